This design comes from an exercise in tuning for small area, a short achievable clock period and few clock cycles on the open sky130 flow, not from production work. Where RTL was checked, it was by simulation tests only, not by an equivalence proof against the original. Runs are listed by start time; runs that overlapped did not see each other's results, and the first one shown may already differ from the original design. Not every run is shown, and edits may drop behaviour that the tests do not exercise. No functional check of the RTL was part of run 1.

==> design/flow/design.v <==
module quic_walk (
    input  wire        clk,
    input  wire        rst,
    input  wire        in_valid,
    output wire        in_ready,
    input  wire [31:0] in_data,
    input  wire [2:0]  in_cnt,
    input  wire        in_last,
    output reg         frm_valid,
    output reg  [3:0]  frm_kind,
    output reg  [7:0]  frm_tag,
    output reg  [15:0] frm_off,
    output reg  [15:0] frm_len,
    output reg         done_valid,
    output reg  [7:0]  done_status,
    output reg  [7:0]  done_cause,
    output reg  [15:0] done_nfrm,
    output reg  [15:0] done_nbytes
);
    localparam [7:0] ST_OK         = 8'h00;
    localparam [7:0] ST_PARSE      = 8'h01;
    localparam [7:0] ST_TEXT       = 8'h04;
    localparam [7:0] EC_NONE       = 8'h00;
    localparam [7:0] EC_TRUNCATED  = 8'h02;
    localparam [7:0] EC_RESERVED   = 8'h03;
    localparam [7:0] EC_OVERSHOOT  = 8'h0B;
    localparam [7:0] EC_UTF8       = 8'h20;
    localparam [3:0] K_ACK    = 4'hC;
    localparam [3:0] K_STREAM = 4'hD;
    localparam [2:0] S_TAG  = 3'd0;   
    localparam [2:0] S_SKIP = 3'd1;   
    localparam [2:0] S_CCH  = 3'd2;   
    localparam [2:0] S_UTF  = 3'd3;   
    localparam [2:0] S_ACKH = 3'd4;   
    localparam [2:0] S_STL  = 3'd5;   
    localparam [2:0] S_SD0  = 3'd6;   
    localparam [2:0] S_ERR  = 3'd7;   
    reg        bv;
    reg [31:0] bdata;
    reg [2:0]  bcnt;
    reg        blast;
    reg [1:0]  bidx;
    reg        fin;      
    assign in_ready = !bv && !fin;
    wire       have_byte = bv && ({1'b0, bidx} < bcnt);
    wire       beat_end  = bv && ({1'b0, bidx} + 3'd1 >= bcnt);
    wire [7:0] b         = bdata[8*bidx +: 8];
    reg [2:0]  st;
    reg [15:0] pos;       
    reg [15:0] nfrm;      
    reg [15:0] fstart;    
    reg [7:0]  ftag;
    reg [16:0] cnt;       
    reg [2:0]  hidx;      
    reg [7:0]  hold;      
    reg [7:0]  err_status;
    reg [7:0]  err_cause;
    reg [1:0]  u_need;
    reg [7:0]  u_lo;
    reg [7:0]  u_hi;
    reg        u_bad;
    function [4:0] fixed_len;
        input [7:0] t;
        case (t)
            8'h01:   fixed_len = 5'd17;
            8'h03:   fixed_len = 5'd9;
            8'h04:   fixed_len = 5'd9;
            8'h05:   fixed_len = 5'd13;
            8'h06:   fixed_len = 5'd5;
            8'h09:   fixed_len = 5'd5;
            8'h0b:   fixed_len = 5'd15;
            default: fixed_len = 5'd1;
        endcase
    endfunction
    function [2:0] ack_width;
        input [1:0] c;
        case (c)
            2'd0:    ack_width = 3'd1;
            2'd1:    ack_width = 3'd2;
            default: ack_width = 3'd4;
        endcase
    endfunction
    function [2:0] sid_width;
        input [1:0] c;
        sid_width = {1'b0, c} + 3'd1;
    endfunction
    function [3:0] off_width;
        input [1:0] c;
        case (c)
            2'd0:    off_width = 4'd0;
            2'd1:    off_width = 4'd2;
            2'd2:    off_width = 4'd4;
            default: off_width = 4'd8;
        endcase
    endfunction
    function [3:0] kind_of;
        input [7:0] t;
        if ((t & 8'hE0) == 8'hA0)      kind_of = K_ACK;
        else if ((t & 8'hC0) == 8'hC0) kind_of = K_STREAM;
        else if (t <= 8'h0b)           kind_of = t[3:0];
        else                           kind_of = 4'h0;   
    endfunction
    wire        t_ack    = (b & 8'hE0) == 8'hA0;
    wire        t_stream = (b & 8'hC0) == 8'hC0;
    wire        t_resv   = (b[3:2] == 2'd2) || (b[1:0] == 2'd2);
    wire [4:0]  t_len    = fixed_len(b);
    wire [4:0]  t_hdr    = {1'b0, sid_width(b[1:0])} + {1'b0, off_width(b[3:2])};
    wire        a_n      = ftag[4];
    wire [2:0]  a_lw     = ack_width(ftag[3:2]);
    wire [2:0]  a_mw     = ack_width(ftag[1:0]);
    wire [7:0]  a_nb     = a_n ? hold : 8'd0;
    wire [7:0]  a_nts    = b;
    wire [15:0] a_blocks = a_nb * ({5'd0, a_mw} + 8'd1);
    wire [15:0] a_ts     = (a_nts == 8'd0) ? 16'd0 : 16'd5 + 16'd3 * ({8'd0, a_nts} - 16'd1);
    wire [16:0] a_rest   = {14'd0, a_lw} + 17'd2 + {14'd0, a_mw} + {1'b0, a_blocks} + {1'b0, a_ts};
    wire [16:0] s_rest   = {12'd0, sid_width(ftag[1:0])} + {13'd0, off_width(ftag[3:2])}
                           + {1'b0, hold, b};
    reg [1:0] u_need_n;
    reg [7:0] u_lo_n;
    reg [7:0] u_hi_n;
    reg       u_bad_n;
    always @* begin
        u_need_n = u_need;
        u_lo_n   = 8'h80;
        u_hi_n   = 8'hBF;
        u_bad_n  = u_bad;
        if (u_need == 2'd0) begin
            if (b <= 8'h7F) begin
                u_need_n = 2'd0;
            end else if (b >= 8'hC2 && b <= 8'hDF) begin
                u_need_n = 2'd1;
            end else if (b == 8'hE0) begin
                u_need_n = 2'd2;
                u_lo_n   = 8'hA0;
            end else if ((b >= 8'hE1 && b <= 8'hEC) || b == 8'hEE || b == 8'hEF) begin
                u_need_n = 2'd2;
            end else if (b == 8'hED) begin
                u_need_n = 2'd2;
                u_hi_n   = 8'h9F;
            end else if (b == 8'hF0) begin
                u_need_n = 2'd3;
                u_lo_n   = 8'h90;
            end else if (b >= 8'hF1 && b <= 8'hF3) begin
                u_need_n = 2'd3;
            end else if (b == 8'hF4) begin
                u_need_n = 2'd3;
                u_hi_n   = 8'h8F;
            end else begin
                u_bad_n  = 1'b1;
            end
        end else begin
            if (b < u_lo || b > u_hi)
                u_bad_n = 1'b1;
            u_need_n = u_need - 2'd1;
        end
    end
    always @(posedge clk) begin
        if (rst) begin
            bv          <= 1'b0;
            bdata       <= 32'd0;
            bcnt        <= 3'd0;
            blast       <= 1'b0;
            bidx        <= 2'd0;
            fin         <= 1'b0;
            st          <= S_TAG;
            pos         <= 16'd0;
            nfrm        <= 16'd0;
            fstart      <= 16'd0;
            ftag        <= 8'd0;
            cnt         <= 17'd0;
            hidx        <= 3'd0;
            hold        <= 8'd0;
            err_status  <= ST_OK;
            err_cause   <= EC_NONE;
            u_need      <= 2'd0;
            u_lo        <= 8'h80;
            u_hi        <= 8'hBF;
            u_bad       <= 1'b0;
            frm_valid   <= 1'b0;
            frm_kind    <= 4'd0;
            frm_tag     <= 8'd0;
            frm_off     <= 16'd0;
            frm_len     <= 16'd0;
            done_valid  <= 1'b0;
            done_status <= 8'd0;
            done_cause  <= 8'd0;
            done_nfrm   <= 16'd0;
            done_nbytes <= 16'd0;
        end else begin
            frm_valid  <= 1'b0;
            done_valid <= 1'b0;
            if (in_valid && in_ready) begin
                bv    <= 1'b1;
                bdata <= in_data;
                bcnt  <= in_cnt;
                blast <= in_last;
                bidx  <= 2'd0;
            end
            if (beat_end) begin
                bv <= 1'b0;
                if (blast)
                    fin <= 1'b1;
            end else if (have_byte) begin
                bidx <= bidx + 2'd1;
            end
            if (have_byte) begin
                pos <= pos + 16'd1;
                case (st)
                    S_TAG: begin
                        fstart <= pos;
                        ftag   <= b;
                        hidx   <= 3'd1;
                        if (t_ack) begin
                            if (t_resv) begin
                                err_status <= ST_PARSE;
                                err_cause  <= EC_RESERVED;
                                st         <= S_ERR;
                            end else begin
                                st <= S_ACKH;
                            end
                        end else if (t_stream) begin
                            if (b[4]) begin
                                st <= S_STL;
                            end else begin
                                cnt <= {12'd0, t_hdr};
                                st  <= S_SD0;
                            end
                        end else if (b == 8'h02) begin
                            st <= S_CCH;
                        end else if (t_len == 5'd1) begin
                            frm_valid <= 1'b1;
                            frm_kind  <= kind_of(b);
                            frm_tag   <= b;
                            frm_off   <= pos;
                            frm_len   <= 16'd1;
                            nfrm      <= nfrm + 16'd1;
                        end else begin
                            cnt <= {12'd0, t_len} - 17'd1;
                            st  <= S_SKIP;
                        end
                    end
                    S_SKIP: begin
                        cnt <= cnt - 17'd1;
                        if (cnt == 17'd1) begin
                            frm_valid <= 1'b1;
                            frm_kind  <= kind_of(ftag);
                            frm_tag   <= ftag;
                            frm_off   <= fstart;
                            frm_len   <= pos - fstart + 16'd1;
                            nfrm      <= nfrm + 16'd1;
                            st        <= S_TAG;
                        end
                    end
                    S_CCH: begin
                        hidx <= hidx + 3'd1;
                        if (hidx == 3'd5)
                            hold <= b;
                        if (hidx == 3'd6) begin
                            if ({hold, b} == 16'd0) begin
                                frm_valid <= 1'b1;
                                frm_kind  <= 4'h2;
                                frm_tag   <= ftag;
                                frm_off   <= fstart;
                                frm_len   <= 16'd7;
                                nfrm      <= nfrm + 16'd1;
                                st        <= S_TAG;
                            end else begin
                                cnt    <= {1'b0, hold, b};
                                u_need <= 2'd0;
                                u_lo   <= 8'h80;
                                u_hi   <= 8'hBF;
                                u_bad  <= 1'b0;
                                st     <= S_UTF;
                            end
                        end
                    end
                    S_UTF: begin
                        cnt    <= cnt - 17'd1;
                        u_need <= u_need_n;
                        u_lo   <= u_lo_n;
                        u_hi   <= u_hi_n;
                        u_bad  <= u_bad_n;
                        if (cnt == 17'd1) begin
                            if (u_bad_n || u_need_n != 2'd0) begin
                                err_status <= ST_TEXT;
                                err_cause  <= EC_UTF8;
                                st         <= S_ERR;
                            end else begin
                                frm_valid <= 1'b1;
                                frm_kind  <= 4'h2;
                                frm_tag   <= ftag;
                                frm_off   <= fstart;
                                frm_len   <= pos - fstart + 16'd1;
                                nfrm      <= nfrm + 16'd1;
                                st        <= S_TAG;
                            end
                        end
                    end
                    S_ACKH: begin
                        hidx <= hidx + 3'd1;
                        if (a_n && hidx == 3'd1) begin
                            hold <= b;
                        end else begin
                            cnt <= a_rest;
                            st  <= S_SKIP;
                        end
                    end
                    S_STL: begin
                        hidx <= hidx + 3'd1;
                        if (hidx == 3'd1) begin
                            hold <= b;
                        end else begin
                            cnt <= s_rest;
                            st  <= S_SKIP;
                        end
                    end
                    S_SD0: begin
                        if (cnt != 17'd0)
                            cnt <= cnt - 17'd1;
                    end
                    default: begin
                    end
                endcase
            end
            if (fin) begin
                fin         <= 1'b0;
                done_valid  <= 1'b1;
                done_nbytes <= pos;
                done_nfrm   <= nfrm;
                done_status <= ST_OK;
                done_cause  <= EC_NONE;
                case (st)
                    S_TAG: ;
                    S_SD0: begin
                        if (cnt == 17'd0) begin
                            frm_valid <= 1'b1;
                            frm_kind  <= K_STREAM;
                            frm_tag   <= ftag;
                            frm_off   <= fstart;
                            frm_len   <= pos - fstart;
                            done_nfrm <= nfrm + 16'd1;
                        end else begin
                            done_status <= ST_PARSE;
                            done_cause  <= EC_TRUNCATED;
                        end
                    end
                    S_CCH, S_ACKH, S_STL: begin
                        done_status <= ST_PARSE;
                        done_cause  <= EC_TRUNCATED;
                    end
                    S_SKIP, S_UTF: begin
                        done_status <= ST_PARSE;
                        done_cause  <= EC_OVERSHOOT;
                    end
                    default: begin
                        done_status <= err_status;
                        done_cause  <= err_cause;
                    end
                endcase
                st         <= S_TAG;
                pos        <= 16'd0;
                nfrm       <= 16'd0;
                err_status <= ST_OK;
                err_cause  <= EC_NONE;
            end
        end
    end
endmodule
==> design/flow/run.sh <==
#!/bin/bash
# synth_recipe.tcl (not shown) runs the flow's synth.tcl, then flattens the netlist and writes it again
# the make line also repeats each setting of config.mk as NAME=value (left out here)
make -C /OpenROAD-flow-scripts/flow DESIGN_CONFIG=/design/flow/config.mk WORK_HOME=/design/flow/orfs CLKGATE_MAP_FILE= SYNTH_SCRIPT=/design/flow/synth_recipe.tcl finish
==> design/flow/config.mk <==
export PLATFORM = sky130hd
export DESIGN_NAME = quic_walk
export DESIGN_NICKNAME = quic_walk
export VERILOG_FILES = /design/flow/design.v
export SDC_FILE = /design/flow/constraint.sdc
export NUM_CORES = 4
export LEC_CHECK = 0
export CAP_MARGIN = 20
export CORE_MARGIN = 2
export CORE_UTILIZATION = 40
export PLACE_DENSITY = 0.6
export SLEW_MARGIN = 20
==> design/flow/constraint.sdc <==
create_clock -name core_clock -period 8.0 [get_ports {clk}]
set_input_delay 1.6000 -clock core_clock [delete_from_list [all_inputs] [get_ports {clk}]]
set_output_delay 1.6000 -clock core_clock [all_outputs]
set_load 0.01 [all_outputs]
==> results.sh, run 1 <==
export IMPL_status="complete, no violations"
export IMPL_clkTransAtPathRegs_ns=0.06
export IMPL_antenna_found_initial=0
export IMPL_synth_edf_count=0
export IMPL_cp_top_family="adder cells"
export IMPL_rows=70
export IMPL_crit_fanout=11
export IMPL_critPathSlowestCell="dfxtp_1"
export IMPL_ys_warn_count=1
export IMPL_syn_inst=1865
export IMPL_totalWireLength_um=46170
export IMPL_cts_hold_fix_buffers=0
export IMPL_hpwl_um=33820
export IMPL_synth_ff_type="dfxtp_1"
export IMPL_synth_comb_area_leader="simple AND/OR/NAND/NOR gates"
export IMPL_hold_viol=0
export IMPL_required_ns=8.41
export IMPL_ios=134
export IMPL_setup_viol=0
export IMPL_cts_root_buf="clkbuf_16"
export IMPL_fillers=3644
export IMPL_hold_path_depth=2
export IMPL_r2r_cells=30
export IMPL_h_tree_depth=1
export IMPL_layout_commonest_cell="nand2_1"
export IMPL_critPathKind="flip-flop to flip-flop"
export IMPL_min_period_over_period_pct=91.15
export IMPL_ant_nets=0
export IMPL_ys_ff_latch=220
export IMPL_mostFrequentLayoutCells="nand2_1 (274), dfxtp_1 (219), nor2_1 (174), a21oi_1 (144), clkdlybuf4s50_1 (122)"
export IMPL_slew_limit_headroom_pct=22.33
export IMPL_crit_arrival_ns=7.70
export IMPL_grt_pass1_vias=13290
export IMPL_post_cts_buffers=0
export IMPL_async_flop_share_pct=0
export IMPL_rsz0062_at_grt="no"
export IMPL_cpPeakStageDelay_ns=0.63
export IMPL_fmax_mhz=137.1
export IMPL_startpoint_type="flip-flop"
export IMPL_grt_usage_pct=23.68
export IMPL_grt_first_pass_wirelength_um=73660
export IMPL_drc=0
export IMPL_place_congestion=0.9307
export IMPL_numClockSinks=220
export IMPL_grt_max_degree=78
export IMPL_synth_simple_gate_area_share_pct=21.88
export IMPL_viasPerCell=5.658
export IMPL_clock_skew_ns=0.02224
export IMPL_antennaDiodeCount=0
export IMPL_finalMaxSlewViolations=0
export IMPL_hold_path_class="flip-flop to flip-flop"
export IMPL_netlist_area_mm2=0.01488
export IMPL_coreArea_mm2=0.03661
export IMPL_cts_resized_gates=0
export IMPL_period_needed_ns=7.292
export IMPL_tightest_slew_ns=1.154
export IMPL_drt_initial_drc_count=919
export IMPL_synth_fa_ha_area_share_pct=13.10
export IMPL_die_w_um=196.9
export IMPL_synthToLayoutAreaGrowth_pct=16.28
export IMPL_ys_seq_area_share_pct=29.59
export IMPL_end_kind="flip-flop"
export IMPL_cts_buffers=26
export IMPL_setup_tns_ns=0
export IMPL_synth_xor_area_share_pct=6.474
export IMPL_path_buf_inv=5
export IMPL_synth_compound_area_share_pct=19.55
export IMPL_maxCapViolations=0
export IMPL_syn_area_per_cell_um2=7.980
export IMPL_start_util_pct=40.65
export IMPL_dieArea_mm2=0.03876
export IMPL_path_depth=30
export IMPL_synthDistinctLibCells=82
export IMPL_cts_max_path_buffers=3
export IMPL_wire_per_inst_um=19.07
export IMPL_first_pass_iters=5
export IMPL_final_layout_size_suffix_gt1_share_pct=5.581
export IMPL_port_buffers=123
export IMPL_synth_mux_area_share_pct=3.506
export IMPL_vias=13700
export IMPL_worstSkewPairLatency_ns=0.56
export IMPL_nNetsFinal=2111
export IMPL_grt_overflow=0
export IMPL_cts_tree="done"
export IMPL_crit_top_cell="ha_1"
export IMPL_die_y_um=196.9
[worst register-to-register path, delay by kind of cell (launching register included)]
family / cells / cell delay [ns]
DFF: 1 / 0.63
buffers and inverters: 5 / 0.56
and+or+nand+nor: 4 / 0.38
xor gates and xnor gates: 3 / 0.58
AOI/OAI and AO/OA: 7 / 1.20
muxes: 2 / 0.68
adders and majority gates: 9 / 3.11
[per-layer routing]
| layer | track usage, % | wire length, um |
|---|---|---|
| met5 | 0 | 0 |
| met1 | 33.88 | 22040 |
| met2 | 37.48 | 20430 |
| met3 | 3.114 | 2551 |
| met4 | 6.266 | 1145 |
[cell type report]
class / count / area [um^2] / area share [%]
Clock inverter: 10 / 175.2 / 1.012
Multi-Input combinational cell: 1455 / 9684 / 55.97
Inverter: 87 / 326.6 / 1.887
Sequential cell: 220 / 4405 / 25.46
Tap cell: 468 / 585.6 / 3.384
Timing Repair Buffer: 146 / 1401 / 8.098
Clock buffer: 35 / 725.7 / 4.194
[per-stage QoR]
stage	hold WS (ns)	worst slack, ns	cells	cell area, um^2	utilization (%)
2_1_floorplan	0.4331	1.440	1881	14940	-
3_3_place_gp	0.4389	0.9540	2376	16400	44.79
3_5_place_dp	0.4428	0.7876	2376	16400	44.79
4_1_cts	0.4507	0.7399	2421	17300	47.26
5_1_grt	0.4693	0.2594	2421	17300	47.27
6_report	0.4473	0.7083	2421	17300	47.27
[synth_stat cells, drive strengths merged (10+ instances only)]
cell	instances	area [um^2]
dfxtp	220	4404
a221oi	22	198.9
nor2	176	663.1
a211oi	29	217.7
a31oi	18	112.6
and3	39	249.0
o2bb2ai	16	140.1
nor4	13	115.1
nand2	276	1039
nand3	48	240.2
nor2b	14	87.58
nand2b	12	82.58
or3	10	62.56
a21oi	146	745.7
o21ai	86	437.9
nor3	47	256.5
inv	86	322.8
clkbuf	75	282.8
nand4	17	106.4
nand3b	10	75.07
mux2i	33	330.3
a22oi	28	210.2
a21o	18	135.1
buf	44	260.3
xor2	60	525.5
xnor2	50	437.9
ha	103	1289
and2	14	87.58
fa	33	660.6
[state kept, by name (all words and copies together), names as in the netlist, 16 cells and up]
register,flops
fstart,16
nfrm,16
cnt,17
frm_off,16
done_nbytes,16
done_nfrm,16
bdata,32
pos,16
frm_len,16
[final timing paths]
kind                            slack, ns       endpoint          start
worst min-delay path                 0.45  done_nfrm[15]  done_nfrm[15]
worst max register to register       0.71        cnt[15]        bidx[1]
worst min register to register       0.45  done_nfrm[15]  done_nfrm[15]
worst max-delay path                 0.71        cnt[15]        bidx[1]
[logic make-up (layout without fill, tap and decap cells)]
| kind of cell | after synthesis | count (layout) |
|---|---|---|
| adder cells (fa/ha/maj) | 136 | 136 |
| XOR/XNOR | 110 | 110 |
| buffers and inverters | 206 | 278 |
| AO/OA/AOI/OAI | 448 | 448 |
| multiplexers | 42 | 42 |
| AND/OR/NAND/NOR | 701 | 701 |
| other | 2 | 18 |
| flip-flops | 220 | 220 |
Power of run 1 is not shown: the default activity estimate is doubtful for this run.
==> inputs of run 2 (changes only) <==
==> design/flow/design.v (replaced) <==
module quic_walk (
    input  wire        clk,
    input  wire        rst,
    input  wire        in_valid,
    output wire        in_ready,
    input  wire [31:0] in_data,
    input  wire [2:0]  in_cnt,
    input  wire        in_last,
    output wire        frm_valid,
    output wire [3:0]  frm_kind,
    output wire [7:0]  frm_tag,
    output wire [15:0] frm_off,
    output wire [15:0] frm_len,
    output wire        done_valid,
    output wire [7:0]  done_status,
    output wire [7:0]  done_cause,
    output wire [15:0] done_nfrm,
    output wire [15:0] done_nbytes
);
    localparam [2:0] S_TAG  = 3'd0;   
    localparam [2:0] S_X1   = 3'd1;   
    localparam [2:0] S_X2   = 3'd2;   
    localparam [2:0] S_UTF  = 3'd3;   
    localparam [2:0] S_D0   = 3'd4;   
    localparam [2:0] S_B    = 3'd5;   
    localparam [2:0] S_ERR  = 3'd6;   
    localparam [1:0] E_RESV  = 2'd0;
    localparam [1:0] E_UTF   = 2'd1;
    localparam [1:0] E_TRUNC = 2'd2;
    localparam [2:0] U_ANY = 3'd0;    
    localparam [2:0] U_A0  = 3'd1;    
    localparam [2:0] U_9F  = 3'd2;    
    localparam [2:0] U_90  = 3'd3;    
    localparam [2:0] U_8F  = 3'd4;    
    reg        bv;
    reg [31:0] bdata;
    reg [2:0]  bcnt;
    reg        blast;
    reg [13:0] bpos;      
    reg [2:0]  st;
    reg [16:0] cur;       
    reg        pv;        
    reg [15:0] fstart;    
    reg [7:0]  ftag;
    reg [16:0] flen;      
    reg [7:0]  hold;      
    reg [15:0] nfrm;
    reg [1:0]  ecode;
    reg [1:0]  u_need;
    reg [2:0]  u_rng;
    reg        u_bad;
    wire [1:0]  k        = cur[1:0];
    wire [13:0] bpos1    = bpos + 14'd1;
    wire        at_beat  = (cur[16:2] == {1'b0, bpos});
    wire        cin      = at_beat && ({1'b0, k} < bcnt);    
    wire [16:0] blen     = bcnt[2] ? {1'b0, bpos1, 2'b00} : {1'b0, bpos, bcnt[1:0]};
    wire        cur_eq_len = (cur == blen);
    wire [16:0] nxt_beat = {1'b0, bpos1, 2'b00};
    wire [16:0] fend     = {1'b0, fstart} + flen;
    wire        cur_eq_end = (cur == fend);
    wire [7:0] B0 = bdata[7:0];
    wire [7:0] B1 = bdata[15:8];
    wire [7:0] B2 = bdata[23:16];
    wire [7:0] B3 = bdata[31:24];
    reg [7:0] c0, c1, c2;           
    always @* begin
        case (k)
            2'd0:    begin c0 = B0; c1 = B1; c2 = B2; end
            2'd1:    begin c0 = B1; c1 = B2; c2 = B3; end
            2'd2:    begin c0 = B2; c1 = B3; c2 = B3; end
            default: begin c0 = B3; c1 = B3; c2 = B3; end
        endcase
    end
    wire a1 = ({1'b0, k} + 3'd1) < bcnt;    
    wire a2 = ({1'b0, k} + 3'd2) < bcnt;    
    wire        in_tag = (st == S_TAG);
    wire        in_x1  = (st == S_X1);
    wire [7:0]  t  = in_tag ? c0 : ftag;
    wire [7:0]  x1 = in_tag ? c1 : in_x1 ? c0 : hold;
    wire [7:0]  x2 = in_tag ? c2 : in_x1 ? c1 : c0;
    wire        h1 = in_tag ? a1 : 1'b1;                
    wire        h2 = in_tag ? a2 : in_x1 ? a1 : 1'b1;   
    wire t_ack  = (t[7:5] == 3'b101);
    wire t_str  = (t[7:6] == 2'b11);
    wire t_cc   = (t == 8'h02);
    wire t_resv = (t[3:2] == 2'd2) || (t[1:0] == 2'd2);
    reg [4:0] t_fix;
    always @* begin
        case (t)
            8'h01:   t_fix = 5'd17;
            8'h03:   t_fix = 5'd9;
            8'h04:   t_fix = 5'd9;
            8'h05:   t_fix = 5'd13;
            8'h06:   t_fix = 5'd5;
            8'h09:   t_fix = 5'd5;
            8'h0b:   t_fix = 5'd15;
            default: t_fix = 5'd1;
        endcase
    end
    wire [2:0] sw = {1'b0, t[1:0]} + 3'd1;
    reg  [3:0] ow;
    always @* begin
        case (t[3:2])
            2'd0:    ow = 4'd0;
            2'd1:    ow = 4'd2;
            2'd2:    ow = 4'd4;
            default: ow = 4'd8;
        endcase
    end
    wire [2:0] lw = t[3] ? 3'd4 : t[2] ? 3'd2 : 3'd1;
    wire [2:0] mw = t[1] ? 3'd4 : t[0] ? 3'd2 : 3'd1;
    wire [3:0] d0_min = 4'd1 + {1'b0, sw} + ow;
    wire        a_n   = t[4];
    wire [7:0]  a_nb  = a_n ? x1 : 8'd0;
    wire [7:0]  a_nts = a_n ? x2 : x1;
    wire [10:0] a_blk = (t[1] ? {1'b0, a_nb, 2'b00} : {2'b00, a_nb, 1'b0})
                        + ((t[1] | t[0]) ? {3'd0, a_nb} : 11'd0);
    wire [9:0]  a_ts  = (a_nts == 8'd0) ? 10'd0 : {1'b0, a_nts, 1'b0} + {2'b00, a_nts} + 10'd2;
    wire [3:0]  a_fix = 4'd4 + {3'd0, a_n} + {1'b0, lw} + {1'b0, mw};
    wire [11:0] a_len = {1'b0, a_blk} + {2'b00, a_ts} + {8'd0, a_fix};
    wire [4:0]  l_fix = t_cc ? 5'd7 : 5'd3 + {2'b00, sw} + {1'b0, ow};
    wire [16:0] l_len = {1'b0, x1, x2} + {12'd0, l_fix};
    wire need2  = t_ack ? a_n : 1'b1;            
    wire hdr_ok = need2 ? h2 : h1;               
    wire flen_big = (|flen[16:4]) || (flen[3] && flen[2]);
    wire dl_big = (x1 != 8'd0) || (x2[7:2] != 6'd0) || (x2[1:0] == 2'd3);
    reg [1:0] u_need_n;
    reg [2:0] u_rng_n;
    reg       u_bad_n;
    always @* begin
        u_need_n = u_need;
        u_rng_n  = U_ANY;
        u_bad_n  = u_bad;
        if (u_need == 2'd0) begin
            if (c0 <= 8'h7F) begin
                u_need_n = 2'd0;
            end else if (c0 >= 8'hC2 && c0 <= 8'hDF) begin
                u_need_n = 2'd1;
            end else if (c0 == 8'hE0) begin
                u_need_n = 2'd2;
                u_rng_n  = U_A0;
            end else if ((c0 >= 8'hE1 && c0 <= 8'hEC) || c0 == 8'hEE || c0 == 8'hEF) begin
                u_need_n = 2'd2;
            end else if (c0 == 8'hED) begin
                u_need_n = 2'd2;
                u_rng_n  = U_9F;
            end else if (c0 == 8'hF0) begin
                u_need_n = 2'd3;
                u_rng_n  = U_90;
            end else if (c0 >= 8'hF1 && c0 <= 8'hF3) begin
                u_need_n = 2'd3;
            end else if (c0 == 8'hF4) begin
                u_need_n = 2'd3;
                u_rng_n  = U_8F;
            end else begin
                u_bad_n  = 1'b1;
            end
        end else begin
            case (u_rng)
                U_A0:    if (c0[7:5] != 3'b101) u_bad_n = 1'b1;
                U_9F:    if (c0[7:5] != 3'b100) u_bad_n = 1'b1;
                U_90:    if (c0[7:6] != 2'b10 || c0[5:4] == 2'b00) u_bad_n = 1'b1;
                U_8F:    if (c0[7:4] != 4'b1000) u_bad_n = 1'b1;
                default: if (c0[7:6] != 2'b10) u_bad_n = 1'b1;
            endcase
            u_need_n = u_need - 2'd1;
        end
    end
    wire u_fail = u_bad || (u_need != 2'd0);
    reg         rel;         
    reg         fin;         
    reg [7:0]   d_status;
    reg [7:0]   d_cause;
    reg [2:0]   st_n;
    reg [16:0]  cur_n;
    reg         pv_n;
    reg [4:0]   add_n;       
    reg         set_start;   
    reg         hold_ld;
    reg         flen_ld;
    reg [16:0]  flen_n;
    reg         u_step;
    reg         u_init;
    reg         e_ld;
    reg [1:0]   e_n;
    wire [16:0] sum = cur + {12'd0, add_n};
    wire        d0_ok = (|sum[16:4]) || (sum[3:0] >= d0_min);
    always @* begin
        rel       = 1'b0;
        fin       = 1'b0;
        d_status  = 8'h00;
        d_cause   = 8'h00;
        st_n      = st;
        pv_n      = pv;
        add_n     = 5'd0;
        cur_n     = cur;
        set_start = 1'b0;
        hold_ld   = 1'b0;
        flen_ld   = 1'b0;
        flen_n    = 17'd0;
        u_step    = 1'b0;
        u_init    = 1'b0;
        e_ld      = 1'b0;
        e_n       = E_RESV;
        case (st)
            S_B: begin
                cur_n = fend;
                st_n  = S_TAG;
                pv_n  = 1'b1;
                rel   = bv && !blast && flen_big;
            end
            S_TAG, S_X1, S_X2: if (bv) begin
                if (cin) begin
                    set_start = in_tag;
                    if (in_tag && t_ack && t_resv) begin
                        st_n = S_ERR;
                        e_ld = 1'b1;
                        e_n  = E_RESV;
                        pv_n = 1'b0;
                        rel  = !blast;
                    end else if (in_tag && t_cc) begin
                        add_n = 5'd5;
                        cur_n = sum;
                        st_n  = S_X1;
                        pv_n  = 1'b0;
                        rel   = !blast;
                    end else if (in_tag && t_str && !t[4]) begin
                        cur_n = blast ? {{15{k != 2'd0}}, 2'd0 - k} : {14'd0, 3'd4 - {1'b0, k}};
                        st_n  = S_D0;
                        pv_n  = 1'b0;
                        rel   = !blast;
                    end else if (in_tag && !t_ack && !t_str) begin
                        add_n   = t_fix;
                        cur_n   = sum;
                        flen_ld = 1'b1;
                        flen_n  = {12'd0, t_fix};
                        pv_n    = 1'b1;
                        rel     = !blast && ((t_fix != 5'd1) || (k == 2'd3));
                    end else if (hdr_ok) begin
                        flen_ld = 1'b1;
                        flen_n  = t_ack ? {5'd0, a_len} : l_len;
                        pv_n    = 1'b0;
                        if (t_cc) begin
                            add_n  = in_x1 ? 5'd2 : 5'd1;
                            cur_n  = sum;
                            st_n   = S_UTF;
                            u_init = 1'b1;
                            rel    = !blast && (in_x1 ? k[1] : (k == 2'd3));
                        end else begin
                            st_n   = S_B;
                            rel    = !blast && (in_tag || t_ack || dl_big);
                        end
                    end else begin
                        cur_n = nxt_beat;
                        pv_n  = 1'b0;
                        rel   = !blast;
                        if (in_tag && !(h1 && need2)) begin
                            st_n    = S_X1;
                        end else begin
                            hold_ld = 1'b1;
                            st_n    = S_X2;
                        end
                    end
                end else if (blast) begin
                    if (in_tag && cur_eq_len && pv) begin
                        pv_n = 1'b0;
                    end else begin
                        fin = 1'b1;
                        rel = 1'b1;
                        if (in_tag) begin
                            if (!cur_eq_len) begin
                                d_status = 8'h01;
                                d_cause  = 8'h0B;
                            end
                        end else begin
                            d_status = 8'h01;
                            d_cause  = 8'h02;
                        end
                    end
                end else begin
                    rel = 1'b1;
                end
            end
            S_UTF: begin
                if (cur_eq_end) begin
                    if (u_fail) begin
                        st_n = S_ERR;
                        e_ld = 1'b1;
                        e_n  = E_UTF;
                    end else begin
                        st_n = S_TAG;
                        pv_n = 1'b1;
                    end
                end else if (bv) begin
                    if (cin) begin
                        u_step = 1'b1;
                        add_n  = 5'd1;
                        cur_n  = sum;
                        rel    = !blast && (k == 2'd3);
                    end else if (blast) begin
                        fin = 1'b1;
                        rel = 1'b1;
                        d_status = 8'h01;
                        d_cause  = 8'h0B;
                    end else begin
                        rel = 1'b1;
                    end
                end
            end
            S_D0: if (bv) begin
                add_n = {2'b00, bcnt};
                cur_n = sum;
                if (!blast) begin
                    rel = 1'b1;
                end else begin
                    flen_ld = 1'b1;
                    flen_n  = sum;
                    cur_n   = blen;
                    pv_n    = d0_ok;
                    st_n    = d0_ok ? S_TAG : S_ERR;
                    e_ld    = 1'b1;
                    e_n     = E_TRUNC;
                end
            end
            default: if (bv) begin   
                rel = 1'b1;
                if (blast) begin
                    fin = 1'b1;
                    case (ecode)
                        E_UTF:   begin d_status = 8'h04; d_cause = 8'h20; end
                        E_TRUNC: begin d_status = 8'h01; d_cause = 8'h02; end
                        default: begin d_status = 8'h01; d_cause = 8'h03; end
                    endcase
                end
            end
        endcase
    end
    assign in_ready    = !bv || rel;
    assign frm_valid   = bv && in_tag && pv && (cin || (blast && cur_eq_len));
    assign frm_tag     = ftag;
    assign frm_off     = fstart;
    assign frm_len     = flen[15:0];
    assign frm_kind    = (ftag[7:5] == 3'b101) ? 4'hC :
                         (ftag[7:6] == 2'b11)  ? 4'hD :
                         (ftag <= 8'h0b)       ? ftag[3:0] : 4'h0;
    assign done_valid  = fin;
    assign done_status = d_status;
    assign done_cause  = d_cause;
    assign done_nfrm   = nfrm;
    assign done_nbytes = blen[15:0];
    always @(posedge clk) begin
        if (set_start) begin
            fstart <= cur[15:0];
            ftag   <= c0;
        end
        if (hold_ld)
            hold <= in_x1 ? c0 : c1;
        if (flen_ld)
            flen <= flen_n;
        if (e_ld)
            ecode <= e_n;
        if (in_valid && in_ready) begin
            bdata <= in_data;
            bcnt  <= in_cnt;
            blast <= in_last;
        end
        if (u_step) begin
            u_need <= u_need_n;
            u_rng  <= u_rng_n;
            u_bad  <= u_bad_n;
        end
        if (u_init) begin
            u_need <= 2'd0;
            u_rng  <= U_ANY;
            u_bad  <= 1'b0;
        end
        if (rst) begin
            bv   <= 1'b0;
            bpos <= 14'd0;
            st   <= S_TAG;
            cur  <= 17'd0;
            pv   <= 1'b0;
            nfrm <= 16'd0;
        end else begin
            if (rel)
                bv <= 1'b0;
            if (in_valid && in_ready)
                bv <= 1'b1;
            if (fin) begin
                bpos <= 14'd0;
                st   <= S_TAG;
                cur  <= 17'd0;
                pv   <= 1'b0;
                nfrm <= 16'd0;
            end else begin
                if (rel)
                    bpos <= bpos1;
                st   <= st_n;
                cur  <= cur_n;
                pv   <= pv_n;
                if (frm_valid)
                    nfrm <= nfrm + 16'd1;
            end
        end
    end
endmodule
==> run 2 against run 1 <==
Compared with the run above:
- routed wire length rose by 7.9%
- flip-flop and latch count fell by 75
- count of clock-buffer cells in the layout fell by 13
- worst setup slack got worse by 0.19 ns
- first-iteration DRC count rose by 66%
- via count fell by 2.2%
- core utilization fell by 0.085 points
- design area fell by 8.3%
- sequential share of layout area fell by 1.7 points
- final cell count fell by 8.7%
- worst hold slack improved by 0.033 ns
==> results.sh, run 2 <==
export IMPL_status="complete, no violations"
export IMPL_synthDistinctLibCells=85
export IMPL_yosysMostFrequentCell="nor2_1"
export IMPL_largest_reg_flops=32
export IMPL_cts_hold_fix_buffers=0
export IMPL_antenna_found_initial=0
export IMPL_first_pass_iters=6
export IMPL_port_buffers=123
export IMPL_pre_cts_slack_ns=0.6676
export IMPL_required_ns=8.18
export IMPL_r2r_cells=27
export IMPL_rrSetupSlack_ns=0.52
export IMPL_cts_buffers=17
export IMPL_die_w_um=188.8
export IMPL_layout_commonest_cell="nor2_1"
export IMPL_setup_tns_ns=0
export IMPL_ant_nets=0
export IMPL_grt_first_pass_wirelength_um=76060
export IMPL_netlist_area_mm2=0.01367
export IMPL_cts_tree="done"
export IMPL_clock_skew_ns=0.01488
export IMPL_start_util_pct=40.65
export IMPL_hpwl_um=39360
export IMPL_crit_fanout=12
export IMPL_rsz0062_at_grt="no"
export IMPL_synth_comb_area_leader="compound AO/OA/AOI/OAI gates"
export IMPL_setup_viol=0
export IMPL_r2r_end="flen[11]"
export IMPL_layout_setup_ws_ns=0.5152
export IMPL_clkTransAtPathRegs_ns=0.07
export IMPL_regMostFlops="bdata"
export IMPL_wire_per_inst_um=22.54
export IMPL_end_kind="flip-flop"
export IMPL_slew_limit_headroom_pct=28.55
export IMPL_maxCapViolations=0
export IMPL_synth_edf_count=87
export IMPL_synth_compound_area_share_pct=22.05
export IMPL_h_tree_depth=4
export IMPL_hold_path_class="flip-flop to flip-flop"
export IMPL_finalMaxSlewViolations=0
export IMPL_critPathLaunch="cur[0]"
export IMPL_ys_seq_area_share_pct=27.61
export IMPL_min_period_over_period_pct=93.56
export IMPL_synth_simple_gate_area_share_pct=20.54
export IMPL_hold_path_depth=2
export IMPL_coreArea_mm2=0.03362
export IMPL_nNetsFinal=1895
export IMPL_worstSkewPairLatency_ns=0.45
export IMPL_synth_ff_type="edfxtp_1"
export IMPL_ys_ff_latch=145
export IMPL_worstHoldStart="u_bad"
export IMPL_place_congestion=0.9660
export IMPL_period_needed_ns=7.485
export IMPL_async_flop_share_pct=0
export IMPL_grt_pass1_vias=12560
export IMPL_drc=0
export IMPL_cts_root_buf="clkbuf_16"
export IMPL_synth_mux_area_share_pct=2.802
export IMPL_rr_startpoint="cur[0]"
export IMPL_die_y_um=188.8
export IMPL_syn_area_per_cell_um2=8.183
export IMPL_grt_overflow=0
export IMPL_syn_inst=1670
export IMPL_ios=134
export IMPL_crit_arrival_ns=7.66
export IMPL_startpoint_type="flip-flop"
export IMPL_cts_max_path_buffers=2
export IMPL_synth_fa_ha_area_share_pct=10.90
export IMPL_drt_initial_drc_count=1521
export IMPL_hold_path_end="u_bad"
export IMPL_synth_xor_area_share_pct=8.835
export IMPL_synth_common_cells="nor2_1 (150), nand2_1 (142), a21oi_1 (132)"
export IMPL_viasPerCell=6.061
export IMPL_hold_viol=0
export IMPL_synth_top_area_cell="edfxtp_1"
export IMPL_mostFrequentLayoutCells="nor2_1 (149), nand2_1 (142), a21oi_1 (132), clkdlybuf4s50_1 (123), inv_1 (91)"
export IMPL_vias=13400
export IMPL_numClockSinks=145
export IMPL_final_layout_size_suffix_gt1_share_pct=6.697
export IMPL_netlist_area_leader_share_pct=19.12
export IMPL_totalWireLength_um=49840
export IMPL_fmax_mhz=133.6
export IMPL_ys_warn_count=1
export IMPL_synthToLayoutAreaGrowth_pct=16.06
export IMPL_rows=67
export IMPL_critPathKind="flip-flop to flip-flop"
export IMPL_grt_usage_pct=27.70
export IMPL_yosys_top_cells_area="edfxtp_1 (19%), dfxtp_1 (8.5%), ha_1 (8.0%)"
export IMPL_grt_max_degree=33
export IMPL_dieArea_mm2=0.03566
export IMPL_top_regs="bdata x32, cur x17, flen x17"
export IMPL_tightest_slew_ns=1.069
## run 2: cell count changes after synthesis, sizes merged, moves of 19 or more
cell / before / now
nor2: 176 / 150
buf: 44 / 63
dfxtp: 220 / 58
xnor2: 50 / 70
or3: 10 / 29
a22oi: 28 / 3
and3: 39 / 9
nand2: 276 / 142
edfxtp: 0 / 87
## run 2: repair_timing
item                                    4_1_cts  5_1_grt
endpoints found under the setup margin        0        1
gates resized for setup                       0        1
setup buffers                                 0        0
## run 2: stage by stage
| stage | instances | hold WS (ns) | util, % | cell area, um^2 |
|---|---|---|---|---|
| finish | 2211 | 0.4802 | 47.18 | 15860 |
| detailed placement | 2178 | 0.4710 | 45.46 | 15280 |
| floorplan | 1679 | 0.4029 | - | 13700 |
| global route | 2210 | 0.5385 | 47.17 | 15860 |
| CTS | 2210 | 0.4879 | 47.16 | 15850 |
| global placement | 2178 | 0.4627 | 45.46 | 15280 |
## run 2: layout make-up
| cell class | count | area (um^2) |
|---|---|---|
| fillers | 3274 | 17760 |
| diodes | 1 | 2.502 |
| flip-flops and latches | 145 | 3774 |
| clock buffers | 22 | 496.7 |
| repair buffers | 174 | 1614 |
| inverters | 99 | 371.6 |
| clock inverters | 10 | 73.82 |
| multi-input cells | 1312 | 8967 |
| well taps | 448 | 560.5 |
## run 2: kinds of logic after synthesis
group,count (synthesis)
AO/OA/AOI/OAI,450
XOR/XNOR,131
adder cells (fa/ha/maj),107
buffers and inverters,222
flip-flops,145
multiplexers,37
other,1
AND/OR/NAND/NOR,577
## run 2: worst max-delay path by stage
stage / endpoint / cells past startpoint
2_1_floorplan: flen[11] / 30
3_3_place_gp: flen[11] / 27
3_5_place_dp: flen[10] / 28
4_1_cts: in_ready / 13
5_1_grt: flen[11] / 29
6_report: flen[11] / 27
## run 2: routing by layer
layer  share of wire, %  up-vias  GRT usage, %
li1                   -     6196             -
met1                 46     6424         40.82
met2                 44      700         42.82
met3                7.5       80         2.775
met4                2.6        0         7.933
met5                  0        -             0
## run 2: worst max-delay path, cell delays in order (launching register included)
cell and delay [ns]:
dfxtp_1 0.53, inv_1 0.18, ha_1 0.43, a222oi_1 0.51, mux2_2 0.31, clkinv_1 0.25
a2bb2oi_1 0.61, nor2_1 0.08, a21o_1 0.22, ha_1 0.31, ha_1 0.21, inv_1 0.07
fa_1 0.39, nand2b_1 0.17, fa_1 0.49, inv_1 0.05, fa_1 0.50, ha_1 0.31
a21o_1 0.18, a21oi_1 0.21, o21ai_0 0.11, a21oi_1 0.23, o21bai_1 0.09, a21oi_1 0.22
o21bai_1 0.09, a211o_1 0.29, o21ai_0 0.07, o22ai_1 0.10
Testbench counts for the RTL of run 2, summed over its fixed seeds: cycles 13,121.
Power of run 2 is not shown: default switching activity piles up to over one toggle a cycle in this logic, so the estimate is an artifact.
==> inputs of run 3 (changes only) <==
==> design/flow/design.v (replaced) <==
module quic_walk (
    input  wire        clk,
    input  wire        rst,
    input  wire        in_valid,
    output wire        in_ready,
    input  wire [31:0] in_data,
    input  wire [2:0]  in_cnt,
    input  wire        in_last,
    output wire        frm_valid,
    output wire [3:0]  frm_kind,
    output wire [7:0]  frm_tag,
    output wire [15:0] frm_off,
    output wire [15:0] frm_len,
    output wire        done_valid,
    output wire [7:0]  done_status,
    output wire [7:0]  done_cause,
    output wire [15:0] done_nfrm,
    output wire [15:0] done_nbytes
);
    localparam [2:0] S_TAG  = 3'd0;   
    localparam [2:0] S_X1   = 3'd1;   
    localparam [2:0] S_X2   = 3'd2;   
    localparam [2:0] S_B    = 3'd3;   
    localparam [2:0] S_UTF  = 3'd4;   
    localparam [2:0] S_D0   = 3'd5;   
    localparam [2:0] S_D0OK = 3'd6;   
    localparam [2:0] S_ERR  = 3'd7;   
    localparam [2:0] B_DL  = 3'd0;    
    localparam [2:0] B_NBS = 3'd1;    
    localparam [2:0] B_NB  = 3'd2;    
    localparam [2:0] B_TS2 = 3'd3;    
    localparam [2:0] B_TS1 = 3'd4;    
    localparam [1:0] E_RESV  = 2'd0;
    localparam [1:0] E_UTF   = 2'd1;
    localparam [1:0] E_TRUNC = 2'd2;
    localparam [2:0] U_ANY = 3'd0;    
    localparam [2:0] U_A0  = 3'd1;    
    localparam [2:0] U_9F  = 3'd2;    
    localparam [2:0] U_90  = 3'd3;    
    localparam [2:0] U_8F  = 3'd4;    
    reg        bv;
    reg [31:0] bdata;
    reg [2:0]  bcnt;
    reg        blast;
    reg [13:0] bpos;      
    reg [2:0]  st;
    reg [2:0]  bs;        
    reg [16:0] cur;       
    reg        pv;        
    reg [15:0] fstart;    
    reg [7:0]  ftag;
    reg [7:0]  hold1;     
    reg [7:0]  hold2;     
    reg [15:0] nfrm;
    reg [1:0]  ecode;
    reg [2:0]  ui;        
    reg [1:0]  u_need;
    reg [2:0]  u_rng;
    reg        u_bad;
    wire [1:0]  k        = cur[1:0];
    wire [13:0] bpos1    = bpos + 14'd1;
    wire        at_beat  = (cur[16:2] == {1'b0, bpos});
    wire        cin      = at_beat && ({1'b0, k} < bcnt);    
    wire        bl       = blast && !bcnt[2];
    wire [16:0] blen     = {1'b0, bpos, bcnt[1:0]};
    wire        cur_eq_len = at_beat && (k == bcnt[1:0]);
    wire [16:0] nxt_beat = {1'b0, bpos1, 2'b00};
    wire [7:0] B0 = bdata[7:0];
    wire [7:0] B1 = bdata[15:8];
    wire [7:0] B2 = bdata[23:16];
    wire [7:0] B3 = bdata[31:24];
    reg [7:0] c0, c1, c2;           
    always @* begin
        case (k)
            2'd0:    begin c0 = B0; c1 = B1; c2 = B2; end
            2'd1:    begin c0 = B1; c1 = B2; c2 = B3; end
            2'd2:    begin c0 = B2; c1 = B3; c2 = B3; end
            default: begin c0 = B3; c1 = B3; c2 = B3; end
        endcase
    end
    wire a1 = ({1'b0, k} + 3'd1) < bcnt;    
    wire a2 = ({1'b0, k} + 3'd2) < bcnt;    
    wire        in_tag = (st == S_TAG);
    wire        in_x1  = (st == S_X1);
    wire [7:0]  t  = in_tag ? c0 : ftag;
    wire [7:0]  x1 = in_tag ? c1 : in_x1 ? c0 : hold1;
    wire [7:0]  x2 = in_tag ? c2 : in_x1 ? c1 : c0;
    wire        h1 = in_tag ? a1 : 1'b1;                
    wire        h2 = in_tag ? a2 : in_x1 ? a1 : 1'b1;   
    wire t_ack  = (t[7:5] == 3'b101);
    wire t_str  = (t[7:6] == 2'b11);
    wire t_cc   = (t == 8'h02);
    wire t_resv = (t[3:2] == 2'd2) || (t[1:0] == 2'd2);
    reg [4:0] t_fix;
    always @* begin
        case (t)
            8'h01:   t_fix = 5'd17;
            8'h03:   t_fix = 5'd9;
            8'h04:   t_fix = 5'd9;
            8'h05:   t_fix = 5'd13;
            8'h06:   t_fix = 5'd5;
            8'h09:   t_fix = 5'd5;
            8'h0b:   t_fix = 5'd15;
            default: t_fix = 5'd1;
        endcase
    end
    wire [2:0] sw = {1'b0, t[1:0]} + 3'd1;
    reg  [3:0] ow;
    always @* begin
        case (t[3:2])
            2'd0:    ow = 4'd0;
            2'd1:    ow = 4'd2;
            2'd2:    ow = 4'd4;
            default: ow = 4'd8;
        endcase
    end
    wire [2:0] lw = t[3] ? 3'd4 : t[2] ? 3'd2 : 3'd1;
    wire [2:0] mw = t[1] ? 3'd4 : t[0] ? 3'd2 : 3'd1;
    wire need2  = t_ack ? t[4] : 1'b1;           
    wire hdr_ok = need2 ? h2 : h1;               
    wire [1:0] h_used = in_tag ? (need2 ? 2'd3 : 2'd2) : in_x1 ? (need2 ? 2'd2 : 2'd1) : 2'd1;
    wire [3:0] h_body = t_ack ? {1'b0, lw} + {1'b0, mw} + 4'd2 :
                        t_cc  ? 4'd0 : {1'b0, sw} + ow;
    wire dl_big = (x1 != 8'd0) || (x2[7:2] != 6'd0) || (x2[1:0] == 2'd3);
    wire h_past = (t[3:2] != 2'd0) || t[1] || (in_x1 && t[0]);
    wire [7:0] a_nts = ftag[4] ? hold2 : hold1;
    wire       ts_c  = (a_nts != 8'd0);
    wire [7:0] ub = bdata[8*ui[1:0] +: 8];
    reg [1:0] u_need_n;
    reg [2:0] u_rng_n;
    reg       u_bad_n;
    wire      u_cont = (ub[7:6] == 2'b10);
    reg       u_cont_ok;
    always @* begin
        case (u_rng)
            U_A0:    u_cont_ok = u_cont && ub[5];
            U_9F:    u_cont_ok = u_cont && !ub[5];
            U_90:    u_cont_ok = u_cont && (ub[5:4] != 2'b00);
            U_8F:    u_cont_ok = u_cont && (ub[5:4] == 2'b00);
            default: u_cont_ok = u_cont;
        endcase
    end
    always @* begin
        u_need_n = 2'd0;
        u_rng_n  = U_ANY;
        u_bad_n  = u_bad;
        if (u_need != 2'd0) begin
            u_need_n = u_need - 2'd1;
            if (!u_cont_ok)
                u_bad_n = 1'b1;
        end else if (!ub[7]) begin
            u_need_n = 2'd0;
        end else if (ub[7:5] == 3'b110) begin
            u_need_n = 2'd1;
            if (ub[4:1] == 4'd0)
                u_bad_n = 1'b1;
        end else if (ub[7:4] == 4'b1110) begin
            u_need_n = 2'd2;
            if (ub[3:0] == 4'h0)
                u_rng_n = U_A0;
            else if (ub[3:0] == 4'hD)
                u_rng_n = U_9F;
        end else if (ub[7:3] == 5'b11110 && (ub[2] == 1'b0 || ub[1:0] == 2'b00)) begin
            u_need_n = 2'd3;
            if (ub[2:0] == 3'd0)
                u_rng_n = U_90;
            else if (ub[2])
                u_rng_n = U_8F;
        end else begin
            u_bad_n = 1'b1;
        end
    end
    wire u_fail   = u_bad || (u_need != 2'd0);
    wire u_at_end = at_beat && (k == ui[1:0]) && !ui[2];
    reg         rel;         
    reg         fin;         
    reg [7:0]   d_status;
    reg [7:0]   d_cause;
    reg [2:0]   st_n;
    reg [2:0]   bs_n;
    reg [16:0]  cur_n;
    reg         pv_n;
    reg [16:0]  opnd;        
    reg         cy;
    reg         set_start;   
    reg         hold1_ld;
    reg         hold2_ld;
    reg [2:0]   ui_n;
    reg         u_step;
    reg         u_init;
    reg         e_ld;
    reg [1:0]   e_n;
    wire [16:0] sum = cur + opnd + {16'd0, cy};
    wire [2:0]  x2_idx = in_x1 ? {1'b0, k} + 3'd1 : {1'b0, k};
    always @* begin
        rel       = 1'b0;
        fin       = 1'b0;
        d_status  = 8'h00;
        d_cause   = 8'h00;
        st_n      = st;
        bs_n      = bs;
        pv_n      = pv;
        opnd      = 17'd0;
        cy        = 1'b0;
        cur_n     = cur;
        set_start = 1'b0;
        hold1_ld  = 1'b0;
        hold2_ld  = 1'b0;
        ui_n      = ui;
        u_step    = 1'b0;
        u_init    = 1'b0;
        e_ld      = 1'b0;
        e_n       = E_RESV;
        case (st)
            S_B: begin
                case (bs)
                    B_DL:    opnd = {1'b0, hold1, hold2};
                    B_NBS:   opnd = ftag[1] ? {7'd0, hold1, 2'b00} : {8'd0, hold1, 1'b0};
                    B_NB:    opnd = {9'd0, hold1};
                    B_TS2:   begin opnd = {8'd0, a_nts, 1'b0}; cy = ts_c; end
                    default: begin opnd = {9'd0, a_nts};       cy = ts_c; end
                endcase
                cur_n = sum;
                rel   = bv && !bl && !at_beat && (ftag != 8'h02);
                case (bs)
                    B_NBS:   bs_n = (ftag[1:0] == 2'b00) ? B_TS2 : B_NB;
                    B_NB:    bs_n = B_TS2;
                    B_TS2:   bs_n = B_TS1;
                    default: bs_n = bs;
                endcase
                if (bs == B_DL || bs == B_TS1) begin
                    if (ftag == 8'h02) begin
                        st_n = S_UTF;
                    end else begin
                        st_n = S_TAG;
                        pv_n = 1'b1;
                    end
                end
            end
            S_TAG, S_X1, S_X2: if (bv) begin
                if (cin) begin
                    set_start = in_tag;
                    if (in_tag && t_ack && t_resv) begin
                        st_n = S_ERR;
                        e_ld = 1'b1;
                        e_n  = E_RESV;
                        pv_n = 1'b0;
                        rel  = !bl;
                    end else if (in_tag && t_cc) begin
                        opnd  = 17'd5;
                        cur_n = sum;
                        st_n  = S_X1;
                        pv_n  = 1'b0;
                        rel   = !bl;
                    end else if (in_tag && t_str && !t[4]) begin
                        opnd  = {13'd0, 4'd1 + {1'b0, sw} + ow};
                        cur_n = sum;
                        st_n  = S_D0;
                        pv_n  = 1'b0;
                    end else if (in_tag && !t_ack && !t_str) begin
                        opnd  = {12'd0, t_fix};
                        cur_n = sum;
                        pv_n  = 1'b1;
                        rel   = !bl && ((t_fix != 5'd1) || (k == 2'd3));
                    end else if (hdr_ok) begin
                        opnd     = {12'd0, 3'd0, h_used} + {13'd0, h_body};
                        cur_n    = sum;
                        hold1_ld = (st != S_X2);
                        hold2_ld = 1'b1;
                        pv_n     = 1'b0;
                        st_n     = S_B;
                        bs_n     = !t_ack ? B_DL : t[4] ? B_NBS : B_TS2;
                        if (t_cc) begin
                            ui_n   = (x2_idx == 3'd3 && !bl) ? 3'd0 : x2_idx + 3'd1;
                            u_init = 1'b1;
                            rel    = !bl && (x2_idx == 3'd3);
                        end else begin
                            rel    = !bl && (in_tag || t_ack || (dl_big && h_past));
                        end
                    end else begin
                        cur_n = nxt_beat;
                        pv_n  = 1'b0;
                        rel   = !bl;
                        if (in_tag && !(h1 && need2)) begin
                            st_n     = S_X1;
                        end else begin
                            hold1_ld = 1'b1;
                            st_n     = S_X2;
                        end
                    end
                end else if (bl) begin
                    if (in_tag && cur_eq_len && pv) begin
                        pv_n = 1'b0;
                    end else begin
                        fin = 1'b1;
                        rel = 1'b1;
                        if (in_tag) begin
                            if (!cur_eq_len) begin
                                d_status = 8'h01;
                                d_cause  = 8'h0B;
                            end
                        end else begin
                            d_status = 8'h01;
                            d_cause  = 8'h02;
                        end
                    end
                end else begin
                    rel = 1'b1;
                end
            end
            S_UTF: if (bv) begin
                if (u_at_end) begin
                    if (u_fail) begin
                        st_n = S_ERR;
                        e_ld = 1'b1;
                        e_n  = E_UTF;
                    end else begin
                        st_n = S_TAG;
                        pv_n = 1'b1;
                    end
                end else if (ui < bcnt) begin
                    u_step = 1'b1;
                    ui_n   = ui + 3'd1;
                    if (ui == 3'd3 && !bl) begin
                        rel  = 1'b1;
                        ui_n = 3'd0;
                    end
                end else begin
                    fin = 1'b1;
                    rel = 1'b1;
                    d_status = 8'h01;
                    d_cause  = 8'h0B;
                end
            end
            S_D0: if (bv) begin
                if (cin) begin
                    st_n = S_D0OK;
                    rel  = !bl;
                end else if (bl) begin
                    if (cur_eq_len) begin
                        st_n = S_TAG;
                        pv_n = 1'b1;
                    end else begin
                        fin = 1'b1;
                        rel = 1'b1;
                        d_status = 8'h01;
                        d_cause  = 8'h02;
                    end
                end else begin
                    rel = 1'b1;
                end
            end
            S_D0OK: if (bv) begin
                if (bl) begin
                    cur_n = blen;
                    st_n  = S_TAG;
                    pv_n  = 1'b1;
                end else begin
                    rel = 1'b1;
                end
            end
            default: if (bv) begin   
                rel = 1'b1;
                if (bl) begin
                    fin = 1'b1;
                    case (ecode)
                        E_UTF:   begin d_status = 8'h04; d_cause = 8'h20; end
                        E_TRUNC: begin d_status = 8'h01; d_cause = 8'h02; end
                        default: begin d_status = 8'h01; d_cause = 8'h03; end
                    endcase
                end
            end
        endcase
    end
    wire   to_empty    = blast && bcnt[2];    
    assign in_ready    = !bv || (rel && !to_empty);
    assign frm_valid   = bv && in_tag && pv && (cin || (bl && cur_eq_len));
    assign frm_tag     = ftag;
    assign frm_off     = fstart;
    assign frm_len     = cur[15:0] - fstart;
    assign frm_kind    = (ftag[7:5] == 3'b101) ? 4'hC :
                         (ftag[7:6] == 2'b11)  ? 4'hD :
                         (ftag <= 8'h0b)       ? ftag[3:0] : 4'h0;
    assign done_valid  = fin;
    assign done_status = d_status;
    assign done_cause  = d_cause;
    assign done_nfrm   = nfrm;
    assign done_nbytes = blen[15:0];
    always @(posedge clk) begin
        if (set_start) begin
            fstart <= cur[15:0];
            ftag   <= c0;
        end
        if (hold1_ld)
            hold1 <= in_tag ? c1 : c0;
        if (hold2_ld)
            hold2 <= x2;
        if (e_ld)
            ecode <= e_n;
        if (in_valid && in_ready) begin
            bdata <= in_data;
            bcnt  <= in_cnt;
            blast <= in_last;
        end else if (rel && to_empty) begin
            bcnt  <= 3'd0;
        end
        if (u_step) begin
            u_need <= u_need_n;
            u_rng  <= u_rng_n;
            u_bad  <= u_bad_n;
        end
        if (u_init) begin
            u_need <= 2'd0;
            u_rng  <= U_ANY;
            u_bad  <= 1'b0;
        end
        ui <= ui_n;
        bs <= bs_n;
        if (rst) begin
            bv   <= 1'b0;
            bpos <= 14'd0;
            st   <= S_TAG;
            cur  <= 17'd0;
            pv   <= 1'b0;
            nfrm <= 16'd0;
        end else begin
            if (rel && !to_empty)
                bv <= 1'b0;
            if (in_valid && in_ready)
                bv <= 1'b1;
            if (fin) begin
                bpos <= 14'd0;
                st   <= S_TAG;
                cur  <= 17'd0;
                pv   <= 1'b0;
                nfrm <= 16'd0;
            end else begin
                if (rel)
                    bpos <= bpos1;
                st   <= st_n;
                cur  <= cur_n;
                pv   <= pv_n;
                if (frm_valid)
                    nfrm <= nfrm + 16'd1;
            end
        end
    end
endmodule
--- a/design/flow/config.mk
+++ b/design/flow/config.mk
@@ -5,6 +5,7 @@
 export SDC_FILE = /design/flow/constraint.sdc
 export NUM_CORES = 4
 export LEC_CHECK = 0
+export ABC_AREA = 1
 export CAP_MARGIN = 20
 export CORE_MARGIN = 2
 export CORE_UTILIZATION = 40
==> run 3 against run 2 <==
Compared with the run above:
- non-clock buffer count shrank 43
- design area shrank 17%
- die area shrank 19%
- flip-flop and latch count shrank 4
- still clean on timing, DRC and antenna
- routed wire length shrank 32%
- area after synthesis shrank 19%
- critical path depth grew 8
- highest routed layer unchanged
- largest cell class unchanged
==> results.sh, run 3 <==
export IMPL_hpwl_um=26350
export IMPL_critPathSlowestCell="ha_1"
export IMPL_crit_top_cell="nand2_1"
export IMPL_min_period_over_period_pct=84.46
export IMPL_die_y_um=170.4
export IMPL_wire_per_inst_um=16.66
export IMPL_grt_overflow=0
export IMPL_cp_top_family="compound AO/OA/AOI/OAI gates"
export IMPL_ios=134
export IMPL_synthDistinctLibCells=70
export IMPL_slew_limit_headroom_pct=41.08
export IMPL_place_congestion=0.9540
export IMPL_drc=0
export IMPL_viasPerCell=5.289
export IMPL_layout_commonest_cell="nand2_1"
export IMPL_ys_warn_count=1
export IMPL_design_area_mm2=0.01312
export IMPL_fmax_mhz=148.0
export IMPL_synth_common_cells="nand2_1 (355), inv_1 (185), nor2_1 (157)"
export IMPL_clock_skew_ns=0.01230
export IMPL_yosys_top_cells_area="edfxtp_1 (23%), nand2_1 (12%), dfxtp_1 (10%)"
export IMPL_top_regs="bdata x32, cur x17"
export IMPL_numClockSinks=141
export IMPL_post_cts_buffers=0
export IMPL_finalMaxSlewViolations=0
export IMPL_grt_pass1_vias=9917
export IMPL_syn_area_per_cell_um2=7.259
export IMPL_pre_cts_slack_ns=1.331
export IMPL_required_ns=8.31
export IMPL_netlist_area_leader_share_pct=22.50
export IMPL_crit_arrival_ns=7.07
export IMPL_ys_seq_area_share_pct=32.98
export IMPL_totalWireLength_um=33660
export IMPL_final_layout_size_suffix_gt1_share_pct=7.342
export IMPL_cts_hold_fix_buffers=0
export IMPL_antennaDiodeCount=0
export IMPL_fin_util_pct=48.43
export IMPL_mostFrequentLayoutCells="nand2_1 (355), inv_1 (186), nor2_1 (157), clkdlybuf4s50_1 (123)"
export IMPL_ant_nets=0
export IMPL_setup_tns_ns=0
export IMPL_drt_initial_drc_count=787
export IMPL_synth_ff_type="edfxtp_1"
export IMPL_hold_path_class="flip-flop to flip-flop"
export IMPL_regMostFlops="bdata"
export IMPL_h_tree_depth=4
export IMPL_yosysMostFrequentCell="nand2_1"
export IMPL_grt_first_pass_wirelength_um=53640
export IMPL_first_pass_iters=5
export IMPL_netlist_area_mm2=0.01108
export IMPL_clkTransAtPathRegs_ns=0.06
export IMPL_worstSkewPairLatency_ns=0.43
export IMPL_grt_usage_pct=23.42
export IMPL_cts_buffers=17
export IMPL_synth_top_area_cell="edfxtp_1"
export IMPL_maxCapViolations=0
export IMPL_die_w_um=170.4
export IMPL_nNetsFinal=1740
export IMPL_cts_resized_gates=0
export IMPL_async_flop_share_pct=0
export IMPL_crit_fanout=17
export IMPL_cts_root_buf="clkbuf_16"
export IMPL_critPathKind="flip-flop to flip-flop"
export IMPL_grt_max_degree=41
export IMPL_synth_edf_count=83
export IMPL_cts_max_path_buffers=2
export IMPL_ys_ff_latch=141
export IMPL_start_util_pct=40.87
export IMPL_dieArea_mm2=0.02904
export IMPL_coreArea_mm2=0.02710
export IMPL_port_buffers=123
export IMPL_vias=10680
export IMPL_cpPeakStageDelay_ns=0.61
export IMPL_hold_viol=0
export IMPL_rsz0062_at_grt="no"
export IMPL_period_needed_ns=6.757
export IMPL_cts_tree="done"
export IMPL_fillers=2754
export IMPL_layout_setup_ws_ns=1.243
export IMPL_rows=60
export IMPL_largest_reg_flops=32
export IMPL_synthToLayoutAreaGrowth_pct=18.48
export IMPL_status="complete, no violations"
export IMPL_place_area_mm2=0.01255
export IMPL_tightest_slew_ns=0.8806
export IMPL_end_kind="flip-flop"
export IMPL_antenna_found_initial=0
export IMPL_setup_viol=0
export IMPL_syn_inst=1526
export IMPL_startpoint_type="flip-flop"
export IMPL_path_buf_inv=3
## run 3: changes by cell type after synthesis, moves of 19 or more
| cell | change |
|---|---|
| clkbuf_1 | -43 |
| nand2_1 | +213 |
| a21oi_1 | -28 |
| o21ai_0 | +31 |
| ha_1 | -27 |
| a21o_1 | -31 |
| inv_1 | +94 |
| or3_1 | -29 |
| nor2b_1 | -21 |
| xor2_1 | -21 |
| xnor2_1 | -59 |
| a211oi_1 | -22 |
| mux2i_1 | -27 |
| and2_1 | -19 |
## run 3: tightest hold or removal path: stages, from the launching register on
cell and delay [ns]:
dfxtp_1 0.33, nand2_1 0.07, a21oi_1 0.05
## run 3: metal layers
| metal | vias to the layer above | GRT usage [%] | wire (um) |
|---|---|---|---|
| met3 | 45 | 3.209 | 1698 |
| met5 | - | 0 | 0 |
| met4 | 0 | 7.321 | 779 |
| met2 | 371 | 39.86 | 16000 |
| met1 | 4935 | 30.79 | 15180 |
| li1 | 5333 | - | - |
## run 3: area by class of cell
cell class,count,area (um^2),area share [%]
clock buffers,18,439.2,3.346
clock inverters,14,130.1,0.9915
inverters,205,777.0,5.921
multi-input cells,1139,6367,48.52
flip-flops and latches,141,3654,27.84
well taps,372,465.4,3.547
repair buffers,131,1291,9.839
## run 3: worst paths after layout
check | start | endpoint | slack, ns | cells after the start
max | cur[1] | cur[15] | 1.24 | 35
min | nfrm[12] | nfrm[12] | 0.49 | 2
max reg2reg | cur[1] | cur[15] | 1.24 | 35
min reg2reg | nfrm[12] | nfrm[12] | 0.49 | 2
## run 3: cell families after synthesis
group / synth area share (%)
compound gates: 17.69
xor+xnor: 3.716
fa+ha+maj: 7.862
buf+inv: 9.884
flops: 32.98
other cells: 0.03385
simple gates: 27.83
## run 3: stage by stage
step,hold WS (ns),std cells
2_1_floorplan,0.4590,1535
3_3_place_gp,0.4863,1988
3_5_place_dp,0.4913,1988
4_1_cts,0.5014,2020
5_1_grt,0.5100,2020
6_report,0.4921,2020
Testbench counts for the RTL of run 3, summed over its fixed seeds: cycles 13,428.
Power of run 3 is not shown: the default activity estimate is doubtful for this run.
==> inputs of run 4 (changes only) <==
--- a/design/flow/design.v
+++ b/design/flow/design.v
@@ -60,7 +60,7 @@
     wire [1:0]  k        = cur[1:0];
     wire [13:0] bpos1    = bpos + 14'd1;
     wire        at_beat  = (cur[16:2] == {1'b0, bpos});
-    wire        cin      = at_beat && ({1'b0, k} < bcnt);    
+    wire        cin      = at_beat && (bcnt[2] || ({1'b0, k} < bcnt));    
     wire        bl       = blast && !bcnt[2];
     wire [16:0] blen     = {1'b0, bpos, bcnt[1:0]};
     wire        cur_eq_len = at_beat && (k == bcnt[1:0]);
@@ -78,8 +78,10 @@
             default: begin c0 = B3; c1 = B3; c2 = B3; end
         endcase
     end
-    wire a1 = ({1'b0, k} + 3'd1) < bcnt;    
-    wire a2 = ({1'b0, k} + 3'd2) < bcnt;    
+    wire ge2 = bcnt[2] || bcnt[1];
+    wire ge3 = bcnt[2] || (bcnt[1] && bcnt[0]);
+    wire a1  = (k == 2'd0) ? ge2 : (k == 2'd1) ? ge3 : (k == 2'd2) ? bcnt[2] : 1'b0;
+    wire a2  = (k == 2'd0) ? ge3 : (k == 2'd1) ? bcnt[2] : 1'b0;
     wire        in_tag = (st == S_TAG);
     wire        in_x1  = (st == S_X1);
     wire [7:0]  t  = in_tag ? c0 : ftag;
@@ -118,9 +120,49 @@
     wire [2:0] mw = t[1] ? 3'd4 : t[0] ? 3'd2 : 3'd1;
     wire need2  = t_ack ? t[4] : 1'b1;           
     wire hdr_ok = need2 ? h2 : h1;               
-    wire [1:0] h_used = in_tag ? (need2 ? 2'd3 : 2'd2) : in_x1 ? (need2 ? 2'd2 : 2'd1) : 2'd1;
-    wire [3:0] h_body = t_ack ? {1'b0, lw} + {1'b0, mw} + 4'd2 :
-                        t_cc  ? 4'd0 : {1'b0, sw} + ow;
+    function [4:0] ow_of;
+        input [1:0] c;
+        ow_of = (c == 2'd0) ? 5'd0 : (5'd1 << c);
+    endfunction
+    function [4:0] aw_of;
+        input [1:0] c;
+        aw_of = c[1] ? 5'd4 : c[0] ? 5'd2 : 5'd1;
+    endfunction
+    function [319:0] mk_str_tab;
+        input dummy;
+        integer i;
+        begin
+            mk_str_tab = 320'd0;
+            for (i = 0; i < 64; i = i + 1)
+                mk_str_tab[5*i +: 5] = 5'd3 - i[5:4] + {3'd0, i[1:0]} + 5'd1 + ow_of(i[3:2]);
+        end
+    endfunction
+    function [639:0] mk_ack_tab;
+        input dummy;
+        integer i;
+        begin
+            mk_ack_tab = 640'd0;
+            for (i = 0; i < 128; i = i + 1)
+                mk_ack_tab[5*i +: 5] = ((i[6:5] == 2'd2) ? 5'd1 : 5'd2 - i[6:5] + i[4])
+                                       + aw_of(i[3:2]) + aw_of(i[1:0]) + 5'd2;
+        end
+    endfunction
+    function [63:0] mk_d0_tab;
+        input dummy;
+        integer i;
+        begin
+            mk_d0_tab = 64'd0;
+            for (i = 0; i < 16; i = i + 1)
+                mk_d0_tab[4*i +: 4] = 4'd2 + i[1:0] + ow_of(i[3:2]);
+        end
+    endfunction
+    localparam [319:0] STR_TAB = mk_str_tab(1'b0);
+    localparam [639:0] ACK_TAB = mk_ack_tab(1'b0);
+    localparam [63:0]  D0_TAB  = mk_d0_tab(1'b0);
+    wire [4:0] str_step = STR_TAB[5*{st[1:0], t[3:0]} +: 5];
+    wire [4:0] ack_step = ACK_TAB[5*{st[1:0], t[4:0]} +: 5];
+    wire [3:0] d0_min   = D0_TAB[4*t[3:0] +: 4];
+    wire [4:0] h_step   = t_ack ? ack_step : t_cc ? (in_x1 ? 5'd2 : 5'd1) : str_step;
     wire dl_big = (x1 != 8'd0) || (x2[7:2] != 6'd0) || (x2[1:0] == 2'd3);
     wire h_past = (t[3:2] != 2'd0) || t[1] || (in_x1 && t[0]);
     wire [7:0] a_nts = ftag[4] ? hold2 : hold1;
@@ -253,7 +295,7 @@
                         pv_n  = 1'b0;
                         rel   = !bl;
                     end else if (in_tag && t_str && !t[4]) begin
-                        opnd  = {13'd0, 4'd1 + {1'b0, sw} + ow};
+                        opnd  = {13'd0, d0_min};
                         cur_n = sum;
                         st_n  = S_D0;
                         pv_n  = 1'b0;
@@ -263,7 +305,7 @@
                         pv_n  = 1'b1;
                         rel   = !bl && ((t_fix != 5'd1) || (k == 2'd3));
                     end else if (hdr_ok) begin
-                        opnd     = {12'd0, 3'd0, h_used} + {13'd0, h_body};
+                        opnd     = {12'd0, h_step};
                         cur_n    = sum;
                         hold1_ld = (st != S_X2);
                         hold2_ld = 1'b1;
==> run 4 against run 3 <==
Compared with the run above:
- core utilization shrank 0.085 points
- largest cell class unchanged
- via count grew 8.6%
- still clean
- critical endpoint is now in_ready
- critical path type is now flip-flop to primary output
- critical path depth shrank 10
- worst hold slack lost 0.022 ns
==> results.sh, run 4 <==
export IMPL_clkTransAtPathRegs_ns=0.06
export IMPL_cts_hold_fix_buffers=0
export IMPL_largest_reg_flops=32
export IMPL_ys_seq_area_share_pct=31.88
export IMPL_yosysMostFrequentCell="nand2_1"
export IMPL_hold_path_class="flip-flop to flip-flop"
export IMPL_clock_skew_ns=0.01733
export IMPL_yosys_top_cells_area="edfxtp_1 (22%), nand2_1 (12%), dfxtp_1 (10%)"
export IMPL_ys_ff_latch=141
export IMPL_hpwl_um=30080
export IMPL_coreArea_mm2=0.02801
export IMPL_layout_cells_non_filler=2127
export IMPL_synthToLayoutAreaGrowth_pct=18.16
export IMPL_setup_viol=0
export IMPL_crit_top_cell="nand2_1"
export IMPL_status="complete, no violations"
export IMPL_crit_fanout=22
export IMPL_setup_tns_ns=0
export IMPL_critPathKind="flip-flop to primary output"
export IMPL_synth_top_area_cell="edfxtp_1"
export IMPL_worstSkewPairLatency_ns=0.44
export IMPL_startpoint_type="flip-flop"
export IMPL_hold_slack_ns=0.4702
export IMPL_port_buffers=123
export IMPL_hold_viol=0
export IMPL_rsz0062_at_grt="no"
export IMPL_rows=61
export IMPL_cpPeakStageDelay_ns=0.76
export IMPL_die_y_um=173.3
export IMPL_wire_per_inst_um=18.19
export IMPL_ys_warn_count=1
export IMPL_fmax_mhz=149.2
export IMPL_final_layout_size_suffix_gt1_share_pct=6.861
export IMPL_die_w_um=173.3
export IMPL_finalMaxSlewViolations=0
export IMPL_grt_max_degree=46
export IMPL_drt_initial_drc_count=964
export IMPL_pre_cts_slack_ns=1.564
export IMPL_syn_inst=1632
export IMPL_cts_resized_gates=0
export IMPL_rrSetupSlack_ns=1.40
export IMPL_period_needed_ns=6.701
export IMPL_cts_root_buf="clkbuf_16"
export IMPL_nNetsFinal=1831
export IMPL_slew_limit_headroom_pct=45.12
export IMPL_async_flop_share_pct=0
export IMPL_viasPerCell=5.457
export IMPL_min_period_over_period_pct=83.77
export IMPL_start_util_pct=40.91
export IMPL_fillers=2813
export IMPL_netlist_area_mm2=0.01146
export IMPL_antennaDiodeCount=0
export IMPL_post_cts_buffers=0
export IMPL_totalWireLength_um=38680
export IMPL_end_kind="primary output"
export IMPL_cts_max_path_buffers=2
export IMPL_synth_edf_count=83
export IMPL_crit_arrival_ns=5.10
export IMPL_grt_usage_pct=25.28
export IMPL_critPathSlowestCell="ha_1"
export IMPL_netlist_area_leader_share_pct=21.75
export IMPL_antenna_found_initial=0
export IMPL_ios=134
export IMPL_dieArea_mm2=0.03002
export IMPL_layout_commonest_cell="nand2_1"
export IMPL_synthDistinctLibCells=70
export IMPL_required_ns=6.40
export IMPL_vias=11610
export IMPL_cts_tree="done"
export IMPL_syn_area_per_cell_um2=7.022
export IMPL_dp_cells=2095
export IMPL_ant_nets=0
export IMPL_synth_common_cells="nand2_1 (381), inv_1 (214), nor2_1 (159)"
export IMPL_mostFrequentLayoutCells="nand2_1 (381), inv_1 (214), nor2_1 (158), clkdlybuf4s50_1 (123), o21ai_0 (115)"
export IMPL_h_tree_depth=4
export IMPL_numClockSinks=141
export IMPL_maxCapViolations=0
export IMPL_first_pass_iters=6
export IMPL_drc=0
export IMPL_cts_buffers=17
export IMPL_top_regs="bdata x32, cur x17"
export IMPL_grt_pass1_vias=10930
export IMPL_layout_setup_ws_ns=1.299
export IMPL_synth_ff_type="edfxtp_1"
export IMPL_grt_first_pass_wirelength_um=60230
export IMPL_tightest_slew_ns=0.8231
export IMPL_place_congestion=0.9915
export IMPL_grt_overflow=0
export IMPL_regMostFlops="bdata"
## run 4: cell types whose count changed in the layout (fill, tap and decap cells not counted), sizes merged, moves of 5 or more
cell	delta
o211ai	+10
nor3	+7
a211oi	+10
ha	-7
nand2	+26
nor2	+6
inv	+19
nand3b	-5
o21ai	+21
nand3	+12
## run 4: final timing paths
kind / cells after the start / from / end
worst min register to register: 2 / u_need[1] / u_need[1]
worst max register to register: 32 / cur[1] / cur[14]
worst max-delay path: 25 / cur[1] / in_ready
worst min-delay path: 2 / u_need[1] / u_need[1]
## run 4: final cells by class
cell class                 instances  area [um^2]  share of cell area (%)
clock inverter                    15        175.2                   1.294
sequential                       141         3654                   26.98
multi-input combinational       1217         6636                   49.01
inverter                         224        855.8                   6.320
clock buffer                      17        425.4                   3.142
tap                              378        473.0                   3.493
timing repair buffer             135         1321                   9.758
## run 4: through the flow
stage / utilization (%) / area (um^2)
2_1_floorplan: - / 11490
4_1_cts: 48.34 / 13540
3_3_place_gp: 46.20 / 12940
3_5_place_dp: 46.20 / 12940
5_1_grt: 48.34 / 13540
6_report: 48.34 / 13540
## run 4: kinds of logic after synthesis
kind of cell | share of synthesized area, %
and+or+nand+nor | 28.05
AOI/OAI and AO/OA | 19.70
buffers and inverters | 10.58
DFF | 31.88
adders and majority gates | 6.311
xor gates and xnor gates | 3.363
other | 0.03272
muxes | 0.08735
## run 4: worst max-delay path, delay by kind of cell, from the launching register on
| family | cells | cell delay (ns) |
|---|---|---|
| AO/OA/AOI/OAI | 2 | 0.45 |
| buffers and inverters | 3 | 0.99 |
| adder cells (fa/ha/maj) | 2 | 1.05 |
| AND/OR/NAND/NOR | 18 | 1.75 |
| flip-flops | 1 | 0.40 |
## run 4: metal layers
layer,up-vias,GRT usage [%],share of wire (%)
met5,-,0,0
met4,0,10.10,3.6
met3,79,3.443,6.3
met2,503,41.87,46
met1,5343,33.34,44
li1,5682,-,-
Testbench counts for the RTL of run 4, summed over its fixed seeds: cycles 13,428.
Power of run 4 is not shown: the default activity estimate is doubtful for this run.
==> inputs of run 5 (changes only) <==
--- a/design/flow/design.v
+++ b/design/flow/design.v
@@ -57,10 +57,25 @@
     reg [1:0]  u_need;
     reg [2:0]  u_rng;
     reg        u_bad;
+    function [15:0] inc16;
+        input [15:0] v;
+        integer i;
+        begin
+            for (i = 0; i < 16; i = i + 1)
+                inc16[i] = v[i] ^ (&(v | ~((16'd1 << i) - 16'd1)));
+        end
+    endfunction
+    function lt4;
+        input [2:0] v;
+        input [2:0] c;
+        lt4 = !v[2] && (c[2] || (c[1] && c[0] && !(v[1] && v[0])) || (c[1] && !c[0] && !v[1])
+                        || (!c[1] && c[0] && v[1:0] == 2'd0));
+    endfunction
     wire [1:0]  k        = cur[1:0];
-    wire [13:0] bpos1    = bpos + 14'd1;
+    wire [15:0] bpos1w   = inc16({2'b00, bpos});
+    wire [13:0] bpos1    = bpos1w[13:0];
     wire        at_beat  = (cur[16:2] == {1'b0, bpos});
-    wire        cin      = at_beat && (bcnt[2] || ({1'b0, k} < bcnt));    
+    wire        cin      = at_beat && lt4({1'b0, k}, bcnt);    
     wire        bl       = blast && !bcnt[2];
     wire [16:0] blen     = {1'b0, bpos, bcnt[1:0]};
     wire        cur_eq_len = at_beat && (k == bcnt[1:0]);
@@ -106,18 +121,6 @@
             default: t_fix = 5'd1;
         endcase
     end
-    wire [2:0] sw = {1'b0, t[1:0]} + 3'd1;
-    reg  [3:0] ow;
-    always @* begin
-        case (t[3:2])
-            2'd0:    ow = 4'd0;
-            2'd1:    ow = 4'd2;
-            2'd2:    ow = 4'd4;
-            default: ow = 4'd8;
-        endcase
-    end
-    wire [2:0] lw = t[3] ? 3'd4 : t[2] ? 3'd2 : 3'd1;
-    wire [2:0] mw = t[1] ? 3'd4 : t[0] ? 3'd2 : 3'd1;
     wire need2  = t_ack ? t[4] : 1'b1;           
     wire hdr_ok = need2 ? h2 : h1;               
     function [4:0] ow_of;
@@ -233,7 +236,9 @@
     reg         e_ld;
     reg [1:0]   e_n;
     wire [16:0] sum = cur + opnd + {16'd0, cy};
-    wire [2:0]  x2_idx = in_x1 ? {1'b0, k} + 3'd1 : {1'b0, k};
+    wire [1:0]  k1     = {k[1] ^ k[0], ~k[0]};
+    wire [2:0]  x2_idx = in_x1 ? {k == 2'd3, k1} : {1'b0, k};
+    wire [2:0]  x2_nx  = in_x1 ? {k[1], ~k[1], k[0]} : {k == 2'd3, k1};    
     always @* begin
         rel       = 1'b0;
         fin       = 1'b0;
@@ -313,7 +318,7 @@
                         st_n     = S_B;
                         bs_n     = !t_ack ? B_DL : t[4] ? B_NBS : B_TS2;
                         if (t_cc) begin
-                            ui_n   = (x2_idx == 3'd3 && !bl) ? 3'd0 : x2_idx + 3'd1;
+                            ui_n   = (x2_idx == 3'd3 && !bl) ? 3'd0 : x2_nx;
                             u_init = 1'b1;
                             rel    = !bl && (x2_idx == 3'd3);
                         end else begin
@@ -360,9 +365,9 @@
                         st_n = S_TAG;
                         pv_n = 1'b1;
                     end
-                end else if (ui < bcnt) begin
+                end else if (lt4(ui, bcnt)) begin
                     u_step = 1'b1;
-                    ui_n   = ui + 3'd1;
+                    ui_n   = {ui[1] & ui[0], ui[1] ^ ui[0], ~ui[0]};
                     if (ui == 3'd3 && !bl) begin
                         rel  = 1'b1;
                         ui_n = 3'd0;
@@ -483,7 +488,7 @@
                 cur  <= cur_n;
                 pv   <= pv_n;
                 if (frm_valid)
-                    nfrm <= nfrm + 16'd1;
+                    nfrm <= inc16(nfrm);
             end
         end
     end
==> run 5 against run 4 <==
Compared with the run above:
- via count fell by 4.5%
- still clean
- critical path type unchanged
- routed wire length is 3.8% lower
- core utilization fell by 0.27 points
- register-to-register slack better by 0.19 ns
==> results.sh, run 5 <==
export IMPL_status="complete, no violations"
export IMPL_wire_per_inst_um=18.56
export IMPL_crit_top_cell="nand2_1"
export IMPL_cts_buffers=17
export IMPL_synth_edf_count=83
export IMPL_grt_pass1_vias=10380
export IMPL_ys_warn_count=1
export IMPL_antennaDiodeCount=0
export IMPL_period_needed_ns=6.885
export IMPL_mostFrequentLayoutCells="nand2_1 (367), inv_1 (195), nor2_1 (170), clkdlybuf4s50_1 (123), o21ai_0 (115)"
export IMPL_synth_common_cells="nand2_1 (367), inv_1 (195), nor2_1 (171)"
export IMPL_critPathSlowestCell="ha_1"
export IMPL_path_buf_inv=5
export IMPL_cts_root_buf="clkbuf_16"
export IMPL_cts_resized_gates=0
export IMPL_viasPerCell=5.528
export IMPL_cp_top_family="simple AND/OR/NAND/NOR gates"
export IMPL_synthDistinctLibCells=63
export IMPL_coreArea_mm2=0.02703
export IMPL_grt_usage_pct=25.88
export IMPL_ys_seq_area_share_pct=33.16
export IMPL_async_flop_share_pct=0
export IMPL_h_tree_depth=4
export IMPL_syn_area_per_cell_um2=7.099
export IMPL_numClockSinks=141
export IMPL_drc=0
export IMPL_place_congestion=0.9427
export IMPL_route_met3_wl_um=2492
export IMPL_ios=134
export IMPL_vias=11080
export IMPL_ant_nets=0
export IMPL_start_util_pct=40.77
export IMPL_met2_length_um=17670
export IMPL_hold_path_class="flip-flop to flip-flop"
export IMPL_totalWireLength_um=37210
export IMPL_syn_inst=1552
export IMPL_cts_hold_fix_buffers=0
export IMPL_crit_fanout=22
export IMPL_grt_overflow=0
export IMPL_yosys_top_cells_area="edfxtp_1 (23%), nand2_1 (13%), dfxtp_1 (11%)"
export IMPL_hpwl_um=28690
export IMPL_layout_commonest_cell="nand2_1"
export IMPL_drt_initial_drc_count=862
export IMPL_netlist_area_leader_share_pct=22.62
export IMPL_setup_tns_ns=0
export IMPL_first_pass_iters=6
export IMPL_grt_first_pass_wirelength_um=57400
export IMPL_grt_max_degree=34
export IMPL_top_layer_used="met4"
export IMPL_synth_top_area_cell="edfxtp_1"
export IMPL_synth_ff_type="edfxtp_1"
export IMPL_rsz0062_at_grt="no"
export IMPL_final_layout_size_suffix_gt1_share_pct=5.469
export IMPL_synthToLayoutAreaGrowth_pct=17.91
export IMPL_fmax_mhz=145.2
export IMPL_min_period_over_period_pct=86.07
export IMPL_netlist_area_mm2=0.01102
export IMPL_ys_ff_latch=141
export IMPL_clock_skew_ns=0.01327
export IMPL_crit_arrival_ns=5.29
export IMPL_required_ns=6.40
export IMPL_cpPeakStageDelay_ns=0.83
export IMPL_end_kind="primary output"
export IMPL_startpoint_type="flip-flop"
export IMPL_die_w_um=170.0
export IMPL_maxCapViolations=0
export IMPL_finalMaxSlewViolations=0
export IMPL_worstSkewPairLatency_ns=0.44
export IMPL_slew_limit_headroom_pct=31.94
export IMPL_die_y_um=170.0
export IMPL_top_regs="bdata x32, cur x17"
export IMPL_clkTransAtPathRegs_ns=0.07
export IMPL_largest_reg_flops=32
export IMPL_dieArea_mm2=0.02889
export IMPL_nNetsFinal=1747
export IMPL_setup_viol=0
export IMPL_yosysMostFrequentCell="nand2_1"
export IMPL_post_cts_buffers=0
export IMPL_tightest_slew_ns=1.017
export IMPL_met1_length_um=15950
export IMPL_port_buffers=123
export IMPL_regMostFlops="bdata"
export IMPL_antenna_found_initial=0
export IMPL_critPathKind="flip-flop to primary output"
export IMPL_cts_tree="done"
export IMPL_rows=60
export IMPL_cts_max_path_buffers=2
export IMPL_hold_viol=0
run 5: area by class of cell:
class	instances	area, um^2
Inverter	210	793.3
Sequential cell	141	3654
Multi-Input combinational cell	1151	6247
Tap cell	341	426.7
Fill cell	2764	14030
Clock buffer	21	494.2
Timing Repair Buffer	130	1284
Clock inverter	11	92.59
run 5: cell families after synthesis:
logic type / share of synthesized area (%)
flip-flops: 33.16
other: 0.03404
AND/OR/NAND/NOR: 28.12
AO/OA/AOI/OAI: 18.07
XOR/XNOR: 3.418
adder cells (fa/ha/maj): 6.677
buffers and inverters: 10.53
run 5: layer usage:
layer | track usage, % | up-vias
li1 | - | 5400
met1 | 32.70 | 5162
met2 | 44.69 | 445
met3 | 4.233 | 76
met4 | 9.179 | 0
met5 | 0 | -
run 5: worst register-to-register path: cells and delay by family (launching register included):
| kind | cells | cell delay, ns |
|---|---|---|
| AND/OR/NAND/NOR | 14 | 1.74 |
| adder cells (fa/ha/maj) | 4 | 1.73 |
| AO/OA/AOI/OAI | 9 | 1.32 |
| buffers and inverters | 6 | 0.89 |
| flip-flops | 1 | 0.41 |
| XOR/XNOR | 1 | 0.20 |
run 5: per-stage QoR:
step / worst slack, ns / utilization [%] / instance area [um^2] / hold slack (ns) / cells
finish: 1.115 / 48.07 / 12990 / 0.4838 / 2005
global route: 0.6276 / 48.07 / 12990 / 0.5169 / 2005
CTS: 1.154 / 48.07 / 12990 / 0.4871 / 2005
detailed placement: 1.595 / 45.90 / 12400 / 0.4755 / 1973
global placement: 1.688 / 45.90 / 12400 / 0.4706 / 1973
floorplan: 3.152 / - / 11050 / 0.4545 / 1561
run 5: final timing paths:
check,startpoint,slack (ns),end,cells after the start
setup / recovery,cur[1],1.11,in_ready,26
hold / removal,u_rng[0],0.48,u_rng[0],2
setup reg to reg,cur[1],1.59,cur[12],34
hold reg to reg,u_rng[0],0.48,u_rng[0],2
Testbench counts for the RTL of run 5, summed over its fixed seeds: cycles 13,428.
Power of run 5 is not shown: the default activity estimate is doubtful for this run.
==> inputs of run 6 (changes only) <==
--- a/design/flow/config.mk
+++ b/design/flow/config.mk
@@ -8,6 +8,7 @@
 export ABC_AREA = 1
 export CAP_MARGIN = 20
 export CORE_MARGIN = 2
-export CORE_UTILIZATION = 40
-export PLACE_DENSITY = 0.6
+export CORE_UTILIZATION = 60
+export CTS_BUF_LIST = sky130_fd_sc_hd__clkbuf_8
+export PLACE_DENSITY = 0.7
 export SLEW_MARGIN = 20
==> run 6 against run 5 <==
Compared with the run above:
- area after synthesis did not move
- non-clock buffer count down 2
- global-route usage grew 10 points
- design area shrank 2.5%
- synthesized cell count unchanged
- sequential share of layout area is 0.73 points higher
==> results.sh, run 6 <==
export IMPL_status="complete, no violations"
export IMPL_crit_fanout=18
export IMPL_viasPerCell=6.008
export IMPL_regMostFlops="bdata"
export IMPL_first_pass_iters=6
export IMPL_yosysMostFrequentCell="nand2_1"
export IMPL_end_kind="primary output"
export IMPL_netlist_area_leader_share_pct=22.62
export IMPL_ys_warn_count=1
export IMPL_dieArea_mm2=0.01946
export IMPL_synth_top_area_cell="edfxtp_1"
export IMPL_rrSetupSlack_ns=1.71
export IMPL_antennaDiodeCount=0
export IMPL_syn_inst=1552
export IMPL_layout_cells_non_filler=1891
export IMPL_multi_input_area_mm2=0.006265
export IMPL_critPathSlowestCell="ha_1"
export IMPL_min_period_over_period_pct=85.52
export IMPL_tightest_slew_ns=1.005
export IMPL_h_tree_depth=4
export IMPL_r2r_end="cur[15]"
export IMPL_setup_viol=0
export IMPL_synthToLayoutAreaGrowth_pct=14.94
export IMPL_largest_reg_flops=32
export IMPL_startpoint_type="flip-flop"
export IMPL_r2r_cells=33
export IMPL_antenna_found_initial=0
export IMPL_drt_initial_drc_count=1263
export IMPL_cts_hold_fix_buffers=0
export IMPL_finalMaxSlewViolations=0
export IMPL_async_flop_share_pct=0
export IMPL_synthDistinctLibCells=63
export IMPL_cts_buffers=17
export IMPL_die_y_um=139.5
export IMPL_cts_root_buf="clkbuf_8"
export IMPL_slew_limit_headroom_pct=32.28
export IMPL_seq_area_mm2=0.003654
export IMPL_grt_overflow=0
export IMPL_synth_common_cells="nand2_1 (367), inv_1 (195), nor2_1 (171)"
export IMPL_layout_commonest_cell="nand2_1"
export IMPL_worstSkewPairLatency_ns=0.48
export IMPL_rsz0062_at_grt="no"
export IMPL_vias=11360
export IMPL_crit_top_cell="nand2_1"
export IMPL_cpPeakStageDelay_ns=0.65
export IMPL_grt_usage_pct=36.33
export IMPL_synth_ff_type="edfxtp_1"
export IMPL_numClockSinks=141
export IMPL_period_needed_ns=6.842
export IMPL_rows=49
export IMPL_hold_path_depth=2
export IMPL_worstHoldStart="pv"
export IMPL_mostFrequentLayoutCells="nand2_1 (367), inv_1 (195), nor2_1 (170), clkdlybuf4s50_1 (123), o21ai_0 (115)"
export IMPL_fillers=1512
export IMPL_drc=0
export IMPL_cp_top_family="simple AND/OR/NAND/NOR gates"
export IMPL_syn_area_per_cell_um2=7.099
export IMPL_grt_max_degree=34
export IMPL_cts_max_path_buffers=2
export IMPL_ys_ff_latch=141
export IMPL_ios=134
export IMPL_nNetsFinal=1745
export IMPL_maxCapViolations=0
export IMPL_hold_path_end="pv"
export IMPL_critPathKind="flip-flop to primary output"
export IMPL_ant_nets=0
export IMPL_hold_path_class="flip-flop to flip-flop"
export IMPL_required_ns=6.40
export IMPL_path_buf_inv=5
export IMPL_hold_viol=0
export IMPL_clock_skew_ns=0.01351
export IMPL_dp_cells=1859
export IMPL_ys_seq_area_share_pct=33.16
export IMPL_coreArea_mm2=0.01796
export IMPL_wire_per_inst_um=18.59
export IMPL_grt_first_pass_wirelength_um=56460
export IMPL_die_w_um=139.5
export IMPL_grt_pass1_vias=10920
export IMPL_cts_tree="done"
export IMPL_synth_edf_count=83
export IMPL_top_regs="bdata x32, cur x17"
export IMPL_setup_tns_ns=0
export IMPL_port_buffers=123
export IMPL_yosys_top_cells_area="edfxtp_1 (23%), nand2_1 (13%), dfxtp_1 (11%)"
export IMPL_final_layout_size_suffix_gt1_share_pct=5.355
export IMPL_post_cts_buffers=0
export IMPL_place_congestion=0.9982
export IMPL_hpwl_um=26620
export IMPL_crit_arrival_ns=5.24
export IMPL_netlist_area_mm2=0.01102
export IMPL_path_depth=26
export IMPL_rr_startpoint="cur[1]"
export IMPL_cts_resized_gates=0
export IMPL_clkTransAtPathRegs_ns=0.09
export IMPL_start_util_pct=61.34
export IMPL_fmax_mhz=146.2
export IMPL_totalWireLength_um=35150
[run 6: worst reg2reg max path: cells and delay by family, from the launching register on]
kind                       cells  cell delay, ns
DFF                            1            0.41
AOI/OAI and AO/OA             11            2.28
adders and majority gates      3            1.12
and+or+nand+nor               13            1.33
xor gates and xnor gates       1            0.14
buffers and inverters          5            0.90
[run 6: per-layer routing]
metal,part of all wire [%],up-vias,GRT usage [%]
met5,0,-,0
met4,5.6,0,20.79
met3,9.0,132,5.919
met2,48,699,60.53
met1,37,5131,44.79
li1,-,5400,-
[run 6: worst max-delay path by stage]
| stage | from | end | slack (ns) |
|---|---|---|---|
| after detailed placement | cur[1] | in_ready | 1.76 |
| final | cur[1] | in_ready | 1.16 |
| after global routing | cur[1] | in_ready | 0.72 |
| after CTS | cur[1] | in_ready | 1.25 |
| after floorplan | cur[1] | cur[15] | 3.15 |
| after global placement | cur[1] | in_ready | 1.89 |
[run 6: kinds of logic after synthesis]
family                   count (synthesis)  share of synthesized area [%]
buffers and inverters                  269                          10.53
flip-flops                             141                          33.16
AND/OR/NAND/NOR                        712                          28.12
other                                    1                        0.03404
AO/OA/AOI/OAI                          329                          18.07
XOR/XNOR                                43                          3.418
adder cells (fa/ha/maj)                 57                          6.677
[run 6: stage by stage]
| step | area, um^2 | hold WS, ns | util, % | setup WS, ns |
|---|---|---|---|---|
| after CTS | 12650 | 0.4891 | 70.43 | 1.250 |
| final | 12660 | 0.4932 | 70.50 | 1.158 |
| after detailed placement | 12250 | 0.4747 | 68.22 | 1.765 |
| after floorplan | 11050 | 0.4545 | - | 3.152 |
| after global routing | 12660 | 0.5091 | 70.50 | 0.7243 |
| after global placement | 12250 | 0.4685 | 68.22 | 1.893 |
[run 6: layout make-up]
| type | instances | share of cell area [%] |
|---|---|---|
| multi-input cells | 1151 | 49.47 |
| flip-flops and latches | 141 | 28.85 |
| clock buffers | 18 | 1.956 |
| repair buffers | 128 | 10.02 |
| clock inverters | 14 | 1.186 |
| well taps | 229 | 2.262 |
| inverters | 210 | 6.264 |
Power of run 6 is not shown: the default activity estimate is doubtful for this run.
==> inputs of run 7 (changes only) <==
--- a/design/flow/design.v
+++ b/design/flow/design.v
@@ -43,9 +43,11 @@
     reg [2:0]  bcnt;
     reg        blast;
     reg [13:0] bpos;      
+    reg [2:0]  brel;      
     reg [2:0]  st;
     reg [2:0]  bs;        
     reg [16:0] cur;       
+    reg [3:0]  kh;        
     reg        pv;        
     reg [15:0] fstart;    
     reg [7:0]  ftag;
@@ -75,28 +77,23 @@
     wire [15:0] bpos1w   = inc16({2'b00, bpos});
     wire [13:0] bpos1    = bpos1w[13:0];
     wire        at_beat  = (cur[16:2] == {1'b0, bpos});
-    wire        cin      = at_beat && lt4({1'b0, k}, bcnt);    
+    wire        ge1      = bcnt != 3'd0;
+    wire        ge2      = bcnt[2] || bcnt[1];
+    wire        ge3      = bcnt[2] || (bcnt[1] && bcnt[0]);
+    wire        cin      = at_beat && ((kh[0] && ge1) || (kh[1] && ge2) || (kh[2] && ge3) || (kh[3] && bcnt[2]));
     wire        bl       = blast && !bcnt[2];
     wire [16:0] blen     = {1'b0, bpos, bcnt[1:0]};
-    wire        cur_eq_len = at_beat && (k == bcnt[1:0]);
+    wire        cur_eq_len = at_beat && (kh[bcnt[1:0]]);
     wire [16:0] nxt_beat = {1'b0, bpos1, 2'b00};
     wire [7:0] B0 = bdata[7:0];
     wire [7:0] B1 = bdata[15:8];
     wire [7:0] B2 = bdata[23:16];
     wire [7:0] B3 = bdata[31:24];
-    reg [7:0] c0, c1, c2;           
-    always @* begin
-        case (k)
-            2'd0:    begin c0 = B0; c1 = B1; c2 = B2; end
-            2'd1:    begin c0 = B1; c1 = B2; c2 = B3; end
-            2'd2:    begin c0 = B2; c1 = B3; c2 = B3; end
-            default: begin c0 = B3; c1 = B3; c2 = B3; end
-        endcase
-    end
-    wire ge2 = bcnt[2] || bcnt[1];
-    wire ge3 = bcnt[2] || (bcnt[1] && bcnt[0]);
-    wire a1  = (k == 2'd0) ? ge2 : (k == 2'd1) ? ge3 : (k == 2'd2) ? bcnt[2] : 1'b0;
-    wire a2  = (k == 2'd0) ? ge3 : (k == 2'd1) ? bcnt[2] : 1'b0;
+    wire [7:0] c0 = ({8{kh[0]}} & B0) | ({8{kh[1]}} & B1) | ({8{kh[2]}} & B2) | ({8{kh[3]}} & B3);
+    wire [7:0] c1 = ({8{kh[0]}} & B1) | ({8{kh[1]}} & B2) | ({8{kh[2]}} & B3);
+    wire [7:0] c2 = ({8{kh[0]}} & B2) | ({8{kh[1]}} & B3);
+    wire a1  = (kh[0] && ge2) || (kh[1] && ge3) || (kh[2] && bcnt[2]);
+    wire a2  = (kh[0] && ge3) || (kh[1] && bcnt[2]);
     wire        in_tag = (st == S_TAG);
     wire        in_x1  = (st == S_X1);
     wire [7:0]  t  = in_tag ? c0 : ftag;
@@ -104,6 +101,12 @@
     wire [7:0]  x2 = in_tag ? c2 : in_x1 ? c1 : c0;
     wire        h1 = in_tag ? a1 : 1'b1;                
     wire        h2 = in_tag ? a2 : in_x1 ? a1 : 1'b1;   
+    function one_byte;
+        input [7:0] b;
+        one_byte = (b == 8'h00) || (b == 8'h07) || (b == 8'h08) || (b == 8'h0a) ||
+                   (b[7:4] == 4'h0 && b[3:2] == 2'b11) ||           
+                   (!b[7] && b[6:4] != 3'd0) || (b[7:5] == 3'b100);  
+    endfunction
     wire t_ack  = (t[7:5] == 3'b101);
     wire t_str  = (t[7:6] == 2'b11);
     wire t_cc   = (t == 8'h02);
@@ -166,7 +169,6 @@
     wire [4:0] ack_step = ACK_TAB[5*{st[1:0], t[4:0]} +: 5];
     wire [3:0] d0_min   = D0_TAB[4*t[3:0] +: 4];
     wire [4:0] h_step   = t_ack ? ack_step : t_cc ? (in_x1 ? 5'd2 : 5'd1) : str_step;
-    wire dl_big = (x1 != 8'd0) || (x2[7:2] != 6'd0) || (x2[1:0] == 2'd3);
     wire h_past = (t[3:2] != 2'd0) || t[1] || (in_x1 && t[0]);
     wire [7:0] a_nts = ftag[4] ? hold2 : hold1;
     wire       ts_c  = (a_nts != 8'd0);
@@ -216,7 +218,7 @@
         end
     end
     wire u_fail   = u_bad || (u_need != 2'd0);
-    wire u_at_end = at_beat && (k == ui[1:0]) && !ui[2];
+    wire u_at_end = at_beat && kh[ui[1:0]] && !ui[2];
     reg         rel;         
     reg         fin;         
     reg [7:0]   d_status;
@@ -236,9 +238,12 @@
     reg         e_ld;
     reg [1:0]   e_n;
     wire [16:0] sum = cur + opnd + {16'd0, cy};
-    wire [1:0]  k1     = {k[1] ^ k[0], ~k[0]};
-    wire [2:0]  x2_idx = in_x1 ? {k == 2'd3, k1} : {1'b0, k};
-    wire [2:0]  x2_nx  = in_x1 ? {k[1], ~k[1], k[0]} : {k == 2'd3, k1};    
+    wire        x2_end = in_x1 ? kh[2] : kh[3];
+    wire [2:0]  x2_nx  = in_x1 ? {kh[2] | kh[3], kh[0] | kh[1], kh[1] | kh[3]}
+                               : {kh[3], kh[1] | kh[2], kh[0] | kh[2]};
+    wire        d0_here = (t[3:2] == 2'd0) &&
+                          ((kh[0] && t[1:0] != 2'd3) || (kh[1] && !t[1]) || (kh[2] && t[1:0] == 2'd0));
+    wire        tag_rel = (kh[0] && brel[0]) || (kh[1] && brel[1]) || (kh[2] && brel[2]) || kh[3];
     always @* begin
         rel       = 1'b0;
         fin       = 1'b0;
@@ -302,13 +307,14 @@
                     end else if (in_tag && t_str && !t[4]) begin
                         opnd  = {13'd0, d0_min};
                         cur_n = sum;
-                        st_n  = S_D0;
+                        st_n  = (d0_here && !bl) ? S_D0OK : S_D0;
                         pv_n  = 1'b0;
+                        rel   = !bl;
                     end else if (in_tag && !t_ack && !t_str) begin
                         opnd  = {12'd0, t_fix};
                         cur_n = sum;
                         pv_n  = 1'b1;
-                        rel   = !bl && ((t_fix != 5'd1) || (k == 2'd3));
+                        rel   = !bl && tag_rel;
                     end else if (hdr_ok) begin
                         opnd     = {12'd0, h_step};
                         cur_n    = sum;
@@ -318,11 +324,11 @@
                         st_n     = S_B;
                         bs_n     = !t_ack ? B_DL : t[4] ? B_NBS : B_TS2;
                         if (t_cc) begin
-                            ui_n   = (x2_idx == 3'd3 && !bl) ? 3'd0 : x2_nx;
+                            ui_n   = (x2_end && !bl) ? 3'd0 : x2_nx;
                             u_init = 1'b1;
-                            rel    = !bl && (x2_idx == 3'd3);
+                            rel    = !bl && x2_end;
                         end else begin
-                            rel    = !bl && (in_tag || t_ack || (dl_big && h_past));
+                            rel    = !bl && (in_tag || t_ack || h_past);
                         end
                     end else begin
                         cur_n = nxt_beat;
@@ -427,7 +433,7 @@
     assign frm_len     = cur[15:0] - fstart;
     assign frm_kind    = (ftag[7:5] == 3'b101) ? 4'hC :
                          (ftag[7:6] == 2'b11)  ? 4'hD :
-                         (ftag <= 8'h0b)       ? ftag[3:0] : 4'h0;
+                         (ftag[7:4] == 4'h0 && ftag[3:2] != 2'b11) ? ftag[3:0] : 4'h0;
     assign done_valid  = fin;
     assign done_status = d_status;
     assign done_cause  = d_cause;
@@ -446,6 +452,7 @@
             ecode <= e_n;
         if (in_valid && in_ready) begin
             bdata <= in_data;
+            brel  <= {!one_byte(in_data[23:16]), !one_byte(in_data[15:8]), !one_byte(in_data[7:0])};
             bcnt  <= in_cnt;
             blast <= in_last;
         end else if (rel && to_empty) begin
@@ -468,6 +475,7 @@
             bpos <= 14'd0;
             st   <= S_TAG;
             cur  <= 17'd0;
+            kh   <= 4'b0001;
             pv   <= 1'b0;
             nfrm <= 16'd0;
         end else begin
@@ -479,6 +487,7 @@
                 bpos <= 14'd0;
                 st   <= S_TAG;
                 cur  <= 17'd0;
+                kh   <= 4'b0001;
                 pv   <= 1'b0;
                 nfrm <= 16'd0;
             end else begin
@@ -486,6 +495,7 @@
                     bpos <= bpos1;
                 st   <= st_n;
                 cur  <= cur_n;
+                kh   <= 4'b0001 << cur_n[1:0];
                 pv   <= pv_n;
                 if (frm_valid)
                     nfrm <= inc16(nfrm);
--- a/design/flow/config.mk
+++ b/design/flow/config.mk
@@ -8,7 +8,6 @@
 export ABC_AREA = 1
 export CAP_MARGIN = 20
 export CORE_MARGIN = 2
-export CORE_UTILIZATION = 60
-export CTS_BUF_LIST = sky130_fd_sc_hd__clkbuf_8
-export PLACE_DENSITY = 0.7
+export CORE_UTILIZATION = 40
+export PLACE_DENSITY = 0.6
 export SLEW_MARGIN = 20
==> run 7 against run 6 <==
Compared with the run above:
- still clean
- core utilization shrank 22 points
- final cell count grew 10%
- worst hold slack got worse by 0.0013 ns
- worst setup slack better by 0.79 ns
- flip-flop and latch count grew 7
- clock skew up 0.0016 ns
- critical endpoint unchanged
==> results.sh, run 7 <==
export IMPL_crit_arrival_ns=4.45
export IMPL_r2r_end="cur[13]"
export IMPL_setup_viol=0
export IMPL_ys_ff_latch=148
export IMPL_rsz0062_at_grt="no"
export IMPL_hold_viol=0
export IMPL_clock_skew_ns=0.01514
export IMPL_post_cts_buffers=0
export IMPL_synth_common_cells="nand2_1 (370), inv_1 (212), nor2_1 (124)"
export IMPL_status="complete, no violations"
export IMPL_hold_path_depth=2
export IMPL_grt_usage_pct=25.19
export IMPL_nNetsFinal=1787
export IMPL_end_kind="primary output"
export IMPL_synth_mux_area_share_pct=0.1747
export IMPL_clkTransAtPathRegs_ns=0.07
export IMPL_cts_resized_gates=0
export IMPL_rr_startpoint="kh[2]"
export IMPL_vias=11420
export IMPL_largest_reg_flops=32
export IMPL_startpoint_type="flip-flop"
export IMPL_fin_util_pct=48.05
export IMPL_die_y_um=173.2
export IMPL_coreArea_mm2=0.02801
export IMPL_netlist_area_leader_share_pct=22.54
export IMPL_hold_path_end="u_bad"
export IMPL_synth_compound_area_share_pct=18.73
export IMPL_port_buffers=123
export IMPL_crit_fanout=19
export IMPL_synth_comb_area_leader="simple AND/OR/NAND/NOR gates"
export IMPL_regMostFlops="bdata"
export IMPL_yosysMostFrequentCell="nand2_1"
export IMPL_drt_initial_drc_count=1148
export IMPL_critPathKind="flip-flop to primary output"
export IMPL_netlist_area_mm2=0.01146
export IMPL_yosys_top_cells_area="edfxtp_1 (23%), nand2_1 (12%), dfxtp_1 (11%)"
export IMPL_cts_tree="done"
export IMPL_r2r_cells=29
export IMPL_dieArea_mm2=0.03001
export IMPL_synth_simple_gate_area_share_pct=27.49
export IMPL_grt_overflow=0
export IMPL_grt_pass1_vias=10740
export IMPL_cts_max_path_buffers=2
export IMPL_grt_max_degree=37
export IMPL_crit_top_cell="nand2_1"
export IMPL_synthDistinctLibCells=65
export IMPL_antenna_found_initial=0
export IMPL_fmax_mhz=165.2
export IMPL_rrSetupSlack_ns=2.12
export IMPL_cts_hold_fix_buffers=0
export IMPL_place_congestion=0.9368
export IMPL_layout_commonest_cell="nand2_1"
export IMPL_finalMaxSlewViolations=0
export IMPL_h_tree_depth=4
export IMPL_slew_limit_headroom_pct=26.64
export IMPL_rows=61
export IMPL_die_w_um=173.2
export IMPL_cts_buffers=17
export IMPL_top_regs="bdata x32, cur x17"
export IMPL_hpwl_um=30350
export IMPL_wire_per_inst_um=18.25
export IMPL_fillers=2858
export IMPL_worstHoldStart="u_bad"
export IMPL_grt_first_pass_wirelength_um=59840
export IMPL_totalWireLength_um=38070
export IMPL_numClockSinks=148
export IMPL_min_period_over_period_pct=75.66
export IMPL_async_flop_share_pct=0
export IMPL_synth_top_area_cell="edfxtp_1"
export IMPL_period_needed_ns=6.053
export IMPL_synth_ff_type="edfxtp_1"
export IMPL_hold_path_class="flip-flop to flip-flop"
export IMPL_synth_fa_ha_area_share_pct=5.984
export IMPL_synth_edf_count=86
export IMPL_first_pass_iters=5
export IMPL_cpPeakStageDelay_ns=0.73
export IMPL_mostFrequentLayoutCells="nand2_1 (370), inv_1 (212), nor2_1 (123), clkdlybuf4s50_1 (123), o21ai_0 (118)"
export IMPL_ios=134
export IMPL_cts_root_buf="clkbuf_16"
export IMPL_maxCapViolations=0
export IMPL_final_layout_size_suffix_gt1_share_pct=7.553
export IMPL_tightest_slew_ns=1.092
export IMPL_worstSkewPairLatency_ns=0.44
export IMPL_syn_inst=1595
export IMPL_ys_warn_count=1
export IMPL_setup_tns_ns=0
export IMPL_drc=0
export IMPL_synthToLayoutAreaGrowth_pct=17.47
export IMPL_synth_xor_area_share_pct=3.593
export IMPL_antennaDiodeCount=0
export IMPL_critPathSlowestCell="dfxtp_1"
export IMPL_ys_seq_area_share_pct=33.37
export IMPL_required_ns=6.40
export IMPL_ant_nets=0
export IMPL_crit_chain="clkinv_1, o22ai_1, nor2_1, a21oi_1, inv_1, ha_1, inv_1, nor2_4, nand2_4, nand2_1, nand3_1, nand2_1, nand2_1, nand2_1, nand2_1, nand2_2, nand2_4, nand2_2, nand2_2, clkdlybuf4s50_1"
export IMPL_start_util_pct=40.90
export IMPL_viasPerCell=5.474
export IMPL_syn_area_per_cell_um2=7.183
run 7: final cells by class:
class / instances / area [um^2] / area share (%)
multi-input combinational: 1176 / 6459 / 47.99
sequential: 148 / 3824 / 28.41
timing repair buffer: 128 / 1269 / 9.426
inverter: 224 / 845.8 / 6.284
tap: 378 / 473.0 / 3.514
clock buffer: 17 / 425.4 / 3.161
clock inverter: 15 / 163.9 / 1.218
run 7: critical path, delay by kind of cell (launching register included):
family	cells	cell delay [ns]
and+or+nand+nor	13	1.06
DFF	1	0.73
AOI/OAI and AO/OA	2	0.64
adders and majority gates	1	0.26
buffers and inverters	4	1.32
run 7: worst max-delay path by stage:
stage | from | endpoint | slack, ns
floorplan | st[2] | cur[13] | 3.28
global placement | kh[2] | cur[13] | 2.37
detailed placement | kh[2] | cur[13] | 2.20
CTS | kh[0] | in_ready | 1.96
global route | kh[0] | cur[13] | 1.33
finish | kh[2] | in_ready | 1.95
run 7: logic make-up (layout without fill, tap and decap cells):
group                      count (synthesis)  after routing
xor gates and xnor gates                  47             47
adders and majority gates                 53             53
AOI/OAI and AO/OA                        368            368
DFF                                      148            148
muxes                                      2              2
other                                      1             10
and+or+nand+nor                          696            696
buffers and inverters                    280            384
run 7: stage by stage:
| step | area, um^2 | hold WS (ns) | cells | worst slack, ns |
|---|---|---|---|---|
| after floorplan | 11490 | 0.4305 | 1604 | 3.279 |
| after global placement | 12860 | 0.4616 | 2053 | 2.375 |
| after detailed placement | 12870 | 0.4803 | 2054 | 2.199 |
| after CTS | 13460 | 0.4910 | 2086 | 1.963 |
| after global routing | 13460 | 0.5148 | 2086 | 1.326 |
| final | 13460 | 0.4918 | 2086 | 1.947 |
run 7: layer usage:
layer  global-route usage [%]  up-vias  part of all wire, %
met3                    2.829       74                  6.0
met2                    43.15      473                   48
met5                        0        -                    0
li1                         -     5545                    -
met4                    7.627        0                  2.6
met1                    33.38     5327                   44
Testbench counts for the RTL of run 7, summed over its fixed seeds: cycles 13,372.
Power of run 7 is not shown: the default activity estimate is doubtful for this run.
==> inputs of run 8 (changes only) <==
==> design/flow/flow/run.sh (new file) <==
#!/bin/bash
# The standard layout (standard.sh, all steps), with the port buffers
# that buffer_ports inserts made plain sky130_fd_sc_hd__buf_1 cells: every
# input and output port still gets its own buffer. The full output of make and
# of the DEF export goes to flow_make.log; ORFS keeps each step's own log
# under orfs/logs/.
set -euo pipefail
export BUFFER_PORTS_ARGS="-buffer_cell sky130_fd_sc_hd__buf_1"
bash standard.sh > flow_make.log 2>&1
==> design/flow/standard.sh (new file) <==
#!/bin/bash
# synth_recipe.tcl (not shown) runs the flow's synth.tcl, then flattens the netlist and writes it again
# the make line also repeats each setting of config.mk as NAME=value (left out here)
make -C /OpenROAD-flow-scripts/flow DESIGN_CONFIG=/design/flow/config.mk WORK_HOME=/design/flow/orfs CLKGATE_MAP_FILE= SYNTH_SCRIPT=/design/flow/synth_recipe.tcl "${@:-finish}"
removed: design/flow/run.sh
==> run 8 against run 7 <==
Compared with the run above:
- maximum frequency rose by 1.3%
- sequential share of layout area up 1.7 points
- core utilization shrank 2.7 points
- largest cell class unchanged
- still clean on timing, DRC and antenna
- flip-flop and latch count did not move
- synthesized cell count unchanged
- critical path depth grew 8
- non-clock buffer count stayed put
- routed wire length fell by 4.2%
- critical path type is now flip-flop to flip-flop
- worst setup slack better by 0.079 ns
==> results.sh, run 8 <==
export IMPL_synthToLayoutAreaGrowth_pct=10.79
export IMPL_antennaDiodeCount=0
export IMPL_cts_max_path_buffers=2
export IMPL_maxCapViolations=0
export IMPL_netlist_area_leader_share_pct=22.54
export IMPL_async_flop_share_pct=0
export IMPL_rrSetupSlack_ns=2.03
export IMPL_final_layout_size_suffix_gt1_share_pct=7.436
export IMPL_totalWireLength_um=36460
export IMPL_period_needed_ns=5.974
export IMPL_cts_buffers=17
export IMPL_post_cts_buffers=0
export IMPL_grt_usage_pct=24.13
export IMPL_antenna_found_initial=0
export IMPL_synth_edf_count=86
export IMPL_h_tree_depth=4
export IMPL_fmax_mhz=167.4
export IMPL_clock_skew_ns=0.01935
export IMPL_r2r_end="cur[13]"
export IMPL_critPathKind="flip-flop to flip-flop"
export IMPL_critPathLaunch="kh[2]"
export IMPL_dieArea_mm2=0.03001
export IMPL_rsz0062_at_grt="no"
export IMPL_syn_inst=1595
export IMPL_layout_commonest_cell="nand2_1"
export IMPL_startpoint_type="flip-flop"
export IMPL_rows=61
export IMPL_cts_hold_fix_buffers=0
export IMPL_die_w_um=173.2
export IMPL_end_kind="flip-flop"
export IMPL_netlist_area_mm2=0.01146
export IMPL_yosysMostFrequentCell="nand2_1"
export IMPL_worstSkewPairLatency_ns=0.45
export IMPL_slew_limit_headroom_pct=33.79
export IMPL_coreArea_mm2=0.02801
export IMPL_ios=134
export IMPL_ant_nets=0
export IMPL_cts_root_buf="clkbuf_16"
export IMPL_place_congestion=0.9439
export IMPL_cpPeakStageDelay_ns=0.74
export IMPL_viasPerCell=5.377
export IMPL_syn_area_per_cell_um2=7.183
export IMPL_synthDistinctLibCells=65
export IMPL_hold_path_class="flip-flop to flip-flop"
export IMPL_cts_resized_gates=0
export IMPL_drt_initial_drc_count=878
export IMPL_die_y_um=173.2
export IMPL_crit_fanout=18
export IMPL_tightest_slew_ns=0.9856
export IMPL_status="complete, no violations"
export IMPL_required_ns=8.37
export IMPL_hpwl_um=28580
export IMPL_crit_top_cell="inv_1"
export IMPL_largest_reg_flops=32
export IMPL_min_period_over_period_pct=74.67
export IMPL_port_buffers=123
export IMPL_ys_ff_latch=148
export IMPL_crit_end="cur[13]"
export IMPL_synth_top_area_cell="edfxtp_1"
export IMPL_drc=0
export IMPL_mostFrequentLayoutCells="nand2_1 (370), inv_1 (212), nor2_1 (123), buf_1 (123), o21ai_0 (118)"
export IMPL_grt_max_degree=37
export IMPL_hold_path_depth=2
export IMPL_regMostFlops="bdata"
export IMPL_start_util_pct=40.90
export IMPL_synth_ff_type="edfxtp_1"
export IMPL_rr_startpoint="kh[2]"
export IMPL_finalMaxSlewViolations=0
export IMPL_top_regs="bdata x32, cur x17"
export IMPL_numClockSinks=148
export IMPL_vias=11220
export IMPL_cts_tree="done"
export IMPL_hold_viol=0
export IMPL_nNetsFinal=1787
export IMPL_clkTransAtPathRegs_ns=0.07
export IMPL_grt_pass1_vias=10590
export IMPL_yosys_top_cells_area="edfxtp_1 (23%), nand2_1 (12%), dfxtp_1 (11%)"
export IMPL_wire_per_inst_um=17.48
export IMPL_grt_overflow=0
export IMPL_critPathSlowestCell="dfxtp_1"
export IMPL_setup_viol=0
export IMPL_ys_seq_area_share_pct=33.37
export IMPL_synth_common_cells="nand2_1 (370), inv_1 (212), nor2_1 (124)"
export IMPL_setup_tns_ns=0
export IMPL_ys_warn_count=1
export IMPL_crit_arrival_ns=6.34
export IMPL_first_pass_iters=7
export IMPL_grt_first_pass_wirelength_um=57650
export IMPL_r2r_cells=28
[run 8: how the worst min path moves through the flow]
| stage | start | end | slack [ns] |
|---|---|---|---|
| 2_1_floorplan | cur[0] | fstart[0] | 0.43 |
| 3_3_place_gp | u_bad | u_bad | 0.46 |
| 3_5_place_dp | u_bad | u_bad | 0.47 |
| 4_1_cts | u_bad | u_bad | 0.48 |
| 5_1_grt | u_bad | u_bad | 0.51 |
| 6_report | u_bad | u_bad | 0.48 |
[run 8: routing by layer]
layer  up-vias  track usage (%)  share of wire, %
met3        64            3.684               6.0
met1      5188            31.66                44
met2       415            39.98                46
li1       5550                -                 -
met5         -                0                 0
met4         0            9.463               3.2
[run 8: cells by family after synthesis]
family / synth area share (%)
and+or+nand+nor: 27.49
AOI/OAI and AO/OA: 18.73
buffers and inverters: 10.63
DFF: 33.37
adders and majority gates: 5.985
xor gates and xnor gates: 3.593
muxes: 0.1747
other: 0.03273
[run 8: per-stage QoR]
stage          hold slack (ns)  worst slack [ns]  std cells  util (%)  area (um^2)
6_report                0.4819             2.026       2086     45.32        12690
5_1_grt                 0.5127             1.365       2086     45.32        12690
4_1_cts                 0.4832             2.173       2086     45.31        12690
3_5_place_dp            0.4730             2.183       2054     43.19        12100
3_3_place_gp            0.4627             2.392       2053     43.17        12090
2_1_floorplan           0.4305             3.279       1604         -        11490
[run 8: final cells by class]
class | instances | area, um^2
inverters | 224 | 845.8
repair buffers | 128 | 499.2
clock inverters | 13 | 160.2
multi-input cells | 1176 | 6459
fillers | 2895 | 15320
clock buffers | 19 | 432.9
flip-flops and latches | 148 | 3824
well taps | 378 | 473.0
[run 8: critical path, delay by kind of cell (launching register included)]
| family | cells | cell delay, ns |
|---|---|---|
| and+or+nand+nor | 9 | 1.18 |
| DFF | 1 | 0.74 |
| AOI/OAI and AO/OA | 9 | 2.05 |
| adders and majority gates | 2 | 0.66 |
| buffers and inverters | 8 | 1.26 |
Power of run 8 is not shown: the default activity estimate is doubtful for this run.
==> inputs of run 9 (changes only) <==
--- a/design/flow/design.v
+++ b/design/flow/design.v
@@ -273,7 +273,7 @@
                     default: begin opnd = {9'd0, a_nts};       cy = ts_c; end
                 endcase
                 cur_n = sum;
-                rel   = bv && !bl && !at_beat && (ftag != 8'h02);
+                rel   = bv && !bl && (!at_beat || (opnd[16:2] != 15'd0)) && (ftag != 8'h02);
                 case (bs)
                     B_NBS:   bs_n = (ftag[1:0] == 2'b00) ? B_TS2 : B_NB;
                     B_NB:    bs_n = B_TS2;
==> design/flow/run.sh (new file) <==
#!/bin/bash
# synth_recipe.tcl (not shown) runs the flow's synth.tcl, then flattens the netlist and writes it again
# the make line also repeats each setting of config.mk as NAME=value (left out here)
make -C /OpenROAD-flow-scripts/flow DESIGN_CONFIG=/design/flow/config.mk WORK_HOME=/design/flow/orfs CLKGATE_MAP_FILE= SYNTH_SCRIPT=/design/flow/synth_recipe.tcl finish
--- a/design/flow/config.mk
+++ b/design/flow/config.mk
@@ -8,6 +8,8 @@
 export ABC_AREA = 1
 export CAP_MARGIN = 20
 export CORE_MARGIN = 2
-export CORE_UTILIZATION = 40
-export PLACE_DENSITY = 0.6
+export CORE_UTILIZATION = 60
+export CTS_BUF_LIST = sky130_fd_sc_hd__clkbuf_8
+export PLACE_DENSITY = 0.7
+export SETUP_SLACK_MARGIN = 2.5
 export SLEW_MARGIN = 20
removed: design/flow/flow/run.sh
removed: design/flow/standard.sh
==> run 9 against run 8 <==
Compared with the run above:
- first-iteration DRC count rose by 54%
- count of clock-buffer cells in the layout decreased by 2
- final cell count down 4.7%
- routed wire length shrank 0.20%
- worst hold slack got worse by 0.041 ns
- maximum frequency up 11%
- core utilization rose by 25 points
- clock skew is 0.00098 ns lower
- sequential share of layout area fell by 0.96 points
==> results.sh, run 9 <==
export IMPL_multi_input_area_mm2=0.006446
export IMPL_synth_common_cells="nand2_1 (425), inv_1 (206), nor2_1 (131)"
export IMPL_numClockSinks=148
export IMPL_period_needed_ns=5.396
export IMPL_rrSetupSlack_ns=2.91
export IMPL_end_kind="primary output"
export IMPL_cts_hold_fix_buffers=0
export IMPL_status="complete, no violations"
export IMPL_hold_path_class="flip-flop to flip-flop"
export IMPL_place_congestion=0.9895
export IMPL_viasPerCell=6.021
export IMPL_clkTransAtPathRegs_ns=0.10
export IMPL_rsz0062_at_grt="yes"
export IMPL_hpwl_um=28010
export IMPL_r2r_cells=32
export IMPL_ys_seq_area_share_pct=33.65
export IMPL_tightest_slew_ns=0.9390
export IMPL_coreArea_mm2=0.01864
export IMPL_first_pass_iters=7
export IMPL_worstSkewPairLatency_ns=0.48
export IMPL_wire_per_inst_um=18.31
export IMPL_ys_warn_count=1
export IMPL_setup_viol=0
export IMPL_critPathKind="flip-flop to primary output"
export IMPL_maxCapViolations=0
export IMPL_grt_max_degree=36
export IMPL_largest_reg_flops=32
export IMPL_totalWireLength_um=36390
export IMPL_cts_buffers=17
export IMPL_dieArea_mm2=0.02005
export IMPL_critPathSlowestCell="clkdlybuf4s50_1"
export IMPL_startpoint_type="flip-flop"
export IMPL_vias=11960
export IMPL_slew_limit_headroom_pct=36.98
export IMPL_h_tree_depth=4
export IMPL_regMostFlops="bdata"
export IMPL_rr_startpoint="st[1]"
export IMPL_synthDistinctLibCells=60
export IMPL_r2r_end="cur[11]"
export IMPL_port_buffers=123
export IMPL_start_util_pct=60.95
export IMPL_synth_top_area_cell="edfxtp_1"
export IMPL_finalMaxSlewViolations=0
export IMPL_grt_usage_pct=36.57
export IMPL_hold_viol=0
export IMPL_synth_ff_type="edfxtp_1"
export IMPL_die_y_um=141.6
export IMPL_clock_skew_ns=0.01836
export IMPL_final_layout_size_suffix_gt1_share_pct=6.845
export IMPL_die_w_um=141.6
export IMPL_syn_inst=1635
export IMPL_top_regs="bdata x32, cur x17"
export IMPL_cts_root_buf="clkbuf_8"
export IMPL_seq_area_mm2=0.003845
export IMPL_drt_initial_drc_count=1355
export IMPL_crit_chain="inv_2, o22ai_1, or2_2, o21ai_4, ha_1, inv_1, nor2_1, nand2_2, nand2_1, nand2_1, nand2_1, nand3_1, nand2_1, nand2_2, nand2_8, nand2_1, nand2_2, clkdlybuf4s50_1"
export IMPL_ys_ff_latch=148
export IMPL_cts_max_path_buffers=2
export IMPL_crit_arrival_ns=3.80
export IMPL_netlist_area_mm2=0.01136
export IMPL_netlist_area_leader_share_pct=22.73
export IMPL_antennaDiodeCount=0
export IMPL_crit_fanout=18
export IMPL_required_ns=6.40
export IMPL_cts_tree="done"
export IMPL_layout_commonest_cell="nand2_1"
export IMPL_grt_first_pass_wirelength_um=57660
export IMPL_rows=50
export IMPL_setup_tns_ns=0
export IMPL_nNetsFinal=1832
export IMPL_ios=134
export IMPL_async_flop_share_pct=0
export IMPL_path_depth=18
export IMPL_cp_top_family="simple AND/OR/NAND/NOR gates"
export IMPL_fillers=1582
export IMPL_crit_top_cell="nand2_1"
export IMPL_mostFrequentLayoutCells="nand2_1 (422), inv_1 (202), nor2_1 (130), a21oi_1 (129), clkdlybuf4s50_1 (123)"
export IMPL_synthToLayoutAreaGrowth_pct=16.03
export IMPL_grt_overflow=0
export IMPL_path_buf_inv=3
export IMPL_synth_edf_count=86
export IMPL_antenna_found_initial=0
export IMPL_fmax_mhz=185.3
export IMPL_yosysMostFrequentCell="nand2_1"
export IMPL_crit_end="in_ready"
export IMPL_grt_pass1_vias=11200
export IMPL_drc=0
export IMPL_yosys_top_cells_area="edfxtp_1 (23%), nand2_1 (14%), dfxtp_1 (11%)"
export IMPL_cpPeakStageDelay_ns=0.54
export IMPL_syn_area_per_cell_um2=6.949
export IMPL_min_period_over_period_pct=67.45
export IMPL_critPathLaunch="kh[2]"
export IMPL_ant_nets=0
-- run 9: final cells by class --
cell class                      count  area share, %
Clock buffer                       17          1.775
Clock inverter                     15          1.480
Inverter                          224          6.520
Multi-Input combinational cell   1215          48.89
Sequential cell                   148          29.16
Tap cell                          234          2.221
Timing Repair Buffer              133          9.908
Timing Repair inverter              1        0.03796
-- run 9: worst min path at each step --
stage / start / to / slack [ns] / depth (start not counted)
after global routing: cur[0] / fstart[0] / 0.47 / 0
after floorplan: cur[0] / fstart[0] / 0.41 / 0
final: cur[0] / fstart[0] / 0.44 / 0
after global placement: cur[0] / fstart[0] / 0.41 / 0
after detailed placement: cur[0] / fstart[0] / 0.42 / 0
after CTS: cur[0] / fstart[0] / 0.45 / 0
-- run 9: cell families after synthesis --
| family | share of synthesized area (%) |
|---|---|
| XOR/XNOR | 3.546 |
| flip-flops | 33.65 |
| other | 0.03300 |
| AO/OA/AOI/OAI | 18.48 |
| adder cells (fa/ha/maj) | 6.035 |
| buffers and inverters | 10.42 |
| AND/OR/NAND/NOR | 27.84 |
-- run 9: routing by layer --
metal  GRT usage, %  wire, um  part of all wire [%]  vias to the layer above
met2          62.26     17230                    47                      683
li1               -         -                     -                     5663
met4          18.21      1966                   5.4                        0
met1          44.89     14270                    39                     5475
met5              0         0                     0                        -
met3          6.379      2929                   8.0                      143
-- run 9: per-stage QoR --
stage | cell area, um^2 | utilization (%) | instances | setup slack [ns] | hold slack (ns)
2_1_floorplan | 11400 | - | 1644 | 3.532 | 0.4082
3_3_place_gp | 12600 | 67.61 | 1946 | 2.523 | 0.4141
3_5_place_dp | 12600 | 67.61 | 1946 | 2.349 | 0.4229
5_1_grt | 13180 | 70.72 | 1987 | 2.419 | 0.4651
6_report | 13180 | 70.72 | 1987 | 2.604 | 0.4406
4_1_cts | 13100 | 70.28 | 1982 | 2.503 | 0.4461
-- run 9: what timing repair did --
action | 4_1_cts | 5_1_grt
setup endpoints to repair | 3 | 3
endpoints found under the hold margin | 0 | 0
setup buffers | 3 | 4
pin swaps | 0 | 2
cloned | 1 | 1
resized for setup | 14 | 16
Testbench counts for the RTL of run 9, summed over its fixed seeds: cycles 13,227.
Power of run 9 is not shown: the default activity estimate is doubtful for this run.
==> inputs of run 10 (changes only) <==
==> design/flow/flow/run.sh (new file) <==
#!/bin/bash
# The standard layout (standard.sh, all steps), with the port buffers
# that buffer_ports inserts made plain sky130_fd_sc_hd__buf_1 cells: every
# input and output port still gets its own buffer. The full output of make and
# of the DEF export goes to flow_make.log; ORFS keeps each step's own log
# under orfs/logs/.
set -euo pipefail
export BUFFER_PORTS_ARGS="-buffer_cell sky130_fd_sc_hd__buf_1"
bash standard.sh > flow_make.log 2>&1
==> design/flow/standard.sh (new file) <==
#!/bin/bash
# synth_recipe.tcl (not shown) runs the flow's synth.tcl, then flattens the netlist and writes it again
# the make line also repeats each setting of config.mk as NAME=value (left out here)
make -C /OpenROAD-flow-scripts/flow DESIGN_CONFIG=/design/flow/config.mk WORK_HOME=/design/flow/orfs CLKGATE_MAP_FILE= SYNTH_SCRIPT=/design/flow/synth_recipe.tcl "${@:-finish}"
--- a/design/flow/config.mk
+++ b/design/flow/config.mk
@@ -11,5 +11,4 @@
 export CORE_UTILIZATION = 60
 export CTS_BUF_LIST = sky130_fd_sc_hd__clkbuf_8
 export PLACE_DENSITY = 0.7
-export SETUP_SLACK_MARGIN = 2.5
 export SLEW_MARGIN = 20
removed: design/flow/run.sh
==> run 10 against run 9 <==
Compared with the run above:
- still clean
- register-to-register slack got worse by 0.68 ns
- worst setup slack worse by 0.66 ns
- non-clock buffer count is 6 lower
==> results.sh, run 10 <==
export IMPL_status="complete, no violations"
export IMPL_cpPeakStageDelay_ns=0.71
export IMPL_crit_top_cell="nand3_1"
export IMPL_largest_reg_flops=32
export IMPL_netlist_area_leader_share_pct=22.73
export IMPL_grt_max_degree=36
export IMPL_hpwl_um=27500
export IMPL_wire_per_inst_um=17.78
export IMPL_drt_initial_drc_count=1423
export IMPL_end_kind="primary output"
export IMPL_synth_ff_type="edfxtp_1"
export IMPL_fillers=1720
export IMPL_critPathSlowestCell="o21ai_0"
export IMPL_min_period_over_period_pct=75.71
export IMPL_grt_pass1_vias=10720
export IMPL_seq_area_mm2=0.003824
export IMPL_critPathKind="flip-flop to primary output"
export IMPL_async_flop_share_pct=0
export IMPL_setup_tns_ns=0
export IMPL_cts_max_path_buffers=2
export IMPL_layout_cells_non_filler=1979
export IMPL_first_pass_iters=7
export IMPL_hold_path_class="flip-flop to flip-flop"
export IMPL_crit_arrival_ns=4.46
export IMPL_antenna_found_initial=0
export IMPL_grt_first_pass_wirelength_um=55350
export IMPL_hold_viol=0
export IMPL_synthDistinctLibCells=60
export IMPL_startpoint_type="flip-flop"
export IMPL_yosysMostFrequentCell="nand2_1"
export IMPL_rsz0062_at_grt="no"
export IMPL_finalMaxSlewViolations=0
export IMPL_cts_tree="done"
export IMPL_post_cts_buffers=0
export IMPL_multi_input_area_mm2=0.006391
export IMPL_layout_setup_ws_ns=1.943
export IMPL_nNetsFinal=1824
export IMPL_required_ns=6.40
export IMPL_period_needed_ns=6.057
export IMPL_ys_seq_area_share_pct=33.65
export IMPL_antennaDiodeCount=0
export IMPL_synth_common_cells="nand2_1 (425), inv_1 (206), nor2_1 (131)"
export IMPL_layout_commonest_cell="nand2_1"
export IMPL_ys_warn_count=1
export IMPL_worstSkewPairLatency_ns=0.49
export IMPL_tightest_slew_ns=0.9728
export IMPL_totalWireLength_um=35190
export IMPL_ys_ff_latch=148
export IMPL_slew_limit_headroom_pct=34.71
export IMPL_die_w_um=141.6
export IMPL_clock_skew_ns=0.01641
export IMPL_crit_fanout=21
export IMPL_pre_cts_slack_ns=2.426
export IMPL_start_util_pct=60.95
export IMPL_ios=134
export IMPL_regMostFlops="bdata"
export IMPL_drc=0
export IMPL_syn_area_per_cell_um2=6.949
export IMPL_netlist_area_mm2=0.01136
export IMPL_numClockSinks=148
export IMPL_cts_buffers=17
export IMPL_h_tree_depth=4
export IMPL_vias=11710
export IMPL_synth_top_area_cell="edfxtp_1"
export IMPL_syn_inst=1635
export IMPL_clkTransAtPathRegs_ns=0.10
export IMPL_ant_nets=0
export IMPL_cts_resized_gates=0
export IMPL_crit_chain="inv_1, o22ai_1, or2_2, o21ai_0, ha_1, inv_1, nor2_1, nand3_1, nand3_1, nand3_1, nand2_1, nand2_2, nand2_4, nand2_1, nand2_2, buf_1"
export IMPL_rows=50
export IMPL_dieArea_mm2=0.02005
export IMPL_dp_cells=1947
export IMPL_synth_edf_count=86
export IMPL_grt_overflow=0
export IMPL_fin_util_pct=65.66
export IMPL_coreArea_mm2=0.01864
export IMPL_maxCapViolations=0
export IMPL_final_layout_size_suffix_gt1_share_pct=5.501
export IMPL_place_congestion=0.9826
export IMPL_grt_usage_pct=35.25
export IMPL_mostFrequentLayoutCells="nand2_1 (425), inv_1 (206), nor2_1 (130), a21oi_1 (129), buf_1 (123)"
export IMPL_fmax_mhz=165.1
export IMPL_viasPerCell=5.919
export IMPL_yosys_top_cells_area="edfxtp_1 (23%), nand2_1 (14%), dfxtp_1 (11%)"
export IMPL_cts_hold_fix_buffers=0
export IMPL_cts_root_buf="clkbuf_8"
export IMPL_setup_viol=0
export IMPL_synthToLayoutAreaGrowth_pct=7.731
export IMPL_port_buffers=123
export IMPL_die_y_um=141.6
export IMPL_top_regs="bdata x32, cur x17"
==> run 10: path summary, 6_finish.rpt <==
kind,slack [ns],start,endpoint,depth (start not counted)
worst max-delay path,1.94,kh[1],in_ready,16
worst min-delay path,0.45,cur[0],fstart[0],0
worst max register to register,2.23,kh[1],cur[11],27
worst min register to register,0.45,cur[0],fstart[0],0
==> run 10: final cells by class <==
type	instances	share of cell area, %
Clock buffer	17	1.911
Clock inverter	15	1.339
Inverter	224	6.889
Multi-Input combinational cell	1214	52.21
Sequential cell	148	31.24
Tap cell	234	2.392
Timing Repair Buffer	127	4.017
==> run 10: logic make-up (layout without fill, tap and decap cells) <==
group,Yosys count,after routing,share of synthesized area (%)
compound gates,364,364,18.48
xor+xnor,46,46,3.546
fa+ha+maj,53,53,6.035
buf+inv,282,383,10.42
flops,148,148,33.65
other cells,1,10,0.03300
simple gates,741,741,27.84
==> run 10: critical path: cells and delay by family, from the launching register on <==
family / cells / cell delay [ns]
simple gates: 10 / 1.57
compound gates: 2 / 0.88
buf+inv: 3 / 0.71
flops: 1 / 0.46
fa+ha+maj: 1 / 0.33
==> run 10: metrics by stage <==
step | instance area (um^2) | hold WS (ns)
after floorplan | 11400 | 0.4082
after global placement | 11840 | 0.4163
after detailed placement | 11840 | 0.4242
after CTS | 12240 | 0.4494
after global routing | 12240 | 0.4675
final | 12240 | 0.4453
==> run 10: routing by layer <==
layer / track usage (%) / share of wire (%)
met2: 59.53 / 47
met4: 18.21 / 5.4
met3: 5.299 / 7.6
met5: 0 / 0
met1: 43.95 / 39
Power of run 10 is not shown: the default activity estimate is doubtful for this run.
==> inputs of run 11 (changes only) <==
--- a/design/flow/config.mk
+++ b/design/flow/config.mk
@@ -11,4 +11,5 @@
 export CORE_UTILIZATION = 60
 export CTS_BUF_LIST = sky130_fd_sc_hd__clkbuf_8
 export PLACE_DENSITY = 0.7
+export SETUP_SLACK_MARGIN = 3.0
 export SLEW_MARGIN = 20
==> run 11 against run 10 <==
Compared with the run above:
- largest cell class unchanged
- final cell count grew 1.1%
- global-route usage grew 0.32 points
- core utilization is 1.5 points higher
- clock skew fell by 0.0032 ns
- die area unchanged
- routed wire length is 2.0% higher
- worst setup slack improved by 1.2 ns
- still clean on timing, DRC and antenna
==> results.sh, run 11 <==
export IMPL_rows=50
export IMPL_netlist_area_mm2=0.01136
export IMPL_rrSetupSlack_ns=3.33
export IMPL_place_area_mm2=0.01184
export IMPL_synthDistinctLibCells=60
export IMPL_worstHoldStart="cur[0]"
export IMPL_vias=11910
export IMPL_largest_reg_flops=32
export IMPL_finalMaxSlewViolations=0
export IMPL_ant_nets=0
export IMPL_grt_max_degree=36
export IMPL_fmax_mhz=204.8
export IMPL_drt_initial_drc_count=1349
export IMPL_rsz0062_at_grt="no"
export IMPL_worstSkewPairLatency_ns=0.48
export IMPL_ys_ff_latch=148
export IMPL_totalWireLength_um=35890
export IMPL_cts_tree="done"
export IMPL_regMostFlops="bdata"
export IMPL_place_congestion=0.9826
export IMPL_mostFrequentLayoutCells="nand2_1 (422), inv_1 (200), nor2_1 (128), a21oi_1 (126), buf_1 (123)"
export IMPL_port_buffers=123
export IMPL_hold_path_class="flip-flop to flip-flop"
export IMPL_top_regs="bdata x32, cur x17"
export IMPL_cts_buffers=17
export IMPL_startpoint_type="flip-flop"
export IMPL_coreArea_mm2=0.01864
export IMPL_ios=134
export IMPL_tightest_slew_ns=0.9655
export IMPL_period_needed_ns=4.883
export IMPL_fillers=1678
export IMPL_r2r_end="cur[11]"
export IMPL_synth_top_area_cell="edfxtp_1"
export IMPL_synth_ff_type="edfxtp_1"
export IMPL_clkTransAtPathRegs_ns=0.10
export IMPL_die_y_um=141.6
export IMPL_cts_hold_fix_buffers=0
export IMPL_min_period_over_period_pct=61.03
export IMPL_yosys_top_cells_area="edfxtp_1 (23%), nand2_1 (14%), dfxtp_1 (11%)"
export IMPL_die_w_um=141.6
export IMPL_status="complete, no violations"
export IMPL_yosysMostFrequentCell="nand2_1"
export IMPL_critPathKind="flip-flop to primary output"
export IMPL_setup_tns_ns=0
export IMPL_rr_startpoint="st[1]"
export IMPL_numClockSinks=148
export IMPL_grt_overflow=0
export IMPL_antenna_found_initial=0
export IMPL_ys_seq_area_share_pct=33.65
export IMPL_async_flop_share_pct=0
export IMPL_slew_limit_headroom_pct=35.20
export IMPL_synthToLayoutAreaGrowth_pct=10.22
export IMPL_maxCapViolations=0
export IMPL_grt_usage_pct=35.57
export IMPL_antennaDiodeCount=0
export IMPL_hpwl_um=27500
export IMPL_r2r_cells=29
export IMPL_h_tree_depth=4
export IMPL_clock_skew_ns=0.01324
export IMPL_required_ns=6.40
export IMPL_ys_warn_count=1
export IMPL_synth_edf_count=86
export IMPL_crit_arrival_ns=3.28
export IMPL_grt_first_pass_wirelength_um=55830
export IMPL_wire_per_inst_um=17.95
export IMPL_setup_viol=0
export IMPL_nNetsFinal=1845
export IMPL_design_area_mm2=0.01252
export IMPL_grt_pass1_vias=10860
export IMPL_hold_path_depth=0
export IMPL_cts_max_path_buffers=2
export IMPL_hold_viol=0
export IMPL_syn_area_per_cell_um2=6.949
export IMPL_viasPerCell=5.956
export IMPL_syn_inst=1635
export IMPL_final_layout_size_suffix_gt1_share_pct=8.097
export IMPL_crit_fanout=18
export IMPL_dieArea_mm2=0.02005
export IMPL_start_util_pct=60.95
export IMPL_hold_slack_ns=0.4441
export IMPL_synth_common_cells="nand2_1 (425), inv_1 (206), nor2_1 (131)"
export IMPL_first_pass_iters=6
export IMPL_drc=0
export IMPL_hold_path_end="fstart[0]"
export IMPL_layout_commonest_cell="nand2_1"
export IMPL_netlist_area_leader_share_pct=22.73
export IMPL_critPathLaunch="bdata[24]"
export IMPL_end_kind="primary output"
export IMPL_cts_root_buf="clkbuf_8"
run 11: cell types whose count changed in the layout (fill, tap and decap cells not counted), sizes merged:
cell,previous run,this run
buf,127,146
clkinvlp,2,6
inv,228,225
nand2,439,440
run 11: logic make-up (layout without fill, tap and decap cells):
group                    Yosys count  count (layout)  synth area share [%]
adder cells (fa/ha/maj)           53              53                 6.035
flip-flops                       148             148                 33.65
AND/OR/NAND/NOR                  741             742                 27.84
AO/OA/AOI/OAI                    364             364                 18.48
buffers and inverters            282             403                 10.42
other                              1              10               0.03300
XOR/XNOR                          46              46                 3.546
run 11: how the worst max path moves through the flow:
stage	endpoint	slack (ns)	cells after the start
after floorplan	cur[10]	3.53	31
after global placement	cur[11]	2.53	26
after detailed placement	cur[11]	2.43	29
after CTS	in_ready	3.01	16
after global routing	cur[14]	3.00	27
final	in_ready	3.12	18
run 11: what timing repair did:
action                                  in CTS  in global routing
resized for setup                           20                 27
pin swaps                                    1                  3
gates cloned                                 2                  0
setup buffers                                6                 13
endpoints found under the setup margin      15                  9
run 11: routing by layer:
layer  part of all wire [%]  wire, um  GRT usage (%)
met2                     48     17140          60.48
met5                      0         0              0
met4                    5.5      1962          19.11
met1                     39     13960          43.63
met3                    7.9      2836          5.467
run 11: area by class of cell:
type	instances	area, um^2	share of cell area [%]
Clock buffer	17	234.0	1.868
Clock inverter	15	163.9	1.309
Inverter	224	864.6	6.904
Multi-Input combinational cell	1215	6489	51.81
Sequential cell	148	3840	30.66
Tap cell	234	292.8	2.338
Timing Repair Buffer	146	634.4	5.065
Timing Repair inverter	1	5.005	0.03996
run 11: stage by stage:
step / worst slack [ns] / std cells / utilization (%)
global route: 2.997 / 2000 / 67.17
finish: 3.117 / 2000 / 67.17
global placement: 2.532 / 1947 / 63.52
detailed placement: 2.426 / 1947 / 63.52
CTS: 3.014 / 1987 / 66.30
floorplan: 3.532 / 1644 / -
run 11: critical path, stage by stage, from the launching register on:
cell and delay (ns):
edfxtp_1 0.45, inv_1 0.15, o22ai_1 0.08, or2_2 0.33, o21ai_4 0.25, ha_2 0.23, inv_1 0.05, nor2_2 0.17
nand2_2 0.13, nand2_1 0.10, nand2_1 0.05, nand2_1 0.07, nand3_1 0.09, nand2_1 0.10, nand2_2 0.08, nand2_8 0.13
nand2_1 0.08, nand2_2 0.08, buf_1 0.15
Power of run 11 is not shown: the default activity estimate is doubtful for this run.
==> inputs of run 12 (changes only) <==
--- a/design/flow/design.v
+++ b/design/flow/design.v
@@ -172,6 +172,16 @@
     wire h_past = (t[3:2] != 2'd0) || t[1] || (in_x1 && t[0]);
     wire [7:0] a_nts = ftag[4] ? hold2 : hold1;
     wire       ts_c  = (a_nts != 8'd0);
+    reg        b_big;
+    always @* begin
+        case (bs)
+            B_DL:    b_big = (hold1 != 8'd0) || (hold2[7:2] != 6'd0);
+            B_NBS:   b_big = ftag[1] ? (hold1 != 8'd0) : (hold1[7:1] != 7'd0);
+            B_NB:    b_big = (hold1[7:2] != 6'd0);
+            B_TS2:   b_big = (a_nts[7:1] != 7'd0);
+            default: b_big = (a_nts[7:2] != 6'd0) || (a_nts[1:0] == 2'd3);
+        endcase
+    end
     wire [7:0] ub = bdata[8*ui[1:0] +: 8];
     reg [1:0] u_need_n;
     reg [2:0] u_rng_n;
@@ -273,7 +283,7 @@
                     default: begin opnd = {9'd0, a_nts};       cy = ts_c; end
                 endcase
                 cur_n = sum;
-                rel   = bv && !bl && (!at_beat || (opnd[16:2] != 15'd0)) && (ftag != 8'h02);
+                rel   = bv && !bl && (!at_beat || b_big) && (ftag != 8'h02);
                 case (bs)
                     B_NBS:   bs_n = (ftag[1:0] == 2'b00) ? B_TS2 : B_NB;
                     B_NB:    bs_n = B_TS2;
--- a/design/flow/config.mk
+++ b/design/flow/config.mk
@@ -11,5 +11,5 @@
 export CORE_UTILIZATION = 60
 export CTS_BUF_LIST = sky130_fd_sc_hd__clkbuf_8
 export PLACE_DENSITY = 0.7
-export SETUP_SLACK_MARGIN = 3.0
+export SETUP_SLACK_MARGIN = 3.5
 export SLEW_MARGIN = 20
==> run 12 against run 11 <==
Compared with the run above:
- register-to-register slack improved by 0.31 ns
- synthesized cell count is 0.18% higher
- still clean
- die area up 1.8%
- non-clock buffer count rose by 33
- clock skew rose by 0.0095 ns
- maximum frequency increased by 7.6%
==> results.sh, run 12 <==
export IMPL_synth_edf_count=86
export IMPL_setup_viol=0
export IMPL_crit_chain="inv_2, o22ai_2, or2_4, o21ai_4, ha_4, inv_2, nor2_4, nand2_4, nand2_2, nand3_2, nand2_1, nand2_1, nand2_1, nand2_1, nand2_2, nand2_8, nand2_4, nand2_4, buf_6"
export IMPL_synth_ff_type="edfxtp_1"
export IMPL_h_tree_depth=4
export IMPL_cpPeakStageDelay_ns=0.49
export IMPL_ys_seq_area_share_pct=33.03
export IMPL_nNetsFinal=1882
export IMPL_async_flop_share_pct=0
export IMPL_syn_area_per_cell_um2=7.066
export IMPL_setup_tns_ns=0
export IMPL_cts_max_path_buffers=2
export IMPL_hold_viol=0
export IMPL_first_pass_iters=8
export IMPL_fillers=1637
export IMPL_mostFrequentLayoutCells="nand2_1 (399), inv_1 (206), nor2_1 (142), buf_1 (120)"
export IMPL_antenna_found_initial=1
export IMPL_port_buffers=123
export IMPL_synthDistinctLibCells=65
export IMPL_critPathSlowestCell="edfxtp_1"
export IMPL_regMostFlops="bdata"
export IMPL_finalMaxSlewViolations=0
export IMPL_yosysMostFrequentCell="nand2_1"
export IMPL_vias=12160
export IMPL_multi_input_area_mm2=0.006849
export IMPL_cp_top_family="simple AND/OR/NAND/NOR gates"
export IMPL_design_area_mm2=0.01332
export IMPL_top_regs="bdata x32, cur x17"
export IMPL_crit_arrival_ns=2.94
export IMPL_pre_cts_slack_ns=2.576
export IMPL_critPathKind="flip-flop to primary output"
export IMPL_cts_tree="done"
export IMPL_maxCapViolations=0
export IMPL_layout_setup_ws_ns=3.462
export IMPL_grt_max_degree=37
export IMPL_ios=134
export IMPL_end_kind="primary output"
export IMPL_slew_limit_headroom_pct=26.40
export IMPL_ys_ff_latch=148
export IMPL_rsz0062_at_grt="yes"
export IMPL_fmax_mhz=220.4
export IMPL_netlist_area_leader_share_pct=22.31
export IMPL_totalWireLength_um=36510
export IMPL_synth_top_area_cell="edfxtp_1"
export IMPL_period_needed_ns=4.538
export IMPL_path_buf_inv=3
export IMPL_crit_fanout=3
export IMPL_largest_reg_flops=32
export IMPL_required_ns=6.40
export IMPL_grt_usage_pct=35.03
export IMPL_hpwl_um=27330
export IMPL_antennaDiodeCount=0
export IMPL_wire_per_inst_um=17.70
export IMPL_viasPerCell=5.893
export IMPL_seq_area_mm2=0.003855
export IMPL_cts_root_buf="clkbuf_8"
export IMPL_numClockSinks=148
export IMPL_grt_first_pass_wirelength_um=55670
export IMPL_crit_top_cell="nand2_1"
export IMPL_clkTransAtPathRegs_ns=0.11
export IMPL_grt_overflow=0
export IMPL_synthToLayoutAreaGrowth_pct=15.10
export IMPL_grt_pass1_vias=10920
export IMPL_netlist_area_mm2=0.01157
export IMPL_min_period_over_period_pct=56.73
export IMPL_cts_buffers=17
export IMPL_final_layout_size_suffix_gt1_share_pct=13.42
export IMPL_start_util_pct=61.47
export IMPL_layout_commonest_cell="nand2_1"
export IMPL_place_area_mm2=0.01206
export IMPL_hold_path_class="flip-flop to flip-flop"
export IMPL_rows=50
export IMPL_dieArea_mm2=0.02042
export IMPL_cts_hold_fix_buffers=0
export IMPL_clock_skew_ns=0.02270
export IMPL_yosys_top_cells_area="edfxtp_1 (22%), nand2_1 (13%), dfxtp_1 (11%)"
export IMPL_die_y_um=142.9
export IMPL_synth_common_cells="nand2_1 (405), inv_1 (214), nor2_1 (147)"
export IMPL_place_congestion=1.014
export IMPL_die_w_um=142.9
export IMPL_ant_nets=0
export IMPL_worstSkewPairLatency_ns=0.47
export IMPL_ys_warn_count=1
export IMPL_tightest_slew_ns=1.100
export IMPL_startpoint_type="flip-flop"
export IMPL_status="complete, no violations"
export IMPL_coreArea_mm2=0.01883
export IMPL_drc=0
export IMPL_drt_initial_drc_count=1139
export IMPL_syn_inst=1638
-- run 12: final cells by class --
class                           count  area share [%]
Sequential cell                   148           28.93
Inverter                          233           6.903
Timing Repair Buffer              179           7.062
Tap cell                          260           2.442
Timing Repair inverter              2          0.1033
Clock inverter                     15           1.390
Multi-Input combinational cell   1209           51.41
Clock buffer                       17           1.756
-- run 12: what timing repair did --
item | CTS | global route
setup buffers | 22 | 32
resized for setup | 65 | 59
gates cloned | 2 | 0
pin swaps | 12 | 27
setup endpoints to repair | 69 | 22
-- run 12: metal layers --
| metal | up-vias | routed length, um | track usage (%) |
|---|---|---|---|
| li1 | 5778 | - | - |
| met1 | 5537 | 14210 | 42.37 |
| met2 | 698 | 17440 | 61.06 |
| met3 | 143 | 2993 | 6.003 |
| met4 | 2 | 1866 | 15.95 |
| met5 | - | 7 | 0 |
-- run 12: metrics by stage --
step,instances,hold WS (ns),util [%]
final,2063,0.4928,70.75
after global routing,2063,0.5244,70.75
after CTS,2031,0.4956,68.25
after detailed placement,1975,0.4814,64.05
after global placement,1975,0.4665,64.00
after floorplan,1647,0.4625,-
-- run 12: final timing paths --
kind | startpoint | endpoint | slack (ns) | depth (start not counted)
max reg2reg | bdata[16] | cur[12] | 3.64 | 31
min reg2reg | nfrm[1] | nfrm[1] | 0.49 | 2
min | nfrm[1] | nfrm[1] | 0.49 | 2
max | bdata[16] | in_ready | 3.46 | 19
-- run 12: kinds of logic after synthesis --
family | synth area share, %
xor+xnor | 3.254
fa+ha+maj | 5.924
simple gates | 28.17
compound gates | 18.85
other cells | 0.03240
buf+inv | 10.73
flops | 33.03
-- run 12: worst register-to-register path, delay by kind of cell, from the launching register on --
| family | cells | cell delay (ns) |
|---|---|---|
| buffers and inverters | 5 | 0.48 |
| flip-flops | 1 | 0.49 |
| AO/OA/AOI/OAI | 10 | 1.20 |
| adder cells (fa/ha/maj) | 3 | 0.84 |
| AND/OR/NAND/NOR | 13 | 1.23 |
Testbench counts for the RTL of run 12, summed over its fixed seeds: cycles 13,226.
Power of run 12 is not shown: the default activity estimate is doubtful for this run.
==> inputs of run 13 (changes only) <==
--- a/design/flow/design.v
+++ b/design/flow/design.v
@@ -50,6 +50,7 @@
     reg [3:0]  kh;        
     reg        pv;        
     reg [15:0] fstart;    
+    reg [15:0] flen;      
     reg [7:0]  ftag;
     reg [7:0]  hold1;     
     reg [7:0]  hold2;     
@@ -84,7 +85,17 @@
     wire        bl       = blast && !bcnt[2];
     wire [16:0] blen     = {1'b0, bpos, bcnt[1:0]};
     wire        cur_eq_len = at_beat && (kh[bcnt[1:0]]);
-    wire [16:0] nxt_beat = {1'b0, bpos1, 2'b00};
+    wire [2:0]  rest4    = {kh[0], kh[1] | kh[2], kh[1] | kh[3]};
+    reg  [2:0]  rest_l;
+    always @* begin
+        case (bcnt[1:0])
+            2'd1:    rest_l = {2'b00, kh[0]};
+            2'd2:    rest_l = {1'b0, kh[0], kh[1]};
+            2'd3:    rest_l = {1'b0, kh[0] | kh[1], kh[0] | kh[2]};
+            default: rest_l = 3'd0;
+        endcase
+    end
+    wire [2:0]  beat_rest = bl ? rest_l : rest4;
     wire [7:0] B0 = bdata[7:0];
     wire [7:0] B1 = bdata[15:8];
     wire [7:0] B2 = bdata[23:16];
@@ -239,6 +250,7 @@
     reg         pv_n;
     reg [16:0]  opnd;        
     reg         cy;
+    reg         use_sum;     
     reg         set_start;   
     reg         hold1_ld;
     reg         hold2_ld;
@@ -264,6 +276,7 @@
         pv_n      = pv;
         opnd      = 17'd0;
         cy        = 1'b0;
+        use_sum   = 1'b0;
         cur_n     = cur;
         set_start = 1'b0;
         hold1_ld  = 1'b0;
@@ -282,7 +295,7 @@
                     B_TS2:   begin opnd = {8'd0, a_nts, 1'b0}; cy = ts_c; end
                     default: begin opnd = {9'd0, a_nts};       cy = ts_c; end
                 endcase
-                cur_n = sum;
+                use_sum = 1'b1;
                 rel   = bv && !bl && (!at_beat || b_big) && (ftag != 8'h02);
                 case (bs)
                     B_NBS:   bs_n = (ftag[1:0] == 2'b00) ? B_TS2 : B_NB;
@@ -310,24 +323,24 @@
                         rel  = !bl;
                     end else if (in_tag && t_cc) begin
                         opnd  = 17'd5;
-                        cur_n = sum;
+                        use_sum = 1'b1;
                         st_n  = S_X1;
                         pv_n  = 1'b0;
                         rel   = !bl;
                     end else if (in_tag && t_str && !t[4]) begin
-                        opnd  = {13'd0, d0_min};
-                        cur_n = sum;
+                        opnd  = (d0_here && !bl) ? {14'd0, rest4} : {13'd0, d0_min};
+                        use_sum = 1'b1;
                         st_n  = (d0_here && !bl) ? S_D0OK : S_D0;
                         pv_n  = 1'b0;
                         rel   = !bl;
                     end else if (in_tag && !t_ack && !t_str) begin
                         opnd  = {12'd0, t_fix};
-                        cur_n = sum;
+                        use_sum = 1'b1;
                         pv_n  = 1'b1;
                         rel   = !bl && tag_rel;
                     end else if (hdr_ok) begin
                         opnd     = {12'd0, h_step};
-                        cur_n    = sum;
+                        use_sum  = 1'b1;
                         hold1_ld = (st != S_X2);
                         hold2_ld = 1'b1;
                         pv_n     = 1'b0;
@@ -341,7 +354,8 @@
                             rel    = !bl && (in_tag || t_ack || h_past);
                         end
                     end else begin
-                        cur_n = nxt_beat;
+                        opnd  = {14'd0, rest4};
+                        use_sum = 1'b1;
                         pv_n  = 1'b0;
                         rel   = !bl;
                         if (in_tag && !(h1 && need2)) begin
@@ -397,8 +411,11 @@
             end
             S_D0: if (bv) begin
                 if (cin) begin
-                    st_n = S_D0OK;
-                    rel  = !bl;
+                    opnd    = {14'd0, beat_rest};
+                    use_sum = 1'b1;
+                    st_n    = bl ? S_TAG : S_D0OK;
+                    pv_n    = bl;
+                    rel     = !bl;
                 end else if (bl) begin
                     if (cur_eq_len) begin
                         st_n = S_TAG;
@@ -414,8 +431,9 @@
                 end
             end
             S_D0OK: if (bv) begin
+                opnd    = {14'd0, bl ? bcnt : 3'd4};
+                use_sum = 1'b1;
                 if (bl) begin
-                    cur_n = blen;
                     st_n  = S_TAG;
                     pv_n  = 1'b1;
                 end else begin
@@ -434,13 +452,15 @@
                 end
             end
         endcase
+        if (use_sum)
+            cur_n = sum;
     end
     wire   to_empty    = blast && bcnt[2];    
     assign in_ready    = !bv || (rel && !to_empty);
     assign frm_valid   = bv && in_tag && pv && (cin || (bl && cur_eq_len));
     assign frm_tag     = ftag;
     assign frm_off     = fstart;
-    assign frm_len     = cur[15:0] - fstart;
+    assign frm_len     = flen;
     assign frm_kind    = (ftag[7:5] == 3'b101) ? 4'hC :
                          (ftag[7:6] == 2'b11)  ? 4'hD :
                          (ftag[7:4] == 4'h0 && ftag[3:2] != 2'b11) ? ftag[3:0] : 4'h0;
@@ -454,6 +474,10 @@
             fstart <= cur[15:0];
             ftag   <= c0;
         end
+        if (set_start)
+            flen <= opnd[15:0];
+        else if (use_sum)
+            flen <= flen + opnd[15:0] + {15'd0, cy};
         if (hold1_ld)
             hold1 <= in_tag ? c1 : c0;
         if (hold2_ld)
==> run 13 against run 12 <==
Compared with the run above:
- still clean
- design area grew 11%
- via count increased by 4.9%
- clock skew decreased by 0.0029 ns
- final cell count increased by 4.7%
- critical path depth rose by 3
==> results.sh, run 13 <==
export IMPL_status="complete, no violations"
export IMPL_r2r_cells=38
export IMPL_synth_edf_count=102
export IMPL_vias=12750
export IMPL_netlist_area_leader_share_pct=26.05
export IMPL_rr_startpoint="st[0]"
export IMPL_hpwl_um=26770
export IMPL_syn_inst=1605
export IMPL_clkTransAtPathRegs_ns=0.11
export IMPL_die_w_um=144.0
export IMPL_cts_hold_fix_buffers=0
export IMPL_start_util_pct=60.82
export IMPL_async_flop_share_pct=0
export IMPL_hold_path_class="flip-flop to flip-flop"
export IMPL_cts_root_buf="clkbuf_8"
export IMPL_min_period_over_period_pct=60.53
export IMPL_worstSkewPairLatency_ns=0.50
export IMPL_layout_commonest_cell="nand2_1"
export IMPL_antennaDiodeCount=0
export IMPL_h_tree_depth=4
export IMPL_ys_ff_latch=164
export IMPL_synth_common_cells="nand2_1 (359), inv_1 (212), nor2_1 (167)"
export IMPL_cts_tree="done"
export IMPL_first_pass_iters=13
export IMPL_critPathKind="flip-flop to primary output"
export IMPL_grt_usage_pct=37.95
export IMPL_syn_area_per_cell_um2=7.326
export IMPL_end_kind="primary output"
export IMPL_drc=0
export IMPL_ios=134
export IMPL_cts_buffers=17
export IMPL_place_congestion=1.009
export IMPL_clock_skew_ns=0.01983
export IMPL_ys_seq_area_share_pct=36.60
export IMPL_antenna_found_initial=0
export IMPL_regMostFlops="bdata"
export IMPL_grt_overflow=0
export IMPL_cts_max_path_buffers=2
export IMPL_wire_per_inst_um=18.30
export IMPL_rrSetupSlack_ns=3.17
export IMPL_r2r_end="bpos[13]"
export IMPL_required_ns=6.40
export IMPL_hold_path_depth=1
export IMPL_period_needed_ns=4.842
export IMPL_hold_path_end="nfrm[15]"
export IMPL_viasPerCell=5.905
export IMPL_numClockSinks=164
export IMPL_design_area_mm2=0.01484
export IMPL_critPathSlowestCell="dfxtp_4"
export IMPL_nNetsFinal=1973
export IMPL_totalWireLength_um=39510
export IMPL_grt_first_pass_wirelength_um=60630
export IMPL_worstHoldStart="nfrm[15]"
export IMPL_die_y_um=144.0
export IMPL_yosys_top_cells_area="edfxtp_1 (26%), nand2_1 (11%), dfxtp_1 (11%)"
export IMPL_hold_viol=0
export IMPL_mostFrequentLayoutCells="nand2_1 (315), inv_1 (190), buf_4 (161), nor2_1 (160), buf_1 (122)"
export IMPL_crit_fanout=8
export IMPL_crit_chain="nor2_4, nand2_8, buf_6, nand2_1, nand2_4, nor2_4, nand3_2, nand2_2, buf_4, nand2_4, nand2_4, nor2_1, o21ai_1, o21ai_2, nand2_1, nand2_1, nand3_1, nand4_1, nand2_4, nand2_1, nand2_2, buf_6"
export IMPL_synth_top_area_cell="edfxtp_1"
export IMPL_ys_warn_count=1
export IMPL_startpoint_type="flip-flop"
export IMPL_tightest_slew_ns=1.042
export IMPL_rsz0062_at_grt="yes"
export IMPL_cpPeakStageDelay_ns=0.37
export IMPL_yosysMostFrequentCell="nand2_1"
export IMPL_fmax_mhz=206.5
export IMPL_setup_tns_ns=0
export IMPL_netlist_area_mm2=0.01176
export IMPL_grt_max_degree=37
export IMPL_synth_ff_type="edfxtp_1"
export IMPL_ant_nets=0
export IMPL_maxCapViolations=0
export IMPL_setup_viol=0
export IMPL_dieArea_mm2=0.02073
export IMPL_largest_reg_flops=32
export IMPL_port_buffers=123
export IMPL_synthToLayoutAreaGrowth_pct=26.19
export IMPL_rows=51
export IMPL_top_regs="bdata x32, cur x17"
export IMPL_synthDistinctLibCells=64
export IMPL_grt_pass1_vias=11590
export IMPL_slew_limit_headroom_pct=30.08
export IMPL_crit_arrival_ns=3.24
export IMPL_final_layout_size_suffix_gt1_share_pct=22.23
export IMPL_coreArea_mm2=0.01933
export IMPL_drt_initial_drc_count=1598
export IMPL_finalMaxSlewViolations=0
export IMPL_place_area_mm2=0.01233
==> run 13: worst max-delay path by stage <==
stage                  start  endpoint  slack, ns
finish                 st[0]  in_ready       3.16
global route        bdata[8]  flen[14]       2.97
CTS                    kh[0]  flen[14]       3.38
detailed placement     st[2]  flen[14]       2.29
global placement       st[2]  flen[14]       2.41
floorplan              st[0]  flen[14]       3.52
==> run 13: logic make-up after synthesis <==
logic type               share of synthesized area [%]
other                                          0.03189
flip-flops                                       36.60
buffers and inverters                            10.00
AO/OA/AOI/OAI                                    17.65
AND/OR/NAND/NOR                                  27.41
multiplexers                                   0.08513
XOR/XNOR                                         2.383
adder cells (fa/ha/maj)                          5.831
==> run 13: layer usage <==
layer / track usage, % / wire, um / vias up
met5: 0 / 0 / -
met4: 22.45 / 2482 / 0
met3: 8.179 / 3725 / 180
met2: 59.62 / 17810 / 776
met1: 48.23 / 15480 / 5830
li1: - / - / 5962
==> run 13: worst max-delay path: cells and delay by family (launching register included) <==
family,cells,cell delay [ns]
flip-flops,1,0.37
AND/OR/NAND/NOR,17,1.81
AO/OA/AOI/OAI,2,0.17
buffers and inverters,3,0.39
==> run 13: cell type report <==
cell class                 instances  area [um^2]
timing repair buffer             300         1861
timing repair inverter             2        17.52
clock inverter                    15        156.4
inverter                         225        917.1
sequential                       164         4330
tap                              265        331.6
fill                            1440         4497
clock buffer                      17        234.0
multi-input combinational       1171         6990
==> run 13: what timing repair did <==
item | in CTS | in global routing
setup endpoints to repair | 70 | 33
setup buffers | 144 | 29
pin swaps | 94 | 69
resized for setup | 168 | 59
cloned | 3 | 1
==> run 13: stage by stage <==
step	util (%)	hold slack (ns)	worst slack, ns	std cells
detailed placement	63.76	0.4736	2.293	1950
floorplan	-	0.4367	3.521	1614
finish	76.74	0.5000	3.158	2159
CTS	74.52	0.4987	3.383	2129
global route	76.74	0.5240	2.970	2159
global placement	63.76	0.4664	2.409	1950
Testbench counts for the RTL of run 13, summed over its fixed seeds: cycles 13,225.
Power of run 13 is not shown: the default activity estimate is doubtful for this run.
==> inputs of run 14 (changes only) <==
--- a/design/flow/config.mk
+++ b/design/flow/config.mk
@@ -10,6 +10,8 @@
 export CORE_MARGIN = 2
 export CORE_UTILIZATION = 60
 export CTS_BUF_LIST = sky130_fd_sc_hd__clkbuf_8
+export CTS_CLUSTER_DIAMETER = 120
+export CTS_CLUSTER_SIZE = 40
 export PLACE_DENSITY = 0.7
-export SETUP_SLACK_MARGIN = 3.5
+export SETUP_SLACK_MARGIN = 3.0
 export SLEW_MARGIN = 20
==> run 14 against run 13 <==
Compared with the run above:
- count of clock-buffer cells in the layout stayed put
- sequential share of layout area increased by 1.2 points
- still clean on timing, DRC and antenna
- critical path depth down 4
- critical path type unchanged
==> results.sh, run 14 <==
export IMPL_hold_slack_ns=0.4828
export IMPL_grt_pass1_vias=10420
export IMPL_cts_buffers=17
export IMPL_netlist_area_leader_share_pct=26.05
export IMPL_worstSkewPairLatency_ns=0.49
export IMPL_synthToLayoutAreaGrowth_pct=21.08
export IMPL_totalWireLength_um=37390
export IMPL_period_needed_ns=4.915
export IMPL_setup_viol=0
export IMPL_synth_common_cells="nand2_1 (359), inv_1 (212), nor2_1 (167)"
export IMPL_hold_path_class="flip-flop to flip-flop"
export IMPL_ys_seq_area_share_pct=36.60
export IMPL_crit_arrival_ns=3.31
export IMPL_largest_reg_flops=32
export IMPL_synth_ff_type="edfxtp_1"
export IMPL_cts_root_buf="clkbuf_8"
export IMPL_finalMaxSlewViolations=0
export IMPL_mostFrequentLayoutCells="nand2_1 (325), inv_1 (196), nor2_1 (157), buf_1 (122), o21ai_0 (111)"
export IMPL_layout_cells_non_filler=2096
export IMPL_first_pass_iters=7
export IMPL_regMostFlops="bdata"
export IMPL_setup_tns_ns=0
export IMPL_grt_usage_pct=34.01
export IMPL_cts_max_path_buffers=2
export IMPL_numClockSinks=164
export IMPL_status="complete, no violations"
export IMPL_drc=0
export IMPL_end_kind="primary output"
export IMPL_syn_area_per_cell_um2=7.326
export IMPL_ant_nets=0
export IMPL_clock_skew_ns=0.02991
export IMPL_viasPerCell=5.838
export IMPL_synth_top_area_cell="edfxtp_1"
export IMPL_fmax_mhz=203.5
export IMPL_cts_tree="done"
export IMPL_async_flop_share_pct=0
export IMPL_ys_warn_count=1
export IMPL_yosys_top_cells_area="edfxtp_1 (26%), nand2_1 (11%), dfxtp_1 (11%)"
export IMPL_vias=12240
export IMPL_grt_first_pass_wirelength_um=54360
export IMPL_coreArea_mm2=0.01933
export IMPL_antenna_found_initial=0
export IMPL_rows=51
export IMPL_dieArea_mm2=0.02073
export IMPL_port_buffers=123
export IMPL_maxCapViolations=0
export IMPL_ios=134
export IMPL_grt_overflow=0
export IMPL_top_regs="bdata x32, cur x17"
export IMPL_start_util_pct=60.82
export IMPL_nNetsFinal=1910
export IMPL_antennaDiodeCount=0
export IMPL_critPathKind="flip-flop to primary output"
export IMPL_die_w_um=144.0
export IMPL_netlist_area_mm2=0.01176
export IMPL_grt_max_degree=37
export IMPL_wire_per_inst_um=17.84
export IMPL_startpoint_type="flip-flop"
export IMPL_ys_ff_latch=164
export IMPL_place_congestion=1.090
export IMPL_hold_viol=0
export IMPL_syn_inst=1605
export IMPL_place_area_mm2=0.01229
export IMPL_synth_edf_count=102
export IMPL_slew_limit_headroom_pct=35.17
export IMPL_min_period_over_period_pct=61.43
export IMPL_rsz0062_at_grt="yes"
export IMPL_die_y_um=144.0
export IMPL_h_tree_depth=4
export IMPL_layout_commonest_cell="nand2_1"
export IMPL_fillers=1520
export IMPL_yosysMostFrequentCell="nand2_1"
export IMPL_final_layout_size_suffix_gt1_share_pct=18.41
export IMPL_clkTransAtPathRegs_ns=0.10
export IMPL_drt_initial_drc_count=1317
export IMPL_required_ns=6.40
export IMPL_crit_fanout=7
export IMPL_design_area_mm2=0.01424
export IMPL_synthDistinctLibCells=64
export IMPL_hpwl_um=26770
export IMPL_dp_cells=1950
export IMPL_tightest_slew_ns=0.9724
## run 14: path summary, 6_finish.rpt
check / start / end / slack, ns / cells past startpoint
setup / recovery: ftag[1] / in_ready / 3.09 / 18
hold / removal: cur[11] / fstart[11] / 0.48 / 0
setup reg to reg: ftag[1] / flen[14] / 3.14 / 36
hold reg to reg: cur[11] / fstart[11] / 0.48 / 0
## run 14: metal layers
| layer | GRT usage [%] | vias up | wire length (um) |
|---|---|---|---|
| li1 | - | 5807 | - |
| met1 | 46.43 | 5567 | 15390 |
| met2 | 52.31 | 713 | 16510 |
| met3 | 4.768 | 149 | 3189 |
| met4 | 18.63 | 0 | 2303 |
| met5 | 0 | - | 0 |
## run 14: cell families after synthesis
family                   synth area share, %
AO/OA/AOI/OAI                          17.65
XOR/XNOR                               2.383
adder cells (fa/ha/maj)                5.831
buffers and inverters                  10.00
flip-flops                             36.60
multiplexers                         0.08513
other                                0.03189
AND/OR/NAND/NOR                        27.41
## run 14: timing repair
action                                  CTS  global route
hold buffers                              0             0
setup buffers                            28            83
gates cloned                              2             1
resized for setup                        47           148
endpoints found under the setup margin   60            13
pin swaps                                 8            74
## run 14: per-stage QoR
stage | util, % | worst slack [ns]
2_1_floorplan | - | 3.074
3_3_place_gp | 63.55 | 1.974
3_5_place_dp | 63.55 | 1.725
4_1_cts | 67.66 | 2.997
5_1_grt | 73.64 | 2.804
6_report | 73.64 | 3.085
## run 14: worst max-delay path, cell delays in order, from the launching register on
cell and delay [ns]:
edfxtp_1 0.53, clkinvlp_4 0.28, o21ai_4 0.30, ha_4 0.20, inv_1 0.07, nor2_4 0.13
nand2_4 0.11, buf_4 0.16, nor3_1 0.12, o21ai_1 0.09, o21ai_1 0.10, nand2_1 0.07
nand2_1 0.06, nand3_1 0.07, nand4_1 0.16, nand2_4 0.08, nand2_1 0.06, nand2_1 0.09
clkbuf_2 0.17
## run 14: final cells by class
class	instances	area, um^2	area share (%)
Clock buffer	17	234.0	1.643
Clock inverter	15	181.4	1.274
Sequential cell	164	4330	30.42
Inverter	225	913.4	6.415
Timing Repair inverter	2	20.02	0.1406
Timing Repair Buffer	238	1355	9.518
Tap cell	265	331.6	2.329
Multi-Input combinational cell	1170	6872	48.26
Power of run 14 is not shown: the default activity estimate is doubtful for this run.
==> inputs of run 15 (changes only) <==
--- a/design/flow/design.v
+++ b/design/flow/design.v
@@ -33,11 +33,15 @@
     localparam [1:0] E_RESV  = 2'd0;
     localparam [1:0] E_UTF   = 2'd1;
     localparam [1:0] E_TRUNC = 2'd2;
-    localparam [2:0] U_ANY = 3'd0;    
-    localparam [2:0] U_A0  = 3'd1;    
-    localparam [2:0] U_9F  = 3'd2;    
-    localparam [2:0] U_90  = 3'd3;    
-    localparam [2:0] U_8F  = 3'd4;    
+    localparam [3:0] U_OK   = 4'd0;   
+    localparam [3:0] U_C1   = 4'd1;   
+    localparam [3:0] U_C2   = 4'd2;   
+    localparam [3:0] U_C2A0 = 4'd3;   
+    localparam [3:0] U_C29F = 4'd4;   
+    localparam [3:0] U_C3   = 4'd5;   
+    localparam [3:0] U_C390 = 4'd6;   
+    localparam [3:0] U_C38F = 4'd7;   
+    localparam [3:0] U_BAD  = 4'd8;   
     reg        bv;
     reg [31:0] bdata;
     reg [2:0]  bcnt;
@@ -50,16 +54,13 @@
     reg [3:0]  kh;        
     reg        pv;        
     reg [15:0] fstart;    
-    reg [15:0] flen;      
     reg [7:0]  ftag;
     reg [7:0]  hold1;     
     reg [7:0]  hold2;     
     reg [15:0] nfrm;
     reg [1:0]  ecode;
     reg [2:0]  ui;        
-    reg [1:0]  u_need;
-    reg [2:0]  u_rng;
-    reg        u_bad;
+    reg [3:0]  u_st;
     function [15:0] inc16;
         input [15:0] v;
         integer i;
@@ -85,17 +86,7 @@
     wire        bl       = blast && !bcnt[2];
     wire [16:0] blen     = {1'b0, bpos, bcnt[1:0]};
     wire        cur_eq_len = at_beat && (kh[bcnt[1:0]]);
-    wire [2:0]  rest4    = {kh[0], kh[1] | kh[2], kh[1] | kh[3]};
-    reg  [2:0]  rest_l;
-    always @* begin
-        case (bcnt[1:0])
-            2'd1:    rest_l = {2'b00, kh[0]};
-            2'd2:    rest_l = {1'b0, kh[0], kh[1]};
-            2'd3:    rest_l = {1'b0, kh[0] | kh[1], kh[0] | kh[2]};
-            default: rest_l = 3'd0;
-        endcase
-    end
-    wire [2:0]  beat_rest = bl ? rest_l : rest4;
+    wire [16:0] nxt_beat = {1'b0, bpos1, 2'b00};
     wire [7:0] B0 = bdata[7:0];
     wire [7:0] B1 = bdata[15:8];
     wire [7:0] B2 = bdata[23:16];
@@ -194,51 +185,33 @@
         endcase
     end
     wire [7:0] ub = bdata[8*ui[1:0] +: 8];
-    reg [1:0] u_need_n;
-    reg [2:0] u_rng_n;
-    reg       u_bad_n;
+    reg [3:0] u_st_n;
     wire      u_cont = (ub[7:6] == 2'b10);
-    reg       u_cont_ok;
     always @* begin
-        case (u_rng)
-            U_A0:    u_cont_ok = u_cont && ub[5];
-            U_9F:    u_cont_ok = u_cont && !ub[5];
-            U_90:    u_cont_ok = u_cont && (ub[5:4] != 2'b00);
-            U_8F:    u_cont_ok = u_cont && (ub[5:4] == 2'b00);
-            default: u_cont_ok = u_cont;
+        case (u_st)
+            U_OK: begin
+                if (!ub[7])
+                    u_st_n = U_OK;
+                else if (ub[7:5] == 3'b110)
+                    u_st_n = (ub[4:1] == 4'd0) ? U_BAD : U_C1;
+                else if (ub[7:4] == 4'b1110)
+                    u_st_n = (ub[3:0] == 4'h0) ? U_C2A0 : (ub[3:0] == 4'hD) ? U_C29F : U_C2;
+                else if (ub[7:3] == 5'b11110 && (ub[2] == 1'b0 || ub[1:0] == 2'b00))
+                    u_st_n = (ub[2:0] == 3'd0) ? U_C390 : ub[2] ? U_C38F : U_C3;
+                else
+                    u_st_n = U_BAD;
+            end
+            U_C1:    u_st_n = u_cont ? U_OK : U_BAD;
+            U_C2:    u_st_n = u_cont ? U_C1 : U_BAD;
+            U_C2A0:  u_st_n = (u_cont && ub[5]) ? U_C1 : U_BAD;
+            U_C29F:  u_st_n = (u_cont && !ub[5]) ? U_C1 : U_BAD;
+            U_C3:    u_st_n = u_cont ? U_C2 : U_BAD;
+            U_C390:  u_st_n = (u_cont && ub[5:4] != 2'b00) ? U_C2 : U_BAD;
+            U_C38F:  u_st_n = (u_cont && ub[5:4] == 2'b00) ? U_C2 : U_BAD;
+            default: u_st_n = U_BAD;
         endcase
     end
-    always @* begin
-        u_need_n = 2'd0;
-        u_rng_n  = U_ANY;
-        u_bad_n  = u_bad;
-        if (u_need != 2'd0) begin
-            u_need_n = u_need - 2'd1;
-            if (!u_cont_ok)
-                u_bad_n = 1'b1;
-        end else if (!ub[7]) begin
-            u_need_n = 2'd0;
-        end else if (ub[7:5] == 3'b110) begin
-            u_need_n = 2'd1;
-            if (ub[4:1] == 4'd0)
-                u_bad_n = 1'b1;
-        end else if (ub[7:4] == 4'b1110) begin
-            u_need_n = 2'd2;
-            if (ub[3:0] == 4'h0)
-                u_rng_n = U_A0;
-            else if (ub[3:0] == 4'hD)
-                u_rng_n = U_9F;
-        end else if (ub[7:3] == 5'b11110 && (ub[2] == 1'b0 || ub[1:0] == 2'b00)) begin
-            u_need_n = 2'd3;
-            if (ub[2:0] == 3'd0)
-                u_rng_n = U_90;
-            else if (ub[2])
-                u_rng_n = U_8F;
-        end else begin
-            u_bad_n = 1'b1;
-        end
-    end
-    wire u_fail   = u_bad || (u_need != 2'd0);
+    wire u_fail   = (u_st != U_OK);
     wire u_at_end = at_beat && kh[ui[1:0]] && !ui[2];
     reg         rel;         
     reg         fin;         
@@ -250,7 +223,6 @@
     reg         pv_n;
     reg [16:0]  opnd;        
     reg         cy;
-    reg         use_sum;     
     reg         set_start;   
     reg         hold1_ld;
     reg         hold2_ld;
@@ -276,7 +248,6 @@
         pv_n      = pv;
         opnd      = 17'd0;
         cy        = 1'b0;
-        use_sum   = 1'b0;
         cur_n     = cur;
         set_start = 1'b0;
         hold1_ld  = 1'b0;
@@ -295,7 +266,7 @@
                     B_TS2:   begin opnd = {8'd0, a_nts, 1'b0}; cy = ts_c; end
                     default: begin opnd = {9'd0, a_nts};       cy = ts_c; end
                 endcase
-                use_sum = 1'b1;
+                cur_n = sum;
                 rel   = bv && !bl && (!at_beat || b_big) && (ftag != 8'h02);
                 case (bs)
                     B_NBS:   bs_n = (ftag[1:0] == 2'b00) ? B_TS2 : B_NB;
@@ -323,24 +294,24 @@
                         rel  = !bl;
                     end else if (in_tag && t_cc) begin
                         opnd  = 17'd5;
-                        use_sum = 1'b1;
+                        cur_n = sum;
                         st_n  = S_X1;
                         pv_n  = 1'b0;
                         rel   = !bl;
                     end else if (in_tag && t_str && !t[4]) begin
-                        opnd  = (d0_here && !bl) ? {14'd0, rest4} : {13'd0, d0_min};
-                        use_sum = 1'b1;
+                        opnd  = {13'd0, d0_min};
+                        cur_n = sum;
                         st_n  = (d0_here && !bl) ? S_D0OK : S_D0;
                         pv_n  = 1'b0;
                         rel   = !bl;
                     end else if (in_tag && !t_ack && !t_str) begin
                         opnd  = {12'd0, t_fix};
-                        use_sum = 1'b1;
+                        cur_n = sum;
                         pv_n  = 1'b1;
                         rel   = !bl && tag_rel;
                     end else if (hdr_ok) begin
                         opnd     = {12'd0, h_step};
-                        use_sum  = 1'b1;
+                        cur_n    = sum;
                         hold1_ld = (st != S_X2);
                         hold2_ld = 1'b1;
                         pv_n     = 1'b0;
@@ -354,8 +325,7 @@
                             rel    = !bl && (in_tag || t_ack || h_past);
                         end
                     end else begin
-                        opnd  = {14'd0, rest4};
-                        use_sum = 1'b1;
+                        cur_n = nxt_beat;
                         pv_n  = 1'b0;
                         rel   = !bl;
                         if (in_tag && !(h1 && need2)) begin
@@ -411,11 +381,8 @@
             end
             S_D0: if (bv) begin
                 if (cin) begin
-                    opnd    = {14'd0, beat_rest};
-                    use_sum = 1'b1;
-                    st_n    = bl ? S_TAG : S_D0OK;
-                    pv_n    = bl;
-                    rel     = !bl;
+                    st_n = S_D0OK;
+                    rel  = !bl;
                 end else if (bl) begin
                     if (cur_eq_len) begin
                         st_n = S_TAG;
@@ -431,9 +398,8 @@
                 end
             end
             S_D0OK: if (bv) begin
-                opnd    = {14'd0, bl ? bcnt : 3'd4};
-                use_sum = 1'b1;
                 if (bl) begin
+                    cur_n = blen;
                     st_n  = S_TAG;
                     pv_n  = 1'b1;
                 end else begin
@@ -452,15 +418,15 @@
                 end
             end
         endcase
-        if (use_sum)
-            cur_n = sum;
+        if (st == S_TAG && bv && cin)
+            rel = !bl && tag_rel;
     end
     wire   to_empty    = blast && bcnt[2];    
     assign in_ready    = !bv || (rel && !to_empty);
     assign frm_valid   = bv && in_tag && pv && (cin || (bl && cur_eq_len));
     assign frm_tag     = ftag;
     assign frm_off     = fstart;
-    assign frm_len     = flen;
+    assign frm_len     = cur[15:0] - fstart;
     assign frm_kind    = (ftag[7:5] == 3'b101) ? 4'hC :
                          (ftag[7:6] == 2'b11)  ? 4'hD :
                          (ftag[7:4] == 4'h0 && ftag[3:2] != 2'b11) ? ftag[3:0] : 4'h0;
@@ -474,10 +440,6 @@
             fstart <= cur[15:0];
             ftag   <= c0;
         end
-        if (set_start)
-            flen <= opnd[15:0];
-        else if (use_sum)
-            flen <= flen + opnd[15:0] + {15'd0, cy};
         if (hold1_ld)
             hold1 <= in_tag ? c1 : c0;
         if (hold2_ld)
@@ -493,14 +455,10 @@
             bcnt  <= 3'd0;
         end
         if (u_step) begin
-            u_need <= u_need_n;
-            u_rng  <= u_rng_n;
-            u_bad  <= u_bad_n;
+            u_st <= u_st_n;
         end
         if (u_init) begin
-            u_need <= 2'd0;
-            u_rng  <= U_ANY;
-            u_bad  <= 1'b0;
+            u_st <= U_OK;
         end
         ui <= ui_n;
         bs <= bs_n;
--- a/design/flow/config.mk
+++ b/design/flow/config.mk
@@ -10,8 +10,6 @@
 export CORE_MARGIN = 2
 export CORE_UTILIZATION = 60
 export CTS_BUF_LIST = sky130_fd_sc_hd__clkbuf_8
-export CTS_CLUSTER_DIAMETER = 120
-export CTS_CLUSTER_SIZE = 40
 export PLACE_DENSITY = 0.7
 export SETUP_SLACK_MARGIN = 3.0
 export SLEW_MARGIN = 20
==> run 15 against run 14 <==
Compared with the run above:
- routed wire length rose by 1.6%
- worst hold slack improved by 0.00064 ns
- non-clock buffer count decreased by 84
- via count rose by 0.94%
- maximum frequency increased by 1.3%
==> results.sh, run 15 <==
export IMPL_grt_first_pass_wirelength_um=58430
export IMPL_hpwl_um=28900
export IMPL_start_util_pct=61.60
export IMPL_synth_top_area_cell="edfxtp_1"
export IMPL_grt_max_degree=40
export IMPL_wire_per_inst_um=18.55
export IMPL_die_w_um=143.0
export IMPL_rrSetupSlack_ns=3.40
export IMPL_cts_buffers=17
export IMPL_numClockSinks=146
export IMPL_finalMaxSlewViolations=0
export IMPL_syn_area_per_cell_um2=7.043
export IMPL_maxCapViolations=0
export IMPL_crit_fanout=39
export IMPL_hold_path_class="flip-flop to flip-flop"
export IMPL_vias=12350
export IMPL_drt_initial_drc_count=1580
export IMPL_synth_edf_count=86
export IMPL_cts_max_path_buffers=2
export IMPL_rows=50
export IMPL_seq_area_mm2=0.003810
export IMPL_grt_overflow=0
export IMPL_required_ns=6.40
export IMPL_ys_ff_latch=146
export IMPL_crit_arrival_ns=3.25
export IMPL_rsz0062_at_grt="no"
export IMPL_dieArea_mm2=0.02046
export IMPL_yosys_top_cells_area="edfxtp_1 (22%), nand2_1 (13%), dfxtp_1 (10%)"
export IMPL_grt_usage_pct=36.85
export IMPL_hold_slack_ns=0.4834
export IMPL_design_area_mm2=0.01286
export IMPL_ant_nets=0
export IMPL_antennaDiodeCount=0
export IMPL_fillers=1617
export IMPL_ys_warn_count=1
export IMPL_totalWireLength_um=37990
export IMPL_slew_limit_headroom_pct=22.25
export IMPL_fmax_mhz=206.1
export IMPL_nNetsFinal=1867
export IMPL_fin_util_pct=68.29
export IMPL_setup_viol=0
export IMPL_port_buffers=123
export IMPL_netlist_area_mm2=0.01160
export IMPL_netlist_area_leader_share_pct=22.26
export IMPL_r2r_end="cur[14]"
export IMPL_synth_common_cells="nand2_1 (414), inv_1 (219), nor2_1 (145)"
export IMPL_clock_skew_ns=0.01928
export IMPL_setup_tns_ns=0
export IMPL_yosysMostFrequentCell="nand2_1"
export IMPL_place_congestion=1.046
export IMPL_worstSkewPairLatency_ns=0.49
export IMPL_die_y_um=143.0
export IMPL_period_needed_ns=4.852
export IMPL_crit_end="in_ready"
export IMPL_multi_input_area_mm2=0.006688
export IMPL_status="complete, no violations"
export IMPL_ys_seq_area_share_pct=32.62
export IMPL_coreArea_mm2=0.01883
export IMPL_startpoint_type="flip-flop"
export IMPL_grt_pass1_vias=10940
export IMPL_viasPerCell=6.031
export IMPL_tightest_slew_ns=1.156
export IMPL_end_kind="primary output"
export IMPL_synthDistinctLibCells=66
export IMPL_final_layout_size_suffix_gt1_share_pct=10.29
export IMPL_mostFrequentLayoutCells="nand2_1 (412), inv_1 (214), nor2_1 (140), buf_1 (122), o21ai_0 (118)"
export IMPL_hold_viol=0
export IMPL_antenna_found_initial=0
export IMPL_min_period_over_period_pct=60.65
export IMPL_drc=0
export IMPL_critPathKind="flip-flop to primary output"
export IMPL_largest_reg_flops=32
export IMPL_h_tree_depth=4
export IMPL_cts_tree="done"
export IMPL_top_regs="bdata x32, cur x17"
export IMPL_syn_inst=1647
export IMPL_rr_startpoint="st[0]"
export IMPL_cts_hold_fix_buffers=0
export IMPL_regMostFlops="bdata"
export IMPL_critPathLaunch="st[0]"
export IMPL_async_flop_share_pct=0
export IMPL_place_area_mm2=0.01209
export IMPL_first_pass_iters=5
export IMPL_layout_commonest_cell="nand2_1"
export IMPL_clkTransAtPathRegs_ns=0.11
export IMPL_synth_ff_type="edfxtp_1"
export IMPL_ios=134
export IMPL_r2r_cells=31
export IMPL_cts_root_buf="clkbuf_8"
export IMPL_synthToLayoutAreaGrowth_pct=10.85
-- run 15: cell families after synthesis --
family                     count (synthesis)  share of synthesized area (%)
muxes                                      1                        0.08629
adders and majority gates                 53                          5.911
buffers and inverters                    290                          10.88
DFF                                      146                          32.62
other                                      1                        0.03233
xor gates and xnor gates                  32                          2.416
AOI/OAI and AO/OA                        350                          18.14
and+or+nand+nor                          774                          29.91
-- run 15: worst max-delay path, cell delays in order, from the launching register on --
cell,delay (ns)
dfxtp_4,0.45
nor2_8,0.07
nand2_8,0.15
clkinv_16,0.13
nand2_1,0.14
nand2_4,0.10
inv_2,0.15
ha_2,0.21
inv_1,0.08
nor2_4,0.17
nand3_2,0.16
nand2_1,0.13
nor2_1,0.05
nand2_1,0.07
nand2_1,0.05
nand2_1,0.07
nand2_1,0.06
nand2_2,0.13
nand3_1,0.12
nand2_2,0.12
clkbuf_2,0.14
-- run 15: area by class of cell --
| class | count | area share, % |
|---|---|---|
| Clock inverter | 15 | 1.255 |
| Inverter | 235 | 7.278 |
| Timing Repair Buffer | 154 | 5.439 |
| Multi-Input combinational cell | 1220 | 52.01 |
| Sequential cell | 146 | 29.63 |
| Timing Repair inverter | 1 | 0.03892 |
| Clock buffer | 17 | 1.820 |
| Tap cell | 260 | 2.530 |
-- run 15: what timing repair did --
action | 4_1_cts | 5_1_grt
gates resized for setup | 18 | 45
pin swaps | 0 | 7
cloned | 1 | 0
endpoints found under the setup margin | 15 | 14
setup buffers | 1 | 25
-- run 15: layer usage --
| layer | vias up | wire [um] | global-route usage [%] |
|---|---|---|---|
| met5 | - | 0 | 0 |
| met4 | 0 | 1430 | 16.10 |
| met3 | 99 | 4283 | 8.786 |
| met2 | 775 | 16280 | 53.61 |
| met1 | 5694 | 15990 | 52.12 |
| li1 | 5783 | - | - |
-- run 15: stage by stage --
| stage | worst slack [ns] | instances |
|---|---|---|
| finish | 3.148 | 2048 |
| global route | 3.003 | 2048 |
| CTS | 2.970 | 2023 |
| detailed placement | 2.334 | 1989 |
| global placement | 2.534 | 1989 |
| floorplan | 3.391 | 1656 |
-- run 15: worst min path at each step --
| stage | startpoint | to | slack, ns | depth (start not counted) |
|---|---|---|---|---|
| floorplan | cur[16] | cur[16] | 0.45 | 2 |
| global placement | cur[16] | cur[16] | 0.47 | 2 |
| detailed placement | cur[16] | cur[16] | 0.47 | 2 |
| CTS | cur[16] | cur[16] | 0.49 | 2 |
| global route | cur[16] | cur[16] | 0.51 | 2 |
| finish | cur[16] | cur[16] | 0.48 | 2 |
Testbench counts for the RTL of run 15, summed over its fixed seeds: cycles 13,226.
Power of run 15 is not shown: the default activity estimate is doubtful for this run.
==> inputs of run 16 (changes only) <==
--- a/design/flow/design.v
+++ b/design/flow/design.v
@@ -174,6 +174,7 @@
     wire h_past = (t[3:2] != 2'd0) || t[1] || (in_x1 && t[0]);
     wire [7:0] a_nts = ftag[4] ? hold2 : hold1;
     wire       ts_c  = (a_nts != 8'd0);
+    wire [8:0] a_nts1 = {1'b0, a_nts} + {8'd0, ts_c};    
     reg        b_big;
     always @* begin
         case (bs)
@@ -222,7 +223,6 @@
     reg [16:0]  cur_n;
     reg         pv_n;
     reg [16:0]  opnd;        
-    reg         cy;
     reg         set_start;   
     reg         hold1_ld;
     reg         hold2_ld;
@@ -231,7 +231,7 @@
     reg         u_init;
     reg         e_ld;
     reg [1:0]   e_n;
-    wire [16:0] sum = cur + opnd + {16'd0, cy};
+    wire [16:0] sum = cur + opnd;
     wire        x2_end = in_x1 ? kh[2] : kh[3];
     wire [2:0]  x2_nx  = in_x1 ? {kh[2] | kh[3], kh[0] | kh[1], kh[1] | kh[3]}
                                : {kh[3], kh[1] | kh[2], kh[0] | kh[2]};
@@ -247,7 +247,6 @@
         bs_n      = bs;
         pv_n      = pv;
         opnd      = 17'd0;
-        cy        = 1'b0;
         cur_n     = cur;
         set_start = 1'b0;
         hold1_ld  = 1'b0;
@@ -263,8 +262,8 @@
                     B_DL:    opnd = {1'b0, hold1, hold2};
                     B_NBS:   opnd = ftag[1] ? {7'd0, hold1, 2'b00} : {8'd0, hold1, 1'b0};
                     B_NB:    opnd = {9'd0, hold1};
-                    B_TS2:   begin opnd = {8'd0, a_nts, 1'b0}; cy = ts_c; end
-                    default: begin opnd = {9'd0, a_nts};       cy = ts_c; end
+                    B_TS2:   opnd = {8'd0, a_nts, ts_c};
+                    default: opnd = {8'd0, a_nts1};
                 endcase
                 cur_n = sum;
                 rel   = bv && !bl && (!at_beat || b_big) && (ftag != 8'h02);
==> run 16 against run 15 <==
Compared with the run above:
- clock skew shrank 0.0044 ns
- final cell count is 3.0% lower
- worst hold slack improved by 0.0070 ns
- flip-flop and latch count unchanged
- largest cell class unchanged
- sequential share of layout area grew 0.57 points
- critical path depth grew 3
- worst setup slack got worse by 0.013 ns
- area after synthesis is 1.4% lower
- register-to-register slack barely moved
- routed wire length is 8.5% lower
==> results.sh, run 16 <==
export IMPL_status="complete, no violations"
export IMPL_hpwl_um=26710
export IMPL_synth_ff_type="edfxtp_1"
export IMPL_cts_hold_fix_buffers=0
export IMPL_cts_tree="done"
export IMPL_synth_edf_count=86
export IMPL_rr_startpoint="bdata[16]"
export IMPL_grt_first_pass_wirelength_um=54280
export IMPL_drt_initial_drc_count=1401
export IMPL_hold_path_class="flip-flop to flip-flop"
export IMPL_grt_max_degree=43
export IMPL_slew_limit_headroom_pct=28.90
export IMPL_cts_buffers=17
export IMPL_hold_viol=0
export IMPL_crit_chain="inv_1, o22ai_1, nor2_1, inv_1, o21ai_4, ha_2, inv_1, nor2_4, nand2_4, clkinv_4, nand2_4, nand2_1, nor2_1, nand2_1, nand2_1, nand2_1, nand2_1, nand2_1, nand2_2, nand2_8, nand2_1, nand2_2, clkbuf_2"
export IMPL_fin_util_pct=67.40
export IMPL_cts_root_buf="clkbuf_8"
export IMPL_synthDistinctLibCells=59
export IMPL_place_congestion=1.041
export IMPL_syn_inst=1619
export IMPL_netlist_area_mm2=0.01144
export IMPL_tightest_slew_ns=1.065
export IMPL_yosysMostFrequentCell="nand2_1"
export IMPL_end_kind="primary output"
export IMPL_ys_seq_area_share_pct=33.07
export IMPL_worstSkewPairLatency_ns=0.47
export IMPL_required_ns=6.40
export IMPL_ys_ff_latch=146
export IMPL_regMostFlops="bdata"
export IMPL_clkTransAtPathRegs_ns=0.09
export IMPL_ys_warn_count=1
export IMPL_critPathLaunch="bdata[16]"
export IMPL_ant_nets=0
export IMPL_netlist_area_leader_share_pct=22.57
export IMPL_top_regs="bdata x32, cur x17"
export IMPL_viasPerCell=5.953
export IMPL_final_layout_size_suffix_gt1_share_pct=8.785
export IMPL_crit_top_cell="nand2_1"
export IMPL_syn_area_per_cell_um2=7.066
export IMPL_totalWireLength_um=34760
export IMPL_antennaDiodeCount=0
export IMPL_first_pass_iters=6
export IMPL_min_period_over_period_pct=60.81
export IMPL_path_buf_inv=5
export IMPL_synth_top_area_cell="edfxtp_1"
export IMPL_cp_top_family="simple AND/OR/NAND/NOR gates"
export IMPL_antenna_found_initial=0
export IMPL_vias=11830
export IMPL_largest_reg_flops=32
export IMPL_r2r_cells=28
export IMPL_crit_fanout=6
export IMPL_finalMaxSlewViolations=0
export IMPL_numClockSinks=146
export IMPL_worstHoldStart="nfrm[1]"
export IMPL_die_y_um=142.1
export IMPL_fmax_mhz=205.5
export IMPL_critPathKind="flip-flop to primary output"
export IMPL_wire_per_inst_um=17.50
export IMPL_yosys_top_cells_area="edfxtp_1 (23%), nand2_1 (12%), dfxtp_1 (10%)"
export IMPL_hold_path_depth=2
export IMPL_mostFrequentLayoutCells="nand2_1 (375), inv_1 (211), nor2_1 (147), buf_1 (122), o21ai_0 (111)"
export IMPL_drc=0
export IMPL_maxCapViolations=0
export IMPL_coreArea_mm2=0.01871
export IMPL_ios=134
export IMPL_crit_arrival_ns=3.27
export IMPL_layout_setup_ws_ns=3.135
export IMPL_start_util_pct=61.16
export IMPL_grt_overflow=0
export IMPL_rows=50
export IMPL_nNetsFinal=1835
export IMPL_grt_pass1_vias=10380
export IMPL_path_depth=23
export IMPL_rsz0062_at_grt="yes"
export IMPL_dieArea_mm2=0.02019
export IMPL_port_buffers=123
export IMPL_startpoint_type="flip-flop"
export IMPL_setup_viol=0
export IMPL_die_w_um=142.1
export IMPL_critPathSlowestCell="edfxtp_1"
export IMPL_layout_commonest_cell="nand2_1"
export IMPL_clock_skew_ns=0.01485
export IMPL_setup_tns_ns=0
export IMPL_synthToLayoutAreaGrowth_pct=10.22
export IMPL_pre_cts_slack_ns=2.411
export IMPL_synth_common_cells="nand2_1 (375), inv_1 (217), nor2_1 (150)"
export IMPL_h_tree_depth=4
export IMPL_async_flop_share_pct=0
export IMPL_period_needed_ns=4.865
export IMPL_cpPeakStageDelay_ns=0.46
export IMPL_cts_max_path_buffers=2
export IMPL_grt_usage_pct=34.31
[run 16: cell families after synthesis]
kind of cell / synth area share, %
flip-flops: 33.07
other: 0.03278
XOR/XNOR: 3.369
adder cells (fa/ha/maj): 6.256
AND/OR/NAND/NOR: 27.97
buffers and inverters: 10.65
AO/OA/AOI/OAI: 18.65
[run 16: routing by layer]
metal	vias up	track usage, %	part of all wire, %
met4	0	13.32	3.4
met2	670	53.85	45
met1	5371	47.69	42
met5	-	0	0
met3	104	5.552	9.6
li1	5683	-	-
[run 16: layout make-up]
cell class	instances	area (um^2)
multi-input cells	1195	6548
repair buffers	149	658.1
well taps	234	292.8
fillers	1704	6097
clock inverters	13	121.4
flip-flops and latches	146	3807
inverters	231	919.6
clock buffers	19	261.5
[run 16: worst min-delay path, cell delays in order, from the launching register on]
cell	delay [ns]
dfxtp_1	0.33
nand2_1	0.07
a21oi_1	0.05
[run 16: what timing repair did]
item	in CTS	in global routing
endpoints found under the setup margin	13	7
setup buffers	10	12
gates resized for setup	28	29
pin swaps	0	6
[run 16: path summary, 6_finish.rpt]
check	endpoint	slack (ns)
setup / recovery	in_ready	3.13
hold / removal	nfrm[1]	0.49
setup reg to reg	cur[16]	3.41
hold reg to reg	nfrm[1]	0.49
[run 16: stage by stage]
stage	hold slack, ns	cell area [um^2]	std cells
2_1_floorplan	0.4525	11470	1628
3_3_place_gp	0.4613	11920	1933
3_5_place_dp	0.4779	11920	1933
4_1_cts	0.4912	12440	1975
5_1_grt	0.5081	12610	1987
6_report	0.4904	12610	1987
Testbench counts for the RTL of run 16, summed over its fixed seeds: cycles 13,226.
Power of run 16 is not shown: the default activity estimate is doubtful for this run.
==> inputs of run 17 (changes only) <==
--- a/design/flow/design.v
+++ b/design/flow/design.v
@@ -222,7 +222,7 @@
     reg [2:0]   bs_n;
     reg [16:0]  cur_n;
     reg         pv_n;
-    reg [16:0]  opnd;        
+    reg [4:0]   opnd;        
     reg         set_start;   
     reg         hold1_ld;
     reg         hold2_ld;
@@ -231,7 +231,20 @@
     reg         u_init;
     reg         e_ld;
     reg [1:0]   e_n;
-    wire [16:0] sum = cur + opnd;
+    wire [5:0]  sum_lo  = {1'b0, cur[4:0]} + {1'b0, opnd};
+    wire [15:0] cur_hi1 = inc16({4'd0, cur[16:5]});
+    wire [16:0] sum     = {sum_lo[5] ? cur_hi1[11:0] : cur[16:5], sum_lo[4:0]};
+    reg  [16:0] opb;
+    always @* begin
+        case (bs)
+            B_DL:    opb = {1'b0, hold1, hold2};
+            B_NBS:   opb = ftag[1] ? {7'd0, hold1, 2'b00} : {8'd0, hold1, 1'b0};
+            B_NB:    opb = {9'd0, hold1};
+            B_TS2:   opb = {8'd0, a_nts, ts_c};
+            default: opb = {8'd0, a_nts1};
+        endcase
+    end
+    wire [16:0] sum_b   = cur + opb;
     wire        x2_end = in_x1 ? kh[2] : kh[3];
     wire [2:0]  x2_nx  = in_x1 ? {kh[2] | kh[3], kh[0] | kh[1], kh[1] | kh[3]}
                                : {kh[3], kh[1] | kh[2], kh[0] | kh[2]};
@@ -246,7 +259,7 @@
         st_n      = st;
         bs_n      = bs;
         pv_n      = pv;
-        opnd      = 17'd0;
+        opnd      = 5'd0;
         cur_n     = cur;
         set_start = 1'b0;
         hold1_ld  = 1'b0;
@@ -258,14 +271,7 @@
         e_n       = E_RESV;
         case (st)
             S_B: begin
-                case (bs)
-                    B_DL:    opnd = {1'b0, hold1, hold2};
-                    B_NBS:   opnd = ftag[1] ? {7'd0, hold1, 2'b00} : {8'd0, hold1, 1'b0};
-                    B_NB:    opnd = {9'd0, hold1};
-                    B_TS2:   opnd = {8'd0, a_nts, ts_c};
-                    default: opnd = {8'd0, a_nts1};
-                endcase
-                cur_n = sum;
+                cur_n = sum_b;
                 rel   = bv && !bl && (!at_beat || b_big) && (ftag != 8'h02);
                 case (bs)
                     B_NBS:   bs_n = (ftag[1:0] == 2'b00) ? B_TS2 : B_NB;
@@ -292,24 +298,24 @@
                         pv_n = 1'b0;
                         rel  = !bl;
                     end else if (in_tag && t_cc) begin
-                        opnd  = 17'd5;
+                        opnd  = 5'd5;
                         cur_n = sum;
                         st_n  = S_X1;
                         pv_n  = 1'b0;
                         rel   = !bl;
                     end else if (in_tag && t_str && !t[4]) begin
-                        opnd  = {13'd0, d0_min};
+                        opnd  = {1'b0, d0_min};
                         cur_n = sum;
                         st_n  = (d0_here && !bl) ? S_D0OK : S_D0;
                         pv_n  = 1'b0;
                         rel   = !bl;
                     end else if (in_tag && !t_ack && !t_str) begin
-                        opnd  = {12'd0, t_fix};
+                        opnd  = t_fix;
                         cur_n = sum;
                         pv_n  = 1'b1;
                         rel   = !bl && tag_rel;
                     end else if (hdr_ok) begin
-                        opnd     = {12'd0, h_step};
+                        opnd     = h_step;
                         cur_n    = sum;
                         hold1_ld = (st != S_X2);
                         hold2_ld = 1'b1;
--- a/design/flow/config.mk
+++ b/design/flow/config.mk
@@ -11,5 +11,5 @@
 export CORE_UTILIZATION = 60
 export CTS_BUF_LIST = sky130_fd_sc_hd__clkbuf_8
 export PLACE_DENSITY = 0.7
-export SETUP_SLACK_MARGIN = 3.0
+export SETUP_SLACK_MARGIN = 3.5
 export SLEW_MARGIN = 20
==> run 17 against run 16 <==
Compared with the run above:
- maximum frequency increased by 7.3%
- still clean
- synthesized cell count increased by 2.8%
- count of clock-buffer cells in the layout decreased by 2
- final cell count increased by 7.8%
- worst hold slack improved by 0.016 ns
- worst setup slack improved by 0.33 ns
- area after synthesis increased by 3.2%
- highest routed layer unchanged
- critical endpoint unchanged
- design area increased by 11%
- routed wire length increased by 8.2%
==> results.sh, run 17 <==
export IMPL_synthDistinctLibCells=62
export IMPL_status="complete, no violations"
export IMPL_drt_initial_drc_count=1298
export IMPL_numClockSinks=146
export IMPL_synth_compound_area_share_pct=20.38
export IMPL_grt_pass1_vias=11380
export IMPL_drc=0
export IMPL_setup_tns_ns=0
export IMPL_crit_fanout=8
export IMPL_grt_usage_pct=35.39
export IMPL_antenna_found_initial=0
export IMPL_ys_seq_area_share_pct=32.04
export IMPL_fmax_mhz=220.5
export IMPL_netlist_area_leader_share_pct=21.87
export IMPL_grt_max_degree=37
export IMPL_hpwl_um=27260
export IMPL_startpoint_type="flip-flop"
export IMPL_hold_path_depth=2
export IMPL_cts_hold_fix_buffers=0
export IMPL_synthToLayoutAreaGrowth_pct=18.36
export IMPL_synth_ff_type="edfxtp_1"
export IMPL_synth_simple_gate_area_share_pct=26.27
export IMPL_yosysMostFrequentCell="nand2_1"
export IMPL_first_pass_iters=6
export IMPL_ys_warn_count=1
export IMPL_dieArea_mm2=0.02082
export IMPL_antennaDiodeCount=0
export IMPL_cts_tree="done"
export IMPL_ys_ff_latch=146
export IMPL_netlist_area_mm2=0.01181
export IMPL_synth_common_cells="nand2_1 (355), inv_1 (216), nor2_1 (160)"
export IMPL_finalMaxSlewViolations=0
export IMPL_clock_skew_ns=0.01751
export IMPL_rsz0062_at_grt="yes"
export IMPL_clkTransAtPathRegs_ns=0.10
export IMPL_place_congestion=1.023
export IMPL_final_layout_size_suffix_gt1_share_pct=15.46
export IMPL_ant_nets=0
export IMPL_synth_top_area_cell="edfxtp_1"
export IMPL_synth_comb_area_leader="simple AND/OR/NAND/NOR gates"
export IMPL_coreArea_mm2=0.01940
export IMPL_cts_root_buf="clkbuf_8"
export IMPL_maxCapViolations=0
export IMPL_vias=12660
export IMPL_r2r_cells=29
export IMPL_synth_mux_area_share_pct=0.2543
export IMPL_wire_per_inst_um=17.57
export IMPL_crit_arrival_ns=2.93
export IMPL_worstSkewPairLatency_ns=0.48
export IMPL_hold_path_class="flip-flop to flip-flop"
export IMPL_die_w_um=144.3
export IMPL_setup_viol=0
export IMPL_synth_xor_area_share_pct=3.486
export IMPL_layout_commonest_cell="nand2_1"
export IMPL_critPathKind="flip-flop to primary output"
export IMPL_grt_overflow=0
export IMPL_port_buffers=123
export IMPL_period_needed_ns=4.534
export IMPL_totalWireLength_um=37630
export IMPL_required_ns=6.40
export IMPL_viasPerCell=5.912
export IMPL_end_kind="primary output"
export IMPL_syn_area_per_cell_um2=7.092
export IMPL_die_y_um=144.3
export IMPL_h_tree_depth=4
export IMPL_async_flop_share_pct=0
export IMPL_slew_limit_headroom_pct=32.12
export IMPL_grt_first_pass_wirelength_um=57200
export IMPL_regMostFlops="bdata"
export IMPL_ios=134
export IMPL_fillers=1648
export IMPL_rows=51
export IMPL_synth_edf_count=86
export IMPL_min_period_over_period_pct=56.68
export IMPL_mostFrequentLayoutCells="nand2_1 (346), inv_1 (202), nor2_1 (147), a21oi_1 (134), buf_1 (118)"
export IMPL_hold_viol=0
export IMPL_hold_slack_ns=0.5060
export IMPL_start_util_pct=60.87
export IMPL_synth_fa_ha_area_share_pct=7.290
export IMPL_tightest_slew_ns=1.014
export IMPL_yosys_top_cells_area="edfxtp_1 (22%), nand2_1 (11%), dfxtp_1 (10%)"
export IMPL_cts_max_path_buffers=2
export IMPL_syn_inst=1665
export IMPL_largest_reg_flops=32
export IMPL_top_regs="bdata x32, cur x17"
export IMPL_cts_buffers=17
export IMPL_nNetsFinal=1969
[run 17: cell count changes after synthesis, sizes merged, moves of 4 or more]
cell / before / now
o21ai: 134 / 138
a21oi: 100 / 137
nand2: 396 / 377
o2111ai: 12 / 5
nand4: 21 / 12
a21boi: 5 / 0
xnor2: 14 / 20
nor2: 171 / 177
nor3: 34 / 30
a32oi: 2 / 7
nand3: 77 / 85
a31oi: 9 / 14
ha: 54 / 64
o221ai: 8 / 13
[run 17: layer usage]
layer | vias to the layer above | share of wire, % | GRT usage [%]
li1 | 6059 | - | -
met1 | 5790 | 39 | 42.18
met2 | 661 | 48 | 62.11
met3 | 148 | 7.5 | 5.563
met4 | 0 | 5.2 | 17.42
met5 | - | 0 | 0
[run 17: what timing repair did]
item | CTS | global route
cloned | 3 | 1
gates resized for setup | 88 | 58
pin swaps | 18 | 29
endpoints found under the setup margin | 66 | 19
setup buffers | 49 | 45
[run 17: final timing paths]
path	startpoint	to	slack, ns
setup / recovery	st[0]	in_ready	3.47
hold / removal	nfrm[8]	nfrm[8]	0.51
setup reg to reg	st[0]	cur[12]	3.66
hold reg to reg	nfrm[8]	nfrm[8]	0.51
[run 17: kinds of logic (layout without fill, tap and decap cells)]
| group | after synthesis | after routing |
|---|---|---|
| AO/OA/AOI/OAI | 407 | 407 |
| XOR/XNOR | 47 | 47 |
| adder cells (fa/ha/maj) | 67 | 67 |
| buffers and inverters | 286 | 487 |
| flip-flops | 146 | 146 |
| multiplexers | 3 | 3 |
| other | 1 | 10 |
| AND/OR/NAND/NOR | 708 | 709 |
[run 17: stage by stage]
stage / instance area [um^2] / instances / setup slack, ns / util, %
2_1_floorplan: 11840 / 1674 / 3.571 / -
3_3_place_gp: 12340 / 2011 / 2.457 / 63.63
3_5_place_dp: 12350 / 2011 / 2.238 / 63.65
4_1_cts: 13440 / 2095 / 3.469 / 69.26
5_1_grt: 13980 / 2141 / 3.335 / 72.05
6_report: 13980 / 2141 / 3.466 / 72.05
[run 17: cell type report]
type	count	area [um^2]	share of cell area [%]
Clock inverter	15	188.9	1.352
Timing Repair inverter	3	26.28	0.1880
Inverter	228	912.1	6.526
Timing Repair Buffer	224	1289	9.220
Clock buffer	17	234.0	1.674
Tap cell	265	331.6	2.372
Sequential cell	146	3826	27.37
Multi-Input combinational cell	1243	7169	51.29
[run 17: worst max-delay path, cell delays in order, from the launching register on]
cell and delay [ns]:
dfxtp_4 0.39, nor2_4 0.17, nand2_8 0.15, buf_6 0.17
o21ai_4 0.17, ha_4 0.17, inv_4 0.04, nor2_4 0.13
nand2_4 0.08, inv_4 0.07, nand2_4 0.06, nand2_4 0.08
nor2_2 0.03, nand2_1 0.08, nand2_1 0.06, nand2_1 0.08
nand2_1 0.05, nand2_1 0.06, nand2_2 0.07, nand2_4 0.10
nand2_4 0.06, nand2_4 0.06, buf_6 0.10
Testbench counts for the RTL of run 17, summed over its fixed seeds: cycles 13,226.
Power of run 17 is not shown: the default activity estimate is doubtful for this run.
==> inputs of run 18 (changes only) <==
==> design/flow/design.v: back to that of run 16 <==
--- a/design/flow/config.mk
+++ b/design/flow/config.mk
@@ -6,10 +6,10 @@
 export NUM_CORES = 4
 export LEC_CHECK = 0
 export ABC_AREA = 1
-export CAP_MARGIN = 20
+export CAP_MARGIN = 5
 export CORE_MARGIN = 2
 export CORE_UTILIZATION = 60
 export CTS_BUF_LIST = sky130_fd_sc_hd__clkbuf_8
 export PLACE_DENSITY = 0.7
-export SETUP_SLACK_MARGIN = 3.5
-export SLEW_MARGIN = 20
+export SETUP_SLACK_MARGIN = 3.25
+export SLEW_MARGIN = 5
==> run 18 against run 17 <==
Compared with the run above:
- still clean on timing, DRC and antenna
- non-clock buffer count decreased by 33
- global-route usage decreased by 0.83 points
- maximum frequency decreased by 2.5%
- design area decreased by 6.2%
- flip-flop and latch count unchanged
- routed wire length decreased by 4.9%
- worst setup slack got worse by 0.12 ns
- register-to-register slack got worse by 0.24 ns
- synthesized cell count decreased by 2.8%
- largest cell class unchanged
- highest routed layer is now met5
==> results.sh, run 18 <==
export IMPL_crit_arrival_ns=3.05
export IMPL_synth_common_cells="nand2_1 (375), inv_1 (217), nor2_1 (150)"
export IMPL_end_kind="primary output"
export IMPL_port_buffers=123
export IMPL_min_period_over_period_pct=58.13
export IMPL_wire_per_inst_um=17.62
export IMPL_design_area_mm2=0.01310
export IMPL_place_congestion=1.041
export IMPL_async_flop_share_pct=0
export IMPL_setup_viol=0
export IMPL_rsz0062_at_grt="yes"
export IMPL_ys_ff_latch=146
export IMPL_fmax_mhz=215.0
export IMPL_setup_tns_ns=0
export IMPL_multi_input_area_mm2=0.006691
export IMPL_antennaDiodeCount=0
export IMPL_regMostFlops="bdata"
export IMPL_dieArea_mm2=0.02019
export IMPL_largest_reg_flops=32
export IMPL_h_tree_depth=4
export IMPL_seq_area_mm2=0.003817
export IMPL_fillers=1629
export IMPL_rr_startpoint="kh[0]"
export IMPL_viasPerCell=5.922
export IMPL_hpwl_um=26710
export IMPL_top_regs="bdata x32, cur x17"
export IMPL_coreArea_mm2=0.01871
export IMPL_start_util_pct=61.16
export IMPL_grt_pass1_vias=10490
export IMPL_clock_skew_ns=0.01522
export IMPL_status="complete, no violations"
export IMPL_synthDistinctLibCells=59
export IMPL_syn_area_per_cell_um2=7.066
export IMPL_synth_top_area_cell="edfxtp_1"
export IMPL_netlist_area_leader_share_pct=22.57
export IMPL_totalWireLength_um=35780
export IMPL_finalMaxSlewViolations=0
export IMPL_slew_limit_headroom_pct=28.01
export IMPL_nNetsFinal=1879
export IMPL_startpoint_type="flip-flop"
export IMPL_drt_initial_drc_count=1419
export IMPL_period_needed_ns=4.650
export IMPL_yosysMostFrequentCell="nand2_1"
export IMPL_worstSkewPairLatency_ns=0.47
export IMPL_ys_warn_count=1
export IMPL_vias=12030
export IMPL_tightest_slew_ns=1.079
export IMPL_maxCapViolations=0
export IMPL_grt_usage_pct=34.56
export IMPL_hold_path_depth=1
export IMPL_die_y_um=142.1
export IMPL_final_layout_size_suffix_gt1_share_pct=12.63
export IMPL_critPathLaunch="bdata[16]"
export IMPL_antenna_found_initial=1
export IMPL_yosys_top_cells_area="edfxtp_1 (23%), nand2_1 (12%), dfxtp_1 (10%)"
export IMPL_required_ns=6.40
export IMPL_synthToLayoutAreaGrowth_pct=14.55
export IMPL_cts_root_buf="clkbuf_8"
export IMPL_grt_first_pass_wirelength_um=54650
export IMPL_grt_max_degree=37
export IMPL_critPathKind="flip-flop to primary output"
export IMPL_cts_buffers=17
export IMPL_cts_hold_fix_buffers=0
export IMPL_mostFrequentLayoutCells="nand2_1 (372), inv_1 (207), nor2_1 (147), buf_1 (120)"
export IMPL_crit_fanout=6
export IMPL_r2r_cells=28
export IMPL_ant_nets=0
export IMPL_layout_commonest_cell="nand2_1"
export IMPL_numClockSinks=146
export IMPL_grt_overflow=0
export IMPL_hold_path_class="flip-flop to flip-flop"
export IMPL_clkTransAtPathRegs_ns=0.08
export IMPL_die_w_um=142.1
export IMPL_syn_inst=1619
export IMPL_cts_max_path_buffers=2
export IMPL_hold_viol=0
export IMPL_first_pass_iters=6
export IMPL_netlist_area_mm2=0.01144
export IMPL_cts_tree="done"
export IMPL_ios=134
export IMPL_synth_edf_count=86
export IMPL_synth_ff_type="edfxtp_1"
export IMPL_rows=50
export IMPL_ys_seq_area_share_pct=33.07
export IMPL_drc=0
export IMPL_worstHoldStart="nfrm[14]"
export IMPL_place_area_mm2=0.01192
[run 18: changes by cell type after synthesis, sizes merged, moves of 4 or more]
cell     previous run  this run
a21oi             137       100
nand2             377       396
ha                 64        54
nand4              12        21
nand3              85        77
o2111ai             5        12
nor2              177       171
xnor2              20        14
a21boi              0         5
a31oi              14         9
a32oi               7         2
o221ai             13         8
nor3               30        34
o21ai             138       134
[run 18: path summary, 6_finish.rpt]
check	slack [ns]	endpoint
hold reg to reg	0.49	nfrm[14]
setup / recovery	3.35	in_ready
setup reg to reg	3.42	cur[16]
hold / removal	0.49	nfrm[14]
[run 18: layout make-up]
type | count | area share (%)
repair buffers | 191 | 7.524
multi-input cells | 1195 | 51.06
inverters | 231 | 6.989
clock buffers | 19 | 1.996
well taps | 234 | 2.234
clock inverters | 13 | 0.9262
repair inverters | 2 | 0.1337
flip-flops and latches | 146 | 29.13
[run 18: cell families (layout without fill, tap and decap cells)]
| family | after synthesis | in the layout | share of synthesized area [%] |
|---|---|---|---|
| fa+ha+maj | 56 | 56 | 6.256 |
| simple gates | 727 | 727 | 27.97 |
| other cells | 1 | 10 | 0.03278 |
| xor+xnor | 44 | 44 | 3.369 |
| buf+inv | 287 | 456 | 10.65 |
| compound gates | 358 | 358 | 18.65 |
| flops | 146 | 146 | 33.07 |
[run 18: what timing repair did]
action | 4_1_cts | 5_1_grt
endpoints found under the setup margin | 26 | 15
gates resized for setup | 46 | 71
cloned | 1 | 1
pin swaps | 6 | 23
setup buffers | 16 | 48
endpoints found under the hold margin | 0 | 0
[run 18: per-layer routing]
metal | part of all wire, % | GRT usage (%) | routed length (um)
met1 | 42 | 47.70 | 15140
met2 | 45 | 54.13 | 16110
met3 | 9.3 | 5.922 | 3345
met4 | 3.3 | 13.95 | 1172
met5 | 0.036 | 0 | 13
[run 18: worst max-delay path, stage by stage, from the launching register on]
cell      delay (ns)
edfxtp_1        0.46
inv_2           0.11
o22ai_1         0.08
nor2_1          0.18
inv_1           0.11
o21ai_4         0.19
ha_4            0.17
inv_2           0.05
nor2_4          0.13
nand2_4         0.09
clkinv_4        0.08
nand2_4         0.06
nand2_1         0.08
nor2_1          0.05
nand2_1         0.08
nand2_1         0.05
nand2_1         0.07
nand2_1         0.04
nand2_1         0.06
nand2_2         0.08
nand2_8         0.07
nand2_1         0.07
nand2_2         0.09
buf_6           0.11
[run 18: through the flow]
| step | worst slack [ns] | cells | hold slack (ns) | util, % |
|---|---|---|---|---|
| finish | 3.350 | 2031 | 0.4901 | 70.05 |
| global route | 3.131 | 2031 | 0.5081 | 70.05 |
| CTS | 3.166 | 1982 | 0.4912 | 67.06 |
| detailed placement | 2.411 | 1933 | 0.4779 | 63.73 |
| global placement | 2.576 | 1933 | 0.4613 | 63.73 |
| floorplan | 3.308 | 1628 | 0.4525 | - |
Testbench counts for the RTL of run 18, summed over its fixed seeds: cycles 13,226.
Power of run 18 is not shown: the default activity estimate is doubtful for this run.
==> inputs of run 19 (changes only) <==
==> design/flow/config.mk (replaced) <==
export PLATFORM = sky130hd
export DESIGN_NAME = quic_walk
export DESIGN_NICKNAME = quic_walk
export VERILOG_FILES = /design/flow/design.v
export SDC_FILE = /design/flow/constraint.sdc
export NUM_CORES = 4
export LEC_CHECK = 0
export ABC_AREA = 0
export CAP_MARGIN = 20
export CORE_MARGIN = 2
export CORE_UTILIZATION = 60
export CTS_BUF_LIST = sky130_fd_sc_hd__clkbuf_8
export PLACE_DENSITY = 0.7
export SETUP_SLACK_MARGIN = 3.0
export SLEW_MARGIN = 20
==> run 19 against run 18 <==
Compared with the run above:
- final cell count is 16% lower
- core utilization is 0.54 points lower
- area after synthesis is 0.11% lower
- largest cell class unchanged
==> results.sh, run 19 <==
export IMPL_drc=0
export IMPL_totalWireLength_um=35950
export IMPL_cts_root_buf="clkbuf_8"
export IMPL_finalMaxSlewViolations=0
export IMPL_viasPerCell=6.780
export IMPL_regMostFlops="bdata"
export IMPL_ios=134
export IMPL_rr_startpoint="st[0]"
export IMPL_async_flop_share_pct=0
export IMPL_port_buffers=123
export IMPL_crit_arrival_ns=3.30
export IMPL_required_ns=6.40
export IMPL_tightest_slew_ns=1.082
export IMPL_grt_first_pass_wirelength_um=55930
export IMPL_coreArea_mm2=0.01871
export IMPL_mostFrequentLayoutCells="nor2_1 (132), buf_1 (122), a21oi_1 (121), nand2_1 (117), edfxtp_1 (86)"
export IMPL_cts_hold_fix_buffers=0
export IMPL_place_area_mm2=0.01191
export IMPL_period_needed_ns=4.899
export IMPL_cts_tree="done"
export IMPL_synth_ff_type="edfxtp_1"
export IMPL_maxCapViolations=0
export IMPL_startpoint_type="flip-flop"
export IMPL_worstSkewPairLatency_ns=0.48
export IMPL_largest_reg_flops=32
export IMPL_syn_area_per_cell_um2=8.547
export IMPL_clock_skew_ns=0.02061
export IMPL_synthDistinctLibCells=93
export IMPL_synth_top_area_cell="edfxtp_1"
export IMPL_rows=50
export IMPL_setup_tns_ns=0
export IMPL_pre_cts_slack_ns=1.946
export IMPL_min_period_over_period_pct=61.24
export IMPL_die_w_um=142.0
export IMPL_synth_edf_count=86
export IMPL_ys_warn_count=1
export IMPL_hold_path_class="flip-flop to flip-flop"
export IMPL_worstHoldStart="cur[0]"
export IMPL_rsz0062_at_grt="no"
export IMPL_hold_slack_ns=0.4935
export IMPL_layout_commonest_cell="nor2_1"
export IMPL_critPathKind="flip-flop to primary output"
export IMPL_hpwl_um=25760
export IMPL_hold_viol=0
export IMPL_crit_fanout=10
export IMPL_slew_limit_headroom_pct=27.86
export IMPL_grt_overflow=0
export IMPL_top_regs="bdata x32, cur x17"
export IMPL_fmax_mhz=204.1
export IMPL_die_y_um=142.0
export IMPL_start_util_pct=61.09
export IMPL_design_area_mm2=0.01300
export IMPL_setup_viol=0
export IMPL_synth_common_cells="nor2_1 (137), a21oi_1 (123), nand2_1 (121)"
export IMPL_cts_buffers=17
export IMPL_ys_seq_area_share_pct=33.11
export IMPL_final_layout_size_suffix_gt1_share_pct=13.74
export IMPL_layout_setup_ws_ns=3.101
export IMPL_dieArea_mm2=0.02017
export IMPL_first_pass_iters=9
export IMPL_grt_usage_pct=35.40
export IMPL_yosys_top_cells_area="edfxtp_1 (23%), dfxtp_1 (11%), ha_1 (5.9%)"
export IMPL_clkTransAtPathRegs_ns=0.09
export IMPL_wire_per_inst_um=21.18
export IMPL_grt_max_degree=52
export IMPL_nNetsFinal=1545
export IMPL_syn_inst=1337
export IMPL_h_tree_depth=4
export IMPL_antenna_found_initial=0
export IMPL_yosysMostFrequentCell="nor2_1"
export IMPL_ant_nets=0
export IMPL_critPathLaunch="bcnt[0]"
export IMPL_cts_max_path_buffers=2
export IMPL_antennaDiodeCount=0
export IMPL_netlist_area_mm2=0.01143
export IMPL_vias=11510
export IMPL_numClockSinks=146
export IMPL_drt_initial_drc_count=1520
export IMPL_ys_ff_latch=146
export IMPL_status="complete, no violations"
export IMPL_grt_pass1_vias=10210
export IMPL_synthToLayoutAreaGrowth_pct=13.80
export IMPL_place_congestion=0.9617
export IMPL_netlist_area_leader_share_pct=22.60
export IMPL_end_kind="primary output"
-- run 19: cell count changes in the layout (fill, tap and decap cells not counted), sizes merged, moves of 16 or more --
cell,change
o21ai,-73
and2,+26
a21oi,+25
nand3,-34
mux2i,+26
nor2,-34
a22oi,+16
or3,+17
inv,-165
xnor2,+20
a222oi,+16
nand2,-273
buf,-22
-- run 19: worst paths after layout --
path	depth (start not counted)	slack, ns	to
max	10	3.10	in_ready
min	0	0.49	fstart[0]
max reg2reg	23	3.20	cur[16]
min reg2reg	0	0.49	fstart[0]
-- run 19: per-stage QoR --
step / cells / utilization (%)
2_1_floorplan: 1346 / -
3_3_place_gp: 1630 / 63.65
3_5_place_dp: 1630 / 63.67
4_1_cts: 1681 / 67.97
5_1_grt: 1697 / 69.52
6_report: 1697 / 69.52
-- run 19: logic make-up (layout without fill, tap and decap cells) --
| logic type | after synthesis | after routing | synth area share, % |
|---|---|---|---|
| AO/OA/AOI/OAI | 398 | 399 | 23.99 |
| buffers and inverters | 148 | 262 | 5.836 |
| multiplexers | 50 | 50 | 5.727 |
| AND/OR/NAND/NOR | 476 | 478 | 20.29 |
| XOR/XNOR | 62 | 62 | 4.752 |
| flip-flops | 146 | 146 | 33.11 |
| other | 1 | 10 | 0.03282 |
| adder cells (fa/ha/maj) | 56 | 56 | 6.263 |
-- run 19: area by class of cell --
cell class / instances / area [um^2]
clock buffer: 17 / 234.0
clock inverter: 15 / 170.2
fill: 1547 / 5702
inverter: 61 / 236.5
multi-input combinational: 1055 / 7356
sequential: 146 / 3811
tap: 234 / 292.8
timing repair buffer: 169 / 903.4
-- run 19: per-layer routing --
layer / share of wire, % / vias to the layer above / track usage [%]
li1: - / 5248 / -
met1: 43 / 5400 / 51.18
met2: 45 / 749 / 54.72
met4: 3.0 / 0 / 11.84
met5: 0 / - / 0
met3: 9.3 / 108 / 5.114
-- run 19: timing repair --
| item | in CTS | in global routing |
|---|---|---|
| pin swaps | 9 | 16 |
| endpoints found under the setup margin | 23 | 9 |
| cloned | 2 | 3 |
| setup buffers | 17 | 13 |
| resized for setup | 56 | 43 |
-- run 19: critical path, cell delays in order (launching register included) --
cell       delay [ns]
edfxtp_1         0.58
mux4_2           0.52
and2_1           0.20
a31o_2           0.19
nand3_1          0.20
a2111oi_4        0.35
o221ai_2         0.19
a31oi_4          0.27
o31a_4           0.17
inv_2            0.03
buf_1            0.11
Power of run 19 is not shown: the default activity estimate is doubtful for this run.
==> inputs of run 20 (changes only) <==
==> design/flow/config.mk (replaced) <==
export PLATFORM = sky130hd
export DESIGN_NAME = quic_walk
export DESIGN_NICKNAME = quic_walk
export VERILOG_FILES = /design/flow/design.v
export SDC_FILE = /design/flow/constraint.sdc
export NUM_CORES = 4
export LEC_CHECK = 0
export ABC_AREA = 1
export CAP_MARGIN = 5
export CORE_MARGIN = 2
export CORE_UTILIZATION = 60
export CTS_BUF_LIST = sky130_fd_sc_hd__clkbuf_8
export PLACE_DENSITY = 0.7
export SETUP_SLACK_MARGIN = 3.5
export SLEW_MARGIN = 5
==> run 20 against run 19 <==
Compared with the run above:
- critical path depth is 4 higher
- first-iteration DRC count is 1.6% lower
- still clean on timing, DRC and antenna
- count of clock-buffer cells in the layout is 2 higher
- die area is 0.11% higher
- worst hold slack worse by 0.013 ns
- final cell count is 22% higher
- routed wire length is 8.5% higher
- sequential share of layout area is 1.5 points lower
==> results.sh, run 20 <==
export IMPL_yosys_top_cells_area="edfxtp_1 (23%), nand2_1 (12%), dfxtp_1 (10%)"
export IMPL_synth_comb_area_leader="simple AND/OR/NAND/NOR gates"
export IMPL_layout_setup_ws_ns=3.394
export IMPL_fmax_mhz=217.1
export IMPL_ys_ff_latch=146
export IMPL_grt_pass1_vias=11230
export IMPL_hold_viol=0
export IMPL_ios=134
export IMPL_final_layout_size_suffix_gt1_share_pct=17.09
export IMPL_die_w_um=142.1
export IMPL_tightest_slew_ns=1.063
export IMPL_syn_area_per_cell_um2=7.066
export IMPL_synth_xor_area_share_pct=3.369
export IMPL_cts_buffers=17
export IMPL_dieArea_mm2=0.02019
export IMPL_min_period_over_period_pct=57.58
export IMPL_synth_common_cells="nand2_1 (375), inv_1 (217), nor2_1 (150)"
export IMPL_port_buffers=123
export IMPL_netlist_area_mm2=0.01144
export IMPL_layout_commonest_cell="nand2_1"
export IMPL_place_congestion=1.047
export IMPL_cts_root_buf="clkbuf_8"
export IMPL_top_regs="bdata x32, cur x17"
export IMPL_worstHoldStart="nfrm[14]"
export IMPL_synth_fa_ha_area_share_pct=6.256
export IMPL_mostFrequentLayoutCells="nand2_1 (362), inv_1 (202), nor2_1 (144), buf_1 (120), buf_4 (101)"
export IMPL_syn_inst=1619
export IMPL_required_ns=6.40
export IMPL_largest_reg_flops=32
export IMPL_hold_slack_ns=0.4805
export IMPL_drc=0
export IMPL_r2r_cells=32
export IMPL_netlist_area_leader_share_pct=22.57
export IMPL_end_kind="primary output"
export IMPL_cts_max_path_buffers=2
export IMPL_grt_usage_pct=37.54
export IMPL_regMostFlops="bdata"
export IMPL_antenna_found_initial=0
export IMPL_hold_path_depth=1
export IMPL_synth_mux_area_share_pct=0
export IMPL_synth_top_area_cell="edfxtp_1"
export IMPL_rsz0062_at_grt="yes"
export IMPL_crit_arrival_ns=3.01
export IMPL_start_util_pct=61.16
export IMPL_die_y_um=142.1
export IMPL_drt_initial_drc_count=1495
export IMPL_ant_nets=0
export IMPL_hpwl_um=27830
export IMPL_critPathKind="flip-flop to primary output"
export IMPL_rows=50
export IMPL_setup_tns_ns=0
export IMPL_h_tree_depth=4
export IMPL_crit_fanout=8
export IMPL_synthToLayoutAreaGrowth_pct=20.16
export IMPL_hold_path_end="nfrm[14]"
export IMPL_rrSetupSlack_ns=3.64
export IMPL_coreArea_mm2=0.01871
export IMPL_yosysMostFrequentCell="nand2_1"
export IMPL_numClockSinks=146
export IMPL_cts_tree="done"
export IMPL_slew_limit_headroom_pct=29.06
export IMPL_first_pass_iters=6
export IMPL_startpoint_type="flip-flop"
export IMPL_maxCapViolations=0
export IMPL_synth_simple_gate_area_share_pct=27.97
export IMPL_finalMaxSlewViolations=0
export IMPL_wire_per_inst_um=18.84
export IMPL_clock_skew_ns=0.01453
export IMPL_fillers=1516
export IMPL_hold_path_class="flip-flop to flip-flop"
export IMPL_synthDistinctLibCells=59
export IMPL_synth_ff_type="edfxtp_1"
export IMPL_ys_warn_count=1
export IMPL_synth_compound_area_share_pct=18.65
export IMPL_grt_first_pass_wirelength_um=59140
export IMPL_vias=12570
export IMPL_period_needed_ns=4.606
export IMPL_antennaDiodeCount=0
export IMPL_r2r_end="cur[16]"
export IMPL_clkTransAtPathRegs_ns=0.09
export IMPL_status="complete, no violations"
export IMPL_async_flop_share_pct=0
export IMPL_synth_edf_count=86
export IMPL_grt_max_degree=37
export IMPL_setup_viol=0
export IMPL_pre_cts_slack_ns=2.570
export IMPL_grt_overflow=0
export IMPL_rr_startpoint="bdata[8]"
export IMPL_viasPerCell=6.069
export IMPL_ys_seq_area_share_pct=33.07
export IMPL_totalWireLength_um=39020
export IMPL_nNetsFinal=1919
export IMPL_worstSkewPairLatency_ns=0.47
[run 20: critical path, cell delays in order, from the launching register on]
cell      delay (ns)
edfxtp_1        0.40
buf_4           0.18
buf_4           0.17
o21ai_1         0.20
inv_1           0.12
ha_1            0.27
o21ai_0         0.18
nand4_1         0.28
a21oi_2         0.25
nand2_1         0.09
nand2_2         0.11
nand2_8         0.06
nand2_4         0.06
nand2_4         0.05
buf_6           0.13
[run 20: per-stage QoR]
| stage | instances | util [%] | area, um^2 |
|---|---|---|---|
| after global placement | 1933 | 63.75 | 11930 |
| final | 2071 | 73.48 | 13750 |
| after detailed placement | 1933 | 63.75 | 11930 |
| after CTS | 2021 | 69.10 | 12930 |
| after floorplan | 1628 | - | 11480 |
| after global routing | 2071 | 73.48 | 13750 |
[run 20: area by class of cell]
class	instances	area (um^2)	area share (%)
repair buffers	230	1309	9.521
inverters	231	945.9	6.881
repair inverters	2	20.02	0.1456
well taps	234	292.8	2.130
clock buffers	19	261.5	1.902
multi-input cells	1196	6948	50.55
clock inverters	13	143.9	1.047
flip-flops and latches	146	3825	27.83
[run 20: cells by family (layout without fill, tap and decap cells)]
group,count (synthesis),in the layout
AOI/OAI and AO/OA,358,358
xor gates and xnor gates,44,44
adders and majority gates,56,56
buffers and inverters,287,495
DFF,146,146
other,1,10
and+or+nand+nor,727,728
[run 20: routing by layer]
metal / vias to the layer above / global-route usage, % / part of all wire [%]
met5: - / 0 / 0
met4: 0 / 14.05 / 3.7
met3: 111 / 6.696 / 10
met2: 804 / 60.51 / 46
met1: 5800 / 50.63 / 40
li1: 5853 / - / -
[run 20: worst max path at each step]
stage                       start  endpoint  slack [ns]  cells past startpoint
after floorplan             kh[2]   cur[16]        3.53                     34
after global placement      kh[0]   cur[16]        2.79                     31
after detailed placement    kh[0]   cur[16]        2.57                     31
after CTS                 bcnt[0]  in_ready        3.36                     18
after global routing        st[1]  in_ready        3.27                     19
final                     ftag[4]  in_ready        3.39                     14
[run 20: timing repair]
action	in CTS	in global routing
endpoints found under the setup margin	34	25
pin swaps	20	47
setup buffers	55	48
hold buffers	0	0
endpoints found under the hold margin	0	0
resized for setup	81	106
gates cloned	1	2
Power of run 20 is not shown: the default activity estimate is doubtful for this run.
==> inputs of run 21 (changes only) <==
==> design/flow/config.mk (replaced) <==
export PLATFORM = sky130hd
export DESIGN_NAME = quic_walk
export DESIGN_NICKNAME = quic_walk
export VERILOG_FILES = /design/flow/design.v
export SDC_FILE = /design/flow/constraint.sdc
export NUM_CORES = 4
export LEC_CHECK = 0
export ABC_AREA = 1
export CAP_MARGIN = 20
export CORE_MARGIN = 2
export CORE_UTILIZATION = 50
export CTS_BUF_LIST = sky130_fd_sc_hd__clkbuf_8
export PLACE_DENSITY = 0.6
export SETUP_SLACK_MARGIN = 3.5
export SLEW_MARGIN = 20
==> run 21 against run 20 <==
Compared with the run above:
- final cell count is 1.3% higher
- routed wire length is 1.5% higher
- critical path type unchanged
- worst hold slack worse by 0.0027 ns
- via count is 3.8% lower
- critical path depth is 4 higher
- register-to-register slack better by 0.02 ns
- highest routed layer unchanged
- first-iteration DRC count is 10% lower
==> results.sh, run 21 <==
export IMPL_status="complete, no violations"
export IMPL_worstHoldStart="nfrm[14]"
export IMPL_cpPeakStageDelay_ns=0.40
export IMPL_hold_viol=0
export IMPL_dieArea_mm2=0.02411
export IMPL_largest_reg_flops=32
export IMPL_grt_overflow=0
export IMPL_async_flop_share_pct=0
export IMPL_fillers=2147
export IMPL_totalWireLength_um=39600
export IMPL_first_pass_iters=6
export IMPL_synth_edf_count=86
export IMPL_layout_commonest_cell="nand2_1"
export IMPL_rows=55
export IMPL_wire_per_inst_um=18.88
export IMPL_cts_max_path_buffers=2
export IMPL_critPathKind="flip-flop to primary output"
export IMPL_start_util_pct=50.68
export IMPL_required_ns=6.40
export IMPL_ys_seq_area_share_pct=33.07
export IMPL_rrSetupSlack_ns=3.66
export IMPL_grt_pass1_vias=10910
export IMPL_synth_ff_type="edfxtp_1"
export IMPL_critPathLaunch="st[1]"
export IMPL_cp_top_family="simple AND/OR/NAND/NOR gates"
export IMPL_netlist_area_mm2=0.01144
export IMPL_place_congestion=0.9654
export IMPL_yosysMostFrequentCell="nand2_1"
export IMPL_seq_area_mm2=0.003826
export IMPL_fmax_mhz=217.7
export IMPL_final_layout_size_suffix_gt1_share_pct=16.44
export IMPL_netlist_area_leader_share_pct=22.57
export IMPL_regMostFlops="bdata"
export IMPL_finalMaxSlewViolations=0
export IMPL_crit_top_cell="inv_1"
export IMPL_hold_path_class="flip-flop to flip-flop"
export IMPL_coreArea_mm2=0.02257
export IMPL_period_needed_ns=4.593
export IMPL_tightest_slew_ns=1.030
export IMPL_nNetsFinal=1895
export IMPL_ys_ff_latch=146
export IMPL_synth_top_area_cell="edfxtp_1"
export IMPL_synthToLayoutAreaGrowth_pct=18.87
export IMPL_crit_arrival_ns=2.99
export IMPL_hpwl_um=28930
export IMPL_antennaDiodeCount=0
export IMPL_setup_tns_ns=0
export IMPL_critPathSlowestCell="dfxtp_4"
export IMPL_crit_chain="buf_4, inv_1, nor2_1, inv_1, nor2_1, inv_1, a21oi_1, nor2_1, nand3_1, nand2_1, inv_1, nand2_1, nand2_1, nand2_2, nand2_8, nand2_4, nand2_4, buf_6"
export IMPL_min_period_over_period_pct=57.41
export IMPL_mostFrequentLayoutCells="nand2_1 (365), inv_1 (200), nor2_1 (143), buf_1 (119), o21ai_0 (94)"
export IMPL_path_buf_inv=6
export IMPL_cts_root_buf="clkbuf_8"
export IMPL_drt_initial_drc_count=1345
export IMPL_grt_max_degree=37
export IMPL_rr_startpoint="st[1]"
export IMPL_h_tree_depth=4
export IMPL_drc=0
export IMPL_worstSkewPairLatency_ns=0.47
export IMPL_yosys_top_cells_area="edfxtp_1 (23%), nand2_1 (12%), dfxtp_1 (10%)"
export IMPL_clkTransAtPathRegs_ns=0.10
export IMPL_maxCapViolations=0
export IMPL_clock_skew_ns=0.01848
export IMPL_syn_area_per_cell_um2=7.066
export IMPL_setup_viol=0
export IMPL_top_regs="bdata x32, cur x17"
export IMPL_rsz0062_at_grt="yes"
export IMPL_startpoint_type="flip-flop"
export IMPL_ys_warn_count=1
export IMPL_multi_input_area_mm2=0.006940
export IMPL_crit_fanout=10
export IMPL_synth_common_cells="nand2_1 (375), inv_1 (217), nor2_1 (150)"
export IMPL_synthDistinctLibCells=59
export IMPL_ant_nets=0
export IMPL_end_kind="primary output"
export IMPL_syn_inst=1619
export IMPL_ios=134
export IMPL_cts_buffers=17
export IMPL_die_y_um=155.3
export IMPL_grt_first_pass_wirelength_um=60380
export IMPL_die_w_um=155.3
export IMPL_grt_usage_pct=32.27
export IMPL_slew_limit_headroom_pct=31.25
export IMPL_vias=12090
export IMPL_cts_tree="done"
export IMPL_viasPerCell=5.762
export IMPL_antenna_found_initial=0
export IMPL_port_buffers=123
export IMPL_numClockSinks=146
-- run 21: final timing paths --
path | endpoint | depth (start not counted)
worst max register to register | cur[13] | 30
worst min-delay path | nfrm[14] | 1
worst max-delay path | in_ready | 18
worst min register to register | nfrm[14] | 1
-- run 21: cell type report --
class / instances / area share (%)
well taps: 285 / 2.622
flip-flops and latches: 146 / 28.14
clock buffers: 17 / 1.721
multi-input cells: 1195 / 51.04
repair buffers: 207 / 8.438
inverters: 231 / 6.754
clock inverters: 15 / 1.159
repair inverters: 2 / 0.1288
-- run 21: stage by stage --
step	setup slack, ns	std cells	util (%)	cell area [um^2]	hold slack [ns]
after global routing	3.241	2098	60.24	13600	0.5136
after global placement	2.781	1984	53.12	11990	0.4540
after floorplan	3.525	1628	-	11480	0.4525
after detailed placement	2.649	1984	53.12	11990	0.4624
final	3.407	2098	60.24	13600	0.4778
after CTS	3.452	2073	58.07	13110	0.4781
-- run 21: layer usage --
layer,global-route usage (%),part of all wire (%),wire length (um),vias to the layer above
met1,45.83,44,17450,5579
met4,13.15,4.0,1567,0
met2,49.38,44,17410,592
met5,0,0,0,-
li1,-,-,-,5818
met3,4.930,8.0,3172,100
-- run 21: timing repair --
action / 4_1_cts / 5_1_grt
resized for setup: 116 / 73
gates cloned: 2 / 0
setup endpoints to repair: 32 / 19
hold buffers: 0 / 0
setup buffers: 55 / 25
endpoints found under the hold margin: 0 / 0
pin swaps: 29 / 41
-- run 21: kinds of logic after synthesis --
| logic type | after synthesis | synth area share [%] |
|---|---|---|
| AO/OA/AOI/OAI | 358 | 18.65 |
| XOR/XNOR | 44 | 3.369 |
| adder cells (fa/ha/maj) | 56 | 6.256 |
| buffers and inverters | 287 | 10.65 |
| flip-flops | 146 | 33.07 |
| other | 1 | 0.03278 |
| AND/OR/NAND/NOR | 727 | 27.97 |
Power of run 21 is not shown: the default activity estimate is doubtful for this run.
==> inputs of run 22 (changes only) <==
==> design/flow/flow/run.sh (replaced) <==
#!/bin/bash
# The standard layout (standard.sh, all steps), with two changes to
# how it is built: the port buffers that buffer_ports inserts are plain
# sky130_fd_sc_hd__buf_1 cells (every input and output port still gets its
# own buffer), and clock tree synthesis adds no dummy loads to its leaves.
# The full output of make and of the DEF export goes to flow_make.log; ORFS
# keeps each step's own log under orfs/logs/.
set -euo pipefail
export BUFFER_PORTS_ARGS="-buffer_cell sky130_fd_sc_hd__buf_1"
export CTS_ARGS="-sink_clustering_enable -repair_clock_nets -buf_list sky130_fd_sc_hd__clkbuf_8 -dont_use_dummy_load"
bash standard.sh > flow_make.log 2>&1
--- a/design/flow/config.mk
+++ b/design/flow/config.mk
@@ -8,8 +8,8 @@
 export ABC_AREA = 1
 export CAP_MARGIN = 20
 export CORE_MARGIN = 2
-export CORE_UTILIZATION = 50
+export CORE_UTILIZATION = 60
 export CTS_BUF_LIST = sky130_fd_sc_hd__clkbuf_8
-export PLACE_DENSITY = 0.6
+export PLACE_DENSITY = 0.7
 export SETUP_SLACK_MARGIN = 3.5
 export SLEW_MARGIN = 20
==> run 22 against run 21 <==
Compared with the run above:
- flip-flop and latch count unchanged
- critical path depth decreased by 4
- largest cell class unchanged
- area after synthesis unchanged
==> results.sh, run 22 <==
export IMPL_status="complete, no violations"
export IMPL_syn_area_per_cell_um2=7.066
export IMPL_critPathKind="flip-flop to primary output"
export IMPL_cts_max_path_buffers=2
export IMPL_synthDistinctLibCells=59
export IMPL_cts_tree="done"
export IMPL_drc=0
export IMPL_setup_tns_ns=0
export IMPL_port_buffers=123
export IMPL_netlist_area_mm2=0.01144
export IMPL_synth_edf_count=86
export IMPL_yosys_top_cells_area="edfxtp_1 (23%), nand2_1 (12%), dfxtp_1 (10%)"
export IMPL_ys_ff_latch=146
export IMPL_antennaDiodeCount=0
export IMPL_coreArea_mm2=0.01871
export IMPL_vias=12600
export IMPL_nNetsFinal=1925
export IMPL_crit_arrival_ns=2.97
export IMPL_synthToLayoutAreaGrowth_pct=18.89
export IMPL_first_pass_iters=6
export IMPL_die_w_um=142.1
export IMPL_end_kind="primary output"
export IMPL_numClockSinks=146
export IMPL_syn_inst=1619
export IMPL_regMostFlops="bdata"
export IMPL_finalMaxSlewViolations=0
export IMPL_drt_initial_drc_count=1550
export IMPL_slew_limit_headroom_pct=31.87
export IMPL_dieArea_mm2=0.02019
export IMPL_totalWireLength_um=38920
export IMPL_period_needed_ns=4.570
export IMPL_place_congestion=1.047
export IMPL_hold_viol=0
export IMPL_fmax_mhz=218.8
export IMPL_antenna_found_initial=0
export IMPL_clkTransAtPathRegs_ns=0.07
export IMPL_die_y_um=142.1
export IMPL_rsz0062_at_grt="yes"
export IMPL_netlist_area_leader_share_pct=22.57
export IMPL_synth_ff_type="edfxtp_1"
export IMPL_grt_max_degree=37
export IMPL_synth_top_area_cell="edfxtp_1"
export IMPL_ant_nets=0
export IMPL_cts_root_buf="clkbuf_8"
export IMPL_h_tree_depth=4
export IMPL_worstSkewPairLatency_ns=0.47
export IMPL_ios=134
export IMPL_hold_path_class="flip-flop to flip-flop"
export IMPL_rows=50
export IMPL_viasPerCell=6.113
export IMPL_ys_warn_count=1
export IMPL_clock_skew_ns=0.02743
export IMPL_required_ns=6.40
export IMPL_mostFrequentLayoutCells="nand2_1 (360), inv_1 (201), nor2_1 (142), buf_1 (120), buf_4 (107)"
export IMPL_final_layout_size_suffix_gt1_share_pct=16.96
export IMPL_min_period_over_period_pct=57.13
export IMPL_layout_commonest_cell="nand2_1"
export IMPL_top_regs="bdata x32, cur x17"
export IMPL_ys_seq_area_share_pct=33.07
export IMPL_start_util_pct=61.16
export IMPL_grt_usage_pct=37.26
export IMPL_startpoint_type="flip-flop"
export IMPL_grt_overflow=0
export IMPL_wire_per_inst_um=18.88
export IMPL_layout_cells_non_filler=2062
export IMPL_cts_buffers=17
export IMPL_yosysMostFrequentCell="nand2_1"
export IMPL_maxCapViolations=0
export IMPL_largest_reg_flops=32
export IMPL_setup_viol=0
export IMPL_tightest_slew_ns=1.021
export IMPL_grt_first_pass_wirelength_um=58710
export IMPL_cts_hold_fix_buffers=0
export IMPL_synth_common_cells="nand2_1 (375), inv_1 (217), nor2_1 (150)"
export IMPL_grt_pass1_vias=11140
export IMPL_dp_cells=1933
export IMPL_hpwl_um=27830
export IMPL_async_flop_share_pct=0
export IMPL_crit_fanout=8
[run 22: changes by cell type in the layout (fill, tap and decap cells not counted), sizes merged]
cell      change
buf          +30
inv          -14
clkinv        -2
clkinvlp      +1
[run 22: worst max-delay path: stages, from the launching register on]
cell	delay, ns
edfxtp_1	0.39
buf_4	0.18
buf_4	0.17
o21ai_1	0.21
inv_1	0.12
ha_1	0.25
o21ai_0	0.19
nand4_1	0.27
a21oi_2	0.25
nand2_1	0.09
nand2_2	0.11
nand2_8	0.06
nand2_4	0.06
nand2_4	0.05
buf_6	0.13
[run 22: routing by layer]
metal	share of wire, %	up-vias	track usage (%)
met4	4.1	0	14.42
met1	41	5828	50.53
met5	0	-	0
met2	45	806	59.83
met3	10	133	6.225
li1	-	5837	-
[run 22: final timing paths]
check / from / to / cells past startpoint / slack (ns)
min: nfrm[14] / nfrm[14] / 1 / 0.48
max reg2reg: bdata[8] / cur[10] / 30 / 3.58
min reg2reg: nfrm[14] / nfrm[14] / 1 / 0.48
max: ftag[4] / in_ready / 14 / 3.43
[run 22: cell families (layout without fill, tap and decap cells)]
family | after synthesis | after routing | synth area share (%)
and+or+nand+nor | 727 | 727 | 27.97
AOI/OAI and AO/OA | 358 | 358 | 18.65
buffers and inverters | 287 | 487 | 10.65
DFF | 146 | 146 | 33.07
adders and majority gates | 56 | 56 | 6.256
xor gates and xnor gates | 44 | 44 | 3.369
other | 1 | 10 | 0.03278
[run 22: repair_timing]
action                                  CTS  global route
resized for setup                        81           106
setup buffers                            52            58
endpoints found under the setup margin   33            23
pin swaps                                19            48
gates cloned                              1             1
[run 22: final cells by class]
class                   count  area, um^2
fillers                  1542        5105
clock buffers              17       234.0
repair inverters            2       20.02
repair buffers            237        1356
well taps                 234       292.8
flip-flops and latches    146        3822
multi-input cells        1195        6942
inverters                 231       933.4
[run 22: through the flow]
stage | hold slack, ns | setup WS (ns) | utilization (%) | cell area (um^2)
after floorplan | 0.4525 | 3.525 | - | 11480
after global placement | 0.4615 | 2.793 | 63.75 | 11930
after detailed placement | 0.4679 | 2.570 | 63.75 | 11930
after CTS | 0.4841 | 3.369 | 68.18 | 12750
after global routing | 0.5073 | 3.275 | 72.71 | 13600
final | 0.4804 | 3.430 | 72.71 | 13600
Power of run 22 is not shown: the default activity estimate is doubtful for this run.
==> inputs of run 23 (changes only) <==
==> design/flow/design.v: back to that of run 12 <==
==> run 23 against run 22 <==
Compared with the run above:
- register-to-register slack improved by 0.07 ns
- maximum frequency barely moved
- non-clock buffer count fell by 64
- clock skew rose by 0.023 ns
- sequential share of layout area rose by 1.5 points
- routed wire length fell by 8.0%
- core utilization fell by 3.6 points
- die area rose by 1.2%
- largest cell class unchanged
- highest routed layer unchanged
==> results.sh, run 23 <==
export IMPL_status="complete, no violations"
export IMPL_rr_startpoint="st[0]"
export IMPL_cts_hold_fix_buffers=0
export IMPL_syn_inst=1638
export IMPL_path_buf_inv=2
export IMPL_grt_overflow=0
export IMPL_required_ns=6.40
export IMPL_synthDistinctLibCells=65
export IMPL_rows=50
export IMPL_numClockSinks=148
export IMPL_antenna_found_initial=0
export IMPL_hpwl_um=27330
export IMPL_viasPerCell=5.871
export IMPL_synthToLayoutAreaGrowth_pct=12.49
export IMPL_synth_common_cells="nand2_1 (405), inv_1 (214), nor2_1 (147)"
export IMPL_grt_pass1_vias=10800
export IMPL_dieArea_mm2=0.02042
export IMPL_yosys_top_cells_area="edfxtp_1 (22%), nand2_1 (13%), dfxtp_1 (11%)"
export IMPL_ys_seq_area_share_pct=33.03
export IMPL_tightest_slew_ns=1.076
export IMPL_cts_root_buf="clkbuf_8"
export IMPL_synth_ff_type="edfxtp_1"
export IMPL_port_buffers=123
export IMPL_nNetsFinal=1876
export IMPL_fillers=1687
export IMPL_clock_skew_ns=0.05019
export IMPL_coreArea_mm2=0.01883
export IMPL_start_util_pct=61.47
export IMPL_regMostFlops="bdata"
export IMPL_slew_limit_headroom_pct=28.01
export IMPL_hold_path_class="flip-flop to flip-flop"
export IMPL_antennaDiodeCount=0
export IMPL_ios=134
export IMPL_cts_tree="done"
export IMPL_syn_area_per_cell_um2=7.066
export IMPL_h_tree_depth=4
export IMPL_pre_cts_slack_ns=2.576
export IMPL_fmax_mhz=218.9
export IMPL_grt_first_pass_wirelength_um=55410
export IMPL_period_needed_ns=4.569
export IMPL_rsz0062_at_grt="yes"
export IMPL_ys_ff_latch=148
export IMPL_netlist_area_leader_share_pct=22.31
export IMPL_layout_setup_ws_ns=3.431
export IMPL_finalMaxSlewViolations=0
export IMPL_drt_initial_drc_count=1030
export IMPL_multi_input_area_mm2=0.006822
export IMPL_seq_area_mm2=0.003855
export IMPL_setup_tns_ns=0
export IMPL_cts_buffers=17
export IMPL_first_pass_iters=6
export IMPL_totalWireLength_um=35810
export IMPL_vias=11990
export IMPL_crit_fanout=7
export IMPL_die_w_um=142.9
export IMPL_startpoint_type="flip-flop"
export IMPL_crit_chain="inv_1, a21oi_1, o21ai_0, o21ai_1, nand3_1, nor2_1, nand3_1, a21oi_1, nand2_1, nand2_2, nand2_8, nand2_4, nand2_4, buf_6"
export IMPL_ys_warn_count=1
export IMPL_critPathKind="flip-flop to primary output"
export IMPL_end_kind="primary output"
export IMPL_worstSkewPairLatency_ns=0.47
export IMPL_critPathLaunch="bcnt[0]"
export IMPL_synth_edf_count=86
export IMPL_grt_max_degree=37
export IMPL_ant_nets=0
export IMPL_mostFrequentLayoutCells="nand2_1 (399), inv_1 (204), nor2_1 (141), buf_1 (120), o21ai_0 (112)"
export IMPL_crit_arrival_ns=2.97
export IMPL_synth_top_area_cell="edfxtp_1"
export IMPL_layout_commonest_cell="nand2_1"
export IMPL_maxCapViolations=0
export IMPL_setup_viol=0
export IMPL_drc=0
export IMPL_clkTransAtPathRegs_ns=0.08
export IMPL_async_flop_share_pct=0
export IMPL_min_period_over_period_pct=57.12
export IMPL_cpPeakStageDelay_ns=0.56
export IMPL_cts_max_path_buffers=2
export IMPL_top_regs="bdata x32, cur x17"
export IMPL_yosysMostFrequentCell="nand2_1"
export IMPL_die_y_um=142.9
export IMPL_grt_usage_pct=34.89
export IMPL_wire_per_inst_um=17.54
export IMPL_cp_top_family="simple AND/OR/NAND/NOR gates"
export IMPL_worstHoldStart="nfrm[1]"
export IMPL_final_layout_size_suffix_gt1_share_pct=12.23
export IMPL_largest_reg_flops=32
export IMPL_hold_viol=0
export IMPL_place_congestion=1.014
export IMPL_netlist_area_mm2=0.01157
export IMPL_critPathSlowestCell="edfxtp_1"
## run 23: cell types whose count changed in the layout (fill, tap and decap cells not counted), sizes merged, moves of 5 or more
cell / delta
buf: -64
nand2: +32
a21oi: +19
nand4: -12
o21ai: +9
xor2: -7
inv: +6
or2: -6
xnor2: +6
a31oi: -5
nor3: -5
## run 23: logic make-up (layout without fill, tap and decap cells)
group                      after synthesis  in the layout  synth area share, %
and+or+nand+nor                        735            735                28.17
AOI/OAI and AO/OA                      368            368                18.85
buffers and inverters                  290            425                10.73
DFF                                    148            148                33.03
adders and majority gates               53             53                5.924
xor gates and xnor gates                43             43                3.254
other                                    1             10              0.03240
## run 23: final timing paths
check / depth (start not counted) / slack (ns) / to
worst max-delay path: 14 / 3.43 / in_ready
worst min-delay path: 2 / 0.49 / nfrm[1]
worst max register to register: 29 / 3.65 / cur[12]
worst min register to register: 2 / 0.49 / nfrm[1]
## run 23: worst reg2reg max path: cells and delay by family, from the launching register on
| family | cells | cell delay (ns) |
|---|---|---|
| fa+ha+maj | 3 | 0.95 |
| flops | 1 | 0.40 |
| compound gates | 9 | 1.29 |
| buf+inv | 3 | 0.33 |
| simple gates | 14 | 1.28 |
## run 23: layer usage
layer	share of wire, %	track usage (%)	wire, um
met1	40	42.90	14170
met2	48	60.48	17040
met3	7.9	5.600	2839
met4	4.9	15.42	1765
met5	0	0	0
## run 23: repair_timing
action,CTS,global route
resized for setup,58,57
setup buffers,17,31
pin swaps,10,28
cloned,2,0
setup endpoints to repair,68,24
## run 23: final cells by class
cell class / instances / share of cell area [%]
Timing Repair inverter: 2 / 0.1057
Sequential cell: 148 / 29.61
Timing Repair Buffer: 173 / 6.564
Multi-Input combinational cell: 1209 / 52.39
Clock buffer: 17 / 1.797
Tap cell: 260 / 2.499
Inverter: 233 / 7.034
## run 23: stage by stage
stage               std cells  util (%)  hold WS [ns]  area, um^2
floorplan                1647         -        0.4625       11610
global placement         1975     64.00        0.4665       12050
detailed placement       1975     64.05        0.4814       12060
CTS                      2011     66.82        0.4936       12580
global route             2042     69.14        0.5211       13020
finish                   2042     69.14        0.4915       13020
Testbench counts for the RTL of run 23, summed over its fixed seeds: cycles 13,226.
Power of run 23 is not shown: the default activity estimate is doubtful for this run.
==> inputs of run 24 (changes only) <==
--- a/design/flow/config.mk
+++ b/design/flow/config.mk
@@ -11,5 +11,5 @@
 export CORE_UTILIZATION = 60
 export CTS_BUF_LIST = sky130_fd_sc_hd__clkbuf_8
 export PLACE_DENSITY = 0.7
-export SETUP_SLACK_MARGIN = 3.5
+export SETUP_SLACK_MARGIN = 3.25
 export SLEW_MARGIN = 20
==> run 24 against run 23 <==
Compared with the run above:
- still clean
- non-clock buffer count is 19 lower
- die area stayed put
- final cell count is 0.98% lower
- clock skew is 0.00087 ns higher
- routed wire length is 0.82% lower
- critical path depth stayed put
- sequential share of layout area is 0.64 points higher
- worst setup slack worse by 0.21 ns
- area after synthesis stayed put
- largest cell class unchanged
==> results.sh, run 24 <==
export IMPL_slew_limit_headroom_pct=26.43
export IMPL_die_y_um=142.9
export IMPL_coreArea_mm2=0.01883
export IMPL_async_flop_share_pct=0
export IMPL_rows=50
export IMPL_nNetsFinal=1856
export IMPL_cts_root_buf="clkbuf_8"
export IMPL_status="complete, no violations"
export IMPL_clock_skew_ns=0.05106
export IMPL_synthDistinctLibCells=65
export IMPL_met2_usage_pct=59.49
export IMPL_grt_max_degree=39
export IMPL_vias=11830
export IMPL_netlist_area_mm2=0.01157
export IMPL_crit_arrival_ns=3.18
export IMPL_critPathKind="flip-flop to primary output"
export IMPL_die_w_um=142.9
export IMPL_netlist_area_leader_share_pct=22.31
export IMPL_port_buffers=123
export IMPL_synthToLayoutAreaGrowth_pct=10.07
export IMPL_fillers=1702
export IMPL_layout_cells_non_filler=2022
export IMPL_cpPeakStageDelay_ns=0.57
export IMPL_dieArea_mm2=0.02042
export IMPL_ys_seq_area_share_pct=33.03
export IMPL_synth_ff_type="edfxtp_1"
export IMPL_antenna_found_initial=0
export IMPL_startpoint_type="flip-flop"
export IMPL_layout_commonest_cell="nand2_1"
export IMPL_crit_chain="inv_1, a21oi_1, o21ai_0, o21ai_0, nand3_1, nor2_1, nand3_1, a21oi_1, nand2_1, nand2_2, nand2_8, nand2_2, nand2_4, clkbuf_2"
export IMPL_rsz0062_at_grt="yes"
export IMPL_yosys_top_cells_area="edfxtp_1 (22%), nand2_1 (13%), dfxtp_1 (11%)"
export IMPL_required_ns=6.40
export IMPL_finalMaxSlewViolations=0
export IMPL_first_pass_iters=8
export IMPL_mostFrequentLayoutCells="nand2_1 (404), inv_1 (208), nor2_1 (144), buf_1 (121)"
export IMPL_drt_initial_drc_count=1058
export IMPL_cts_buffers=17
export IMPL_syn_area_per_cell_um2=7.066
export IMPL_worstSkewPairLatency_ns=0.47
export IMPL_hpwl_um=27330
export IMPL_antennaDiodeCount=0
export IMPL_use_met3_pct=5.433
export IMPL_cts_tree="done"
export IMPL_multi_input_area_mm2=0.006673
export IMPL_maxCapViolations=0
export IMPL_start_util_pct=61.47
export IMPL_ant_nets=0
export IMPL_regMostFlops="bdata"
export IMPL_h_tree_depth=4
export IMPL_syn_inst=1638
export IMPL_drc=0
export IMPL_hold_viol=0
export IMPL_period_needed_ns=4.780
export IMPL_viasPerCell=5.850
export IMPL_seq_area_mm2=0.003854
export IMPL_grt_first_pass_wirelength_um=54750
export IMPL_min_period_over_period_pct=59.75
export IMPL_top_usage_layer="met2"
export IMPL_end_kind="primary output"
export IMPL_grt_overflow=0
export IMPL_ys_ff_latch=148
export IMPL_grtUsageMet1_pct=42.53
export IMPL_synth_common_cells="nand2_1 (405), inv_1 (214), nor2_1 (147)"
export IMPL_crit_fanout=7
export IMPL_synth_edf_count=86
export IMPL_totalWireLength_um=35520
export IMPL_final_layout_size_suffix_gt1_share_pct=9.478
export IMPL_top_regs="bdata x32, cur x17"
export IMPL_ys_warn_count=1
export IMPL_dp_cells=1975
export IMPL_grt_usage_pct=34.46
export IMPL_place_congestion=1.014
export IMPL_setup_viol=0
export IMPL_ios=134
export IMPL_largest_reg_flops=32
export IMPL_critPathSlowestCell="edfxtp_1"
export IMPL_hold_path_class="flip-flop to flip-flop"
export IMPL_clkTransAtPathRegs_ns=0.08
export IMPL_yosysMostFrequentCell="nand2_1"
export IMPL_synth_top_area_cell="edfxtp_1"
export IMPL_tightest_slew_ns=1.099
export IMPL_numClockSinks=148
export IMPL_setup_tns_ns=0
export IMPL_cts_hold_fix_buffers=0
export IMPL_fin_util_pct=67.66
export IMPL_fmax_mhz=209.2
export IMPL_grt_pass1_vias=10720
export IMPL_cts_max_path_buffers=2
export IMPL_wire_per_inst_um=17.57
## run 24: cell counts after synthesis
No cell type changed its count.
## run 24: layout make-up
| type | count | share of cell area (%) |
|---|---|---|
| multi-input cells | 1209 | 52.37 |
| flip-flops and latches | 148 | 30.25 |
| inverters | 233 | 7.287 |
| repair buffers | 154 | 5.666 |
| well taps | 260 | 2.553 |
| clock buffers | 17 | 1.836 |
| repair inverters | 1 | 0.03928 |
## run 24: per-stage QoR
stage	worst slack [ns]	hold WS, ns	instance area (um^2)
after detailed placement	2.576	0.4814	12060
after floorplan	3.599	0.4625	11610
after CTS	3.190	0.4936	12430
after global routing	3.220	0.5152	12740
final	3.220	0.4910	12740
after global placement	2.696	0.4665	12050
## run 24: worst paths after layout
path              from  cells after the start  slack, ns       end
max            bcnt[0]                     14       3.22  in_ready
min            nfrm[1]                      2       0.49   nfrm[1]
max reg2reg  bdata[16]                     29       3.56   cur[12]
min reg2reg    nfrm[1]                      2       0.49   nfrm[1]
## run 24: kinds of logic (layout without fill, tap and decap cells)
kind of cell | Yosys count | count (layout) | share of synthesized area, %
adder cells (fa/ha/maj) | 53 | 53 | 5.924
AND/OR/NAND/NOR | 735 | 735 | 28.17
XOR/XNOR | 43 | 43 | 3.254
AO/OA/AOI/OAI | 368 | 368 | 18.85
other | 1 | 10 | 0.03240
buffers and inverters | 290 | 405 | 10.73
flip-flops | 148 | 148 | 33.03
## run 24: metal layers
| layer | part of all wire [%] | wire (um) |
|---|---|---|
| met1 | 40 | 14240 |
| met2 | 48 | 16900 |
| met3 | 7.8 | 2774 |
| met4 | 4.5 | 1601 |
| met5 | 0 | 0 |
## run 24: critical path, delay by kind of cell, from the launching register on
family	cells	cell delay, ns
AND/OR/NAND/NOR	8	1.14
AO/OA/AOI/OAI	4	0.73
flip-flops	1	0.57
buffers and inverters	2	0.30
## run 24: repair_timing
item	in CTS	in global routing
pin swaps	2	12
gates cloned	1	0
gates resized for setup	35	36
endpoints found under the setup margin	24	18
setup buffers	4	25
Power of run 24 is not shown: the default activity estimate is doubtful for this run.
==> inputs of run 25 (changes only) <==
--- a/design/flow/config.mk
+++ b/design/flow/config.mk
@@ -8,8 +8,8 @@
 export ABC_AREA = 1
 export CAP_MARGIN = 20
 export CORE_MARGIN = 2
-export CORE_UTILIZATION = 60
+export CORE_UTILIZATION = 65
 export CTS_BUF_LIST = sky130_fd_sc_hd__clkbuf_8
-export PLACE_DENSITY = 0.7
-export SETUP_SLACK_MARGIN = 3.25
+export PLACE_DENSITY = 0.75
+export SETUP_SLACK_MARGIN = 3.5
 export SLEW_MARGIN = 20
==> run 25 against run 24 <==
Compared with the run above:
- first-iteration DRC count rose by 55%
- still clean on timing, DRC and antenna
- core utilization up 8.9 points
- via count increased by 5.5%
- worst setup slack improved by 0.28 ns
- count of clock-buffer cells in the layout stayed put
- die area down 7.5%
- largest cell class unchanged
==> results.sh, run 25 <==
export IMPL_synthToLayoutAreaGrowth_pct=14.78
export IMPL_netlist_area_leader_share_pct=22.31
export IMPL_drc=0
export IMPL_die_y_um=137.4
export IMPL_numClockSinks=148
export IMPL_wire_per_inst_um=18.37
export IMPL_coreArea_mm2=0.01736
export IMPL_synth_ff_type="edfxtp_1"
export IMPL_cts_root_buf="clkbuf_8"
export IMPL_async_flop_share_pct=0
export IMPL_ys_warn_count=1
export IMPL_clock_skew_ns=0.04192
export IMPL_synth_top_area_cell="edfxtp_1"
export IMPL_cts_max_path_buffers=2
export IMPL_h_tree_depth=4
export IMPL_first_pass_iters=6
export IMPL_die_w_um=137.4
export IMPL_netlist_area_mm2=0.01157
export IMPL_min_period_over_period_pct=56.24
export IMPL_critPathKind="flip-flop to primary output"
export IMPL_ys_seq_area_share_pct=33.03
export IMPL_drt_initial_drc_count=1640
export IMPL_period_needed_ns=4.499
export IMPL_syn_area_per_cell_um2=7.066
export IMPL_maxCapViolations=0
export IMPL_grt_pass1_vias=11090
export IMPL_place_congestion=0.9978
export IMPL_ios=134
export IMPL_ys_ff_latch=148
export IMPL_rows=48
export IMPL_status="complete, no violations"
export IMPL_cts_buffers=17
export IMPL_end_kind="primary output"
export IMPL_antenna_found_initial=0
export IMPL_setup_tns_ns=0
export IMPL_regMostFlops="bdata"
export IMPL_crit_fanout=4
export IMPL_startpoint_type="flip-flop"
export IMPL_grt_usage_pct=37.93
export IMPL_largest_reg_flops=32
export IMPL_clkTransAtPathRegs_ns=0.07
export IMPL_rrSetupSlack_ns=3.69
export IMPL_crit_arrival_ns=2.90
export IMPL_syn_inst=1638
export IMPL_synth_edf_count=86
export IMPL_critPathLaunch="cur[0]"
export IMPL_rsz0062_at_grt="yes"
export IMPL_mostFrequentLayoutCells="nand2_1 (395), inv_1 (203), nor2_1 (141), buf_1 (120), o21ai_0 (111)"
export IMPL_antennaDiodeCount=0
export IMPL_final_layout_size_suffix_gt1_share_pct=14.21
export IMPL_ant_nets=0
export IMPL_setup_viol=0
export IMPL_vias=12480
export IMPL_worstSkewPairLatency_ns=0.49
export IMPL_r2r_end="cur[16]"
export IMPL_yosysMostFrequentCell="nand2_1"
export IMPL_crit_end="frm_len[14]"
export IMPL_slew_limit_headroom_pct=23.20
export IMPL_rr_startpoint="st[0]"
export IMPL_hold_viol=0
export IMPL_synthDistinctLibCells=65
export IMPL_start_util_pct=66.69
export IMPL_totalWireLength_um=37360
export IMPL_top_regs="bdata x32, cur x17"
export IMPL_grt_first_pass_wirelength_um=55280
export IMPL_cts_tree="done"
export IMPL_fmax_mhz=222.3
export IMPL_hpwl_um=26920
export IMPL_yosys_top_cells_area="edfxtp_1 (22%), nand2_1 (13%), dfxtp_1 (11%)"
export IMPL_tightest_slew_ns=1.150
export IMPL_port_buffers=123
export IMPL_grt_overflow=0
export IMPL_viasPerCell=6.138
export IMPL_hold_path_class="flip-flop to flip-flop"
export IMPL_layout_commonest_cell="nand2_1"
export IMPL_nNetsFinal=1902
export IMPL_finalMaxSlewViolations=0
export IMPL_synth_common_cells="nand2_1 (405), inv_1 (214), nor2_1 (147)"
export IMPL_dieArea_mm2=0.01889
export IMPL_grt_max_degree=37
export IMPL_required_ns=6.40
export IMPL_r2r_cells=31
## run 25: what timing repair did
| item | 4_1_cts | 5_1_grt |
|---|---|---|
| pin swaps | 12 | 39 |
| hold buffers | 0 | 0 |
| setup buffers | 27 | 47 |
| gates cloned | 2 | 0 |
| setup endpoints to repair | 68 | 22 |
| gates resized for setup | 68 | 71 |
## run 25: layer usage
metal	up-vias	wire length [um]	track usage, %
met5	-	0	0
met4	0	2071	22.62
met2	805	17860	63.21
li1	5790	-	-
met3	189	3475	6.990
met1	5695	13950	45.69
## run 25: area by class of cell
class | count | area (um^2)
Multi-Input combinational cell | 1209 | 6899
Timing Repair Buffer | 199 | 1071
Tap cell | 225 | 281.5
Fill cell | 1325 | 4071
Inverter | 233 | 922.1
Clock buffer | 17 | 234.0
Sequential cell | 148 | 3864
Timing Repair inverter | 2 | 13.76
## run 25: metrics by stage
step | hold slack (ns) | cell area [um^2] | worst slack (ns) | std cells | utilization (%)
floorplan | 0.4625 | 11610 | 3.599 | 1647 | -
global placement | 0.4697 | 12010 | 2.607 | 1940 | 69.18
detailed placement | 0.4812 | 12010 | 2.507 | 1940 | 69.18
CTS | 0.4942 | 12650 | 3.422 | 1986 | 72.89
global route | 0.4759 | 13290 | 3.401 | 2033 | 76.54
finish | 0.4751 | 13290 | 3.501 | 2033 | 76.54
## run 25: kinds of logic (layout without fill, tap and decap cells)
kind of cell | Yosys count | count (layout) | share of synthesized area [%]
AO/OA/AOI/OAI | 368 | 368 | 18.85
AND/OR/NAND/NOR | 735 | 735 | 28.17
flip-flops | 148 | 148 | 33.03
adder cells (fa/ha/maj) | 53 | 53 | 5.924
other | 1 | 10 | 0.03240
buffers and inverters | 290 | 451 | 10.73
XOR/XNOR | 43 | 43 | 3.254
## run 25: worst min-delay path by stage
stage	from	endpoint	slack, ns	depth (start not counted)
2_1_floorplan	cur[10]	fstart[10]	0.46	0
3_3_place_gp	nfrm[1]	nfrm[1]	0.47	2
3_5_place_dp	nfrm[1]	nfrm[1]	0.48	2
4_1_cts	nfrm[1]	nfrm[1]	0.49	2
5_1_grt	cur[0]	fstart[0]	0.48	0
6_report	cur[0]	fstart[0]	0.48	0
## run 25: worst max-delay path, cell delays in order, from the launching register on
cell	delay, ns
dfxtp_4	0.36
inv_1	0.08
ha_4	0.18
fa_2	0.40
nand3b_1	0.19
nand2_2	0.12
a21oi_4	0.07
o21ai_2	0.16
nand2_1	0.09
nand2_2	0.09
a21oi_4	0.06
o21ai_2	0.14
nand2_1	0.07
nand2_1	0.08
a21oi_2	0.06
xor2_1	0.13
buf_2	0.14
Power of run 25 is not shown: the default activity estimate is doubtful for this run.
==> inputs of run 26 (changes only) <==
--- a/design/flow/config.mk
+++ b/design/flow/config.mk
@@ -8,8 +8,8 @@
 export ABC_AREA = 1
 export CAP_MARGIN = 20
 export CORE_MARGIN = 2
-export CORE_UTILIZATION = 65
+export CORE_UTILIZATION = 60
 export CTS_BUF_LIST = sky130_fd_sc_hd__clkbuf_8
-export PLACE_DENSITY = 0.75
-export SETUP_SLACK_MARGIN = 3.5
+export PLACE_DENSITY = 0.7
+export SETUP_SLACK_MARGIN = 3.75
 export SLEW_MARGIN = 20
==> run 26 against run 25 <==
Compared with the run above:
- clock skew increased by 0.0052 ns
- core utilization down 4.1 points
- global-route usage down 2.1 points
- critical path depth grew 3
- area after synthesis stayed put
- flip-flop and latch count unchanged
- die area up 8.1%
- worst setup slack improved by 0.034 ns
- synthesized cell count unchanged
==> results.sh, run 26 <==
export IMPL_status="complete, no violations"
export IMPL_startpoint_type="flip-flop"
export IMPL_ys_seq_area_share_pct=33.03
export IMPL_end_kind="primary output"
export IMPL_crit_arrival_ns=2.87
export IMPL_min_period_over_period_pct=55.82
export IMPL_grt_pass1_vias=11050
export IMPL_mostFrequentLayoutCells="nand2_1 (385), inv_1 (201), nor2_1 (135), buf_1 (119), a21oi_1 (107)"
export IMPL_fmax_mhz=223.9
export IMPL_dp_cells=1977
export IMPL_ys_warn_count=1
export IMPL_top_usage_layer="met2"
export IMPL_nNetsFinal=1918
export IMPL_clock_skew_ns=0.04712
export IMPL_hpwl_um=27480
export IMPL_die_y_um=142.9
export IMPL_netlist_area_leader_share_pct=22.31
export IMPL_met2_usage_pct=63.03
export IMPL_use_met3_pct=4.963
export IMPL_first_pass_iters=8
export IMPL_start_util_pct=61.47
export IMPL_die_w_um=142.9
export IMPL_synth_mux_area_share_pct=0
export IMPL_totalWireLength_um=37390
export IMPL_required_ns=6.40
export IMPL_cts_tree="done"
export IMPL_synth_common_cells="nand2_1 (405), inv_1 (214), nor2_1 (147)"
export IMPL_yosys_top_cells_area="edfxtp_1 (22%), nand2_1 (13%), dfxtp_1 (11%)"
export IMPL_cts_buffers=17
export IMPL_synth_edf_count=86
export IMPL_layout_cells_non_filler=2084
export IMPL_tightest_slew_ns=1.129
export IMPL_top_regs="bdata x32, cur x17"
export IMPL_clkTransAtPathRegs_ns=0.11
export IMPL_grt_overflow=0
export IMPL_grt_usage_pct=35.84
export IMPL_synth_top_area_cell="edfxtp_1"
export IMPL_synth_xor_area_share_pct=3.254
export IMPL_slew_limit_headroom_pct=24.44
export IMPL_setup_tns_ns=0
export IMPL_synth_ff_type="edfxtp_1"
export IMPL_drt_initial_drc_count=1275
export IMPL_numClockSinks=148
export IMPL_path_buf_inv=1
export IMPL_crit_fanout=17
export IMPL_ys_ff_latch=148
export IMPL_cts_root_buf="clkbuf_8"
export IMPL_hold_viol=0
export IMPL_vias=12290
export IMPL_synthToLayoutAreaGrowth_pct=17.90
export IMPL_final_layout_size_suffix_gt1_share_pct=17.11
export IMPL_setup_viol=0
export IMPL_hold_path_class="flip-flop to flip-flop"
export IMPL_grt_first_pass_wirelength_um=56900
export IMPL_synthDistinctLibCells=65
export IMPL_crit_chain="nand2_1, nand2_1, nor2_4, nand2_2, nand2_8, nand2_2, nor2_4, nand3_1, nand2_2, nand3_2, nand2_1, nand2_1, nand2_1, nand2_1, nand2_2, nand2_8, nand2_4, nand2_4, buf_6"
export IMPL_drc=0
export IMPL_synth_compound_area_share_pct=18.85
export IMPL_async_flop_share_pct=0
export IMPL_layout_commonest_cell="nand2_1"
export IMPL_place_congestion=0.9773
export IMPL_syn_inst=1638
export IMPL_finalMaxSlewViolations=0
export IMPL_largest_reg_flops=32
export IMPL_coreArea_mm2=0.01883
export IMPL_regMostFlops="bdata"
export IMPL_crit_top_cell="nand2_1"
export IMPL_rows=50
export IMPL_cts_max_path_buffers=2
export IMPL_grtUsageMet1_pct=44.42
export IMPL_synth_simple_gate_area_share_pct=28.17
export IMPL_h_tree_depth=4
export IMPL_critPathSlowestCell="edfxtp_1"
export IMPL_synth_fa_ha_area_share_pct=5.924
export IMPL_netlist_area_mm2=0.01157
export IMPL_critPathKind="flip-flop to primary output"
export IMPL_ios=134
export IMPL_ant_nets=0
export IMPL_synth_comb_area_leader="simple AND/OR/NAND/NOR gates"
export IMPL_maxCapViolations=0
export IMPL_antenna_found_initial=0
export IMPL_viasPerCell=5.895
export IMPL_rsz0062_at_grt="yes"
export IMPL_wire_per_inst_um=17.94
export IMPL_yosysMostFrequentCell="nand2_1"
export IMPL_dieArea_mm2=0.02042
export IMPL_antennaDiodeCount=0
export IMPL_syn_area_per_cell_um2=7.066
export IMPL_worstSkewPairLatency_ns=0.48
export IMPL_cp_top_family="simple AND/OR/NAND/NOR gates"
export IMPL_cts_hold_fix_buffers=0
export IMPL_grt_max_degree=37
export IMPL_cpPeakStageDelay_ns=0.44
export IMPL_period_needed_ns=4.466
export IMPL_port_buffers=123
[run 26: cell counts after synthesis]
No cell type changed its count.
[run 26: tightest hold or removal path, cell delays in order (launching register included)]
cell     delay (ns)
dfxtp_1        0.33
nand2_1        0.07
a21oi_1        0.05
[run 26: routing by layer]
metal / vias to the layer above / wire length [um]
li1: 5835 / -
met1: 5663 / 14450
met2: 669 / 18410
met3: 118 / 3045
met4: 0 / 1493
met5: - / 0
[run 26: cell type report]
| type | instances | area, um^2 |
|---|---|---|
| Fill cell | 1581 | 5184 |
| Sequential cell | 148 | 3875 |
| Timing Repair inverter | 2 | 13.76 |
| Clock buffer | 17 | 234.0 |
| Timing Repair Buffer | 215 | 1191 |
| Inverter | 233 | 920.9 |
| Tap cell | 260 | 325.3 |
| Multi-Input combinational cell | 1209 | 7087 |
[run 26: cells by family after synthesis]
| group | Yosys count |
|---|---|
| simple gates | 735 |
| buf+inv | 290 |
| compound gates | 368 |
| xor+xnor | 43 |
| fa+ha+maj | 53 |
| flops | 148 |
| other cells | 1 |
[run 26: what timing repair did]
item,CTS,global route
resized for setup,105,90
gates cloned,2,0
pin swaps,24,50
setup buffers,43,45
endpoints found under the setup margin,71,25
[run 26: final timing paths]
check	startpoint	to	slack (ns)	cells past startpoint
max	bdata[11]	in_ready	3.53	19
min	nfrm[1]	nfrm[1]	0.49	2
max reg2reg	st[0]	cur[12]	3.60	32
min reg2reg	nfrm[1]	nfrm[1]	0.49	2
[run 26: metrics by stage]
stage                     hold slack [ns]  util [%]  instance area [um^2]  worst slack, ns
final                              0.4898     72.47                 13650            3.534
after global routing               0.5151     72.47                 13650            3.406
after CTS                          0.4886     68.95                 12980            3.573
after detailed placement           0.4776     64.10                 12070            2.820
after global placement             0.4675     64.10                 12070            2.851
after floorplan                    0.4625         -                 11610            3.821
Power of run 26 is not shown: the default activity estimate is doubtful for this run.
==> inputs of run 27 (changes only) <==
--- a/design/flow/config.mk
+++ b/design/flow/config.mk
@@ -8,8 +8,8 @@
 export ABC_AREA = 1
 export CAP_MARGIN = 20
 export CORE_MARGIN = 2
-export CORE_UTILIZATION = 60
+export CORE_UTILIZATION = 65
 export CTS_BUF_LIST = sky130_fd_sc_hd__clkbuf_8
-export PLACE_DENSITY = 0.7
-export SETUP_SLACK_MARGIN = 3.75
+export PLACE_DENSITY = 0.8
+export SETUP_SLACK_MARGIN = 3.5
 export SLEW_MARGIN = 20
==> run 27 against run 26 <==
Compared with the run above:
- maximum frequency shrank 2.5%
- highest routed layer unchanged
- area after synthesis unchanged
- worst setup slack lost 0.11 ns
- still clean on timing, DRC and antenna
- first-iteration DRC count is 26% higher
- die area decreased by 7.5%
- clock skew fell by 0.014 ns
- register-to-register slack about the same
- worst hold slack improved by 0.011 ns
- flip-flop and latch count unchanged
==> results.sh, run 27 <==
export IMPL_status="complete, no violations"
export IMPL_r2r_cells=35
export IMPL_maxCapViolations=0
export IMPL_crit_fanout=5
export IMPL_layout_setup_ws_ns=3.421
export IMPL_ys_warn_count=1
export IMPL_ant_nets=0
export IMPL_pre_cts_slack_ns=2.381
export IMPL_coreArea_mm2=0.01736
export IMPL_fmax_mhz=218.4
export IMPL_die_y_um=137.4
export IMPL_clock_skew_ns=0.03297
export IMPL_port_buffers=123
export IMPL_crit_end="in_ready"
export IMPL_period_needed_ns=4.579
export IMPL_seq_area_mm2=0.003864
export IMPL_critPathLaunch="bdata[16]"
export IMPL_syn_inst=1638
export IMPL_wire_per_inst_um=18.67
export IMPL_netlist_area_leader_share_pct=22.31
export IMPL_start_util_pct=66.69
export IMPL_drt_initial_drc_count=1606
export IMPL_yosys_top_cells_area="edfxtp_1 (22%), nand2_1 (13%), dfxtp_1 (11%)"
export IMPL_syn_area_per_cell_um2=7.066
export IMPL_cts_buffers=17
export IMPL_setup_viol=0
export IMPL_r2r_end="cur[16]"
export IMPL_synth_top_area_cell="edfxtp_1"
export IMPL_setup_tns_ns=0
export IMPL_antenna_found_initial=0
export IMPL_final_layout_size_suffix_gt1_share_pct=14.07
export IMPL_slew_limit_headroom_pct=27.89
export IMPL_hold_path_class="flip-flop to flip-flop"
export IMPL_rrSetupSlack_ns=3.60
export IMPL_layout_commonest_cell="nand2_1"
export IMPL_rows=48
export IMPL_tightest_slew_ns=1.078
export IMPL_ios=134
export IMPL_async_flop_share_pct=0
export IMPL_viasPerCell=6.153
export IMPL_startpoint_type="flip-flop"
export IMPL_required_ns=6.40
export IMPL_cts_tree="done"
export IMPL_end_kind="primary output"
export IMPL_grt_overflow=0
export IMPL_critPathKind="flip-flop to primary output"
export IMPL_mostFrequentLayoutCells="nand2_1 (394), inv_1 (203), nor2_1 (141), buf_1 (121), o21ai_0 (112)"
export IMPL_h_tree_depth=4
export IMPL_nNetsFinal=1892
export IMPL_synth_common_cells="nand2_1 (405), inv_1 (214), nor2_1 (147)"
export IMPL_regMostFlops="bdata"
export IMPL_cts_root_buf="clkbuf_8"
export IMPL_synthDistinctLibCells=65
export IMPL_ys_ff_latch=148
export IMPL_finalMaxSlewViolations=0
export IMPL_grt_usage_pct=39.10
export IMPL_dieArea_mm2=0.01889
export IMPL_top_regs="bdata x32, cur x17"
export IMPL_place_congestion=1.002
export IMPL_synthToLayoutAreaGrowth_pct=14.30
export IMPL_numClockSinks=148
export IMPL_hold_path_depth=2
export IMPL_min_period_over_period_pct=57.24
export IMPL_netlist_area_mm2=0.01157
export IMPL_fillers=1355
export IMPL_crit_arrival_ns=2.98
export IMPL_totalWireLength_um=37770
export IMPL_antennaDiodeCount=0
export IMPL_cts_hold_fix_buffers=0
export IMPL_rsz0062_at_grt="yes"
export IMPL_yosysMostFrequentCell="nand2_1"
export IMPL_grt_pass1_vias=11230
export IMPL_worstHoldStart="nfrm[4]"
export IMPL_synth_ff_type="edfxtp_1"
export IMPL_die_w_um=137.4
export IMPL_largest_reg_flops=32
export IMPL_grt_first_pass_wirelength_um=56970
export IMPL_cts_max_path_buffers=2
export IMPL_grt_max_degree=37
export IMPL_first_pass_iters=8
export IMPL_hold_viol=0
export IMPL_clkTransAtPathRegs_ns=0.09
export IMPL_worstSkewPairLatency_ns=0.47
export IMPL_drc=0
export IMPL_vias=12450
export IMPL_multi_input_area_mm2=0.006922
export IMPL_hpwl_um=27420
export IMPL_rr_startpoint="bdata[16]"
export IMPL_synth_edf_count=86
export IMPL_ys_seq_area_share_pct=33.03
run 27: cell types whose count changed in the layout (fill, tap and decap cells not counted), sizes merged:
cell,before,now
buf,215,188
clkdlybuf4s18,0,1
clkinvlp,4,3
inv,227,228
run 27: cells by family after synthesis:
logic type / after synthesis / synth area share, %
compound gates: 368 / 18.85
xor+xnor: 43 / 3.254
flops: 148 / 33.03
fa+ha+maj: 53 / 5.924
simple gates: 735 / 28.17
buf+inv: 290 / 10.73
other cells: 1 / 0.03240
run 27: worst min path at each step:
stage                            end  slack (ns)
after global routing        nfrm[15]        0.52
after CTS                   nfrm[15]        0.50
final                        nfrm[4]        0.50
after floorplan           fstart[10]        0.46
after detailed placement    nfrm[15]        0.49
after global placement       nfrm[1]        0.47
run 27: what timing repair did:
item                                    in CTS  in global routing
pin swaps                                   15                 29
gates resized for setup                     68                 70
cloned                                       2                  0
endpoints found under the setup margin      69                 23
setup buffers                               33                 31
run 27: layout make-up:
type,count,share of cell area (%)
clock buffers,17,1.768
inverters,233,6.913
multi-input cells,1209,52.32
flip-flops and latches,148,29.20
well taps,225,2.128
repair buffers,189,7.566
repair inverters,2,0.1040
run 27: critical path: stages, from the launching register on:
cell	delay (ns)
edfxtp_1	0.47
inv_2	0.10
o22ai_2	0.07
or2_4	0.28
o21ai_4	0.19
buf_6	0.13
ha_4	0.12
inv_2	0.04
nor2_4	0.16
nand2_4	0.09
nand2_2	0.07
nand3_2	0.08
nand2_1	0.07
nand2_1	0.05
nand2_1	0.06
nand2_1	0.07
nand2_2	0.11
nand2_8	0.08
nand2_4	0.08
nand2_4	0.06
buf_6	0.14
run 27: stage by stage:
step	cell area, um^2	utilization (%)	std cells	hold slack (ns)
2_1_floorplan	11610	-	1647	0.4625
3_3_place_gp	12010	69.18	1940	0.4722
3_5_place_dp	12010	69.18	1940	0.4880
4_1_cts	12700	73.18	1992	0.4975
5_1_grt	13230	76.23	2023	0.5209
6_report	13230	76.23	2023	0.5005
run 27: per-layer routing:
metal,part of all wire (%),track usage [%],wire length [um]
met1,38,48.52,14350
met2,47,64.87,17790
met3,9.1,6.623,3432
met4,5.8,21.31,2203
met5,0,0,0
Power of run 27 is not shown: the default activity estimate is doubtful for this run.

separate check: timing with driven ports:
The results above use ideal ports. As a check the final layouts listed here were re-extracted and re-timed, cells and wires unchanged.
Step 1, drivers: a clkbuf_16 drives clk and a buf_2 each remaining input, both assumed.
Step 2, shift: input delay + t, output delay - t, t = (earliest + latest rising clock arrival at the registers) / 2. This alone moves slack from input paths to output paths.
a / b / c = ideal / step 1 / step 2; a / b = the first two.
| run | t (ns) | setup slack, ns | slew at the worst register clock pin (ns) |
|---|---|---|---|
| run 1 | 0.600 | 0.708 / 0.708 / 0.708 | 0.07 / 0.07 |
| run 2 | 0.490 | 0.515 / 0.474 / 0.515 | 0.08 / 0.08 |
| run 3 | 0.476 | 1.243 / 1.243 / 1.243 | 0.07 / 0.07 |
| run 4 | 0.483 | 1.299 / 1.247 / 1.398 | 0.08 / 0.08 |
| run 5 | 0.488 | 1.115 / 1.064 / 1.552 | 0.07 / 0.07 |
| run 6 | 0.520 | 1.158 / 1.110 / 1.630 | 0.10 / 0.10 |
| run 7 | 0.480 | 1.947 / 1.897 / 2.123 | 0.08 / 0.08 |
| run 8 | 0.493 | 2.026 / 2.026 / 2.026 | 0.08 / 0.08 |
| run 9 | 0.514 | 2.604 / 2.562 / 2.909 | 0.10 / 0.10 |
| run 10 | 0.526 | 1.943 / 1.898 / 2.228 | 0.10 / 0.10 |
| run 11 | 0.520 | 3.117 / 3.072 / 3.326 | 0.10 / 0.10 |
| run 12 | 0.506 | 3.462 / 3.418 / 3.642 | 0.11 / 0.11 |
| run 13 | 0.531 | 3.158 / 3.113 / 3.170 | 0.12 / 0.12 |
| run 14 | 0.518 | 3.085 / 3.043 / 3.140 | 0.11 / 0.11 |
| run 15 | 0.522 | 3.148 / 3.105 / 3.398 | 0.11 / 0.11 |
| run 16 | 0.506 | 3.135 / 3.093 / 3.411 | 0.09 / 0.09 |
| run 17 | 0.517 | 3.466 / 3.420 / 3.662 | 0.11 / 0.11 |
| run 18 | 0.507 | 3.350 / 3.307 / 3.423 | 0.09 / 0.09 |
| run 19 | 0.514 | 3.101 / 3.059 / 3.199 | 0.10 / 0.10 |
| run 20 | 0.507 | 3.394 / 3.351 / 3.636 | 0.09 / 0.09 |
| run 21 | 0.506 | 3.407 / 3.363 / 3.659 | 0.11 / 0.11 |
| run 22 | 0.496 | 3.430 / 3.387 / 3.582 | 0.09 / 0.09 |
| run 23 | 0.486 | 3.431 / 3.388 / 3.651 | 0.11 / 0.11 |
| run 24 | 0.490 | 3.220 / 3.176 / 3.556 | 0.11 / 0.11 |
| run 25 | 0.513 | 3.501 / 3.458 / 3.688 | 0.10 / 0.10 |
| run 26 | 0.500 | 3.534 / 3.491 / 3.599 | 0.11 / 0.11 |
| run 27 | 0.491 | 3.421 / 3.378 / 3.599 | 0.10 / 0.10 |
After both steps every run listed still meets setup and hold.
